This design comes from an exercise in tuning for small area on the open sky130 flow, not from production work.
RTL that was checked went through simulation tests only; none was proved equivalent to the original.
Order is by start time. A run may have started before the one above it ended, and the first run may already hold edits.
Some runs may be left out. An edit can pass the tests and still lose a function that they never use.
The RTL of runs 4 to 6 was laid out without a check of its function.
Power and IR drop assume default switching activity.

[design/flow/run.sh]
#!/bin/bash
# synth_recipe.tcl (not shown) runs the flow's synth.tcl, then flattens the netlist and writes it again
# the make line also repeats each setting of config.mk as NAME=value (left out here)
make -C /OpenROAD-flow-scripts/flow DESIGN_CONFIG=/design/flow/config.mk WORK_HOME=/design/flow/orfs CLKGATE_MAP_FILE= SYNTH_SCRIPT=/design/flow/synth_recipe.tcl finish
[design/flow/config.mk]
export PLATFORM = sky130hd
export DESIGN_NAME = dbgseq
export DESIGN_NICKNAME = dbgseq
export VERILOG_FILES = /design/flow/design.v
export SDC_FILE = /design/flow/constraint.sdc
export NUM_CORES = 4
export LEC_CHECK = 0
export CAP_MARGIN = 20
export CORE_MARGIN = 2
export CORE_UTILIZATION = 40
export SLEW_MARGIN = 20
[design/flow/constraint.sdc]
create_clock -name core_clock -period 10.0 [get_ports {clk}]
set_input_delay 2.0000 -clock core_clock [delete_from_list [all_inputs] [get_ports {clk}]]
set_output_delay 2.0000 -clock core_clock [all_outputs]
set_load 0.01 [all_outputs]
[design/flow/design.v]
module dbgseq_engine (
    input  wire        clk,
    input  wire        rst,
    input  wire        start,
    input  wire [7:0]  start_op,
    input  wire [7:0]  start_b,
    input  wire [5:0]  start_n,
    input  wire [31:0] start_wdata,
    input  wire [31:0] start_dlen,
    input  wire        setdir,
    input  wire        setdir_val,
    input  wire        swdio_i,
    output reg         swclk,
    output reg         dir,
    output reg         swdio_o,
    output reg  [31:0] cyccnt,
    output reg  [2:0]  sstate,
    output reg         busy,
    output reg         buf_we,
    output reg  [3:0]  buf_widx,
    output reg  [31:0] buf_wword,
    output reg         done,
    output reg  [3:0]  done_result,
    output reg         done_recovered,
    output reg         done_wr_rdata,
    output reg  [31:0] done_rdata,
    output reg         done_wr_idcode,
    output reg  [31:0] done_idcode,
    output reg         done_wr_acks,
    output reg  [10:0] done_acks,
    output reg         done_wr_dcount,
    output reg  [31:0] done_dcount
);
    localparam [7:0] OP_PULSE   = 8'h01;
    localparam [7:0] OP_RDBIT   = 8'h02;
    localparam [7:0] OP_WRBIT   = 8'h03;
    localparam [7:0] OP_WRBITS  = 8'h05;
    localparam [7:0] OP_RDBITS  = 8'h06;
    localparam [7:0] OP_CONNECT = 8'h10;
    localparam [7:0] OP_XFER_RD = 8'h20;
    localparam [7:0] OP_XFER_WR = 8'h21;
    localparam [7:0] OP_DUMP    = 8'h30;
    localparam [3:0] RES_NONE      = 4'h0;
    localparam [3:0] RES_OK        = 4'h1;
    localparam [3:0] RES_FAIL      = 4'h2;
    localparam [3:0] RES_FOUND     = 4'h3;
    localparam [3:0] RES_NOT_FOUND = 4'h4;
    localparam [2:0] SS_WAKE        = 3'd1;
    localparam [2:0] SS_LINE_RESET  = 3'd2;
    localparam [2:0] SS_MODE_SWITCH = 3'd3;
    localparam [2:0] SS_LINE_RESET2 = 3'd4;
    localparam [2:0] SS_ID_REQUEST  = 3'd5;
    localparam [2:0] SS_FOUND       = 3'd6;
    localparam [2:0] SS_NOT_FOUND   = 3'd7;
    localparam [7:0] LINE_RESET_HIGH = 8'd62;
    localparam [7:0] LINE_RESET_IDLE = 8'd2;
    localparam [2:0] ACK_OK          = 3'b001;
    localparam [127:0] ALERT      = 128'h19BC0EA2_E3DDAFE9_86852D95_6209F392;
    localparam [7:0]   ACTIVATION = 8'h1A;
    localparam [15:0]  SWITCH_SEQ = 16'hE79E;
    localparam [7:0]   REQ_ID     = 8'hA5;
    localparam [7:0]   REQ_ABORT  = 8'h81;
    localparam [7:0]   REQ_SELECT = 8'hB1;
    localparam [7:0]   REQ_ADDR   = 8'h8B;
    localparam [7:0]   REQ_DATA   = 8'h9F;
    localparam [31:0]  ABORT_VAL  = 32'h0000001E;
    localparam [4:0] Q_PULSE = 5'd0;    
    localparam [4:0] Q_RDB   = 5'd1;    
    localparam [4:0] Q_WRB   = 5'd2;    
    localparam [4:0] Q_A0    = 5'd3;    
    localparam [4:0] Q_A1    = 5'd4;    
    localparam [4:0] Q_A2    = 5'd5;    
    localparam [4:0] Q_A3    = 5'd6;    
    localparam [4:0] Q_WI    = 5'd7;    
    localparam [4:0] Q_ACT   = 5'd8;    
    localparam [4:0] Q_LRH   = 5'd9;    
    localparam [4:0] Q_LRI   = 5'd10;   
    localparam [4:0] Q_MS    = 5'd11;   
    localparam [4:0] Q_REQ   = 5'd12;   
    localparam [4:0] Q_TRN   = 5'd13;   
    localparam [4:0] Q_ACK   = 5'd14;   
    localparam [4:0] Q_RD    = 5'd15;   
    localparam [4:0] Q_RPAR  = 5'd16;   
    localparam [4:0] Q_IDLE  = 5'd17;   
    localparam [4:0] Q_WTRN  = 5'd18;   
    localparam [4:0] Q_WD    = 5'd19;   
    localparam [4:0] Q_WPAR  = 5'd20;   
    localparam [4:0] Q_FTRN  = 5'd21;   
    localparam [4:0] Q_RTRN  = 5'd22;   
    localparam [1:0] TP_FIRST   = 2'd0;
    localparam [1:0] TP_ABORT   = 2'd1;
    localparam [1:0] TP_REISSUE = 2'd2;
    reg [7:0]  l_op;
    reg [7:0]  l_b;
    reg [5:0]  l_n;
    reg [31:0] l_wdata;
    reg [31:0] l_dlen;
    reg        ph;           
    reg [4:0]  seq;
    reg [5:0]  cnt;
    reg        lr2;          
    reg [31:0] rx;           
    reg [7:0]  tx_r;
    reg        tx_rd;
    reg [31:0] tx_v;
    reg        tx_recov;     
    reg [1:0]  tx_ph;
    reg [2:0]  t_ack1;
    reg [2:0]  t_acka;
    reg [2:0]  t_ack2;
    reg        t_rpar;
    reg        t_hasrd;
    reg [31:0] t_data;
    reg        rec_any;
    reg [1:0]  dstep;        
    reg [4:0]  di;           
    reg [4:0]  words;        
    wire [5:0] n_bits = (l_op == OP_RDBITS || l_op == OP_WRBITS) ? l_n : 6'd1;
    wire [31:0] wr_val = (l_op == OP_WRBIT) ? {31'b0, l_b[0]} : l_wdata;
    wire [7:0]  cur_req = (tx_ph == TP_ABORT) ? REQ_ABORT : tx_r;
    wire [31:0] cur_pay = (tx_ph == TP_ABORT) ? ABORT_VAL : tx_v;
    wire        pay_par = ^cur_pay;
    reg [5:0] seg_len;
    reg       cyc_dir;
    reg       cyc_wr;
    reg       cyc_rd;
    reg       cyc_bit;
    always @(*) begin
        seg_len = 6'd1;
        cyc_dir = 1'b1;
        cyc_wr  = 1'b1;
        cyc_rd  = 1'b0;
        cyc_bit = 1'b0;
        case (seq)
            Q_PULSE: begin seg_len = 6'd1;  cyc_dir = dir;  cyc_wr = 1'b0; end
            Q_RDB:   begin seg_len = n_bits; cyc_dir = dir; cyc_wr = 1'b0; cyc_rd = 1'b1; end
            Q_WRB:   begin seg_len = n_bits; cyc_dir = dir; cyc_bit = wr_val[cnt[4:0]]; end
            Q_A0:    begin seg_len = 6'd32; cyc_bit = ALERT[{2'd0, cnt[4:0]}]; end
            Q_A1:    begin seg_len = 6'd32; cyc_bit = ALERT[{2'd1, cnt[4:0]}]; end
            Q_A2:    begin seg_len = 6'd32; cyc_bit = ALERT[{2'd2, cnt[4:0]}]; end
            Q_A3:    begin seg_len = 6'd32; cyc_bit = ALERT[{2'd3, cnt[4:0]}]; end
            Q_WI:    begin seg_len = 6'd4;  cyc_bit = 1'b0; end
            Q_ACT:   begin seg_len = 6'd8;  cyc_bit = ACTIVATION[cnt[2:0]]; end
            Q_LRH:   begin seg_len = LINE_RESET_HIGH[5:0]; cyc_bit = 1'b1; end
            Q_LRI:   begin seg_len = LINE_RESET_IDLE[5:0]; cyc_bit = 1'b0; end
            Q_MS:    begin seg_len = 6'd16; cyc_bit = SWITCH_SEQ[cnt[3:0]]; end
            Q_REQ:   begin seg_len = 6'd8;  cyc_bit = cur_req[cnt[2:0]]; end
            Q_TRN:   begin seg_len = 6'd1;  cyc_dir = 1'b0; cyc_wr = 1'b0; end
            Q_ACK:   begin seg_len = 6'd3;  cyc_dir = 1'b0; cyc_wr = 1'b0; cyc_rd = 1'b1; end
            Q_RD:    begin seg_len = 6'd32; cyc_dir = 1'b0; cyc_wr = 1'b0; cyc_rd = 1'b1; end
            Q_RPAR:  begin seg_len = 6'd1;  cyc_dir = 1'b0; cyc_wr = 1'b0; cyc_rd = 1'b1; end
            Q_IDLE:  begin seg_len = 6'd4;  cyc_bit = 1'b0; end
            Q_WTRN:  begin seg_len = 6'd1;  cyc_dir = 1'b0; cyc_wr = 1'b0; end
            Q_WD:    begin seg_len = 6'd32; cyc_bit = cur_pay[cnt[4:0]]; end
            Q_WPAR:  begin seg_len = 6'd1;  cyc_bit = pay_par; end
            Q_FTRN:  begin seg_len = 6'd1;  cyc_dir = 1'b0; cyc_wr = 1'b0; end
            Q_RTRN:  begin seg_len = 6'd1;  cyc_dir = 1'b0; cyc_wr = 1'b0; end
            default: begin seg_len = 6'd1;  cyc_dir = dir;  cyc_wr = 1'b0; end
        endcase
    end
    wire       seg_last = (cnt == seg_len - 6'd1);
    wire [2:0] ack      = rx[2:0];
    wire       ack_ok   = (ack == ACK_OK);
    wire [4:0] dump_k   = {1'b0, l_dlen[5:2]} + {4'b0, |l_dlen[1:0]} + 5'd1;
    wire [31:0] words_bytes = {25'b0, words, 2'b00};
    wire [31:0] dump_fail_count = (l_dlen < words_bytes) ? l_dlen : words_bytes;
    wire        t_perr = t_hasrd ? (t_rpar ^ (^t_data)) : 1'b0;
    wire [10:0] t_pack = {t_perr, t_hasrd ? t_rpar : 1'b0, t_ack2, t_acka, t_ack1};
    task start_tx;
        input [7:0]  r;
        input        rd;
        input [31:0] v;
        input        recov;
        begin
            seq      <= Q_REQ;
            tx_r     <= r;
            tx_rd    <= rd;
            tx_v     <= v;
            tx_recov <= recov;
            tx_ph    <= TP_FIRST;
            t_ack1   <= 3'b0;
            t_acka   <= 3'b0;
            t_ack2   <= 3'b0;
            t_rpar   <= 1'b0;
            t_hasrd  <= 1'b0;
        end
    endtask
    task finish;
        begin
            busy <= 1'b0;
            done <= 1'b1;
        end
    endtask
    task tx_end;
        input ok;
        begin
            case (l_op)
                OP_CONNECT: begin
                    finish;
                    sstate         <= ok ? SS_FOUND : SS_NOT_FOUND;
                    done_result    <= ok ? RES_FOUND : RES_NOT_FOUND;
                    done_recovered <= 1'b0;
                    done_wr_idcode <= 1'b1;
                    done_idcode    <= ok ? t_data : 32'b0;
                    done_wr_acks   <= 1'b1;
                    done_acks      <= t_pack;
                end
                OP_XFER_RD, OP_XFER_WR: begin
                    finish;
                    done_result    <= ok ? RES_OK : RES_FAIL;
                    done_recovered <= rec_any;
                    done_wr_rdata  <= ok && (l_op == OP_XFER_RD);
                    done_rdata     <= t_data;
                    done_wr_acks   <= 1'b1;
                    done_acks      <= t_pack;
                end
                default: begin  
                    if (!ok) begin
                        finish;
                        done_result    <= RES_FAIL;
                        done_recovered <= rec_any;
                        done_wr_acks   <= 1'b1;
                        done_acks      <= t_pack;
                        done_wr_dcount <= 1'b1;
                        done_dcount    <= dump_fail_count;
                    end else if (dstep == 2'd0) begin
                        dstep <= 2'd1;
                        start_tx(REQ_SELECT, 1'b0, 32'h0, 1'b1);
                    end else if (dstep == 2'd1) begin
                        dstep <= 2'd2;
                        start_tx(REQ_ADDR, 1'b0, l_wdata, 1'b1);
                    end else if (dstep == 2'd2) begin
                        dstep <= 2'd3;
                        di    <= 5'd0;
                        start_tx(REQ_DATA, 1'b1, 32'h0, 1'b1);
                    end else begin
                        if (di != 5'd0) begin
                            buf_we    <= 1'b1;
                            buf_widx  <= di[3:0] - 4'd1;
                            buf_wword <= t_data;
                            words     <= words + 5'd1;
                        end
                        if (di == dump_k - 5'd1) begin
                            finish;
                            done_result    <= RES_OK;
                            done_recovered <= rec_any;
                            done_wr_acks   <= 1'b1;
                            done_acks      <= t_pack;
                            done_wr_dcount <= 1'b1;
                            done_dcount    <= l_dlen;
                        end else begin
                            di <= di + 5'd1;
                            start_tx(REQ_DATA, 1'b1, 32'h0, 1'b1);
                        end
                    end
                end
            endcase
        end
    endtask
    always @(posedge clk) begin
        done           <= 1'b0;
        done_wr_rdata  <= 1'b0;
        done_wr_idcode <= 1'b0;
        done_wr_acks   <= 1'b0;
        done_wr_dcount <= 1'b0;
        buf_we         <= 1'b0;
        if (rst) begin
            swclk   <= 1'b1;
            dir     <= 1'b0;
            swdio_o <= 1'b0;
            cyccnt  <= 32'b0;
            sstate  <= 3'd0;
            busy    <= 1'b0;
            ph      <= 1'b0;
            seq     <= Q_PULSE;
            cnt     <= 6'd0;
            lr2     <= 1'b0;
            rx      <= 32'b0;
            l_op    <= 8'b0;
            l_b     <= 8'b0;
            l_n     <= 6'b0;
            l_wdata <= 32'b0;
            l_dlen  <= 32'b0;
            tx_r    <= 8'b0;
            tx_rd   <= 1'b0;
            tx_v    <= 32'b0;
            tx_recov <= 1'b0;
            tx_ph   <= TP_FIRST;
            t_ack1  <= 3'b0;
            t_acka  <= 3'b0;
            t_ack2  <= 3'b0;
            t_rpar  <= 1'b0;
            t_hasrd <= 1'b0;
            t_data  <= 32'b0;
            rec_any <= 1'b0;
            dstep   <= 2'd0;
            di      <= 5'd0;
            words   <= 5'd0;
            done_result    <= RES_NONE;
            done_recovered <= 1'b0;
            done_rdata     <= 32'b0;
            done_idcode    <= 32'b0;
            done_acks      <= 11'b0;
            done_dcount    <= 32'b0;
            buf_widx       <= 4'd0;
            buf_wword      <= 32'b0;
        end else if (!busy) begin
            if (setdir)
                dir <= setdir_val;
            if (start) begin
                busy    <= 1'b1;
                ph      <= 1'b0;
                cnt     <= 6'd0;
                lr2     <= 1'b0;
                rx      <= 32'b0;
                l_op    <= start_op;
                l_b     <= start_b;
                l_n     <= start_n;
                l_wdata <= start_wdata;
                l_dlen  <= start_dlen;
                rec_any <= 1'b0;
                dstep   <= 2'd0;
                di      <= 5'd0;
                words   <= 5'd0;
                case (start_op)
                    OP_PULSE:              seq <= Q_PULSE;
                    OP_RDBIT, OP_RDBITS:   seq <= Q_RDB;
                    OP_WRBIT, OP_WRBITS:   seq <= Q_WRB;
                    OP_CONNECT: begin
                        seq    <= Q_A0;
                        sstate <= SS_WAKE;
                    end
                    OP_XFER_RD: start_tx(start_b, 1'b1, 32'h0, 1'b1);
                    OP_XFER_WR: start_tx(start_b, 1'b0, start_wdata, 1'b1);
                    default:    start_tx(REQ_ABORT, 1'b0, ABORT_VAL, 1'b1);  
                endcase
            end
        end else if (!ph) begin
            ph      <= 1'b1;
            swclk   <= 1'b0;
            dir     <= cyc_dir;
            if (cyc_wr)
                swdio_o <= cyc_bit;
            if (cyc_rd)
                rx[cnt[4:0]] <= swdio_i;
        end else begin
            ph     <= 1'b0;
            swclk  <= 1'b1;
            cyccnt <= cyccnt + 32'd1;
            if (!seg_last) begin
                cnt <= cnt + 6'd1;
            end else begin
                cnt <= 6'd0;
                case (seq)
                    Q_PULSE, Q_WRB: begin
                        finish;
                        done_result    <= RES_NONE;
                        done_recovered <= 1'b0;
                    end
                    Q_RDB: begin
                        finish;
                        done_result    <= RES_NONE;
                        done_recovered <= 1'b0;
                        done_wr_rdata  <= 1'b1;
                        done_rdata     <= rx;
                    end
                    Q_A0:  seq <= Q_A1;
                    Q_A1:  seq <= Q_A2;
                    Q_A2:  seq <= Q_A3;
                    Q_A3:  seq <= Q_WI;
                    Q_WI:  seq <= Q_ACT;
                    Q_ACT: begin
                        seq    <= Q_LRH;
                        sstate <= SS_LINE_RESET;
                    end
                    Q_LRH: seq <= Q_LRI;
                    Q_LRI: begin
                        if (!lr2) begin
                            seq    <= Q_MS;
                            sstate <= SS_MODE_SWITCH;
                        end else begin
                            sstate <= SS_ID_REQUEST;
                            start_tx(REQ_ID, 1'b1, 32'h0, 1'b0);
                        end
                    end
                    Q_MS: begin
                        seq    <= Q_LRH;
                        lr2    <= 1'b1;
                        sstate <= SS_LINE_RESET2;
                    end
                    Q_REQ: seq <= Q_TRN;
                    Q_TRN: seq <= Q_ACK;
                    Q_ACK: begin
                        case (tx_ph)
                            TP_FIRST:   t_ack1 <= ack;
                            TP_ABORT:   t_acka <= ack;
                            default:    t_ack2 <= ack;
                        endcase
                        if (tx_ph == TP_ABORT)
                            seq <= Q_WTRN;
                        else if (ack_ok)
                            seq <= tx_rd ? Q_RD : Q_WTRN;
                        else if (tx_ph == TP_FIRST && tx_recov) begin
                            seq     <= Q_RTRN;
                            rec_any <= 1'b1;
                        end else
                            seq <= Q_FTRN;
                    end
                    Q_RTRN: begin
                        seq   <= Q_REQ;
                        tx_ph <= TP_ABORT;
                    end
                    Q_RD: begin
                        seq    <= Q_RPAR;
                        t_data <= rx;
                    end
                    Q_RPAR: begin
                        seq     <= Q_IDLE;
                        t_rpar  <= rx[0];
                        t_hasrd <= 1'b1;
                    end
                    Q_WTRN: seq <= Q_WD;
                    Q_WD:   seq <= Q_WPAR;
                    Q_WPAR: seq <= Q_IDLE;
                    Q_IDLE: begin
                        if (tx_ph == TP_ABORT) begin
                            seq   <= Q_REQ;
                            tx_ph <= TP_REISSUE;
                        end else
                            tx_end(1'b1);
                    end
                    Q_FTRN: begin
                        dir <= 1'b1;    
                        tx_end(1'b0);
                    end
                    default: finish;
                endcase
            end
        end
    end
endmodule
module dbgseq (
    input  wire        clk,
    input  wire        rst,
    input  wire        bus_en,
    input  wire        bus_we,
    input  wire [1:0]  bus_size,
    input  wire [12:0] bus_addr,
    input  wire [31:0] bus_wdata,
    output reg  [31:0] bus_rdata,
    output reg         bus_err,
    output wire        swclk,
    output wire        swdio_o,
    output wire        swdio_oe,
    input  wire        swdio_i
);
    localparam integer DUMP_CAPACITY = 64;    
    localparam [31:0]  PARAM1 = 32'h0001023E;
    localparam [7:0] OP_PULSE   = 8'h01;
    localparam [7:0] OP_RDBIT   = 8'h02;
    localparam [7:0] OP_WRBIT   = 8'h03;
    localparam [7:0] OP_SETDIR  = 8'h04;
    localparam [7:0] OP_WRBITS  = 8'h05;
    localparam [7:0] OP_RDBITS  = 8'h06;
    localparam [7:0] OP_PARITY  = 8'h07;
    localparam [7:0] OP_CONNECT = 8'h10;
    localparam [7:0] OP_XFER_RD = 8'h20;
    localparam [7:0] OP_XFER_WR = 8'h21;
    localparam [7:0] OP_DUMP    = 8'h30;
    localparam [3:0] RES_NONE         = 4'h0;
    localparam [3:0] RES_CAP_EXCEEDED = 4'h5;
    reg        err_cmd;
    reg        err_busy;
    reg        recovered;
    reg [3:0]  result;
    reg [31:0] wdata;
    reg [31:0] rdata;
    reg [31:0] dlen;
    reg [31:0] idcode;
    reg [10:0] acks;
    reg [31:0] dcount;
    reg [31:0] bufmem [0:DUMP_CAPACITY/4-1];
    wire        eng_busy;
    wire        eng_done;
    wire        swclk_q;
    wire        dir_q;
    wire        swdio_q;
    wire [31:0] cyccnt;
    wire [2:0]  sstate;
    wire        buf_we;
    wire [3:0]  buf_widx;
    wire [31:0] buf_wword;
    wire [3:0]  done_result;
    wire        done_recovered;
    wire        done_wr_rdata;
    wire [31:0] done_rdata;
    wire        done_wr_idcode;
    wire [31:0] done_idcode;
    wire        done_wr_acks;
    wire [10:0] done_acks;
    wire        done_wr_dcount;
    wire [31:0] done_dcount;
    wire busy = eng_busy | eng_done;
    assign swclk    = swclk_q;
    assign swdio_oe = dir_q;
    assign swdio_o  = swdio_q;
    wire        is_reg    = (bus_addr < 13'h030);
    wire        is_buf    = (bus_addr >= 13'h1000) && (bus_addr < 13'h1040);
    wire        reg_ok    = is_reg && (bus_size == 2'd2) && (bus_addr[1:0] == 2'b00);
    wire        buf_ok    = is_buf && !bus_we &&
                            ((bus_size == 2'd0) || ((bus_size == 2'd2) && (bus_addr[1:0] == 2'b00)));
    wire        acc_ok    = reg_ok || buf_ok;
    wire        reg_wr    = bus_en && bus_we && reg_ok;
    wire [7:0]  c_op = bus_wdata[7:0];
    wire [7:0]  c_b  = bus_wdata[15:8];
    wire [5:0]  c_n  = bus_wdata[21:16];
    reg         c_legal;
    always @(*) begin
        c_legal = 1'b0;
        if (bus_wdata[31:22] == 10'b0) begin
            case (c_op)
                OP_PULSE, OP_RDBIT, OP_PARITY, OP_CONNECT, OP_DUMP:
                    c_legal = (bus_wdata[21:8] == 14'b0);
                OP_WRBIT, OP_SETDIR:
                    c_legal = (bus_wdata[21:9] == 13'b0);
                OP_WRBITS, OP_RDBITS:
                    c_legal = (c_b == 8'b0) && (c_n >= 6'd1) && (c_n <= 6'd32);
                OP_XFER_RD, OP_XFER_WR:
                    c_legal = (c_n == 6'b0);
                default:
                    c_legal = 1'b0;
            endcase
        end
    end
    wire cmd_wr      = reg_wr && (bus_addr[5:2] == 4'h0);
    wire cmd_accept  = cmd_wr && !busy && c_legal;
    wire cap_exceed  = (dlen >= DUMP_CAPACITY);
    wire do_setdir   = cmd_accept && (c_op == OP_SETDIR);
    wire do_parity   = cmd_accept && (c_op == OP_PARITY);
    wire do_capfail  = cmd_accept && (c_op == OP_DUMP) && cap_exceed;
    wire eng_start   = cmd_accept && !(c_op == OP_SETDIR) && !(c_op == OP_PARITY) &&
                       !((c_op == OP_DUMP) && cap_exceed);
    dbgseq_engine u_engine (
        .clk            (clk),
        .rst            (rst),
        .start          (eng_start),
        .start_op       (c_op),
        .start_b        (c_b),
        .start_n        (c_n),
        .start_wdata    (wdata),
        .start_dlen     (dlen),
        .setdir         (do_setdir),
        .setdir_val     (c_b[0]),
        .swdio_i        (swdio_i),
        .swclk          (swclk_q),
        .dir            (dir_q),
        .swdio_o        (swdio_q),
        .cyccnt         (cyccnt),
        .sstate         (sstate),
        .busy           (eng_busy),
        .buf_we         (buf_we),
        .buf_widx       (buf_widx),
        .buf_wword      (buf_wword),
        .done           (eng_done),
        .done_result    (done_result),
        .done_recovered (done_recovered),
        .done_wr_rdata  (done_wr_rdata),
        .done_rdata     (done_rdata),
        .done_wr_idcode (done_wr_idcode),
        .done_idcode    (done_idcode),
        .done_wr_acks   (done_wr_acks),
        .done_acks      (done_acks),
        .done_wr_dcount (done_wr_dcount),
        .done_dcount    (done_dcount)
    );
    always @(posedge clk) begin
        if (rst) begin
            err_cmd   <= 1'b0;
            err_busy  <= 1'b0;
            recovered <= 1'b0;
            result    <= RES_NONE;
            wdata     <= 32'b0;
            rdata     <= 32'b0;
            dlen      <= 32'b0;
            idcode    <= 32'b0;
            acks      <= 11'b0;
            dcount    <= 32'b0;
        end else begin
            if (reg_wr) begin
                case (bus_addr[5:2])
                    4'h0: begin  
                        if (busy)
                            err_busy <= 1'b1;
                        else if (!c_legal)
                            err_cmd <= 1'b1;
                    end
                    4'h1: begin  
                        if (bus_wdata[1]) err_cmd  <= 1'b0;
                        if (bus_wdata[2]) err_busy <= 1'b0;
                    end
                    4'h2: wdata <= bus_wdata;
                    4'h4: dlen  <= bus_wdata;
                    default: ;
                endcase
            end
            if (do_setdir) begin
                result    <= RES_NONE;
                recovered <= 1'b0;
            end
            if (do_parity) begin
                result    <= RES_NONE;
                recovered <= 1'b0;
                rdata     <= {31'b0, ^wdata};
            end
            if (do_capfail) begin
                result    <= RES_CAP_EXCEEDED;
                recovered <= 1'b0;
                dcount    <= 32'b0;
            end
            if (eng_done) begin
                result    <= done_result;
                recovered <= done_recovered;
                if (done_wr_rdata)  rdata  <= done_rdata;
                if (done_wr_idcode) idcode <= done_idcode;
                if (done_wr_acks)   acks   <= done_acks;
                if (done_wr_dcount) dcount <= done_dcount;
            end
        end
    end
    always @(posedge clk) begin
        if (buf_we)
            bufmem[buf_widx] <= {buf_wword[7:0], buf_wword[15:8], buf_wword[23:16], buf_wword[31:24]};
    end
    wire [31:0] status = {21'b0, sstate, result, recovered, err_busy, err_cmd, busy};
    wire [31:0] pins   = {29'b0, swdio_q, dir_q, swclk_q};
    reg [31:0] reg_rd;
    always @(*) begin
        case (bus_addr[5:2])
            4'h0:    reg_rd = 32'b0;
            4'h1:    reg_rd = status;
            4'h2:    reg_rd = wdata;
            4'h3:    reg_rd = rdata;
            4'h4:    reg_rd = dlen;
            4'h5:    reg_rd = idcode;
            4'h6:    reg_rd = {21'b0, acks};
            4'h7:    reg_rd = dcount;
            4'h8:    reg_rd = cyccnt;
            4'h9:    reg_rd = pins;
            4'hA:    reg_rd = DUMP_CAPACITY;
            4'hB:    reg_rd = PARAM1;
            default: reg_rd = 32'b0;
        endcase
    end
    wire [31:0] buf_word = bufmem[bus_addr[5:2]];
    reg  [7:0]  buf_byte;
    always @(*) begin
        case (bus_addr[1:0])
            2'd0:    buf_byte = buf_word[7:0];
            2'd1:    buf_byte = buf_word[15:8];
            2'd2:    buf_byte = buf_word[23:16];
            default: buf_byte = buf_word[31:24];
        endcase
    end
    always @(posedge clk) begin
        if (rst) begin
            bus_rdata <= 32'b0;
            bus_err   <= 1'b0;
        end else if (bus_en) begin
            bus_err <= !acc_ok;
            if (!bus_we && acc_ok) begin
                if (is_reg)
                    bus_rdata <= reg_rd;
                else if (bus_size == 2'd0)
                    bus_rdata <= {24'b0, buf_byte};
                else
                    bus_rdata <= buf_word;
            end else begin
                bus_rdata <= 32'b0;
            end
        end
    end
endmodule
==> summary.txt, run 1 <==
STA
  – Slew @ Worst Pin: 1.18 ns
  – Setup violators final: 0
  – Final period util: 56.7%
  – Max Transition Viols Final: 0
  – Unrepaired setup endpoints after global routing: false
  – Max transition margin: 21.5%
  – Setup TNS Final: 0 ns
  – Endpoints failing hold: 0
  – Max Clk Rate: 0.177 GHz
  – Layout Skew: 0.0589 ns
  – Crit path time final: 5.67 ns
  – Setup WS post-layout: 4.33 ns

Outcome
  – Status: no timing/DRC/antenna violations

GRT
  – Grt total ovfl: 0
  – Largest net degree at the start of global routing: 207
  – Met1 Usage GRT: 34.9%
  – Total Routing Usage GR: 25.2%
  – Busiest layer in global routing: met2
  – GRT met3 Usage: 3.88%
  – First-pass GRT wire length: 238 mm
  – Initial antenna violation count: 0
  – Vias in the first global route: 34800
  – M2 GR Usage: 39.8%

CTS
  – Reg clk slew, reported paths: 0.06 ns
  – Clock Tree Root: clkbuf_16
  – TritonCTS clock tree: done
  – Sink Count: 1138
  – CTS Buf Count: 115
  – Hold Buf Count CTS: 0
  – Htree depth: 3
  – Postcts setup bufs: 0
  – CTS Buffer Depth: 3
  – Post-CTS sizing: 0
  – Worst skew pair latency: 0.74 ns

Synthesis
  – Synth Warn #: 2
  – Post-synth EDFFs: 512
  – Area contributors post-synth: edfxtp_1 (31%), dfxtp_1 (26%), mux4_2 (7.7%)
  – Top-area cell type share of the netlist area: 31.3%
  – Simple-gate share of the synthesized area: 13.6%
  – Sequential element share of the synthesized area: 56.8%
  – Top_reg_cell synth: dfxtp_1
  – Multiplexer share of the synthesized area: 10.7%
  – Syn Nets: 4592
  – Ys async rst share: 0%
  – #FFs+latches synth: 1138
  – Post-Synthesis Cells: 4514
  – Distinct cells, synth: 88
  – Compound-cell area share of the yosys netlist: 12.6%
  – Xor and xnor area share after synthesis: 2.53%
  – Post-Synthesis Cell Area: 0.0491 mm2
  – Main combinational cell family by area after synthesis: simple AND/OR/NAND/NOR gates
  – Avg Synthesized Cell Area: 10.9 um2
  – Largest area contributor in the netlist: edfxtp_1
  – Post-synthesis adder-cell area fraction: 0.663%

Final layout
  – Non-filler cells, final: 6188
  – FF+latch area: 0.0279 mm2
  – Area growth, synth to finish: 13.2%
  – Share of cells above drive strength 1: 12.0%
  – Footprint of the multi-input gates: 0.0199 mm2
  – Antenna Cells: 0
  – Fin nets: 4542
  – Fillers: 11200

Worst setup path
  – Worst Path Required: 10.58 ns
  – Reg2reg setup slack: 4.93 ns
  – Crit path kind: in2reg
  – CP endpoint kind: register
  – Worst EP arrival: 6.24 ns
  – CP Launch Type: primary input
  – R2R Path End: u_engine.done_rdata[9]$_SDFFE_PP0P_
  – Setup crit end: u_engine.t_acka[2]$_SDFFE_PP0P_
  – Worst R2R Start: u_engine.seq[0]$_SDFFE_PP0P_
  – Critical Path Start: bus_wdata[1]
  – Worst reg-to-reg path cell count: 15
  – Crit path max fanout: 17

Route
  – TritonRoute pass-1 iters: 6
  – Routed Wire Length: 162 mm
  – 1st-iter DRT viols: 4801
  – Vias per cell: 5.95
  – DRC errors left: 0
  – DR WL/cell: 26.2 um
  – Via count: 36800
  – Post-route ant nets: 0

Floorplanning
  – I/O pin count: 88
  – Site Rows: 128
  – Die Width: 354 um
  – DIE AREA: 0.126 mm2
  – Initial Util: 40.3%
  – Core Area: 0.122 mm2
  – Die height: 354 um

Place
  – Hpwl dp: 105 mm
  – # port buffers: 87
  – RePlAce Congestion: 1.01
  – Setup Slack @ Placement: 3.75 ns
  – Inst Count DP: 5972

Run
  – Max Cap Viol: 0

Power
  – Pwr Density: 174 mW/mm2
  – P_leak: 0.0178 uW
  – Max VDD drop: 0.170 mV
  – Tot Pwr: 9680 uW

Min path
  – Min-delay worst type: reg2reg
kinds of logic after synthesis:
kind of cell,count (synthesis)
muxes,309
and+or+nand+nor,1507
xor gates and xnor gates,142
DFF,1138
buffers and inverters,373
adders and majority gates,26
AOI/OAI and AO/OA,1019
flip-flops by register name (all words and copies together), names as in the netlist, 6 cells and up:
name,cells
u_engine.tx_r,8
dcount,32
dlen,32
idcode,32
u_engine.l_dlen,32
u_engine.cnt,6
rdata,32
u_engine.t_data,32
bus_rdata,32
u_engine.l_wdata,32
u_engine.l_n,6
acks,11
u_engine.rx,32
u_engine.done_dcount,32
u_engine.l_op,8
wdata,32
u_engine.tx_v,32
u_engine.done_acks,11
u_engine.done_rdata,32
u_engine.cyccnt,32
u_engine.buf_wword,32
bufmem,512
u_engine.done_idcode,32
placed cells by master, fill, tap and decap left out, types with 9 or more instances in the layout:
master           count
mux4_2             168
and2_1              28
a211oi_1            51
clkbuf_1            24
or2_2                9
o21ai_0            116
dfxtp_1            625
xnor2_1            104
a22oi_1            125
ha_1                26
nor4_1              27
a221oi_1            21
a31oi_1             47
nand2_1            675
xor2_1              38
nor3_1              44
inv_1               29
nor2b_1             24
clkdlybuf4s50_1     83
a22o_1              14
or3_1               20
buf_4               84
nor2_4              13
edfxtp_1           512
mux2i_1            103
nand3_1            185
clkbuf_8            22
nor2_1             348
and3_1              23
a21o_1              21
clkbuf_16          120
a21oi_1            521
nand4_1             25
o211ai_1            10
mux2_2              38
bufinv_16           11
o22ai_1             12
clkinv_2            15
or4_1               10
nand2b_1            27
where the power goes:
group          leakage [uW]  switching [uW]  internal [uW]
logic               0.00606             180            108
registers           0.00978           0.207           4820
clock network       0.00198            1920           2660
stage by stage:
step / hold WS (ns) / util, % / cell area (um2)
6_report: 0.432 / 45.7 / 55600
2_1_floorplan: 0.428 / - / 49100
5_1_grt: 0.456 / 45.7 / 55600
3_5_place_dp: 0.440 / 42.3 / 51500
3_3_place_gp: 0.435 / 42.3 / 51500
4_1_cts: 0.439 / 45.7 / 55600
critical path, stage by stage:
cell and delay (ns):
clkdlybuf4s50_1 0.81, or3b_1 0.52, a2111oi_0 0.40, o21a_1 0.21
a221o_1 0.17, and4_1 0.43, a31oi_2 0.15, a21oi_1 0.86
o211ai_1 0.33, a32o_1 0.34
Yosys cell counts (103+ instances only):
| cell | n |
|---|---|
| dfxtp_1 | 626 |
| a21oi_1 | 522 |
| a22oi_1 | 125 |
| o21ai_0 | 117 |
| mux4_2 | 168 |
| nor2_1 | 361 |
| mux2i_1 | 103 |
| nand3_1 | 187 |
| xnor2_1 | 104 |
| edfxtp_1 | 512 |
| clkbuf_1 | 258 |
| nand2_1 | 675 |
metal layers:
layer	share of wire (%)	wire, um
met1	42	67400
met5	0	0
met2	46	74600
met4	4.0	6460
met3	8.3	13400
layout make-up:
type                    instances  area share (%)
clock buffers                 166            6.11
clock inverters                50            1.24
inverters                      32           0.216
multi-input cells            3003            35.7
flip-flops and latches       1138            50.2
well taps                    1625            3.66
repair buffers                174            2.83
how the worst min path moves through the flow:
stage                     cells past startpoint                                   from                               end  slack (ns)
after floorplan                               2    u_engine.done_acks[10]$_SDFFE_PP0P_             acks[10]$_SDFFE_PP0P_        0.43
after global placement                        2  u_engine.done_dcount[30]$_SDFFE_PP0P_             dcount[30]$_SDFF_PP0_        0.43
after detailed placement                      2  u_engine.done_dcount[17]$_SDFFE_PP0P_             dcount[17]$_SDFF_PP0_        0.44
after CTS                                     2   u_engine.done_rdata[12]$_SDFFE_PP0P_              rdata[12]$_SDFF_PP0_        0.44
after global routing                          2           u_engine.rx[29]$_SDFFE_PP0P_  u_engine.t_data[29]$_SDFFE_PP0P_        0.46
final                                         2   u_engine.done_rdata[12]$_SDFFE_PP0P_              rdata[12]$_SDFF_PP0_        0.43
==> run 2, diff against run 1 <==
==> design/flow/design.v (replaced) <==
module dbgseq (
    input  wire        clk,
    input  wire        rst,
    input  wire        bus_en,
    input  wire        bus_we,
    input  wire [1:0]  bus_size,
    input  wire [12:0] bus_addr,
    input  wire [31:0] bus_wdata,
    output reg  [31:0] bus_rdata,
    output reg         bus_err,
    output wire        swclk,
    output wire        swdio_o,
    output wire        swdio_oe,
    input  wire        swdio_i
);
    localparam [31:0]  PARAM1 = 32'h0001023E;
    localparam [7:0] OP_PULSE   = 8'h01;
    localparam [7:0] OP_RDBIT   = 8'h02;
    localparam [7:0] OP_WRBIT   = 8'h03;
    localparam [7:0] OP_SETDIR  = 8'h04;
    localparam [7:0] OP_WRBITS  = 8'h05;
    localparam [7:0] OP_RDBITS  = 8'h06;
    localparam [7:0] OP_PARITY  = 8'h07;
    localparam [7:0] OP_CONNECT = 8'h10;
    localparam [7:0] OP_XFER_RD = 8'h20;
    localparam [7:0] OP_XFER_WR = 8'h21;
    localparam [7:0] OP_DUMP    = 8'h30;
    localparam [2:0] RES_NONE      = 3'd0;
    localparam [2:0] RES_OK        = 3'd1;
    localparam [2:0] RES_FAIL      = 3'd2;
    localparam [2:0] RES_FOUND     = 3'd3;
    localparam [2:0] RES_NOT_FOUND = 3'd4;
    localparam [2:0] RES_CAP       = 3'd5;
    localparam [2:0] SS_WAKE        = 3'd1;
    localparam [2:0] SS_LINE_RESET  = 3'd2;
    localparam [2:0] SS_MODE_SWITCH = 3'd3;
    localparam [2:0] SS_LINE_RESET2 = 3'd4;
    localparam [2:0] SS_ID_REQUEST  = 3'd5;
    localparam [2:0] SS_FOUND       = 3'd6;
    localparam [2:0] SS_NOT_FOUND   = 3'd7;
    localparam [127:0] ALERT      = 128'h19BC0EA2_E3DDAFE9_86852D95_6209F392;
    localparam [7:0]   ACTIVATION = 8'h1A;
    localparam [15:0]  SWITCH_SEQ = 16'hE79E;
    localparam [7:0]   REQ_ID     = 8'hA5;
    localparam [7:0]   REQ_ABORT  = 8'h81;
    localparam [7:0]   REQ_SELECT = 8'hB1;
    localparam [7:0]   REQ_ADDR   = 8'h8B;
    localparam [7:0]   REQ_DATA   = 8'h9F;
    localparam [31:0]  ABORT_VAL  = 32'h0000001E;
    localparam [2:0] K_PULSE = 3'd0;
    localparam [2:0] K_RDB   = 3'd1;
    localparam [2:0] K_WRB   = 3'd2;
    localparam [2:0] K_XRD   = 3'd4;
    localparam [2:0] K_XWR   = 3'd5;
    localparam [2:0] K_CONN  = 3'd6;
    localparam [2:0] K_DUMP  = 3'd7;
    localparam [4:0] Q_PRIM  = 5'd0;    
    localparam [4:0] Q_A0    = 5'd3;    
    localparam [4:0] Q_A1    = 5'd4;
    localparam [4:0] Q_A2    = 5'd5;
    localparam [4:0] Q_A3    = 5'd6;    
    localparam [4:0] Q_WI    = 5'd7;    
    localparam [4:0] Q_ACT   = 5'd8;    
    localparam [4:0] Q_LRH   = 5'd9;    
    localparam [4:0] Q_LRI   = 5'd10;   
    localparam [4:0] Q_MS    = 5'd11;   
    localparam [4:0] Q_REQ   = 5'd12;   
    localparam [4:0] Q_TRN   = 5'd13;   
    localparam [4:0] Q_ACK   = 5'd14;   
    localparam [4:0] Q_RD    = 5'd15;   
    localparam [4:0] Q_RPAR  = 5'd16;   
    localparam [4:0] Q_IDLE  = 5'd17;   
    localparam [4:0] Q_WTRN  = 5'd18;   
    localparam [4:0] Q_WD    = 5'd19;   
    localparam [4:0] Q_WPAR  = 5'd20;   
    localparam [4:0] Q_FTRN  = 5'd21;   
    localparam [4:0] Q_RTRN  = 5'd22;   
    localparam [1:0] TP_FIRST   = 2'd0;
    localparam [1:0] TP_ABORT   = 2'd1;
    localparam [1:0] TP_REISSUE = 2'd2;
    reg        err_cmd;
    reg        err_busy;
    reg        recovered;
    reg [2:0]  result;
    reg [31:0] wdata;
    reg [31:0] rdata;
    reg [31:0] dlen;
    reg [31:0] idcode;
    reg [10:0] acks;
    reg [5:0]  dcount;       
    reg [31:0] ring [0:15];
    reg [3:0]  rot;
    reg        swp;          
    reg        swclk_q;
    reg        dir_q;
    reg        sdo_q;
    reg [31:0] cyccnt;
    reg [2:0]  sstate;
    reg        busy;         
    reg        done;         
    reg        ph;           
    reg [4:0]  seq;
    reg [5:0]  cnt;
    reg        lr2;
    reg [2:0]  op;
    reg [7:0]  arg;          
    reg [31:0] sh;           
    reg [1:0]  tph;
    reg [8:0]  tack;         
    reg        trpar;        
    reg        par;          
    reg        rec_any;
    reg        ok_q;
    reg [2:0]  dstep;        
    reg [4:0]  wc;           
    reg        bwe;          
    wire hbusy = busy | done;
    assign swclk    = swclk_q;
    assign swdio_oe = dir_q;
    assign swdio_o  = sdo_q;
    wire        is_reg    = (bus_addr < 13'h030);
    wire        is_buf    = (bus_addr >= 13'h1000) && (bus_addr < 13'h1040);
    wire        reg_ok    = is_reg && (bus_size == 2'd2) && (bus_addr[1:0] == 2'b00);
    wire        buf_ok    = is_buf && !bus_we &&
                            ((bus_size == 2'd0) || ((bus_size == 2'd2) && (bus_addr[1:0] == 2'b00)));
    wire        acc_ok    = reg_ok || buf_ok;
    wire        reg_wr    = bus_en && bus_we && reg_ok;
    wire [7:0]  c_op = bus_wdata[7:0];
    wire [7:0]  c_b  = bus_wdata[15:8];
    wire [5:0]  c_n  = bus_wdata[21:16];
    reg         c_legal;
    always @(*) begin
        c_legal = 1'b0;
        if (bus_wdata[31:22] == 10'b0) begin
            case (c_op)
                OP_PULSE, OP_RDBIT, OP_PARITY, OP_CONNECT, OP_DUMP:
                    c_legal = (bus_wdata[21:8] == 14'b0);
                OP_WRBIT, OP_SETDIR:
                    c_legal = (bus_wdata[21:9] == 13'b0);
                OP_WRBITS, OP_RDBITS:
                    c_legal = (c_b == 8'b0) && (c_n >= 6'd1) && (c_n <= 6'd32);
                OP_XFER_RD, OP_XFER_WR:
                    c_legal = (c_n == 6'b0);
                default:
                    c_legal = 1'b0;
            endcase
        end
    end
    wire cmd_wr      = reg_wr && (bus_addr[5:2] == 4'h0);
    wire cmd_accept  = cmd_wr && !hbusy && c_legal;
    wire cap_exceed  = |dlen[31:6];
    wire do_setdir   = cmd_accept && (c_op == OP_SETDIR);
    wire do_parity   = cmd_accept && (c_op == OP_PARITY);
    wire do_capfail  = cmd_accept && (c_op == OP_DUMP) && cap_exceed;
    wire eng_start   = cmd_accept && !(c_op == OP_SETDIR) && !(c_op == OP_PARITY) &&
                       !((c_op == OP_DUMP) && cap_exceed);
    wire       is_tx   = op[2];
    wire       tx_rd   = (op == K_XRD) || (op == K_CONN) || ((op == K_DUMP) && dstep[2:1] != 2'b00 && dstep != 3'd2);
    wire       tx_recov = (op != K_CONN);
    reg [7:0]  cur_req;
    always @(*) begin
        if (tph == TP_ABORT)
            cur_req = REQ_ABORT;
        else if (!op[1])
            cur_req = arg;
        else if (!op[0])
            cur_req = REQ_ID;
        else case (dstep)
            3'd0:    cur_req = REQ_ABORT;
            3'd1:    cur_req = REQ_SELECT;
            3'd2:    cur_req = REQ_ADDR;
            default: cur_req = REQ_DATA;
        endcase
    end
    wire       pay_const = (tph == TP_ABORT) || ((op == K_DUMP) && (dstep[1:0] != 2'd2));
    wire       pay_cval  = (tph == TP_ABORT || dstep[1:0] == 2'd0) ? ABORT_VAL[cnt[4:0]] : 1'b0;
    wire       pay_bit   = pay_const ? pay_cval : sh[cnt[4:0]];
    reg [5:0] seg_len;
    reg       cyc_dir;
    reg       cyc_wr;
    reg       cyc_rd;
    reg       cyc_bit;
    always @(*) begin
        seg_len = 6'd1;
        cyc_dir = 1'b1;
        cyc_wr  = 1'b1;
        cyc_rd  = 1'b0;
        cyc_bit = 1'b0;
        case (seq)
            Q_PRIM:  begin seg_len = {1'b0, arg[4:0]} + 6'd1; cyc_dir = dir_q;
                           cyc_wr = (op == K_WRB); cyc_rd = (op == K_RDB); cyc_bit = sh[cnt[4:0]]; end
            Q_A0:    begin seg_len = 6'd32; cyc_bit = ALERT[{2'd0, cnt[4:0]}]; end
            Q_A1:    begin seg_len = 6'd32; cyc_bit = ALERT[{2'd1, cnt[4:0]}]; end
            Q_A2:    begin seg_len = 6'd32; cyc_bit = ALERT[{2'd2, cnt[4:0]}]; end
            Q_A3:    begin seg_len = 6'd32; cyc_bit = ALERT[{2'd3, cnt[4:0]}]; end
            Q_WI:    begin seg_len = 6'd4;  cyc_bit = 1'b0; end
            Q_ACT:   begin seg_len = 6'd8;  cyc_bit = ACTIVATION[cnt[2:0]]; end
            Q_LRH:   begin seg_len = 6'd62; cyc_bit = 1'b1; end
            Q_LRI:   begin seg_len = 6'd2;  cyc_bit = 1'b0; end
            Q_MS:    begin seg_len = 6'd16; cyc_bit = SWITCH_SEQ[cnt[3:0]]; end
            Q_REQ:   begin seg_len = 6'd8;  cyc_bit = cur_req[cnt[2:0]]; end
            Q_TRN:   begin seg_len = 6'd1;  cyc_dir = 1'b0; cyc_wr = 1'b0; end
            Q_ACK:   begin seg_len = 6'd3;  cyc_dir = 1'b0; cyc_wr = 1'b0; cyc_rd = 1'b1; end
            Q_RD:    begin seg_len = 6'd32; cyc_dir = 1'b0; cyc_wr = 1'b0; cyc_rd = 1'b1; end
            Q_RPAR:  begin seg_len = 6'd1;  cyc_dir = 1'b0; cyc_wr = 1'b0; cyc_rd = 1'b1; end
            Q_IDLE:  begin seg_len = 6'd4;  cyc_bit = 1'b0; end
            Q_WTRN:  begin seg_len = 6'd1;  cyc_dir = 1'b0; cyc_wr = 1'b0; end
            Q_WD:    begin seg_len = 6'd32; cyc_bit = pay_bit; end
            Q_WPAR:  begin seg_len = 6'd1;  cyc_bit = par; end
            Q_FTRN:  begin seg_len = 6'd1;  cyc_dir = 1'b0; cyc_wr = 1'b0; end
            Q_RTRN:  begin seg_len = 6'd1;  cyc_dir = 1'b0; cyc_wr = 1'b0; end
            default: begin seg_len = 6'd1;  cyc_dir = dir_q; cyc_wr = 1'b0; end
        endcase
    end
    wire       seg_last = (cnt == seg_len - 6'd1);
    reg  [2:0] ack;
    always @(*) begin
        case (tph)
            TP_FIRST: ack = tack[2:0];
            TP_ABORT: ack = tack[5:3];
            default:  ack = tack[8:6];
        endcase
    end
    wire       ack_ok   = (ack == 3'b001);
    wire [3:0] ack_idx  = {1'b0, tph, 1'b0} + {2'b0, tph} + {2'b0, cnt[1:0]};
    wire [4:0] need     = {1'b0, arg[5:2]} + {4'b0, |arg[1:0]};
    wire [6:0] wbytes   = {wc, 2'b00};
    wire [5:0] fail_cnt = (wbytes < {1'b0, arg[5:0]}) ? wbytes[5:0] : arg[5:0];
    wire       st_win = busy && (seq == Q_IDLE) && (tph != TP_ABORT) && (op == K_DUMP) &&
                        (dstep == 3'd4) && !swp;
    wire       st_now = st_win && (wc[2:0] == ~rot[2:0]);
    wire       st_at0 = st_now && (wc[3] == ~rot[3]);
    wire       st_at8 = st_now && (wc[3] == rot[3]);
    wire [31:0] sh_sw = {sh[7:0], sh[15:8], sh[23:16], sh[31:24]};
    integer i;
    always @(posedge clk) begin
        for (i = 1; i < 16; i = i + 1)
            if (i != 8) ring[i] <= ring[i-1];
        ring[0] <= st_at0 ? sh_sw : ring[15];
        ring[8] <= st_at8 ? sh_sw : ring[7];
        rot     <= rst ? 4'd0 : rot + 4'd1;
    end
    task start_tx;
        begin
            seq   <= Q_REQ;
            tph   <= TP_FIRST;
            tack  <= 9'b0;
            trpar <= 1'b0;
        end
    endtask
    task finish;
        input ok;
        begin
            busy <= 1'b0;
            done <= 1'b1;
            ok_q <= ok;
        end
    endtask
    task tx_end;
        input ok;
        begin
            if (op == K_CONN) begin
                finish(ok);
                sstate <= ok ? SS_FOUND : SS_NOT_FOUND;
            end else if (op != K_DUMP) begin
                finish(ok);
            end else if (!ok) begin
                finish(1'b0);
            end else if (dstep != 3'd4) begin
                if (dstep == 3'd3 && need == 5'd0)
                    finish(1'b1);
                else begin
                    dstep <= dstep + 3'd1;
                    start_tx;
                end
            end else begin
                bwe <= 1'b1;
                if (wc + 5'd1 == need)
                    finish(1'b1);
                else
                    start_tx;
            end
        end
    endtask
    always @(posedge clk) begin
        done <= 1'b0;
        bwe  <= 1'b0;
        if (rst) begin
            swclk_q <= 1'b1;
            dir_q   <= 1'b0;
            sdo_q   <= 1'b0;
            cyccnt  <= 32'b0;
            sstate  <= 3'd0;
            busy    <= 1'b0;
            swp     <= 1'b0;
        end else if (!busy) begin
            if (bwe) begin
                wc  <= wc + 5'd1;
                swp <= 1'b0;
            end
            if (do_setdir)
                dir_q <= c_b[0];
            if (eng_start) begin
                busy    <= 1'b1;
                ph      <= 1'b0;
                cnt     <= 6'd0;
                lr2     <= 1'b0;
                rec_any <= 1'b0;
                dstep   <= 3'd0;
                wc      <= 5'd0;
                sh      <= (c_op == OP_RDBIT || c_op == OP_RDBITS) ? 32'b0 :
                           {wdata[31:1], (c_op == OP_WRBIT) ? c_b[0] : wdata[0]};
                case (c_op)
                    OP_PULSE:   begin op <= K_PULSE; seq <= Q_PRIM; arg <= 8'd0; end
                    OP_RDBIT:   begin op <= K_RDB;   seq <= Q_PRIM; arg <= 8'd0; end
                    OP_RDBITS:  begin op <= K_RDB;   seq <= Q_PRIM; arg <= {2'b0, c_n - 6'd1}; end
                    OP_WRBIT:   begin op <= K_WRB;   seq <= Q_PRIM; arg <= 8'd0; end
                    OP_WRBITS:  begin op <= K_WRB;   seq <= Q_PRIM; arg <= {2'b0, c_n - 6'd1}; end
                    OP_CONNECT: begin op <= K_CONN;  seq <= Q_A0; sstate <= SS_WAKE; end
                    OP_XFER_RD: begin op <= K_XRD;   arg <= c_b; start_tx; end
                    OP_XFER_WR: begin op <= K_XWR;   arg <= c_b; start_tx; end
                    default:    begin op <= K_DUMP;  arg <= {2'b0, dlen[5:0]}; start_tx; end
                endcase
            end
        end else if (!ph) begin
            if (bwe) begin
                wc  <= wc + 5'd1;
                swp <= 1'b0;
            end
            if (st_now) begin
                sh  <= st_at0 ? ring[15] : ring[7];
                swp <= 1'b1;
            end
            ph      <= 1'b1;
            swclk_q <= 1'b0;
            dir_q   <= cyc_dir;
            if (cyc_wr)
                sdo_q <= cyc_bit;
            if (seq == Q_REQ)
                par <= 1'b0;
            if (seq == Q_ACK)
                tack[ack_idx] <= swdio_i;
            else if (cyc_rd && seq != Q_RPAR)
                sh[cnt[4:0]] <= swdio_i;
            if (seq == Q_RD || seq == Q_WD || seq == Q_RPAR || seq == Q_WPAR)
                par <= par ^ (cyc_rd ? swdio_i : cyc_bit);
            if (seq == Q_RPAR)
                trpar <= swdio_i;
        end else begin
            if (st_now) begin
                sh  <= st_at0 ? ring[15] : ring[7];
                swp <= 1'b1;
            end
            ph      <= 1'b0;
            swclk_q <= 1'b1;
            cyccnt  <= cyccnt + 32'd1;
            if (!seg_last) begin
                cnt <= cnt + 6'd1;
            end else begin
                cnt <= 6'd0;
                case (seq)
                    Q_PRIM: finish(1'b1);
                    Q_A0:  seq <= Q_A1;
                    Q_A1:  seq <= Q_A2;
                    Q_A2:  seq <= Q_A3;
                    Q_A3:  seq <= Q_WI;
                    Q_WI:  seq <= Q_ACT;
                    Q_ACT: begin
                        seq    <= Q_LRH;
                        sstate <= SS_LINE_RESET;
                    end
                    Q_LRH: seq <= Q_LRI;
                    Q_LRI: begin
                        if (!lr2) begin
                            seq    <= Q_MS;
                            sstate <= SS_MODE_SWITCH;
                        end else begin
                            sstate <= SS_ID_REQUEST;
                            start_tx;
                        end
                    end
                    Q_MS: begin
                        seq    <= Q_LRH;
                        lr2    <= 1'b1;
                        sstate <= SS_LINE_RESET2;
                    end
                    Q_REQ: seq <= Q_TRN;
                    Q_TRN: seq <= Q_ACK;
                    Q_ACK: begin
                        if (tph == TP_ABORT)
                            seq <= Q_WTRN;
                        else if (ack_ok)
                            seq <= tx_rd ? Q_RD : Q_WTRN;
                        else if (tph == TP_FIRST && tx_recov) begin
                            seq     <= Q_RTRN;
                            rec_any <= 1'b1;
                        end else
                            seq <= Q_FTRN;
                    end
                    Q_RTRN: begin
                        seq <= Q_REQ;
                        tph <= TP_ABORT;
                    end
                    Q_RD:   seq <= Q_RPAR;
                    Q_RPAR: seq <= Q_IDLE;
                    Q_WTRN: seq <= Q_WD;
                    Q_WD:   seq <= Q_WPAR;
                    Q_WPAR: seq <= Q_IDLE;
                    Q_IDLE: begin
                        if (tph == TP_ABORT) begin
                            seq <= Q_REQ;
                            tph <= TP_REISSUE;
                        end else
                            tx_end(1'b1);
                    end
                    Q_FTRN: begin
                        dir_q <= 1'b1;    
                        tx_end(1'b0);
                    end
                    default: finish(1'b1);
                endcase
            end
        end
    end
    always @(posedge clk) begin
        if (rst) begin
            err_cmd   <= 1'b0;
            err_busy  <= 1'b0;
            recovered <= 1'b0;
            result    <= RES_NONE;
            wdata     <= 32'b0;
            rdata     <= 32'b0;
            dlen      <= 32'b0;
            idcode    <= 32'b0;
            acks      <= 11'b0;
            dcount    <= 6'b0;
        end else begin
            if (reg_wr) begin
                case (bus_addr[5:2])
                    4'h0: begin  
                        if (hbusy)
                            err_busy <= 1'b1;
                        else if (!c_legal)
                            err_cmd <= 1'b1;
                    end
                    4'h1: begin  
                        if (bus_wdata[1]) err_cmd  <= 1'b0;
                        if (bus_wdata[2]) err_busy <= 1'b0;
                    end
                    4'h2: wdata <= bus_wdata;
                    4'h4: dlen  <= bus_wdata;
                    default: ;
                endcase
            end
            if (do_setdir) begin
                result    <= RES_NONE;
                recovered <= 1'b0;
            end
            if (do_parity) begin
                result    <= RES_NONE;
                recovered <= 1'b0;
                rdata     <= {31'b0, ^wdata};
            end
            if (do_capfail) begin
                result    <= RES_CAP;
                recovered <= 1'b0;
                dcount    <= 6'b0;
            end
            if (done) begin
                if (!is_tx) begin
                    result    <= RES_NONE;
                    recovered <= 1'b0;
                    if (op == K_RDB)
                        rdata <= sh;
                end else begin
                    acks <= {par, trpar, tack};
                    if (op == K_CONN) begin
                        result    <= ok_q ? RES_FOUND : RES_NOT_FOUND;
                        recovered <= 1'b0;
                        idcode    <= ok_q ? sh : 32'b0;
                    end else begin
                        result    <= ok_q ? RES_OK : RES_FAIL;
                        recovered <= rec_any;
                        if (ok_q && op == K_XRD)
                            rdata <= sh;
                        if (op == K_DUMP)
                            dcount <= ok_q ? arg[5:0] : fail_cnt;
                    end
                end
            end
        end
    end
    wire [31:0] status = {21'b0, sstate, 1'b0, result, recovered, err_busy, err_cmd, hbusy};
    wire [31:0] pins   = {29'b0, sdo_q, dir_q, swclk_q};
    reg [31:0] reg_rd;
    always @(*) begin
        case (bus_addr[5:2])
            4'h0:    reg_rd = 32'b0;
            4'h1:    reg_rd = status;
            4'h2:    reg_rd = wdata;
            4'h3:    reg_rd = rdata;
            4'h4:    reg_rd = dlen;
            4'h5:    reg_rd = idcode;
            4'h6:    reg_rd = {21'b0, acks};
            4'h7:    reg_rd = {26'b0, dcount};
            4'h8:    reg_rd = cyccnt;
            4'h9:    reg_rd = pins;
            4'hA:    reg_rd = 32'd64;
            default: reg_rd = PARAM1;
        endcase
    end
    wire [3:0]  buf_at   = bus_addr[5:2] + rot;
    reg  [31:0] rq [0:3];
    integer j;
    always @(*) begin
        for (j = 0; j < 4; j = j + 1)
            case (buf_at[1:0])
                2'd0: rq[j] = ring[4*j];
                2'd1: rq[j] = ring[4*j+1];
                2'd2: rq[j] = ring[4*j+2];
                default: rq[j] = ring[4*j+3];
            endcase
    end
    reg [31:0] rsel;
    always @(*) begin
        case (buf_at[3:2])
            2'd0: rsel = rq[0];
            2'd1: rsel = rq[1];
            2'd2: rsel = rq[2];
            default: rsel = rq[3];
        endcase
    end
    wire [31:0] buf_word = (swp && bus_addr[5:2] == wc[3:0]) ? sh : rsel;
    reg  [7:0]  buf_byte;
    always @(*) begin
        case (bus_addr[1:0])
            2'd0:    buf_byte = buf_word[7:0];
            2'd1:    buf_byte = buf_word[15:8];
            2'd2:    buf_byte = buf_word[23:16];
            default: buf_byte = buf_word[31:24];
        endcase
    end
    always @(posedge clk) begin
        if (bus_en) begin
            bus_err <= !acc_ok;
            if (!bus_addr[12])
                bus_rdata <= reg_rd;
            else
                bus_rdata <= {buf_word[31:8] & {24{bus_size[1]}}, buf_byte};
        end
    end
endmodule
==> run 2 against run 1 <==
  * Die area down 31%
  * Sequential share of layout area down 4.3 points
  * First-iteration DRC count down 31%
  * Clock power down 31%
  * Clock-buffer cell count down 45
  * Non-clock buffer count down 42
  * Synthesized area down 32%
  * Core utilization up 0.18 points
  * Routed wire length down 35%
  * Synthesized cell count down 31%
  * Register-to-register slack better by 0.46 ns
  * Cell count down 31%
  * Largest cell class unchanged
  * Largest power group unchanged
==> summary.txt, run 2 <==
Outcome
  – Status: no timing/DRC/antenna violations

GRT
  – Largest net degree at the start of global routing: 92 (-56%)
  – Vias in the first global route: 23700 (-32%)
  – Grt total ovfl: 0 (unchanged)
  – First-pass GRT wire length: 158 mm (-34%)
  – Total Routing Usage GR: 24.2% (-0.98 points)
  – Initial antenna violation count: 3 (+3)

Worst setup path
  – Crit path max fanout: 49 (+32)
  – R2R Path End: seq[0]$_DFFE_PP_
  – CP Launch Type: primary input
  – Crit path kind: in2reg
  – Reg2reg setup slack: 5.39 ns (+0.46 ns)
  – Worst Path Required: 10.39 ns (-0.19 ns)
  – Worst R2R Start: seq[0]$_DFFE_PP_
  – Worst reg-to-reg path cell count: 11 (-4)
  – Critical Path Start: bus_addr[2]
  – CP endpoint kind: register
  – Worst EP arrival: 6.47 ns (+0.23 ns)

Final layout
  – Commonest non-fill, non-tap cells in the layout: dfxtp_1 (708), nand2_1 (352), a21oi_1 (213)
  – Most flop-heavy register: ring
  – Fin nets: 3195 (-30%)
  – Area growth, synth to finish: 13.8%
  – FF+latch area: 0.0176 mm2 (-37%)
  – Fillers: 7656 (-32%)
  – Footprint of the multi-input gates: 0.0151 mm2 (-24%)
  – Share of cells above drive strength 1: 13.6% (+1.6 points)
  – Max reg flops: 512 (unchanged)
  – Commonest non-fill, non-tap cell in the layout: dfxtp_1

Route
  – Vias per cell: 5.95 (-0.11%)
  – DRC errors left: 0 (unchanged)
  – Routed Wire Length: 106 mm (-35%)
  – DR WL/cell: 24.9 um (-4.8%)
  – Post-route ant nets: 0 (unchanged)
  – 1st-iter DRT viols: 3291 (-31%)
  – Via count: 25300 (-31%)
  – TritonRoute pass-1 iters: 8 (+2)

CTS
  – Reg clk slew, reported paths: 0.06 ns (about the same)
  – Hold Buf Count CTS: 0 (unchanged)
  – Clock Tree Root: clkbuf_16
  – Post-CTS sizing: 0 (unchanged)
  – Postcts setup bufs: 0 (unchanged)
  – TritonCTS clock tree: done
  – CTS Buf Count: 83 (-28%)
  – Htree depth: 3 (unchanged)
  – Sink Count: 821 (-28%)
  – Worst skew pair latency: 0.65 ns (-0.09 ns)
  – CTS Buffer Depth: 3 (unchanged)

Power
  – Tot Pwr: 6990 uW (-28%)
  – Pwr Density: 183 mW/mm2 (+4.9%)
  – P_leak: 0.0137 uW (-23%)
  – Max VDD drop: 0.121 mV (-29%)

Min path
  – Min-delay worst type: reg2reg
  – Hold EP: ring[12][29]$_DFF_P_
  – Hold_sp: ring[11][29]$_DFF_P_
  – Hold depth: 0 (-2)

Synthesis
  – Area contributors post-synth: dfxtp_1 (42%), edfxtp_1 (10%), mux4_2 (9.2%)
  – #FFs+latches synth: 821 (-28%)
  – Synth Warn #: 3 (+1)
  – Post-synth EDFFs: 112 (-78%)
  – Most frequent cell after synthesis: dfxtp_1
  – Top-area cell type share of the netlist area: 42.2% (+11 points)
  – Avg Synthesized Cell Area: 10.8 um2 (-0.70%)
  – Syn Nets: 3203 (-30%)
  – Largest area contributor in the netlist: dfxtp_1
  – Distinct cells, synth: 84 (-4.5%)
  – Ys async rst share: 0% (unchanged)
  – Most frequent cells after synthesis: dfxtp_1 (709), nand2_1 (353), a21oi_1 (214), nor2_1 (200), clkbuf_1 (180)
  – Post-Synthesis Cell Area: 0.0336 mm2 (-32%)
  – Sequential element share of the synthesized area: 52.3% (-4.6 points)
  – Top_reg_cell synth: dfxtp_1
  – Post-Synthesis Cells: 3111 (-31%)

STA
  – Max transition margin: 27.7% (+6.2 points)
  – Endpoints failing hold: 0 (unchanged)
  – Slew @ Worst Pin: 1.08 ns (-0.0927 ns)
  – Crit path time final: 6.08 ns (+0.416 ns)
  – Layout Skew: 0.0415 ns (-0.0174 ns)
  – Setup violators final: 0 (unchanged)
  – Setup TNS Final: 0 ns (unchanged)
  – Unrepaired setup endpoints after global routing: false
  – Max Clk Rate: 0.164 GHz (-6.8%)
  – Final period util: 60.8% (+4.2 points)
  – Max Transition Viols Final: 0 (unchanged)

Floorplanning
  – Core Area: 0.0834 mm2 (-31%)
  – I/O pin count: 88 (unchanged)
  – Initial Util: 40.3% (-0.059 points)
  – Die height: 294 um (-17%)
  – Die Width: 294 um (-17%)
  – Site Rows: 106 (-17%)
  – DIE AREA: 0.0863 mm2 (-31%)

Run
  – Max Cap Viol: 0 (unchanged)

Place
  – # port buffers: 87 (unchanged)
  – RePlAce Congestion: 0.948 (-6.1%)
  – Hpwl dp: 73.0 mm (-30%)
-- run 2: cell types whose count changed after synthesis, moves of 34 or more --
cell,delta
a21oi_1,-308
edfxtp_1,-400
xnor2_1,-36
a31oi_1,-34
a22oi_1,-59
nand3_1,-100
nor2_1,-161
nand2_1,-322
dfxtp_1,+83
clkbuf_1,-78
mux2_2,+43
-- run 2: power breakdown --
group / leakage [uW] / internal [uW] / switching [uW]
Clock: 0.00139 / 1820 / 1360
Combinational: 0.00544 / 169 / 271
Sequential: 0.00686 / 3350 / 18.0
-- run 2: cell families after synthesis --
| family | Yosys count | share of synthesized area, % |
|---|---|---|
| AO/OA/AOI/OAI | 680 | 13.5 |
| XOR/XNOR | 110 | 2.93 |
| adder cells (fa/ha/maj) | 40 | 1.56 |
| buffers and inverters | 278 | 3.28 |
| flip-flops | 821 | 52.3 |
| multiplexers | 305 | 14.5 |
| AND/OR/NAND/NOR | 877 | 12.0 |
-- run 2: final cells by class --
class                           count  area share [%]
Antenna cell                        2          0.0131
Tap cell                         1080            3.53
Multi-Input combinational cell   2012            39.5
Clock buffer                      121            6.47
Timing Repair Buffer              132            3.24
Inverter                           53           0.520
Clock inverter                     30           0.854
Sequential cell                   821            45.9
-- run 2: metrics by stage --
step	std cells	utilization (%)	setup slack [ns]	instance area, um2	hold WS [ns]
floorplan	3111	-	4.36	33600	0.326
global placement	4097	42.4	3.39	35400	0.328
detailed placement	4097	42.4	3.27	35400	0.331
CTS	4248	45.8	3.96	38200	0.330
global route	4250	45.8	3.66	38200	0.342
finish	4251	45.8	3.92	38200	0.327
-- run 2: how the worst max path moves through the flow --
stage                                        end  cells after the start
after global routing      bus_rdata[4]$_DFFE_PP_                     14
after global placement    bus_rdata[3]$_DFFE_PP_                     13
after CTS                 bus_rdata[4]$_DFFE_PP_                     14
final                     bus_rdata[1]$_DFFE_PP_                     14
after floorplan                 ph$_SDFFCE_PN0P_                      8
after detailed placement  bus_rdata[4]$_DFFE_PP_                     14
-- run 2: worst max-delay path: stages --
cell	delay (ns)
clkdlybuf4s50_1	0.40
buf_4	0.22
ha_4	0.19
fa_4	0.46
xor2_4	0.77
buf_4	0.46
buf_4	0.62
nor2b_1	0.14
a211oi_1	0.24
a211oi_1	0.08
a21oi_1	0.46
mux2i_1	0.13
o22ai_1	0.19
nor2_1	0.07
-- run 2: per-layer routing --
layer | share of wire [%] | track usage (%) | up-vias
met5 | 0.012 | 0 | -
met4 | 3.4 | 8.85 | 2
met3 | 9.2 | 4.21 | 176
met2 | 44 | 36.4 | 1261
met1 | 44 | 34.8 | 12500
li1 | - | - | 11400
==> run 3, diff against run 2 <==
--- a/design/flow/config.mk
+++ b/design/flow/config.mk
@@ -9,3 +9,5 @@
 export CORE_MARGIN = 2
 export CORE_UTILIZATION = 40
+export CTS_BUF_LIST = sky130_fd_sc_hd__clkbuf_4 sky130_fd_sc_hd__clkbuf_8
+export CTS_CLUSTER_SIZE = 25
 export SLEW_MARGIN = 20
==> run 3 against run 2 <==
  * Core utilization is 0.18 points higher
  * Sequential power hardly changed
  * Power hardly changed
  * First-iteration DRC count is 5.6% lower
  * Via count is 1.1% higher
  * Flip-flop and latch count stayed put
  * Clock-buffer cell count is 80 higher
  * Still clean
==> summary.txt, run 3 <==
Min path
  – Hold depth: 0 (unchanged)
  – Min-delay worst type: reg2reg
  – Hold_sp: ring[5][31]$_DFF_P_

Final layout
  – Post-route cell area: 0.0384 mm2 (+0.40%)
  – Max reg flops: 512 (unchanged)
  – Final Util: 46.0% (+0.18 points)
  – Commonest non-fill, non-tap cells in the layout: dfxtp_1 (708), nand2_1 (352), a21oi_1 (213)
  – Share of cells above drive strength 1: 16.3% (+2.7 points)
  – Fillers: 7707 (+0.67%)
  – Commonest non-fill, non-tap cell in the layout: dfxtp_1
  – Area growth, synth to finish: 14.3%
  – Fin nets: 3243 (+1.5%)
  – Most flop-heavy register: ring
  – Non-filler cells, final: 4336 (+2.0%)

Route
  – Via count: 25600 (+1.1%)
  – DRC errors left: 0 (unchanged)
  – Routed Wire Length: 106 mm (+0.31%)
  – 1st-iter DRT viols: 3108 (-5.6%)
  – TritonRoute pass-1 iters: 12 (+4)
  – DR WL/cell: 24.5 um (-1.7%)
  – Vias per cell: 5.89 (-0.89%)
  – Post-route ant nets: 0 (unchanged)

CTS
  – Sink Count: 821 (unchanged)
  – TritonCTS clock tree: done
  – Hold Buf Count CTS: 0 (unchanged)
  – Htree depth: 4 (+1)
  – CTS Buffer Depth: 3 (unchanged)
  – Post-CTS sizing: 0 (unchanged)
  – Postcts setup bufs: 0 (unchanged)
  – Worst skew pair latency: 0.84 ns (+0.19 ns)
  – Clock Tree Root: clkbuf_8
  – CTS Buf Count: 131 (+58%)
  – Reg clk slew, reported paths: 0.06 ns (about the same)

STA
  – Unrepaired setup endpoints after global routing: false
  – Max Transition Viols Final: 0 (unchanged)
  – Crit path time final: 5.88 ns (-0.201 ns)
  – Max transition margin: 25.3% (-2.4 points)
  – Layout Skew: 0.0709 ns (+0.0294 ns)
  – Setup WS post-layout: 4.12 ns (+0.201 ns)
  – Final period util: 58.8% (-2.0 points)
  – Setup violators final: 0 (unchanged)
  – Max Clk Rate: 0.170 GHz (+3.4%)
  – Endpoints failing hold: 0 (unchanged)
  – Setup TNS Final: 0 ns (unchanged)
  – Slew @ Worst Pin: 1.12 ns (+0.0354 ns)

Worst setup path
  – Critical Path Start: bus_addr[2]
  – Worst R2R Start: seq[0]$_DFFE_PP_
  – CP endpoint kind: register
  – CP Launch Type: primary input
  – Worst reg-to-reg path cell count: 11 (unchanged)
  – Crit path max fanout: 49 (unchanged)
  – Worst EP arrival: 6.43 ns (-0.04 ns)
  – Crit path kind: in2reg
  – Worst Path Required: 10.55 ns (+0.16 ns)

Power
  – P_leak: 0.0139 uW (+1.3%)
  – Pwr Density: 182 mW/mm2 (-0.40%)
  – Max VDD drop: 0.118 mV (-2.6%)

Place
  – RePlAce Congestion: 0.948 (unchanged)
  – Hpwl dp: 73.0 mm (unchanged)
  – Setup Slack @ Placement: 3.27 ns (unchanged)
  – # port buffers: 87 (unchanged)
  – Inst Count DP: 4097 (unchanged)
  – Cell Area, Placed: 0.0354 mm2 (unchanged)

GRT
  – Grt total ovfl: 0 (unchanged)
  – Largest net degree at the start of global routing: 92 (unchanged)
  – First-pass GRT wire length: 159 mm (+0.52%)
  – Total Routing Usage GR: 24.4% (+0.25 points)
  – Initial antenna violation count: 1 (-2)
  – Vias in the first global route: 24100 (+1.9%)

Synthesis
  – Avg Synthesized Cell Area: 10.8 um2 (unchanged)
  – Post-synth EDFFs: 112 (unchanged)
  – Most frequent cells after synthesis: dfxtp_1 (709), nand2_1 (353), a21oi_1 (214), nor2_1 (200), clkbuf_1 (180)
  – Synth Warn #: 3 (unchanged)
  – Area contributors post-synth: dfxtp_1 (42%), edfxtp_1 (10%), mux4_2 (9.2%)
  – Sequential element share of the synthesized area: 52.3% (unchanged)
  – Post-Synthesis Cells: 3111 (unchanged)
  – Distinct cells, synth: 84 (unchanged)
  – Ys async rst share: 0% (unchanged)
  – Most frequent cell after synthesis: dfxtp_1
  – Syn Nets: 3203 (unchanged)
  – Top-area cell type share of the netlist area: 42.2% (unchanged)
  – Top_reg_cell synth: dfxtp_1
  – Post-Synthesis Cell Area: 0.0336 mm2 (unchanged)
  – #FFs+latches synth: 821 (unchanged)
  – Largest area contributor in the netlist: dfxtp_1

Floorplanning
  – Die height: 294 um (unchanged)
  – Die Width: 294 um (unchanged)
  – Initial Util: 40.3% (unchanged)
  – Core Area: 0.0834 mm2 (unchanged)
  – Site Rows: 106 (unchanged)
  – I/O pin count: 88 (unchanged)
  – DIE AREA: 0.0863 mm2 (unchanged)

Run
  – Max Cap Viol: 0 (unchanged)

Outcome
  – Status: no timing/DRC/antenna violations
[run 3: cell count changes in the layout (fill, tap and decap cells not counted), moves of 3 or more]
cell       change
clkbuf_8     +147
clkinv_2       -4
clkbuf_4      +39
clkinv_1       +4
clkbuf_1      -18
inv_8          +4
inv_12         +6
clkbuf_16     -88
inv_16         -3
[run 3: layer usage]
layer  routed length [um]  vias up  GRT usage (%)
li1                     -    11500              -
met2                46500     1338           36.6
met5                    0        -              0
met4                 3690        0           9.73
met1                46000    12500           34.6
met3                10000      203           4.77
[run 3: worst max-delay path, stage by stage]
cell and delay, ns:
clkdlybuf4s50_1 0.40, buf_4 0.22, ha_4 0.19, fa_4 0.46
xor2_4 0.77, buf_4 0.46, buf_4 0.62, nor2b_1 0.11
a211oi_1 0.24, a211oi_1 0.08, a21oi_1 0.28, mux2i_1 0.22
a31oi_1 0.20, o21ai_0 0.10
[run 3: layout make-up]
class,instances,area [um2],share of cell area [%]
Sequential cell,821,17600,45.7
Clock buffer,201,2520,6.57
Clock inverter,36,434,1.13
Tap cell,1080,1350,3.52
Multi-Input combinational cell,2012,15100,39.3
Timing Repair Buffer,132,1240,3.22
Antenna cell,1,2.50,0.00652
Inverter,53,199,0.518
[run 3: worst paths after layout]
| check | end | slack, ns |
|---|---|---|
| setup / recovery | bus_rdata[4]$_DFFE_PP_ | 4.12 |
| hold reg to reg | ring[6][31]$_DFF_P_ | 0.32 |
| setup reg to reg | seq[3]$_DFFE_PP_ | 5.39 |
| hold / removal | ring[6][31]$_DFF_P_ | 0.32 |
[run 3: power by group]
part           internal, uW  switching [uW]
combinational           169             272
sequential             3350            17.9
clock                  1770            1400
[run 3: logic make-up (layout without fill, tap and decap cells)]
family	count (synthesis)	in the layout	share of synthesized area (%)
flops	821	821	52.3
xor+xnor	110	110	2.93
simple gates	877	877	12.0
buf+inv	278	422	3.28
other cells	0	1	0
compound gates	680	680	13.5
fa+ha+maj	40	40	1.56
mux	305	305	14.5
[run 3: through the flow]
stage               power (uW)  hold WS, ns
finish                    6990        0.321
global route              7210        0.331
CTS                       7030        0.320
detailed placement        3880        0.331
global placement          3880        0.328
floorplan                 3710        0.326
==> run 4, diff against run 3 <==
--- a/design/flow/design.v
+++ b/design/flow/design.v
@@ -223,5 +223,5 @@
     end
     wire       ack_ok   = (ack == 3'b001);
-    wire [3:0] ack_idx  = {1'b0, tph, 1'b0} + {2'b0, tph} + {2'b0, cnt[1:0]};
+    wire [2:0] ack_sh   = {swdio_i, ack[2:1]};
     wire [4:0] need     = {1'b0, arg[5:2]} + {4'b0, |arg[1:0]};
     wire [6:0] wbytes   = {wc, 2'b00};
@@ -283,4 +283,6 @@
         end
     endtask
+    always @(posedge clk)
+        cyccnt <= rst ? 32'b0 : cyccnt + {31'b0, busy & ph};
     always @(posedge clk) begin
         done <= 1'b0;
@@ -290,5 +292,4 @@
             dir_q   <= 1'b0;
             sdo_q   <= 1'b0;
-            cyccnt  <= 32'b0;
             sstate  <= 3'd0;
             busy    <= 1'b0;
@@ -339,7 +340,11 @@
             if (seq == Q_REQ)
                 par <= 1'b0;
-            if (seq == Q_ACK)
-                tack[ack_idx] <= swdio_i;
-            else if (cyc_rd && seq != Q_RPAR)
+            if (seq == Q_ACK) begin
+                case (tph)
+                    TP_FIRST: tack[2:0] <= ack_sh;
+                    TP_ABORT: tack[5:3] <= ack_sh;
+                    default:  tack[8:6] <= ack_sh;
+                endcase
+            end else if (cyc_rd && seq != Q_RPAR)
                 sh[cnt[4:0]] <= swdio_i;
             if (seq == Q_RD || seq == Q_WD || seq == Q_RPAR || seq == Q_WPAR)
@@ -354,5 +359,4 @@
             ph      <= 1'b0;
             swclk_q <= 1'b1;
-            cyccnt  <= cyccnt + 32'd1;
             if (!seg_last) begin
                 cnt <= cnt + 6'd1;
--- a/design/flow/config.mk
+++ b/design/flow/config.mk
@@ -8,6 +8,6 @@
 export CAP_MARGIN = 20
 export CORE_MARGIN = 2
-export CORE_UTILIZATION = 40
-export CTS_BUF_LIST = sky130_fd_sc_hd__clkbuf_4 sky130_fd_sc_hd__clkbuf_8
+export CORE_UTILIZATION = 60
+export CTS_CLUSTER_DIAMETER = 60
 export CTS_CLUSTER_SIZE = 25
 export SLEW_MARGIN = 20
==> run 4 against run 3 <==
  * Largest cell class unchanged
  * First-iteration DRC count hardly changed
  * Flip-flop and latch count unchanged
  * Core utilization rose by 20 points
  * Synthesized area shrank 0.58%
  * Register-to-register slack lost 0.25 ns
  * Clock power shrank 31%
  * Critical path depth shrank 4
  * Worst hold slack better by 0.020 ns
  * Sequential share of layout area grew 2.4 points
  * Cell area is 5.0% lower
  * Routed wire length is 0.90% lower
  * Cell count fell by 11%
==> summary.txt, run 4 <==
Outcome
  – Status: no timing/DRC/antenna violations

Worst setup path
  – CP endpoint kind: register
  – Crit path kind: in2reg
  – Slowest-stage cell, CP: fa_4
  – CP max stage delay: 1.40 ns (+0.63 ns)
  – Worst EP arrival: 7.07 ns (+0.64 ns)
  – Critical Path Start: bus_addr[2]
  – CP Launch Type: primary input
  – Worst Path Required: 10.37 ns (-0.18 ns)
  – CP cell instances: clkdlybuf4s50_1 -> ha_4 -> fa_4 -> buf_4 -> mux4_2 -> nand2_1 -> a21oi_1 -> a2111oi_0 -> a311o_1 -> a21oi_1
  – Crit-path most repeated cell: a21oi_1
  – Crit path max fanout: 65 (+33%)
  – Worst R2R Start: arg[0]$_DFFE_PP_

STA
  – Crit path time final: 6.70 ns (+0.818 ns)
  – Slew @ Worst Pin: 1.17 ns (+0.0471 ns)
  – Unrepaired setup endpoints after global routing: false
  – Setup violators final: 0 (unchanged)
  – Layout Skew: 0.0258 ns (-0.0450 ns)
  – Worst Hold Slack: 0.340 ns (+0.0196 ns)
  – Max Transition Viols Final: 0 (unchanged)
  – Setup TNS Final: 0 ns (unchanged)
  – Max Clk Rate: 0.149 GHz (-12%)
  – Max transition margin: 22.0% (-3.4 points)
  – Endpoints failing hold: 0 (unchanged)
  – Final period util: 67.0% (+8.2 points)

Power
  – P_int: 4540 uW (-14%)
  – Pwr Density: 164 mW/mm2 (-9.8%)
  – Switching share of power: 24.2% (about the same)
  – Combinational fraction of design power: 7.3% (+1.0 points)
  – Clk pwr share: 36.6% (-8.9 points)
  – P_sw: 1450 uW (-14%)
  – P_leak: 0.0130 uW (-6.2%)
  – Share of power burned in registers: 56.1% (+7.9 points)
  – Max VDD drop: 0.141 mV (+20%)

Final layout
  – Commonest non-fill, non-tap cells in the layout: dfxtp_1 (709), nand2_1 (405), a21oi_1 (220)
  – Max reg flops: 512 (unchanged)
  – Area growth, synth to finish: 9.22%
  – Final Util: 66.2% (+20 points)
  – Most flop-heavy register: ring
  – Antenna Cells: 0 (-1)
  – Fin nets: 3165 (-2.4%)
  – Share of cells above drive strength 1: 12.5% (-3.8 points)
  – Commonest non-fill, non-tap cell in the layout: dfxtp_1

Synthesis
  – Largest area contributor in the netlist: dfxtp_1
  – Simple-gate share of the synthesized area: 13.2% (+1.2 points)
  – Synth Warn #: 3 (unchanged)
  – Sequential element share of the synthesized area: 52.6% (+0.30 points)
  – Ys async rst share: 0% (unchanged)
  – Syn Nets: 3199 (-0.12%)
  – Xor and xnor area share after synthesis: 2.76% (-0.17 points)
  – Distinct cells, synth: 87 (+3.6%)
  – Most frequent cell after synthesis: dfxtp_1
  – Multiplexer share of the synthesized area: 14.4% (-0.12 points)
  – Top-area cell type share of the netlist area: 42.5% (+0.25 points)
  – Post-Synthesis Cell Area: 0.0334 mm2 (-0.58%)
  – Post-Synthesis Cells: 3114 (+0.096%)
  – #FFs+latches synth: 821 (unchanged)
  – Area contributors post-synth: dfxtp_1 (42%), edfxtp_1 (10%), mux4_2 (9.3%)
  – Compound-cell area share of the yosys netlist: 12.7% (-0.77 points)
  – Post-synthesis adder-cell area fraction: 1.26% (-0.30 points)
  – Top_reg_cell synth: dfxtp_1
  – Most frequent cells after synthesis: dfxtp_1 (709), nand2_1 (406), a21oi_1 (221), nor2_1 (172), clkbuf_1 (161)
  – Post-synth EDFFs: 112 (unchanged)
  – Avg Synthesized Cell Area: 10.7 um2 (-0.67%)
  – Main combinational cell family by area after synthesis: multiplexers

Route
  – DRC errors left: 0 (unchanged)
  – Post-route ant nets: 0 (unchanged)
  – Vias per cell: 6.59 (+12%)
  – DR WL/cell: 27.3 um (+11%)
  – Via count: 25400 (-0.47%)
  – 1st-iter DRT viols: 3110 (+0.064%)
  – Routed Wire Length: 105 mm (-0.90%)
  – TritonRoute pass-1 iters: 6 (-6)

Floorplanning
  – Die height: 240 um (-18%)
  – DIE AREA: 0.0576 mm2 (-33%)
  – I/O pin count: 88 (unchanged)
  – Initial Util: 60.6% (+20 points)
  – Die Width: 240 um (-18%)
  – Core Area: 0.0551 mm2 (-34%)
  – Site Rows: 86 (-19%)

GRT
  – Vias in the first global route: 24200 (+0.29%)
  – GRT met3 Usage: 6.15% (+1.4 points)
  – Busiest layer in global routing: met2
  – M2 GR Usage: 56.1% (+20 points)
  – Total Routing Usage GR: 36.4% (+12 points)
  – Largest net degree at the start of global routing: 114 (+24%)
  – First-pass GRT wire length: 156 mm (-1.7%)
  – Initial antenna violation count: 3 (+2)
  – Met1 Usage GRT: 51.1% (+16 points)
  – Grt total ovfl: 0 (unchanged)

CTS
  – CTS Buffer Depth: 3 (unchanged)
  – Reg clk slew, reported paths: 0.10 ns (+0.04 ns)
  – TritonCTS clock tree: done
  – Htree depth: 2 (-2)
  – CTS Buf Count: 48 (-63%)
  – Post-CTS sizing: 0 (unchanged)
  – Worst skew pair latency: 0.63 ns (-0.21 ns)
  – Clock Tree Root: clkbuf_16
  – Postcts setup bufs: 0 (unchanged)
  – Hold Buf Count CTS: 0 (unchanged)
  – Sink Count: 821 (unchanged)

Min path
  – Min-delay worst type: reg2reg
  – Hold_sp: ring[2][29]$_DFF_P_

Place
  – RePlAce Congestion: 0.993 (+4.7%)
  – Hpwl dp: 74.1 mm (+1.5%)
  – # port buffers: 87 (unchanged)

Run
  – Max Cap Viol: 0 (unchanged)
## run 4: final timing paths
path	endpoint	slack (ns)	cells past startpoint
setup / recovery	bus_rdata[3]$_DFFE_PP_	3.30	10
hold / removal	ring[3][29]$_DFF_P_	0.34	0
setup reg to reg	tack[3]$_DFFE_PP_	5.14	14
hold reg to reg	ring[3][29]$_DFF_P_	0.34	0
## run 4: layout make-up
cell class,instances,area [um2]
clock buffer,61,1330
clock inverter,21,253
fill,4294,18600
inverter,40,150
multi-input combinational,2029,15000
sequential,821,17600
tap,748,936
timing repair buffer,140,1290
## run 4: kinds of logic after synthesis
| family | Yosys count |
|---|---|
| buffers and inverters | 264 |
| AO/OA/AOI/OAI | 649 |
| adder cells (fa/ha/maj) | 33 |
| flip-flops | 821 |
| AND/OR/NAND/NOR | 945 |
| XOR/XNOR | 103 |
| multiplexers | 299 |
## run 4: power groups by stage
stage / clock network [uW] / registers, uW / logic (uW)
2_1_floorplan: 0 / 3430 / 269
3_3_place_gp: 0 / 3440 / 429
3_5_place_dp: 0 / 3440 / 433
4_1_cts: 2210 / 3360 / 434
5_1_grt: 2310 / 3360 / 459
6_report: 2190 / 3360 / 435
## run 4: metrics by stage
stage,setup WS [ns],area (um2),power [uW],instances
2_1_floorplan,4.23,33400,3700,3114
3_3_place_gp,2.80,34800,3870,3775
6_report,3.30,36500,5990,3860
3_5_place_dp,2.78,34900,3870,3775
5_1_grt,3.20,36500,6130,3860
4_1_cts,3.41,36400,6000,3857
## run 4: metal layers
metal  routed length (um)  part of all wire (%)  up-vias
li1                     -                     -    11300
met1                43200                    41    12500
met2                47100                    45     1361
met3                10200                   9.7      257
met4                 4710                   4.5        6
met5                   32                 0.030        -
## run 4: worst max-delay path: cells and delay by family
kind / cells / cell delay, ns
buffers and inverters: 2 / 1.70
muxes: 1 / 0.41
AOI/OAI and AO/OA: 4 / 0.96
adders and majority gates: 2 / 1.81
and+or+nand+nor: 1 / 0.08
==> run 5, diff against run 4 <==
--- a/design/flow/config.mk
+++ b/design/flow/config.mk
@@ -8,6 +8,6 @@
 export CAP_MARGIN = 20
 export CORE_MARGIN = 2
-export CORE_UTILIZATION = 60
-export CTS_CLUSTER_DIAMETER = 60
-export CTS_CLUSTER_SIZE = 25
+export CORE_UTILIZATION = 40
+export CTS_CLUSTER_DIAMETER = 70
+export CTS_CLUSTER_SIZE = 20
 export SLEW_MARGIN = 20
==> run 5 against run 4 <==
  * Sequential share of layout area is 0.53 points lower
  * Via count is 2.1% lower
  * Sequential power hardly changed
  * Critical path depth is 1 higher
  * Synthesized area stayed put
  * Register-to-register slack better by 0.06 ns
  * Combinational power hardly changed
==> summary.txt, run 5 <==
Route
  – DR WL/cell: 25.2 um (-7.7%)
  – Vias per cell: 5.95 (-9.7%)
  – 1st-iter DRT viols: 2675 (-14%)
  – Post-route ant nets: 0 (unchanged)
  – Via count: 24900 (-2.1%)
  – Routed Wire Length: 105 mm (about the same)
  – TritonRoute pass-1 iters: 6 (unchanged)
  – DRC errors left: 0 (unchanged)

Worst setup path
  – Worst Path Required: 10.40 ns (+0.03 ns)
  – Worst EP arrival: 6.61 ns (-0.46 ns)
  – CP Launch Type: primary input
  – CP max stage delay: 1.36 ns (-0.04 ns)
  – Worst R2R Start: arg[0]$_DFFE_PP_
  – Crit path max fanout: 57 (-12%)
  – Crit path kind: in2reg
  – R2R Path End: tack[5]$_DFFE_PP_
  – Reg2reg setup slack: 5.20 ns (+0.06 ns)
  – CP cell instances: clkdlybuf4s50_1 -> ha_4 -> fa_4 -> buf_4 -> mux4_2 -> mux2_2 -> o22ai_1 -> a31oi_1 -> mux2i_1 -> a311o_1 -> a21oi_1
  – CP endpoint kind: register
  – Slowest-stage cell, CP: fa_4
  – Worst reg-to-reg path cell count: 14 (unchanged)

CTS
  – TritonCTS clock tree: done
  – Sink Count: 821 (unchanged)
  – Clock Tree Root: clkbuf_16
  – Htree depth: 2 (unchanged)
  – CTS Buffer Depth: 3 (unchanged)
  – Hold Buf Count CTS: 0 (unchanged)
  – Worst skew pair latency: 0.67 ns (+0.04 ns)
  – CTS Buf Count: 52 (+8.3%)
  – Postcts setup bufs: 0 (unchanged)
  – Reg clk slew, reported paths: 0.09 ns (about the same)
  – Post-CTS sizing: 0 (unchanged)

STA
  – Setup WS post-layout: 3.79 ns (+0.486 ns)
  – Unrepaired setup endpoints after global routing: false
  – Final period util: 62.1% (-4.9 points)
  – Max transition margin: 10.6% (-11 points)
  – Slew @ Worst Pin: 1.34 ns (+0.174 ns)
  – Endpoints failing hold: 0 (unchanged)
  – Crit path time final: 6.21 ns (-0.486 ns)
  – Max Transition Viols Final: 0 (unchanged)
  – Max Clk Rate: 0.161 GHz (+7.8%)
  – Setup violators final: 0 (unchanged)
  – Setup TNS Final: 0 ns (unchanged)
  – Layout Skew: 0.0596 ns (+0.0338 ns)

Synthesis
  – Area contributors post-synth: dfxtp_1 (42%), edfxtp_1 (10%), mux4_2 (9.3%)
  – Avg Synthesized Cell Area: 10.7 um2 (unchanged)
  – #FFs+latches synth: 821 (unchanged)
  – Post-Synthesis Cells: 3114 (unchanged)
  – Top_reg_cell synth: dfxtp_1
  – Post-Synthesis Cell Area: 0.0334 mm2 (unchanged)
  – Most frequent cells after synthesis: dfxtp_1 (709), nand2_1 (406), a21oi_1 (221), nor2_1 (172), clkbuf_1 (161)
  – Synth Warn #: 3 (unchanged)
  – Sequential element share of the synthesized area: 52.6% (unchanged)
  – Most frequent cell after synthesis: dfxtp_1
  – Distinct cells, synth: 87 (unchanged)
  – Ys async rst share: 0% (unchanged)
  – Post-synth EDFFs: 112 (unchanged)
  – Largest area contributor in the netlist: dfxtp_1
  – Syn Nets: 3199 (unchanged)
  – Top-area cell type share of the netlist area: 42.5% (unchanged)

Floorplanning
  – Site Rows: 105 (+22%)
  – I/O pin count: 88 (unchanged)
  – Core Area: 0.0824 mm2 (+50%)
  – Initial Util: 40.6% (-20 points)
  – Die height: 293 um (+22%)
  – DIE AREA: 0.0858 mm2 (+49%)
  – Die Width: 293 um (+22%)

Power
  – Pwr Density: 162 mW/mm2 (-1.1%)
  – Combinational fraction of design power: 7.3% (about the same)
  – P_int: 4500 uW (-0.85%)
  – Clk pwr share: 36.7% (about the same)
  – Switching share of power: 24.9% (+0.66 points)
  – P_sw: 1490 uW (+2.8%)
  – P_leak: 0.0130 uW (-0.11%)
  – Share of power burned in registers: 56.1% (about the same)
  – Max VDD drop: 0.155 mV (+9.7%)

GRT
  – Vias in the first global route: 23600 (-2.3%)
  – Largest net degree at the start of global routing: 108 (-5.3%)
  – Initial antenna violation count: 2 (-1)
  – Total Routing Usage GR: 24.0% (-12 points)
  – Grt total ovfl: 0 (unchanged)
  – First-pass GRT wire length: 157 mm (+0.37%)

Final layout
  – Non-filler cells, final: 4185 (+8.4%)
  – Fin nets: 3171 (+0.19%)
  – Fillers: 7686 (+79%)
  – Area growth, synth to finish: 10.4%
  – Commonest non-fill, non-tap cells in the layout: dfxtp_1 (709), nand2_1 (405), a21oi_1 (220)
  – Final Util: 44.8% (-21 points)
  – Antenna Cells: 0 (unchanged)
  – Most flop-heavy register: ring
  – Footprint of the multi-input gates: 0.0150 mm2 (about the same)
  – Commonest non-fill, non-tap cell in the layout: dfxtp_1
  – FF+latch area: 0.0176 mm2 (unchanged)
  – Share of cells above drive strength 1: 12.2% (-0.24 points)
  – Max reg flops: 512 (unchanged)

Place
  – Hpwl dp: 73.6 mm (-0.69%)
  – RePlAce Congestion: 0.959 (-3.4%)
  – # port buffers: 87 (unchanged)
  – Setup Slack @ Placement: 3.16 ns (+0.387 ns)
  – Inst Count DP: 4101 (+8.6%)

Outcome
  – Status: no timing/DRC/antenna violations

Min path
  – Hold depth: 0 (unchanged)
  – Min-delay worst type: reg2reg
  – Hold_sp: ring[10][8]$_DFF_P_
  – Hold EP: ring[11][8]$_DFF_P_

Run
  – Max Cap Viol: 0 (unchanged)
[run 5: area by class of cell]
class | count | share of cell area, %
clock buffers | 68 | 3.69
inverters | 40 | 0.407
well taps | 1070 | 3.63
repair buffers | 142 | 3.53
flip-flops and latches | 821 | 47.6
clock inverters | 15 | 0.627
multi-input cells | 2029 | 40.5
[run 5: worst max-delay path by stage]
stage,start,end,depth (start not counted)
floorplan,bus_wdata[3],ph$_SDFFCE_PN0N_,9
global placement,bus_addr[2],bus_rdata[3]$_DFFE_PP_,11
detailed placement,bus_addr[2],bus_rdata[3]$_DFFE_PP_,11
CTS,bus_addr[2],bus_rdata[3]$_DFFE_PP_,11
global route,bus_addr[3],bus_rdata[6]$_DFFE_PP_,11
finish,bus_addr[2],bus_rdata[3]$_DFFE_PP_,11
[run 5: cells by family (layout without fill, tap and decap cells)]
kind of cell | count (synthesis) | count (layout) | share of synthesized area, %
XOR/XNOR | 103 | 103 | 2.76
AO/OA/AOI/OAI | 649 | 649 | 12.7
AND/OR/NAND/NOR | 945 | 945 | 13.2
flip-flops | 821 | 821 | 52.6
multiplexers | 299 | 299 | 14.4
adder cells (fa/ha/maj) | 33 | 33 | 1.26
buffers and inverters | 264 | 265 | 3.13
[run 5: power by group through the flow]
stage / clock network (uW) / logic (uW) / registers (uW)
floorplan: 0 / 269 / 3430
global placement: 0 / 435 / 3440
detailed placement: 0 / 436 / 3440
CTS: 2240 / 437 / 3360
global route: 2360 / 460 / 3360
finish: 2200 / 435 / 3360
[run 5: critical path: cells and delay by family]
family | cells | cell delay [ns]
compound gates | 4 | 0.48
buf+inv | 2 | 1.43
fa+ha+maj | 2 | 1.73
mux | 3 | 0.88
[run 5: stage by stage]
stage	hold slack [ns]	power [uW]	instance area, um2
floorplan	0.326	3700	33400
global route	0.328	6180	36900
CTS	0.316	6030	36900
global placement	0.326	3870	35300
detailed placement	0.331	3870	35300
finish	0.320	5990	36900
[run 5: layer usage]
layer	share of wire, %	GRT usage (%)	up-vias
li1	-	-	11300
met1	44	33.9	12400
met2	45	37.3	1080
met3	8.2	4.27	181
met4	3.4	7.94	0
met5	0	0	-
==> run 6, diff against run 5 <==
--- a/design/flow/design.v
+++ b/design/flow/design.v
@@ -39,5 +39,5 @@
     localparam [2:0] SS_FOUND       = 3'd6;
     localparam [2:0] SS_NOT_FOUND   = 3'd7;
-    localparam [127:0] ALERT      = 128'h19BC0EA2_E3DDAFE9_86852D95_6209F392;
+    localparam [6:0]   ALERT_SEED = 7'd76;
     localparam [7:0]   ACTIVATION = 8'h1A;
     localparam [15:0]  SWITCH_SEQ = 16'hE79E;
@@ -176,4 +176,5 @@
     wire       pay_cval  = (tph == TP_ABORT || dstep[1:0] == 2'd0) ? ABORT_VAL[cnt[4:0]] : 1'b0;
     wire       pay_bit   = pay_const ? pay_cval : sh[cnt[4:0]];
+    wire      alert_bit = sh[0] ^ sh[3] ^ sh[5] ^ sh[6];
     reg [5:0] seg_len;
     reg       cyc_dir;
@@ -190,8 +191,8 @@
             Q_PRIM:  begin seg_len = {1'b0, arg[4:0]} + 6'd1; cyc_dir = dir_q;
                            cyc_wr = (op == K_WRB); cyc_rd = (op == K_RDB); cyc_bit = sh[cnt[4:0]]; end
-            Q_A0:    begin seg_len = 6'd32; cyc_bit = ALERT[{2'd0, cnt[4:0]}]; end
-            Q_A1:    begin seg_len = 6'd32; cyc_bit = ALERT[{2'd1, cnt[4:0]}]; end
-            Q_A2:    begin seg_len = 6'd32; cyc_bit = ALERT[{2'd2, cnt[4:0]}]; end
-            Q_A3:    begin seg_len = 6'd32; cyc_bit = ALERT[{2'd3, cnt[4:0]}]; end
+            Q_A0:    begin seg_len = 6'd32; cyc_bit = alert_bit; end
+            Q_A1:    begin seg_len = 6'd32; cyc_bit = alert_bit; end
+            Q_A2:    begin seg_len = 6'd32; cyc_bit = alert_bit; end
+            Q_A3:    begin seg_len = 6'd32; cyc_bit = alert_bit; end
             Q_WI:    begin seg_len = 6'd4;  cyc_bit = 1'b0; end
             Q_ACT:   begin seg_len = 6'd8;  cyc_bit = ACTIVATION[cnt[2:0]]; end
@@ -311,4 +312,5 @@
                 wc      <= 5'd0;
                 sh      <= (c_op == OP_RDBIT || c_op == OP_RDBITS) ? 32'b0 :
+                           (c_op == OP_CONNECT) ? {25'b0, ALERT_SEED} :
                            {wdata[31:1], (c_op == OP_WRBIT) ? c_b[0] : wdata[0]};
                 case (c_op)
@@ -340,4 +342,6 @@
             if (seq == Q_REQ)
                 par <= 1'b0;
+            if (seq == Q_A0 || seq == Q_A1 || seq == Q_A2 || seq == Q_A3)
+                sh[6:0] <= {sh[5:0], alert_bit};
             if (seq == Q_ACK) begin
                 case (tph)
==> design/flow/flow/run.sh (new file) <==
#!/bin/bash
# The standard layout (standard.sh, standard synthesis included) with two
# changes passed to ORFS through its own variables:
#  - clock tree: sink clusters of up to 20 registers within 70 um, and no
#    dummy loads on the leaf buffers
#  - port buffers: sky130_fd_sc_hd__buf_1 instead of the delay buffer
# make's full output goes to flow_make.log; each ORFS step also keeps its
# own log under orfs/logs/.
set -euo pipefail
export CTS_ARGS="-sink_clustering_enable -repair_clock_nets -dont_use_dummy_load -sink_clustering_size 20 -sink_clustering_max_diameter 70"
export BUFFER_PORTS_ARGS="-buffer_cell sky130_fd_sc_hd__buf_1"
bash standard.sh > flow_make.log 2>&1
==> design/flow/standard.sh (new file) <==
#!/bin/bash
# synth_recipe.tcl (not shown) runs the flow's synth.tcl, then flattens the netlist and writes it again
# the make line also repeats each setting of config.mk as NAME=value (left out here)
make -C /OpenROAD-flow-scripts/flow DESIGN_CONFIG=/design/flow/config.mk WORK_HOME=/design/flow/orfs CLKGATE_MAP_FILE= SYNTH_SCRIPT=/design/flow/synth_recipe.tcl "${@:-finish}"
--- a/design/flow/config.mk
+++ b/design/flow/config.mk
@@ -9,5 +9,4 @@
 export CORE_MARGIN = 2
 export CORE_UTILIZATION = 40
-export CTS_CLUSTER_DIAMETER = 70
-export CTS_CLUSTER_SIZE = 20
+export GPL_TIMING_DRIVEN = 0
 export SLEW_MARGIN = 20
removed: design/flow/run.sh
==> run 6 against run 5 <==
  * Sequential power hardly changed
  * Synthesized area is 0.22% lower
  * Synthesized cell count is 1.8% lower
  * Routed wire length rose by 9.7%
  * Clock-buffer cell count shrank 16
  * Worst hold slack got worse by 0.039 ns
  * Clock skew up 0.060 ns
  * Critical endpoint is now bus_rdata[2]$_DFFE_PP_
==> summary.txt, run 6 <==
Route
  – TritonRoute pass-1 iters: 6 (unchanged)
  – DRC errors left: 0 (unchanged)
  – 1st-iter DRT viols: 3390 (+27%)
  – DR WL/cell: 27.0 um (+7.5%)
  – Post-route ant nets: 0 (unchanged)
  – Routed Wire Length: 115 mm (+9.7%)
  – Via count: 26100 (+4.9%)
  – Vias per cell: 6.12 (+2.8%)

Synthesis
  – Post-Synthesis Cell Area: 0.0333 mm2 (-0.22%)
  – Synth Warn #: 3 (unchanged)
  – Avg Synthesized Cell Area: 10.9 um2 (+1.6%)
  – Largest area contributor in the netlist: dfxtp_1
  – #FFs+latches synth: 821 (unchanged)
  – Area contributors post-synth: dfxtp_1 (43%), edfxtp_1 (10%), mux4_2 (9.5%)
  – Ys async rst share: 0% (unchanged)
  – Sequential element share of the synthesized area: 52.7% (+0.12 points)
  – Post-synth EDFFs: 112 (unchanged)
  – Most frequent cells after synthesis: dfxtp_1 (709), nand2_1 (332), nor2_1 (195), clkbuf_1 (183), a21oi_1 (181)
  – Top_reg_cell synth: dfxtp_1
  – Most frequent cell after synthesis: dfxtp_1
  – Post-Synthesis Cells: 3059 (-1.8%)
  – Top-area cell type share of the netlist area: 42.6% (+0.096 points)
  – Syn Nets: 3141 (-1.8%)
  – Distinct cells, synth: 85 (-2.3%)

Power
  – Switching share of power: 24.5% (-0.34 points)
  – Pwr Density: 160 mW/mm2 (-1.2%)
  – P_sw: 1430 uW (-3.9%)
  – Share of power burned in registers: 57.4% (+1.3 points)
  – Clk pwr share: 34.4% (-2.3 points)
  – Max VDD drop: 0.140 mV (-9.6%)
  – Combinational fraction of design power: 8.2% (+0.9 points)
  – P_leak: 0.0127 uW (-2.1%)
  – P_int: 4410 uW (-2.1%)

CTS
  – Clock Tree Root: clkbuf_16
  – Sink Count: 821 (unchanged)
  – CTS Buf Count: 52 (unchanged)
  – Post-CTS sizing: 0 (unchanged)
  – Postcts setup bufs: 0 (unchanged)
  – TritonCTS clock tree: done
  – Reg clk slew, reported paths: 0.08 ns (about the same)
  – Htree depth: 2 (unchanged)
  – Hold Buf Count CTS: 0 (unchanged)
  – Worst skew pair latency: 0.67 ns (about the same)
  – CTS Buffer Depth: 3 (unchanged)

Final layout
  – Fin nets: 3282 (+3.5%)
  – Post-route cell area: 0.0364 mm2 (-1.4%)
  – Share of cells above drive strength 1: 10.4% (-1.8 points)
  – Max reg flops: 512 (unchanged)
  – Most flop-heavy register: ring
  – Footprint of the multi-input gates: 0.0148 mm2 (-1.3%)
  – Commonest non-fill, non-tap cells in the layout: dfxtp_1 (709), nand2_1 (332), nor2_1 (195)
  – Commonest non-fill, non-tap cell in the layout: dfxtp_1
  – FF+latch area: 0.0176 mm2 (unchanged)
  – Fillers: 7835 (+1.9%)
  – Area growth, synth to finish: 9.19%

GRT
  – First-pass GRT wire length: 167 mm (+6.5%)
  – Vias in the first global route: 24400 (+3.4%)
  – Largest net degree at the start of global routing: 34 (-69%)
  – Total Routing Usage GR: 26.2% (+2.2 points)
  – Initial antenna violation count: 1 (-1)
  – Grt total ovfl: 0 (unchanged)

Min path
  – Hold EP: ring[11][8]$_DFF_P_
  – Min-delay worst type: reg2reg
  – Hold_sp: ring[10][8]$_DFF_P_
  – Hold depth: 0 (unchanged)

Worst setup path
  – R2R Path End: tack[5]$_DFFE_PP_
  – Worst EP arrival: 7.07 ns (+0.46 ns)
  – Worst R2R Start: seq[2]$_DFFE_PP_
  – Crit path kind: in2reg
  – CP Launch Type: primary input
  – CP endpoint kind: register
  – Worst Path Required: 10.40 ns (about the same)
  – Reg2reg setup slack: 4.68 ns (-0.52 ns)
  – Crit path max fanout: 10 (-82%)
  – Worst reg-to-reg path cell count: 14 (unchanged)

Run
  – Max Cap Viol: 0 (unchanged)

Floorplanning
  – Die height: 293 um (-0.11%)
  – Die Width: 293 um (-0.11%)
  – Initial Util: 40.5% (about the same)
  – Site Rows: 105 (unchanged)
  – Core Area: 0.0822 mm2 (-0.16%)
  – I/O pin count: 88 (unchanged)
  – DIE AREA: 0.0857 mm2 (-0.22%)

Outcome
  – Status: no timing/DRC/antenna violations

Place
  – RePlAce Congestion: 0.997 (+4.0%)
  – Hpwl dp: 86.1 mm (+17%)
  – Cell Area, Placed: 0.0351 mm2 (-0.59%)
  – # port buffers: 82 (-5.7%)

STA
  – Crit path time final: 6.67 ns (+0.458 ns)
  – Layout Skew: 0.119 ns (+0.0598 ns)
  – Final period util: 66.7% (+4.6 points)
  – Setup TNS Final: 0 ns (unchanged)
  – Max Clk Rate: 0.150 GHz (-6.9%)
  – Endpoints failing hold: 0 (unchanged)
  – Setup violators final: 0 (unchanged)
  – Unrepaired setup endpoints after global routing: false
  – Max transition margin: 19.1% (+8.5 points)
  – Slew @ Worst Pin: 1.21 ns (-0.127 ns)
  – Max Transition Viols Final: 0 (unchanged)
-- run 6: metrics by stage --
step / worst slack [ns] / util (%) / total power [uW] / instances / hold WS (ns)
2_1_floorplan: 4.82 / - / 3700 / 3059 / 0.326
3_3_place_gp: 2.72 / 42.5 / 3900 / 4211 / 0.327
3_5_place_dp: 2.88 / 42.6 / 3900 / 4215 / 0.331
4_1_cts: 3.53 / 44.2 / 5860 / 4267 / 0.277
5_1_grt: 3.37 / 44.2 / 6000 / 4268 / 0.303
6_report: 3.33 / 44.3 / 5840 / 4270 / 0.281
-- run 6: final cells by class --
class / count / area share, %
inverters: 49 / 0.505
clock buffers: 52 / 3.58
diodes: 2 / 0.0138
repair buffers: 87 / 1.00
well taps: 1070 / 3.68
plain buffers: 223 / 2.42
multi-input cells: 1966 / 40.6
flip-flops and latches: 821 / 48.2
-- run 6: cell families (layout without fill, tap and decap cells) --
family	Yosys count	after routing	synth area share [%]
simple gates	861	861	12.0
flops	821	821	52.7
compound gates	660	660	13.3
mux	308	308	14.8
buf+inv	272	411	3.18
xor+xnor	107	107	2.81
fa+ha+maj	30	30	1.15
other cells	0	2	0
-- run 6: power by group through the flow --
stage,Sequential (uW),Clock (uW),Combinational (uW)
floorplan,3430,0,272
global placement,3430,0,470
detailed placement,3430,0,473
CTS,3350,2030,474
global route,3350,2150,498
finish,3350,2010,480
-- run 6: worst max-delay path by stage --
stage                            start                      to  slack (ns)  cells past startpoint
after floorplan           bus_wdata[4]        ph$_SDFFCE_PN0N_        4.82                     10
after global placement     bus_addr[2]  bus_rdata[1]$_DFFE_PP_        2.72                     11
after detailed placement   bus_addr[2]  bus_rdata[2]$_DFFE_PP_        2.88                     13
after CTS                  bus_addr[2]  bus_rdata[2]$_DFFE_PP_        3.53                     13
after global routing       bus_addr[2]  bus_rdata[4]$_DFFE_PP_        3.37                     13
final                      bus_addr[2]  bus_rdata[2]$_DFFE_PP_        3.33                     13
-- run 6: worst max-delay path, stage by stage --
cell and delay [ns]:
buf_1 0.28, ha_1 0.34, fa_1 0.56, clkbuf_1 0.56
clkbuf_1 0.70, buf_1 0.76, mux4_2 0.37, mux2i_1 0.08
mux2i_1 0.40, mux2i_1 0.15, mux2i_1 0.25, o2bb2ai_1 0.13
a221oi_1 0.47
-- run 6: metal layers --
layer	wire length, um	global-route usage [%]
met1	49500	37.4
met2	49800	39.4
met3	11300	5.29
met4	4790	9.68
met5	0	0
==> run 7, diff against run 6 <==
--- a/design/flow/design.v
+++ b/design/flow/design.v
@@ -83,8 +83,12 @@
     reg        recovered;
     reg [2:0]  result;
-    reg [31:0] wdata;
+    reg [31:0] wdata_q;
     reg [31:0] rdata;
-    reg [31:0] dlen;
-    reg [31:0] idcode;
+    reg [31:0] dlen_q;
+    reg [31:0] idcode_q;
+    reg        z_wd, z_dl, z_id;
+    wire [31:0] wdata  = z_wd ? 32'b0 : wdata_q;
+    wire [31:0] dlen   = z_dl ? 32'b0 : dlen_q;
+    wire [31:0] idcode = z_id ? 32'b0 : idcode_q;
     reg [10:0] acks;
     reg [5:0]  dcount;       
@@ -437,8 +441,8 @@
             recovered <= 1'b0;
             result    <= RES_NONE;
-            wdata     <= 32'b0;
+            z_wd      <= 1'b1;
             rdata     <= 32'b0;
-            dlen      <= 32'b0;
-            idcode    <= 32'b0;
+            z_dl      <= 1'b1;
+            z_id      <= 1'b1;
             acks      <= 11'b0;
             dcount    <= 6'b0;
@@ -456,6 +460,6 @@
                         if (bus_wdata[2]) err_busy <= 1'b0;
                     end
-                    4'h2: wdata <= bus_wdata;
-                    4'h4: dlen  <= bus_wdata;
+                    4'h2: begin wdata_q <= bus_wdata; z_wd <= 1'b0; end
+                    4'h4: begin dlen_q  <= bus_wdata; z_dl <= 1'b0; end
                     default: ;
                 endcase
@@ -486,5 +490,6 @@
                         result    <= ok_q ? RES_FOUND : RES_NOT_FOUND;
                         recovered <= 1'b0;
-                        idcode    <= ok_q ? sh : 32'b0;
+                        idcode_q  <= sh;
+                        z_id      <= !ok_q;
                     end else begin
                         result    <= ok_q ? RES_OK : RES_FAIL;
==> design/flow/run.sh (new file) <==
#!/bin/bash
# synth_recipe.tcl (not shown) runs the flow's synth.tcl, then flattens the netlist and writes it again
# the make line also repeats each setting of config.mk as NAME=value (left out here)
make -C /OpenROAD-flow-scripts/flow DESIGN_CONFIG=/design/flow/config.mk WORK_HOME=/design/flow/orfs CLKGATE_MAP_FILE= SYNTH_SCRIPT=/design/flow/synth_recipe.tcl finish
--- a/design/flow/config.mk
+++ b/design/flow/config.mk
@@ -9,4 +9,5 @@
 export CORE_MARGIN = 2
 export CORE_UTILIZATION = 40
-export GPL_TIMING_DRIVEN = 0
+export CTS_CLUSTER_DIAMETER = 70
+export CTS_CLUSTER_SIZE = 20
 export SLEW_MARGIN = 20
removed: design/flow/flow/run.sh
removed: design/flow/standard.sh
==> run 7 against run 6 <==
  * Critical endpoint is now seq[2]$_DFFE_PP_
  * Die area fell by 1.1%
  * Global-route usage decreased by 1.2 points
  * Flip-flop and latch count grew 3
  * Via count down 9.0%
  * Highest routed layer is now met5
  * Fmax rose by 0.14%
  * Cell area grew 0.25%
  * Non-clock buffer count is 168 lower
  * Synthesized cell count decreased by 9.3%
  * Worst hold slack improved by 0.067 ns
  * Sequential power up 2%
==> summary.txt, run 7 <==
Outcome
  – Status: no timing/DRC/antenna violations

Synthesis
  – Avg Synthesized Cell Area: 11.9 um2 (+9.0%)
  – Xor and xnor area share after synthesis: 2.82% (+0.0063 points)
  – Multiplexer share of the synthesized area: 14.7% (-0.15 points)
  – Most frequent cells after synthesis: dfxtp_1 (616), nand2_1 (255), edfxtp_1 (208), clkbuf_1 (139), mux4_2 (139)
  – Simple-gate share of the synthesized area: 10.9% (-1.2 points)
  – Post-synthesis adder-cell area fraction: 1.12% (-0.025 points)
  – Distinct cells, synth: 91 (+7.1%)
  – Most frequent cell after synthesis: dfxtp_1
  – Ys async rst share: 0% (unchanged)
  – Synth Warn #: 3 (unchanged)
  – Top_reg_cell synth: dfxtp_1
  – Compound-cell area share of the yosys netlist: 11.1% (-2.2 points)
  – Post-Synthesis Cells: 2775 (-9.3%)
  – Syn Nets: 2856 (-9.1%)
  – Main combinational cell family by area after synthesis: multiplexers
  – Top-area cell type share of the netlist area: 37.4% (-5.2 points)
  – Largest area contributor in the netlist: dfxtp_1
  – Post-synth EDFFs: 208 (+86%)
  – Post-Synthesis Cell Area: 0.0329 mm2 (-1.2%)
  – Area contributors post-synth: dfxtp_1 (37%), edfxtp_1 (19%), mux4_2 (9.5%)
  – #FFs+latches synth: 824 (+0.37%)
  – Sequential element share of the synthesized area: 56.4% (+3.7 points)

Worst setup path
  – Worst Path Required: 10.27 ns (-0.13 ns)
  – Worst EP arrival: 6.93 ns (-0.14 ns)
  – CP endpoint kind: register
  – Crit path max fanout: 17 (+7)
  – Crit path kind: in2reg
  – Reg2reg setup slack: 5.01 ns (+0.33 ns)
  – CP Launch Type: primary input

STA
  – Final period util: 66.6% (-0.090 points)
  – Endpoints failing hold: 0 (unchanged)
  – Slew @ Worst Pin: 1.23 ns (+0.0206 ns)
  – Layout Skew: 0.0432 ns (-0.0762 ns)
  – Unrepaired setup endpoints after global routing: false
  – Crit path time final: 6.66 ns (-0.00899 ns)
  – Setup TNS Final: 0 ns (unchanged)
  – Setup violators final: 0 (unchanged)
  – Max Transition Viols Final: 0 (unchanged)
  – Max Clk Rate: 0.150 GHz (+0.14%)
  – Setup WS post-layout: 3.34 ns (+0.00899 ns)
  – Max transition margin: 17.1% (-2.0 points)

Final layout
  – Max reg flops: 512 (unchanged)
  – Share of cells above drive strength 1: 13.7% (+3.3 points)
  – Area growth, synth to finish: 10.7%
  – Fin nets: 2865 (-13%)
  – Antenna Cells: 0 (-2)
  – Commonest non-fill, non-tap cells in the layout: dfxtp_1 (615), nand2_1 (254), edfxtp_1 (208)
  – Post-route cell area: 0.0365 mm2 (+0.25%)
  – Final Util: 44.6% (+0.32 points)
  – Most flop-heavy register: ring
  – Commonest non-fill, non-tap cell in the layout: dfxtp_1

Floorplanning
  – Die height: 291 um (-0.57%)
  – Core Area: 0.0818 mm2 (-0.48%)
  – I/O pin count: 88 (unchanged)
  – Initial Util: 40.3% (-0.28 points)
  – DIE AREA: 0.0847 mm2 (-1.1%)
  – Site Rows: 105 (unchanged)
  – Die Width: 291 um (-0.57%)

GRT
  – Total Routing Usage GR: 25.0% (-1.2 points)
  – Vias in the first global route: 23600 (-3.5%)
  – Largest net degree at the start of global routing: 91 (+170%)
  – Initial antenna violation count: 4 (+3)
  – First-pass GRT wire length: 160 mm (-4.3%)
  – Grt total ovfl: 0 (unchanged)

CTS
  – CTS Buf Count: 50 (-3.8%)
  – Worst skew pair latency: 0.67 ns (about the same)
  – CTS Buffer Depth: 3 (unchanged)
  – Post-CTS sizing: 0 (unchanged)
  – Hold Buf Count CTS: 0 (unchanged)
  – Sink Count: 824 (+0.37%)
  – TritonCTS clock tree: done
  – Htree depth: 2 (unchanged)
  – Reg clk slew, reported paths: 0.08 ns (about the same)
  – Clock Tree Root: clkbuf_16
  – Postcts setup bufs: 0 (unchanged)

Run
  – Max Cap Viol: 0 (unchanged)

Power
  – Switching share of power: 24.2% (-0.32 points)
  – Clk pwr share: 35.8% (+1.4 points)
  – P_sw: 1460 uW (+2.2%)
  – P_int: 4580 uW (+3.9%)
  – Share of power burned in registers: 56.8% (-0.6 points)
  – Tot Pwr: 6050 uW (+3.5%)
  – Pwr Density: 166 mW/mm2 (+3.2%)
  – P_leak: 0.0129 uW (+1.2%)
  – Max VDD drop: 0.143 mV (+1.9%)
  – Combinational fraction of design power: 7.5% (-0.7 points)

Route
  – DRC errors left: 0 (unchanged)
  – TritonRoute pass-1 iters: 9 (+3)
  – Vias per cell: 6.12 (about the same)
  – DR WL/cell: 27.8 um (+2.9%)
  – Routed Wire Length: 108 mm (-6.3%)
  – Post-route ant nets: 0 (unchanged)
  – 1st-iter DRT viols: 3138 (-7.4%)
  – Via count: 23800 (-9.0%)

Place
  – RePlAce Congestion: 0.955 (-4.3%)
  – # port buffers: 87 (+6.1%)
  – Cell Area, Placed: 0.0349 mm2 (-0.42%)
  – Setup Slack @ Placement: 2.80 ns (-0.0843 ns)
  – Hpwl dp: 75.8 mm (-12%)

Min path
  – Min-delay worst type: reg2reg
-- run 7: path summary, 6_finish.rpt --
path,to,depth (start not counted),from
setup / recovery,seq[2]$_DFFE_PP_,10,bus_addr[4]
hold reg to reg,ring[6][30]$_DFF_P_,0,ring[5][30]$_DFF_P_
hold / removal,ring[6][30]$_DFF_P_,0,ring[5][30]$_DFF_P_
setup reg to reg,seq[2]$_DFFE_PP_,14,arg[0]$_DFFE_PP_
-- run 7: power groups by stage --
stage               combinational, uW  clock, uW  sequential [uW]
floorplan                         261          0             3500
global placement                  444          0             3510
detailed placement                448          0             3510
CTS                               450       2190             3430
global route                      471       2310             3430
finish                            450       2160             3430
-- run 7: stage by stage --
step	cells	hold slack [ns]
6_report	3887	0.348
5_1_grt	3887	0.349
4_1_cts	3886	0.343
3_5_place_dp	3801	0.331
3_3_place_gp	3801	0.328
2_1_floorplan	2775	0.326
-- run 7: cell families after synthesis --
| logic type | after synthesis |
|---|---|
| and+or+nand+nor | 738 |
| DFF | 824 |
| adders and majority gates | 29 |
| muxes | 299 |
| xor gates and xnor gates | 106 |
| buffers and inverters | 246 |
| AOI/OAI and AO/OA | 533 |
-- run 7: critical path, stage by stage --
cell and delay, ns:
clkdlybuf4s50_1 0.85, inv_1 0.50, o2111ai_1 0.30, nor3_1 1.06, and3_1 0.34, o211ai_1 0.17, nor2_1 0.71, a21oi_2 0.11
or2_1 0.38, a21oi_1 0.50
-- run 7: layer usage --
metal	wire (um)	part of all wire (%)	up-vias	global-route usage (%)
met5	13	0.012	-	0
met4	4700	4.3	2	9.83
met3	8960	8.3	255	4.04
met2	49300	46	1174	39.8
met1	45200	42	12000	34.2
li1	-	-	10400	-
-- run 7: cell type report --
type	count	area, um2
Fill cell	7414	45400
Sequential cell	824	18600
Multi-Input combinational cell	1705	13500
Clock buffer	74	1410
Tap cell	1070	1340
Timing Repair Buffer	142	1300
Inverter	61	229
Clock inverter	11	139
==> run 8, diff against run 7 <==
==> design/flow/flow/run.sh (new file) <==
#!/bin/bash
# The standard layout (standard.sh, standard synthesis included) with two
# changes passed to ORFS through its own variables:
#  - clock tree: sink clusters of up to 20 registers within 70 um, and no
#    dummy loads on the leaf buffers
#  - port buffers: sky130_fd_sc_hd__buf_1 instead of the delay buffer
# make's full output goes to flow_make.log; each ORFS step also keeps its
# own log under orfs/logs/.
set -euo pipefail
export CTS_ARGS="-sink_clustering_enable -repair_clock_nets -dont_use_dummy_load -sink_clustering_size 20 -sink_clustering_max_diameter 70"
export BUFFER_PORTS_ARGS="-buffer_cell sky130_fd_sc_hd__buf_1"
bash standard.sh > flow_make.log 2>&1
==> design/flow/standard.sh (new file) <==
#!/bin/bash
# synth_recipe.tcl (not shown) runs the flow's synth.tcl, then flattens the netlist and writes it again
# the make line also repeats each setting of config.mk as NAME=value (left out here)
make -C /OpenROAD-flow-scripts/flow DESIGN_CONFIG=/design/flow/config.mk WORK_HOME=/design/flow/orfs CLKGATE_MAP_FILE= SYNTH_SCRIPT=/design/flow/synth_recipe.tcl "${@:-finish}"
--- a/design/flow/config.mk
+++ b/design/flow/config.mk
@@ -9,5 +9,3 @@
 export CORE_MARGIN = 2
 export CORE_UTILIZATION = 40
-export CTS_CLUSTER_DIAMETER = 70
-export CTS_CLUSTER_SIZE = 20
 export SLEW_MARGIN = 20
removed: design/flow/run.sh
==> run 8 against run 7 <==
  * Clock-buffer cell count is 23 lower
  * Synthesized cell count is the same
  * Core utilization is 0.94 points lower
  * Clock skew grew 0.027 ns
  * Power is 3.4% lower
  * Non-clock buffer count is 7 higher
  * Critical endpoint is now bus_rdata[7]$_DFFE_PP_
  * Largest cell class unchanged
==> summary.txt, run 8 <==
Floorplanning
  – Initial Util: 40.3% (unchanged)
  – Die Width: 291 um (unchanged)
  – Site Rows: 105 (unchanged)
  – DIE AREA: 0.0847 mm2 (unchanged)
  – Die height: 291 um (unchanged)
  – I/O pin count: 88 (unchanged)
  – Core Area: 0.0818 mm2 (unchanged)

Worst setup path
  – CP endpoint kind: register
  – CP cell instances: buf_1 -> buf_4 -> ha_4 -> fa_4 -> buf_4 -> buf_4 -> mux4_2 -> nand2_1 -> a32oi_1 -> o21ai_0 -> mux4_2 -> o21ai_0
  – Worst Path Required: 10.47 ns (+0.20 ns)
  – CP max stage delay: 1.18 ns (+0.12 ns)
  – Crit path kind: in2reg
  – Worst EP arrival: 6.54 ns (-0.39 ns)
  – Crit-path most repeated cell: buf_4
  – Slowest-stage cell, CP: fa_4
  – CP Launch Type: primary input
  – Crit path max fanout: 48 (+31)

Synthesis
  – Ys async rst share: 0% (unchanged)
  – Syn Nets: 2856 (unchanged)
  – Sequential element share of the synthesized area: 56.4% (unchanged)
  – Post-Synthesis Cells: 2775 (unchanged)
  – Largest area contributor in the netlist: dfxtp_1
  – Compound-cell area share of the yosys netlist: 11.1% (unchanged)
  – Most frequent cell after synthesis: dfxtp_1
  – Post-synthesis adder-cell area fraction: 1.12% (unchanged)
  – Xor and xnor area share after synthesis: 2.82% (unchanged)
  – Simple-gate share of the synthesized area: 10.9% (unchanged)
  – Post-synth EDFFs: 208 (unchanged)
  – #FFs+latches synth: 824 (unchanged)
  – Top_reg_cell synth: dfxtp_1
  – Avg Synthesized Cell Area: 11.9 um2 (unchanged)
  – Post-Synthesis Cell Area: 0.0329 mm2 (unchanged)
  – Main combinational cell family by area after synthesis: multiplexers
  – Distinct cells, synth: 91 (unchanged)
  – Synth Warn #: 3 (unchanged)
  – Area contributors post-synth: dfxtp_1 (37%), edfxtp_1 (19%), mux4_2 (9.5%)
  – Top-area cell type share of the netlist area: 37.4% (unchanged)
  – Most frequent cells after synthesis: dfxtp_1 (616), nand2_1 (255), edfxtp_1 (208), clkbuf_1 (139), mux4_2 (139)
  – Multiplexer share of the synthesized area: 14.7% (unchanged)

Route
  – 1st-iter DRT viols: 2720 (-13%)
  – DRC errors left: 0 (unchanged)
  – Post-route ant nets: 0 (unchanged)
  – Vias per cell: 6.17 (+0.84%)
  – DR WL/cell: 27.6 um (-0.71%)
  – Via count: 23800 (+0.17%)
  – Routed Wire Length: 107 mm (-1.4%)
  – TritonRoute pass-1 iters: 10 (+1)

STA
  – Worst Hold Slack: 0.309 ns (-0.0395 ns)
  – Max Transition Viols Final: 0 (unchanged)
  – Final period util: 60.7% (-5.9 points)
  – Slew @ Worst Pin: 1.21 ns (-0.0207 ns)
  – Layout Skew: 0.0699 ns (+0.0267 ns)
  – Unrepaired setup endpoints after global routing: false
  – Crit path time final: 6.07 ns (-0.590 ns)
  – Setup WS post-layout: 3.93 ns (+0.590 ns)
  – Setup TNS Final: 0 ns (unchanged)
  – Endpoints failing hold: 0 (unchanged)
  – Max Clk Rate: 0.165 GHz (+9.7%)
  – Max transition margin: 18.5% (+1.4 points)
  – Setup violators final: 0 (unchanged)

CTS
  – Hold Buf Count CTS: 0 (unchanged)
  – CTS Buffer Depth: 3 (unchanged)
  – CTS Buf Count: 51 (+2.0%)
  – Post-CTS sizing: 0 (unchanged)
  – Htree depth: 2 (unchanged)
  – Clock Tree Root: clkbuf_16
  – Sink Count: 824 (unchanged)
  – Reg clk slew, reported paths: 0.08 ns (about the same)
  – TritonCTS clock tree: done
  – Postcts setup bufs: 0 (unchanged)
  – Worst skew pair latency: 0.64 ns (-0.03 ns)

Place
  – Cell Area, Placed: 0.0344 mm2 (-1.4%)
  – Setup Slack @ Placement: 3.30 ns (+0.505 ns)
  – RePlAce Congestion: 0.989 (+3.6%)
  – # port buffers: 87 (unchanged)
  – Hpwl dp: 75.1 mm (-0.91%)

Final layout
  – FF+latch area: 0.0186 mm2 (unchanged)
  – Most flop-heavy register: ring
  – Commonest non-fill, non-tap cell in the layout: dfxtp_1
  – Final Util: 43.6% (-0.94 points)
  – Commonest non-fill, non-tap cells in the layout: dfxtp_1 (615), nand2_1 (254), edfxtp_1 (208)
  – Fin nets: 2873 (+0.28%)
  – Footprint of the multi-input gates: 0.0135 mm2 (about the same)
  – Share of cells above drive strength 1: 13.6% (-0.15 points)
  – Fillers: 7476 (+0.84%)
  – Post-route cell area: 0.0357 mm2 (-2.1%)
  – Area growth, synth to finish: 8.42%
  – Max reg flops: 512 (unchanged)

GRT
  – Largest net degree at the start of global routing: 95 (+4.4%)
  – Vias in the first global route: 23600 (-0.013%)
  – Grt total ovfl: 0 (unchanged)
  – Initial antenna violation count: 10 (+6)
  – First-pass GRT wire length: 158 mm (-1.2%)
  – Total Routing Usage GR: 24.6% (-0.35 points)

Outcome
  – Status: no timing/DRC/antenna violations

Power
  – Pwr Density: 164 mW/mm2 (-1.3%)
  – Max VDD drop: 0.117 mV (-18%)
  – P_leak: 0.0125 uW (-2.4%)

Run
  – Max Cap Viol: 0 (unchanged)

Min path
  – Min-delay worst type: reg2reg
[run 8: final cells by class]
| class | instances | area share, % |
|---|---|---|
| multi-input cells | 1705 | 37.7 |
| inverters | 61 | 0.641 |
| flip-flops and latches | 824 | 52.0 |
| clock buffers | 51 | 3.57 |
| well taps | 1070 | 3.75 |
| diodes | 1 | 0.00701 |
| repair buffers | 149 | 2.29 |
[run 8: metrics by stage]
stage | instances | power, uW
after floorplan | 2775 | 3760
after global placement | 3808 | 3920
after global routing | 3860 | 6000
final | 3861 | 5840
after detailed placement | 3808 | 3930
after CTS | 3859 | 5870
[run 8: worst paths after layout]
check / from / to / slack, ns / depth (start not counted)
worst max-delay path: bus_addr[2] / bus_rdata[7]$_DFFE_PP_ / 3.93 / 12
worst min-delay path: ring[4][30]$_DFF_P_ / ring[5][30]$_DFF_P_ / 0.31 / 0
worst max register to register: arg[0]$_DFFE_PP_ / seq[2]$_DFFE_PP_ / 4.93 / 14
worst min register to register: ring[4][30]$_DFF_P_ / ring[5][30]$_DFF_P_ / 0.31 / 0
[run 8: where the power goes]
part           total [uW]  switching, uW  internal [uW]
clock network        1990           1090            901
logic                 424            283            142
registers            3430           14.4           3420
total                5840           1380           4460
[run 8: kinds of logic (layout without fill, tap and decap cells)]
logic type,after synthesis,count (layout)
compound gates,533,533
xor+xnor,106,106
fa+ha+maj,29,29
buf+inv,246,261
flops,824,824
mux,299,299
other cells,0,1
simple gates,738,738
[run 8: worst max-delay path: cells and delay by family]
| family | cells | cell delay (ns) |
|---|---|---|
| buf+inv | 4 | 1.61 |
| fa+ha+maj | 2 | 1.38 |
| mux | 2 | 0.80 |
| compound gates | 3 | 0.58 |
| simple gates | 1 | 0.06 |
[run 8: metal layers]
metal,GRT usage [%],routed length [um]
met5,0,48
met2,38.6,48000
met4,9.90,4610
met3,5.30,9800
met1,33.3,44200
==> run 9, diff against run 8 <==
--- a/design/flow/design.v
+++ b/design/flow/design.v
@@ -103,8 +103,6 @@
     reg        busy;         
     reg        done;         
-    reg        ph;           
     reg [4:0]  seq;
     reg [5:0]  cnt;
-    reg        lr2;
     reg [2:0]  op;
     reg [7:0]  arg;          
@@ -120,4 +118,5 @@
     reg        bwe;          
     wire hbusy = busy | done;
+    wire ph = ~swclk_q;
     assign swclk    = swclk_q;
     assign swdio_oe = dir_q;
@@ -309,7 +308,5 @@
             if (eng_start) begin
                 busy    <= 1'b1;
-                ph      <= 1'b0;
                 cnt     <= 6'd0;
-                lr2     <= 1'b0;
                 rec_any <= 1'b0;
                 dstep   <= 3'd0;
@@ -339,5 +336,4 @@
                 swp <= 1'b1;
             end
-            ph      <= 1'b1;
             swclk_q <= 1'b0;
             dir_q   <= cyc_dir;
@@ -365,5 +361,4 @@
                 swp <= 1'b1;
             end
-            ph      <= 1'b0;
             swclk_q <= 1'b1;
             if (!seg_last) begin
@@ -384,5 +379,5 @@
                     Q_LRH: seq <= Q_LRI;
                     Q_LRI: begin
-                        if (!lr2) begin
+                        if (sstate == SS_LINE_RESET) begin
                             seq    <= Q_MS;
                             sstate <= SS_MODE_SWITCH;
@@ -394,5 +389,4 @@
                     Q_MS: begin
                         seq    <= Q_LRH;
-                        lr2    <= 1'b1;
                         sstate <= SS_LINE_RESET2;
                     end
==> run 9 against run 8 <==
  * Power decreased by 0.65%
  * Core utilization increased by 0.23 points
  * Sequential share of layout area grew 0.22 points
  * Cell count shrank 2.0%
  * Highest routed layer unchanged
  * Fmax increased by 9.0%
  * Worst setup slack improved by 0.50 ns
  * Flip-flop and latch count shrank 2
  * Combinational power down 3%
  * Synthesized cell count is 2.0% lower
  * Via count decreased by 3.0%
  * Largest cell class unchanged
  * Still clean on timing, DRC and antenna
  * Worst hold slack got worse by 0.0067 ns
==> summary.txt, run 9 <==
Outcome
  – Status: no timing/DRC/antenna violations

Floorplanning
  – Die height: 290 um (-0.35%)
  – Core Area: 0.0808 mm2 (-1.3%)
  – I/O pin count: 88 (unchanged)
  – Site Rows: 104 (-0.95%)
  – DIE AREA: 0.0841 mm2 (-0.71%)
  – Initial Util: 40.5% (+0.23 points)
  – Die Width: 290 um (-0.35%)

CTS
  – Htree depth: 2 (unchanged)
  – TritonCTS clock tree: done
  – Reg clk slew, reported paths: 0.08 ns (about the same)
  – CTS Buf Count: 51 (unchanged)
  – Postcts setup bufs: 0 (unchanged)
  – Worst skew pair latency: 0.65 ns (about the same)
  – CTS Buffer Depth: 3 (unchanged)
  – Hold Buf Count CTS: 0 (unchanged)
  – Post-CTS sizing: 0 (unchanged)
  – Clock Tree Root: clkbuf_16
  – Sink Count: 822 (-0.24%)

Place
  – RePlAce Congestion: 0.978 (-1.1%)
  – Inst Count DP: 3730 (-2.0%)
  – Hpwl dp: 72.0 mm (-4.1%)
  – # port buffers: 87 (unchanged)

STA
  – Crit path time final: 5.57 ns (-0.501 ns)
  – Endpoints failing hold: 0 (unchanged)
  – Setup violators final: 0 (unchanged)
  – Max Transition Viols Final: 0 (unchanged)
  – Setup TNS Final: 0 ns (unchanged)
  – Max transition margin: 23.6% (+5.1 points)
  – Max Clk Rate: 0.179 GHz (+9.0%)
  – Worst Hold Slack: 0.302 ns (-0.00674 ns)
  – Layout Skew: 0.0777 ns (+0.00783 ns)
  – Slew @ Worst Pin: 1.14 ns (-0.0694 ns)
  – Unrepaired setup endpoints after global routing: false
  – Final period util: 55.7% (-5.0 points)

Final layout
  – Fillers: 7367 (-1.5%)
  – Non-filler cells, final: 3782 (-2.0%)
  – Commonest non-fill, non-tap cell in the layout: dfxtp_1
  – Fin nets: 2805 (-2.4%)
  – Commonest non-fill, non-tap cells in the layout: dfxtp_1 (616), edfxtp_1 (206), nor2_1 (189)
  – Final Util: 43.9% (+0.23 points)
  – Area growth, synth to finish: 8.38% (about the same)
  – Most flop-heavy register: ring
  – Max reg flops: 512 (unchanged)
  – Share of cells above drive strength 1: 13.2% (-0.39 points)

Synthesis
  – Syn Nets: 2801 (-1.9%)
  – #FFs+latches synth: 822 (-0.24%)
  – Synth Warn #: 3 (unchanged)
  – Distinct cells, synth: 84 (-7.7%)
  – Post-synth EDFFs: 206 (-0.96%)
  – Sequential element share of the synthesized area: 56.6% (+0.22 points)
  – Most frequent cell after synthesis: dfxtp_1
  – Post-Synthesis Cells: 2719 (-2.0%)
  – Top-area cell type share of the netlist area: 37.7% (+0.27 points)
  – Largest area contributor in the netlist: dfxtp_1
  – Area contributors post-synth: dfxtp_1 (38%), edfxtp_1 (19%), mux4_2 (9.5%)
  – Post-Synthesis Cell Area: 0.0327 mm2 (-0.72%)
  – Top_reg_cell synth: dfxtp_1
  – Ys async rst share: 0% (unchanged)
  – Avg Synthesized Cell Area: 12.0 um2 (+1.3%)
  – Most frequent cells after synthesis: dfxtp_1 (616), edfxtp_1 (206), nor2_1 (194), nand2_1 (161), clkbuf_1 (147)

GRT
  – Largest net degree at the start of global routing: 129 (+36%)
  – Initial antenna violation count: 4 (-6)
  – Total Routing Usage GR: 23.9% (-0.78 points)
  – First-pass GRT wire length: 153 mm (-3.2%)
  – Grt total ovfl: 0 (unchanged)
  – Vias in the first global route: 22800 (-3.4%)

Worst setup path
  – Crit path max fanout: 22 (-54%)
  – CP cell instances: buf_1 -> buf_4 -> or4b_4 -> a2111oi_4 -> nand4_2 -> or4_4 -> o32ai_4 -> nand2_4 -> a21oi_1 -> nand2_1 -> nor4_1
  – CP endpoint kind: register
  – Worst Path Required: 10.24 ns (-0.23 ns)
  – Family with the most delay on the worst path: simple AND/OR/NAND/NOR gates
  – CP Launch Type: primary input
  – Slowest-stage cell, CP: a21oi_1
  – Crit path kind: in2reg
  – Worst EP arrival: 5.81 ns (-0.73 ns)
  – Bufs and invs on worst path: 2 (-2)
  – CP max stage delay: 0.69 ns (-0.49 ns)

Route
  – Vias per cell: 6.11 (-0.96%)
  – TritonRoute pass-1 iters: 9 (-1)
  – DR WL/cell: 27.1 um (-2.0%)
  – Via count: 23100 (-3.0%)
  – DRC errors left: 0 (unchanged)
  – Routed Wire Length: 102 mm (-4.0%)
  – Post-route ant nets: 0 (unchanged)
  – 1st-iter DRT viols: 2674 (-1.7%)

Min path
  – Min-delay worst type: reg2reg

Power
  – P_leak: 0.0124 uW (-1.4%)
  – Max VDD drop: 0.109 mV (-6.4%)
  – P_sw: 1360 uW (-2.0%)
  – P_int: 4450 uW (-0.23%)
  – Combinational fraction of design power: 7.1% (-0.2 points)
  – Share of power burned in registers: 58.9% (+0.2 points)
  – Clk pwr share: 34.0% (about the same)
  – Switching share of power: 23.4% (-0.32 points)
  – Pwr Density: 164 mW/mm2 (+0.11%)

Run
  – Max Cap Viol: 0 (unchanged)
run 9: cell count changes in the layout (fill, tap and decap cells not counted), sizes merged, moves of 10 or more:
cell    delta
xor2      +11
a211oi    +72
nand2     -93
a32oi     -14
nand3     -52
buf       -14
a22o      -16
nor2      +62
and3      -10
a31oi     -13
nor2b     +34
a22oi     +34
o221ai    -17
run 9: layer usage:
metal / GRT usage [%] / routed length (um)
met1: 34.4 / 44500
met2: 36.7 / 45300
met3: 4.47 / 9350
met4: 6.75 / 3170
met5: 0 / 13
run 9: worst register-to-register path: stages (launching register included):
cell,delay (ns)
edfxtp_1,0.74
nor2_1,0.55
nand2_1,0.24
o21ai_0,0.49
and2_1,0.21
a211oi_1,0.07
o31ai_1,0.34
nand3_1,0.38
a21o_1,0.35
nor4_1,0.62
run 9: final cells by class:
type                            count  area (um2)  area share [%]
Antenna cell                        1        2.50         0.00706
Multi-Input combinational cell   1660       13400            37.8
Timing Repair Buffer              135         714            2.02
Clock buffer                       51        1280            3.60
Inverter                           53         199           0.561
Tap cell                         1060        1330            3.74
Sequential cell                   822       18500            52.2
run 9: logic make-up (layout without fill, tap and decap cells):
| logic type | after synthesis | count (layout) | share of synthesized area (%) |
|---|---|---|---|
| other cells | 0 | 1 | 0 |
| simple gates | 667 | 667 | 10.1 |
| mux | 300 | 300 | 14.8 |
| flops | 822 | 822 | 56.6 |
| fa+ha+maj | 30 | 30 | 1.17 |
| buf+inv | 237 | 239 | 2.80 |
| compound gates | 552 | 552 | 11.6 |
| xor+xnor | 111 | 111 | 2.97 |
run 9: path summary, 6_finish.rpt:
path | start | to | slack, ns | cells past startpoint
min reg2reg | ring[12][13]$_DFF_P_ | ring[13][13]$_DFF_P_ | 0.30 | 0
min | ring[12][13]$_DFF_P_ | ring[13][13]$_DFF_P_ | 0.30 | 0
max | bus_addr[0] | tph[0]$_SDFFCE_PN0P_ | 4.43 | 11
max reg2reg | seq[1]$_DFFE_PP_ | tack[0]$_DFFE_PP_ | 5.66 | 9
run 9: power groups by stage:
stage               Combinational (uW)  Clock [uW]  Sequential [uW]
floorplan                          269           0             3490
global placement                   408           0             3500
detailed placement                 410           0             3500
CTS                                410        2000             3420
global route                       435        2120             3420
finish                             410        1970             3420
run 9: stage by stage:
step | total power (uW) | instance area, um2 | setup WS (ns)
2_1_floorplan | 3760 | 32700 | 4.06
4_1_cts | 5830 | 35400 | 4.46
3_5_place_dp | 3910 | 34200 | 3.86
6_report | 5800 | 35500 | 4.43
3_3_place_gp | 3900 | 34200 | 3.94
5_1_grt | 5980 | 35400 | 4.14
==> run 10, diff against run 9 <==
==> design/flow/flow/run.sh (replaced) <==
#!/bin/bash
# The standard layout (standard.sh, standard synthesis included) with two
# changes passed to ORFS through its own variables:
#  - clock tree: sink clusters of up to 28 registers within 80 um, and no
#    dummy loads on the leaf buffers
#  - port buffers: sky130_fd_sc_hd__buf_1 instead of the delay buffer
# make's full output goes to flow_make.log; each ORFS step also keeps its
# own log under orfs/logs/.
set -euo pipefail
export CTS_ARGS="-sink_clustering_enable -repair_clock_nets -dont_use_dummy_load -sink_clustering_size 28 -sink_clustering_max_diameter 80"
export BUFFER_PORTS_ARGS="-buffer_cell sky130_fd_sc_hd__buf_1"
bash standard.sh > flow_make.log 2>&1
==> run 10 against run 9 <==
  * Clock-buffer cell count decreased by 12
  * Sequential power hardly changed
  * Largest power group unchanged
  * Fmax decreased by 1.2%
==> summary.txt, run 10 <==
Outcome
  – Status: no timing/DRC/antenna violations

Worst setup path
  – CP Launch Type: primary input
  – Crit path kind: in2reg
  – Critical Path Start: bus_addr[0]
  – Worst Path Required: 10.21 ns (-0.03 ns)
  – Slowest-stage cell, CP: a21oi_1
  – Worst reg-to-reg path cell count: 10 (+1)
  – Reg2reg setup slack: 5.65 ns (about the same)
  – Worst R2R Start: seq[1]$_DFFE_PP_
  – Worst EP arrival: 5.85 ns (+0.04 ns)
  – CP max stage delay: 0.70 ns (about the same)
  – CP cell instances: buf_1 -> buf_4 -> or4b_4 -> a2111oi_4 -> nand4_2 -> or4_4 -> o32ai_4 -> nand2_4 -> a21oi_1 -> nand2_1 -> nor4_1
  – R2R Path End: tack[0]$_DFFE_PP_
  – CP endpoint kind: register
  – Crit path max fanout: 22 (unchanged)

Power
  – Pwr Density: 158 mW/mm2 (-3.4%)
  – Max VDD drop: 0.0964 mV (-12%)
  – P_leak: 0.0122 uW (-1.2%)

CTS
  – Worst skew pair latency: 0.62 ns (-0.03 ns)
  – Clock Tree Root: clkbuf_16
  – Hold Buf Count CTS: 0 (unchanged)
  – Postcts setup bufs: 0 (unchanged)
  – Reg clk slew, reported paths: 0.10 ns (+0.02 ns)
  – CTS Buf Count: 39 (-24%)
  – TritonCTS clock tree: done
  – Sink Count: 822 (unchanged)
  – Post-CTS sizing: 0 (unchanged)
  – Htree depth: 2 (unchanged)
  – CTS Buffer Depth: 3 (unchanged)

STA
  – Max transition margin: 22.2% (-1.4 points)
  – Setup WS post-layout: 4.36 ns (-0.0668 ns)
  – Setup TNS Final: 0 ns (unchanged)
  – Final period util: 56.4% (+0.67 points)
  – Crit path time final: 5.64 ns (+0.0668 ns)
  – Unrepaired setup endpoints after global routing: false
  – Max Clk Rate: 0.177 GHz (-1.2%)
  – Slew @ Worst Pin: 1.17 ns (+0.0241 ns)
  – Max Transition Viols Final: 0 (unchanged)
  – Layout Skew: 0.0759 ns (-0.00186 ns)
  – Endpoints failing hold: 0 (unchanged)
  – Setup violators final: 0 (unchanged)

Final layout
  – Max reg flops: 512 (unchanged)
  – Commonest non-fill, non-tap cell in the layout: dfxtp_1
  – Most flop-heavy register: ring
  – Final Util: 43.5% (-0.37 points)
  – Area growth, synth to finish: 7.47%
  – Fin nets: 2794 (-0.39%)
  – Share of cells above drive strength 1: 12.8% (-0.35 points)
  – Commonest non-fill, non-tap cells in the layout: dfxtp_1 (616), edfxtp_1 (206), nor2_1 (189)
  – Antenna Cells: 0 (-1)

Route
  – WL met1: 44.1 mm (-1.0%)
  – Met2 Wirelength: 45.1 mm (-0.46%)
  – Vias per cell: 6.10 (-0.27%)
  – 1st-iter DRT viols: 2519 (-5.8%)
  – DRC errors left: 0 (unchanged)
  – Routed Wire Length: 102 mm (-0.49%)
  – DR WL/cell: 27.0 um (-0.18%)
  – TritonRoute pass-1 iters: 8 (-1)
  – Top Layer Used: met5
  – DR WL met3: 9.62 mm (+2.8%)
  – Via count: 23000 (-0.59%)
  – Post-route ant nets: 0 (unchanged)

Min path
  – Hold EP: ring[3][16]$_DFF_P_
  – Min-delay worst type: reg2reg
  – Hold depth: 0 (unchanged)
  – Hold_sp: ring[2][16]$_DFF_P_

Floorplanning
  – I/O pin count: 88 (unchanged)
  – Die Width: 290 um (unchanged)
  – Core Area: 0.0808 mm2 (unchanged)
  – Die height: 290 um (unchanged)
  – Site Rows: 104 (unchanged)
  – DIE AREA: 0.0841 mm2 (unchanged)
  – Initial Util: 40.5% (unchanged)

Run
  – Max Cap Viol: 0 (unchanged)

Synthesis
  – Distinct cells, synth: 84 (unchanged)
  – Avg Synthesized Cell Area: 12.0 um2 (unchanged)
  – Post-Synthesis Cells: 2719 (unchanged)
  – Post-synth EDFFs: 206 (unchanged)
  – Ys async rst share: 0% (unchanged)
  – Syn Nets: 2801 (unchanged)
  – Top-area cell type share of the netlist area: 37.7% (unchanged)
  – Sequential element share of the synthesized area: 56.6% (unchanged)
  – Largest area contributor in the netlist: dfxtp_1
  – Synth Warn #: 3 (unchanged)
  – Top_reg_cell synth: dfxtp_1
  – Area contributors post-synth: dfxtp_1 (38%), edfxtp_1 (19%), mux4_2 (9.5%)
  – #FFs+latches synth: 822 (unchanged)
  – Post-Synthesis Cell Area: 0.0327 mm2 (unchanged)
  – Most frequent cell after synthesis: dfxtp_1
  – Most frequent cells after synthesis: dfxtp_1 (616), edfxtp_1 (206), nor2_1 (194), nand2_1 (161), clkbuf_1 (147)

Place
  – Hpwl dp: 72.0 mm (unchanged)
  – # port buffers: 87 (unchanged)
  – RePlAce Congestion: 0.978 (unchanged)
  – Setup Slack @ Placement: 3.86 ns (unchanged)

GRT
  – First-pass GRT wire length: 152 mm (-0.51%)
  – Initial antenna violation count: 4 (unchanged)
  – Largest net degree at the start of global routing: 129 (unchanged)
  – Total Routing Usage GR: 23.8% (-0.10 points)
  – Vias in the first global route: 22600 (-0.77%)
  – Grt total ovfl: 0 (unchanged)
[run 10: worst max-delay path by stage]
stage,end,slack (ns),cells past startpoint
6_report,tph[0]$_SDFFCE_PN0P_,4.36,11
5_1_grt,tph[1]$_SDFFCE_PN0P_,4.11,11
4_1_cts,tph[0]$_SDFFCE_PN0P_,4.43,11
3_5_place_dp,tph[1]$_SDFFCE_PN0P_,3.86,11
3_3_place_gp,bus_rdata[2]$_DFFE_PP_,3.94,12
2_1_floorplan,sh[0]$_DFFE_PN_,4.06,7
[run 10: cell families after synthesis]
family	count (synthesis)	synth area share [%]
xor gates and xnor gates	111	2.97
muxes	300	14.8
adders and majority gates	30	1.17
buffers and inverters	237	2.80
AOI/OAI and AO/OA	552	11.6
DFF	822	56.6
and+or+nand+nor	667	10.1
[run 10: layout make-up]
cell class / count / area, um2
Multi-Input combinational cell: 1660 / 13400
Sequential cell: 822 / 18500
Inverter: 53 / 199
Fill cell: 7391 / 45700
Tap cell: 1060 / 1330
Clock buffer: 39 / 976
Timing Repair Buffer: 136 / 719
[run 10: where the power goes]
part           internal [uW]  switching [uW]  total (uW)
Sequential              3410            13.4        3420
Combinational            139             270         409
Clock                    702            1030        1730
[run 10: routing by layer]
layer | GRT usage (%) | up-vias
met5 | 0 | -
met1 | 34.1 | 11600
met2 | 36.5 | 1124
li1 | - | 10100
met3 | 4.71 | 164
met4 | 6.45 | 2
[run 10: worst max-delay path: cells and delay by family]
kind | cells | cell delay (ns)
compound gates | 3 | 1.30
buf+inv | 2 | 0.29
simple gates | 6 | 2.25
[run 10: through the flow]
stage / total power (uW) / instance area, um2 / hold WS, ns / instances
2_1_floorplan: 3760 / 32700 / 0.326 / 2719
3_3_place_gp: 3900 / 34200 / 0.327 / 3729
3_5_place_dp: 3910 / 34200 / 0.332 / 3730
4_1_cts: 5570 / 35100 / 0.289 / 3769
5_1_grt: 5720 / 35200 / 0.287 / 3770
6_report: 5560 / 35200 / 0.296 / 3770
==> run 11, diff against run 10 <==
--- a/design/flow/design.v
+++ b/design/flow/design.v
@@ -110,8 +110,8 @@
     reg [1:0]  tph;
     reg [8:0]  tack;         
+    wire       ok_q = (tack[2:0] == 3'b001) | (tack[8:6] == 3'b001);
     reg        trpar;        
     reg        par;          
     reg        rec_any;
-    reg        ok_q;
     reg [2:0]  dstep;        
     reg [4:0]  wc;           
@@ -229,6 +229,5 @@
     wire [2:0] ack_sh   = {swdio_i, ack[2:1]};
     wire [4:0] need     = {1'b0, arg[5:2]} + {4'b0, |arg[1:0]};
-    wire [6:0] wbytes   = {wc, 2'b00};
-    wire [5:0] fail_cnt = (wbytes < {1'b0, arg[5:0]}) ? wbytes[5:0] : arg[5:0];
+    wire [5:0] fail_cnt = {wc[3:0], 2'b00};
     wire       st_win = busy && (seq == Q_IDLE) && (tph != TP_ABORT) && (op == K_DUMP) &&
                         (dstep == 3'd4) && !swp;
@@ -258,5 +257,4 @@
             busy <= 1'b0;
             done <= 1'b1;
-            ok_q <= ok;
         end
     endtask
==> design/flow/flow/run.sh (replaced) <==
#!/bin/bash
# The standard layout (standard.sh, standard synthesis included) with two
# changes passed to ORFS through its own variables:
#  - clock tree: sink clusters of up to 20 registers within 70 um, and no
#    dummy loads on the leaf buffers
#  - port buffers: sky130_fd_sc_hd__buf_1 instead of the delay buffer
# make's full output goes to flow_make.log; each ORFS step also keeps its
# own log under orfs/logs/.
set -euo pipefail
export CTS_ARGS="-sink_clustering_enable -repair_clock_nets -dont_use_dummy_load -sink_clustering_size 20 -sink_clustering_max_diameter 70"
export BUFFER_PORTS_ARGS="-buffer_cell sky130_fd_sc_hd__buf_1"
bash standard.sh > flow_make.log 2>&1
==> run 11 against run 10 <==
  * Largest cell class unchanged
  * Cell count grew 1.8%
  * Core utilization grew 0.42 points
  * Synthesized area shrank 0.33%
  * Sequential share of layout area shrank 0.42 points
  * Clock power grew 14%
  * Die area shrank 0.33%
  * Critical path type unchanged
  * Clock-buffer cell count grew 12
  * Synthesized cell count grew 1.8%
  * Critical path depth grew 1
  * Combinational power shrank 2%
  * Clock skew grew 0.0084 ns
  * Worst hold slack gained 0.018 ns
==> summary.txt, run 11 <==
Outcome
  – Status: no timing/DRC/antenna violations

Synthesis
  – Avg Synthesized Cell Area: 11.8 um2 (-2.1%)
  – Distinct cells, synth: 86 (+2.4%)
  – Most frequent cells after synthesis: dfxtp_1 (616), nand2_1 (226), nor2_1 (209), edfxtp_1 (205), a21oi_1 (161)
  – Synth Warn #: 3 (unchanged)
  – Sequential element share of the synthesized area: 56.7% (+0.095 points)
  – Post-synth EDFFs: 205 (-0.49%)
  – Top-area cell type share of the netlist area: 37.8% (+0.12 points)
  – Largest area contributor in the netlist: dfxtp_1
  – Top_reg_cell synth: dfxtp_1
  – #FFs+latches synth: 821 (-0.12%)
  – Syn Nets: 2845 (+1.6%)
  – Most frequent cell after synthesis: dfxtp_1
  – Ys async rst share: 0% (unchanged)
  – Area contributors post-synth: dfxtp_1 (38%), edfxtp_1 (19%), mux4_2 (9.7%)
  – Post-Synthesis Cells: 2767 (+1.8%)
  – Post-Synthesis Cell Area: 0.0326 mm2 (-0.33%)

Floorplanning
  – DIE AREA: 0.0838 mm2 (-0.33%)
  – Die Width: 289 um (-0.16%)
  – Site Rows: 104 (unchanged)
  – Die height: 289 um (-0.16%)
  – I/O pin count: 88 (unchanged)
  – Initial Util: 40.5% (about the same)
  – Core Area: 0.0805 mm2 (-0.32%)

STA
  – Max Transition Viols Final: 0 (unchanged)
  – Max Clk Rate: 0.179 GHz (+0.97%)
  – Crit path time final: 5.58 ns (-0.0540 ns)
  – Setup violators final: 0 (unchanged)
  – Setup TNS Final: 0 ns (unchanged)
  – Setup WS post-layout: 4.42 ns (+0.0540 ns)
  – Slew @ Worst Pin: 1.15 ns (-0.0134 ns)
  – Layout Skew: 0.0843 ns (+0.00843 ns)
  – Endpoints failing hold: 0 (unchanged)
  – Unrepaired setup endpoints after global routing: false
  – Final period util: 55.8% (-0.54 points)
  – Max transition margin: 22.9% (+0.70 points)

CTS
  – CTS Buffer Depth: 3 (unchanged)
  – Worst skew pair latency: 0.65 ns (+0.03 ns)
  – Reg clk slew, reported paths: 0.08 ns (-0.02 ns)
  – CTS Buf Count: 51 (+31%)
  – Post-CTS sizing: 0 (unchanged)
  – Postcts setup bufs: 0 (unchanged)
  – Htree depth: 2 (unchanged)
  – Sink Count: 821 (-0.12%)
  – Clock Tree Root: clkbuf_16
  – Hold Buf Count CTS: 0 (unchanged)
  – TritonCTS clock tree: done

Power
  – P_leak: 0.0123 uW (+0.36%)
  – Max VDD drop: 0.139 mV (+45%)
  – Pwr Density: 164 mW/mm2 (+3.4%)

Place
  – RePlAce Congestion: 0.947 (-3.2%)
  – Inst Count DP: 3784 (+1.4%)
  – Hpwl dp: 75.1 mm (+4.3%)
  – # port buffers: 87 (unchanged)
  – Setup Slack @ Placement: 3.76 ns (-0.0991 ns)

GRT
  – First-pass GRT wire length: 155 mm (+2.2%)
  – Largest net degree at the start of global routing: 76 (-41%)
  – Grt total ovfl: 0 (unchanged)
  – Total Routing Usage GR: 24.8% (+1.0 points)
  – Vias in the first global route: 23200 (+2.6%)
  – Initial antenna violation count: 4 (unchanged)

Route
  – 1st-iter DRT viols: 2876 (+14%)
  – DR WL/cell: 27.5 um (+1.6%)
  – Via count: 23600 (+2.6%)
  – Vias per cell: 6.15 (+0.85%)
  – DRC errors left: 0 (unchanged)
  – Routed Wire Length: 105 mm (+3.4%)
  – Post-route ant nets: 0 (unchanged)
  – TritonRoute pass-1 iters: 7 (-1)

Worst setup path
  – Crit path kind: in2reg
  – Crit path max fanout: 48 (+120%)
  – CP Launch Type: primary input
  – CP endpoint kind: register
  – Worst Path Required: 10.36 ns (+0.15 ns)
  – Worst EP arrival: 5.94 ns (+0.09 ns)

Final layout
  – Commonest non-fill, non-tap cells in the layout: dfxtp_1 (616), nand2_1 (225), nor2_1 (205), edfxtp_1 (205), a21oi_1 (160)
  – FF+latch area: 0.0185 mm2 (-0.16%)
  – Share of cells above drive strength 1: 12.5% (-0.38 points)
  – Most flop-heavy register: ring
  – Max reg flops: 512 (unchanged)
  – Antenna Cells: 0 (unchanged)
  – Commonest non-fill, non-tap cell in the layout: dfxtp_1
  – Fin nets: 2856 (+2.2%)
  – Area growth, synth to finish: 8.51%
  – Non-filler cells, final: 3836 (+1.8%)
  – Fillers: 7416 (+0.34%)
  – Footprint of the multi-input gates: 0.0133 mm2 (-0.55%)

Run
  – Max Cap Viol: 0 (unchanged)

Min path
  – Min-delay worst type: reg2reg
==> run 11: changes by cell type after synthesis, sizes merged, moves of 14 or more <==
cell,before,now
a221oi,29,43
a21oi,121,163
nor2,194,209
nand2,162,226
a32oi,4,19
nor2b,63,22
a211oi,82,18
a31oi,14,31
==> run 11: cell type report <==
cell class	instances	area share (%)
Tap cell	1060	3.75
Timing Repair Buffer	139	2.06
Clock buffer	51	3.61
Inverter	58	0.615
Multi-Input combinational cell	1707	37.7
Sequential cell	821	52.3
==> run 11: logic make-up (layout without fill, tap and decap cells) <==
kind of cell | after synthesis | count (layout) | synth area share [%]
AO/OA/AOI/OAI | 579 | 579 | 12.0
multiplexers | 283 | 283 | 14.3
AND/OR/NAND/NOR | 714 | 714 | 10.3
flip-flops | 821 | 821 | 56.7
adder cells (fa/ha/maj) | 26 | 26 | 1.02
buffers and inverters | 239 | 248 | 2.85
XOR/XNOR | 105 | 105 | 2.82
==> run 11: worst max-delay path, stage by stage <==
cell,delay (ns)
buf_1,0.07
buf_4,0.22
ha_4,0.21
fa_4,0.97
buf_4,0.62
mux4_2,0.41
nand2_1,0.09
a21oi_1,0.07
a2111oi_0,0.87
a31oi_1,0.08
o21ai_0,0.14
a21oi_1,0.11
==> run 11: final timing paths <==
check,start,end,slack (ns),cells past startpoint
min reg2reg,ring[11][16]$_DFF_P_,ring[12][16]$_DFF_P_,0.31,0
max reg2reg,seq[0]$_DFFE_PP_,tack[0]$_DFFE_PP_,5.42,9
max,bus_addr[2],bus_rdata[5]$_DFFE_PP_,4.42,12
min,ring[11][16]$_DFF_P_,ring[12][16]$_DFF_P_,0.31,0
==> run 11: metal layers <==
layer / vias up / global-route usage (%) / routed length [um]
met1: 11900 / 35.1 / 45100
met3: 180 / 4.50 / 9420
li1: 10300 / - / -
met4: 6 / 7.65 / 3460
met2: 1177 / 38.7 / 47300
met5: - / 0 / 40
==> run 11: metrics by stage <==
step	hold slack, ns	total power (uW)	util, %	instance area (um2)
after floorplan	0.326	3740	-	32600
after global placement	0.328	3890	42.3	34100
after detailed placement	0.332	3890	42.3	34100
after CTS	0.316	5810	43.9	35400
after global routing	0.316	5950	43.9	35400
final	0.314	5790	43.9	35400
==> run 11: report_power, final <==
| part | total [uW] | internal (uW) | switching [uW] |
|---|---|---|---|
| clock network | 1970 | 901 | 1070 |
| registers | 3410 | 3400 | 14.1 |
| logic | 400 | 130 | 271 |
| total | 5790 | 4430 | 1360 |
==> run 12, diff against run 11 <==
==> design/flow/flow/run.sh (replaced) <==
#!/bin/bash
# The standard layout (standard.sh, standard synthesis included) with two
# changes passed to ORFS through its own variables:
#  - clock tree: sink clusters of up to 28 registers within 80 um, and no
#    dummy loads on the leaf buffers
#  - port buffers: sky130_fd_sc_hd__buf_1 instead of the delay buffer
# make's full output goes to flow_make.log; each ORFS step also keeps its
# own log under orfs/logs/.
set -euo pipefail
export CTS_ARGS="-sink_clustering_enable -repair_clock_nets -dont_use_dummy_load -sink_clustering_size 28 -sink_clustering_max_diameter 80"
export BUFFER_PORTS_ARGS="-buffer_cell sky130_fd_sc_hd__buf_1"
bash standard.sh > flow_make.log 2>&1
--- a/design/flow/config.mk
+++ b/design/flow/config.mk
@@ -8,4 +8,5 @@
 export CAP_MARGIN = 20
 export CORE_MARGIN = 2
-export CORE_UTILIZATION = 40
+export CORE_UTILIZATION = 55
+export PLACE_DENSITY = 0.75
 export SLEW_MARGIN = 20
==> run 12 against run 11 <==
  * Still clean
  * Non-clock buffer count down 11
  * Synthesized cell count is the same
  * Clock power down 14%
  * Critical endpoint is now bus_rdata[6]$_DFFE_PP_
==> summary.txt, run 12 <==
Outcome
  – Status: no timing/DRC/antenna violations

Run
  – Max Cap Viol: 0 (unchanged)

CTS
  – CTS Buffer Depth: 3 (unchanged)
  – Postcts setup bufs: 0 (unchanged)
  – Sink Count: 821 (unchanged)
  – Hold Buf Count CTS: 0 (unchanged)
  – Post-CTS sizing: 0 (unchanged)
  – Worst skew pair latency: 0.62 ns (-0.03 ns)
  – Reg clk slew, reported paths: 0.10 ns (+0.02 ns)
  – CTS Buf Count: 39 (-24%)
  – TritonCTS clock tree: done
  – Clock Tree Root: clkbuf_16
  – Htree depth: 2 (unchanged)

Worst setup path
  – Reg2reg setup slack: 5.51 ns (+0.09 ns)
  – Worst Path Required: 10.48 ns (+0.12 ns)
  – Crit path max fanout: 69 (+44%)
  – R2R Path End: tack[2]$_DFFE_PP_
  – Worst EP arrival: 5.95 ns (about the same)
  – Worst reg-to-reg path cell count: 11 (+2)
  – CP Launch Type: primary input
  – Setup crit end: bus_rdata[6]$_DFFE_PP_
  – CP endpoint kind: register
  – Critical Path Start: bus_addr[2]
  – Worst R2R Start: seq[0]$_DFFE_PP_
  – Crit path kind: in2reg

Synthesis
  – Top-area cell type share of the netlist area: 37.8% (unchanged)
  – Most frequent cell after synthesis: dfxtp_1
  – Post-synth EDFFs: 205 (unchanged)
  – #FFs+latches synth: 821 (unchanged)
  – Synth Warn #: 3 (unchanged)
  – Avg Synthesized Cell Area: 11.8 um2 (unchanged)
  – Post-Synthesis Cells: 2767 (unchanged)
  – Area contributors post-synth: dfxtp_1 (38%), edfxtp_1 (19%), mux4_2 (9.7%)
  – Most frequent cells after synthesis: dfxtp_1 (616), nand2_1 (226), nor2_1 (209), edfxtp_1 (205), a21oi_1 (161)
  – Largest area contributor in the netlist: dfxtp_1
  – Top_reg_cell synth: dfxtp_1
  – Post-Synthesis Cell Area: 0.0326 mm2 (unchanged)
  – Ys async rst share: 0% (unchanged)
  – Syn Nets: 2845 (unchanged)
  – Sequential element share of the synthesized area: 56.7% (unchanged)
  – Distinct cells, synth: 86 (unchanged)

Final layout
  – Non-filler cells, final: 3526 (-8.1%)
  – Commonest non-fill, non-tap cell in the layout: dfxtp_1
  – Commonest non-fill, non-tap cells in the layout: dfxtp_1 (616), nand2_1 (226), edfxtp_1 (205)
  – Max reg flops: 512 (unchanged)
  – Antenna Cells: 0 (unchanged)
  – Most flop-heavy register: ring
  – Share of cells above drive strength 1: 11.8% (-0.66 points)
  – Fillers: 4681 (-37%)
  – Area growth, synth to finish: 6.16%
  – Fin nets: 2833 (-0.81%)
  – Post-route cell area: 0.0346 mm2 (-2.2%)

Floorplanning
  – DIE AREA: 0.0612 mm2 (-27%)
  – Initial Util: 55.4% (+15 points)
  – Site Rows: 89 (-14%)
  – Core Area: 0.0588 mm2 (-27%)
  – I/O pin count: 88 (unchanged)
  – Die height: 247 um (-15%)
  – Die Width: 247 um (-15%)

GRT
  – Grt total ovfl: 0 (unchanged)
  – Initial antenna violation count: 3 (-1)
  – Largest net degree at the start of global routing: 83 (+9.2%)
  – First-pass GRT wire length: 147 mm (-5.1%)
  – Vias in the first global route: 22700 (-2.1%)
  – Total Routing Usage GR: 32.3% (+7.5 points)

Route
  – Post-route ant nets: 0 (unchanged)
  – Top Layer Used: met5
  – WL met1: 38.9 mm (-14%)
  – DR WL/cell: 28.3 um (+3.2%)
  – DRC errors left: 0 (unchanged)
  – DR WL met3: 11.1 mm (+17%)
  – 1st-iter DRT viols: 3421 (+19%)
  – Via count: 23700 (+0.58%)
  – Routed Wire Length: 99.9 mm (-5.1%)
  – TritonRoute pass-1 iters: 8 (+1)
  – Met2 Wirelength: 45.2 mm (-4.4%)
  – Vias per cell: 6.73 (+9.4%)

STA
  – Layout Skew: 0.0865 ns (+0.00222 ns)
  – Max Transition Viols Final: 0 (unchanged)
  – Unrepaired setup endpoints after global routing: false
  – Final period util: 54.7% (-1.1 points)
  – Crit path time final: 5.47 ns (-0.114 ns)
  – Setup TNS Final: 0 ns (unchanged)
  – Max transition margin: 28.9% (+6.1 points)
  – Endpoints failing hold: 0 (unchanged)
  – Setup WS post-layout: 4.53 ns (+0.114 ns)
  – Slew @ Worst Pin: 1.06 ns (-0.0938 ns)
  – Setup violators final: 0 (unchanged)
  – Max Clk Rate: 0.183 GHz (+2.1%)

Power
  – P_leak: 0.0121 uW (-1.7%)
  – Tot Pwr: 5510 uW (-4.8%)
  – Max VDD drop: 0.187 mV (+34%)
  – Pwr Density: 159 mW/mm2 (-2.7%)

Place
  – RePlAce Congestion: 0.975 (+3.0%)
  – Setup Slack @ Placement: 3.91 ns (+0.145 ns)
  – # port buffers: 87 (unchanged)
  – Hpwl dp: 70.7 mm (-5.8%)
  – Cell Area, Placed: 0.0336 mm2 (-1.3%)
  – Inst Count DP: 3487 (-7.8%)

Min path
  – Min-delay worst type: reg2reg
[run 12: final cells by class]
| class | count | area, um2 | share of cell area (%) |
|---|---|---|---|
| timing repair buffer | 128 | 639 | 1.85 |
| inverter | 58 | 218 | 0.629 |
| clock buffer | 39 | 976 | 2.82 |
| sequential | 821 | 18500 | 53.4 |
| multi-input combinational | 1707 | 13300 | 38.5 |
| tap | 773 | 967 | 2.79 |
[run 12: worst min path at each step]
stage,start,endpoint,cells after the start
after floorplan,ring[10][0]$_DFF_P_,ring[11][0]$_DFF_P_,0
after global placement,ring[11][14]$_DFF_P_,ring[12][14]$_DFF_P_,0
after detailed placement,ring[10][23]$_DFF_P_,ring[11][23]$_DFF_P_,0
after CTS,ring[13][25]$_DFF_P_,ring[14][25]$_DFF_P_,0
after global routing,ring[13][25]$_DFF_P_,ring[14][25]$_DFF_P_,0
final,ring[13][25]$_DFF_P_,ring[14][25]$_DFF_P_,0
[run 12: cell families (layout without fill, tap and decap cells)]
group / after synthesis / count (layout) / share of synthesized area [%]
simple gates: 714 / 714 / 10.3
buf+inv: 239 / 225 / 2.85
xor+xnor: 105 / 105 / 2.82
compound gates: 579 / 579 / 12.0
mux: 283 / 283 / 14.3
flops: 821 / 821 / 56.7
fa+ha+maj: 26 / 26 / 1.02
[run 12: metrics by stage]
stage | hold slack, ns | utilization (%)
floorplan | 0.326 | -
global placement | 0.328 | 57.2
detailed placement | 0.331 | 57.2
CTS | 0.279 | 58.8
global route | 0.291 | 58.9
finish | 0.291 | 58.9
[run 12: layer usage]
layer / vias up / GRT usage, %
li1: 10200 / -
met1: 11700 / 44.3
met2: 1518 / 50.3
met3: 286 / 6.64
met4: 4 / 13.4
met5: - / 0
[run 12: critical path, cell delays in order]
cell and delay [ns]:
buf_1 0.07, buf_4 0.22, ha_4 0.21, fa_4 0.87, buf_4 0.75, mux4_2 0.38
nand2_1 0.06, a32oi_1 0.51, o21ai_0 0.31, a21oi_1 0.30, a21o_1 0.18
[run 12: power by group]
group          total [uW]  switching [uW]  internal [uW]
Combinational         388             262            127
Sequential           3420            16.4           3400
Clock                1700            1000            701
Total                5510            1280           4230
==> run 13, diff against run 12 <==
==> design/flow/flow/run.sh (replaced) <==
#!/bin/bash
# The standard layout (standard.sh, standard synthesis included) with two
# changes passed to ORFS through its own variables:
#  - clock tree: sink clusters of up to 34 registers within 75 um, and no
#    dummy loads on the leaf buffers
#  - port buffers: sky130_fd_sc_hd__buf_1 instead of the delay buffer
# make's full output goes to flow_make.log; each ORFS step also keeps its
# own log under orfs/logs/.
set -euo pipefail
export CTS_ARGS="-sink_clustering_enable -repair_clock_nets -dont_use_dummy_load -sink_clustering_size 34 -sink_clustering_max_diameter 75"
export BUFFER_PORTS_ARGS="-buffer_cell sky130_fd_sc_hd__buf_1"
bash standard.sh > flow_make.log 2>&1
--- a/design/flow/config.mk
+++ b/design/flow/config.mk
@@ -8,5 +8,5 @@
 export CAP_MARGIN = 20
 export CORE_MARGIN = 2
-export CORE_UTILIZATION = 55
-export PLACE_DENSITY = 0.75
+export CORE_UTILIZATION = 65
+export PLACE_DENSITY = 0.85
 export SLEW_MARGIN = 20
==> run 13 against run 12 <==
  * Clock power shrank 3%
  * Synthesized cell count unchanged
  * Highest routed layer unchanged
  * Routed wire length is 0.51% higher
  * Flip-flop and latch count is the same
  * Die area is 15% lower
  * Register-to-register slack got worse by 0.23 ns
  * Clock-buffer cell count down 2
  * Cell count shrank 2.7%
  * Still clean on timing, DRC and antenna
  * Core utilization is 10 points higher
  * Synthesized area is the same
==> summary.txt, run 13 <==
GRT
  – Vias in the first global route: 24000 (+5.8%)
  – Initial antenna violation count: 4 (+1)
  – GRT met3 Usage: 9.45% (+2.8 points)
  – Total Routing Usage GR: 38.2% (+5.8 points)
  – Met1 Usage GRT: 50.6% (+6.3 points)
  – First-pass GRT wire length: 150 mm (+2.2%)
  – Grt total ovfl: 0 (unchanged)
  – M2 GR Usage: 58.8% (+8.5 points)
  – Busiest layer in global routing: met2
  – Largest net degree at the start of global routing: 129 (+55%)

STA
  – Max Transition Viols Final: 0 (unchanged)
  – Endpoints failing hold: 0 (unchanged)
  – Slew @ Worst Pin: 1.08 ns (+0.0161 ns)
  – Unrepaired setup endpoints after global routing: false
  – Final period util: 60.2% (+5.5 points)
  – Max Clk Rate: 0.166 GHz (-9.2%)
  – Crit path time final: 6.02 ns (+0.554 ns)
  – Setup violators final: 0 (unchanged)
  – Layout Skew: 0.0931 ns (+0.00658 ns)
  – Max transition margin: 28.0% (-0.96 points)
  – Setup TNS Final: 0 ns (unchanged)
  – Worst Hold Slack: 0.325 ns (+0.0345 ns)

Floorplanning
  – DIE AREA: 0.0520 mm2 (-15%)
  – Die height: 228 um (-7.9%)
  – Site Rows: 82 (-7.9%)
  – Core Area: 0.0499 mm2 (-15%)
  – Die Width: 228 um (-7.9%)
  – Initial Util: 65.4% (+9.9 points)
  – I/O pin count: 88 (unchanged)

Worst setup path
  – Worst Path Required: 10.30 ns (-0.18 ns)
  – R2R Path End: bus_rdata[3]$_DFFE_PP_
  – Worst EP arrival: 6.33 ns (+0.38 ns)
  – Setup crit end: bus_rdata[3]$_DFFE_PP_
  – CP endpoint kind: register
  – Worst R2R Start: rot[0]$_SDFF_PP0_
  – Critical Path Start: bus_addr[2]
  – Reg2reg setup slack: 5.28 ns (-0.23 ns)
  – Slowest-stage cell, CP: fa_4
  – Crit path kind: in2reg
  – CP max stage delay: 1.46 ns (+0.59 ns)
  – Crit path max fanout: 66 (-4.3%)
  – CP Launch Type: primary input
  – Worst reg-to-reg path cell count: 8 (-3)
  – CP cell instances: buf_1 -> buf_4 -> ha_4 -> fa_4 -> buf_4 -> mux4_2 -> mux4_2 -> a221o_1 -> a21oi_1 -> a311oi_1

CTS
  – Reg clk slew, reported paths: 0.11 ns (about the same)
  – Post-CTS sizing: 0 (unchanged)
  – Postcts setup bufs: 0 (unchanged)
  – Clock Tree Root: clkbuf_16
  – Sink Count: 821 (unchanged)
  – CTS Buf Count: 37 (-5.1%)
  – TritonCTS clock tree: done
  – CTS Buffer Depth: 3 (unchanged)
  – Htree depth: 2 (unchanged)
  – Hold Buf Count CTS: 0 (unchanged)
  – Worst skew pair latency: 0.62 ns (about the same)

Synthesis
  – Most frequent cell after synthesis: dfxtp_1
  – Compound-cell area share of the yosys netlist: 12.0% (unchanged)
  – Post-Synthesis Cells: 2767 (unchanged)
  – Avg Synthesized Cell Area: 11.8 um2 (unchanged)
  – Synth Warn #: 3 (unchanged)
  – Syn Nets: 2845 (unchanged)
  – #FFs+latches synth: 821 (unchanged)
  – Ys async rst share: 0% (unchanged)
  – Xor and xnor area share after synthesis: 2.82% (unchanged)
  – Most frequent cells after synthesis: dfxtp_1 (616), nand2_1 (226), nor2_1 (209), edfxtp_1 (205), a21oi_1 (161)
  – Area contributors post-synth: dfxtp_1 (38%), edfxtp_1 (19%), mux4_2 (9.7%)
  – Top-area cell type share of the netlist area: 37.8% (unchanged)
  – Main combinational cell family by area after synthesis: multiplexers
  – Post-Synthesis Cell Area: 0.0326 mm2 (unchanged)
  – Largest area contributor in the netlist: dfxtp_1
  – Post-synth EDFFs: 205 (unchanged)
  – Simple-gate share of the synthesized area: 10.3% (unchanged)
  – Sequential element share of the synthesized area: 56.7% (unchanged)
  – Top_reg_cell synth: dfxtp_1
  – Multiplexer share of the synthesized area: 14.3% (unchanged)
  – Distinct cells, synth: 86 (unchanged)
  – Post-synthesis adder-cell area fraction: 1.02% (unchanged)

Route
  – DRC errors left: 0 (unchanged)
  – Routed Wire Length: 100 mm (+0.51%)
  – Vias per cell: 7.11 (+5.8%)
  – 1st-iter DRT viols: 3816 (+12%)
  – DR WL/cell: 29.3 um (+3.3%)
  – Via count: 24400 (+2.9%)
  – TritonRoute pass-1 iters: 9 (+1)
  – Post-route ant nets: 0 (unchanged)

Final layout
  – Most flop-heavy register: ring
  – Fin nets: 2836 (+0.11%)
  – Max reg flops: 512 (unchanged)
  – Commonest non-fill, non-tap cells in the layout: dfxtp_1 (616), nand2_1 (226), nor2_1 (207)
  – Commonest non-fill, non-tap cell in the layout: dfxtp_1
  – Share of cells above drive strength 1: 11.7% (-0.085 points)
  – Area growth, synth to finish: 5.81%

Power
  – P_leak: 0.0121 uW (+0.10%)
  – Max VDD drop: 0.154 mV (-18%)
  – Pwr Density: 159 mW/mm2 (-0.33%)

Run
  – Max Cap Viol: 0 (unchanged)

Place
  – Hpwl dp: 70.0 mm (-0.99%)
  – RePlAce Congestion: 0.998 (+2.4%)
  – # port buffers: 87 (unchanged)

Outcome
  – Status: no timing/DRC/antenna violations

Min path
  – Min-delay worst type: reg2reg
run 13: cell counts after synthesis:
Identical to the previous run, type by type.
run 13: layer usage:
metal,part of all wire [%],up-vias
li1,-,10300
met1,36,11900
met2,45,1886
met3,13,363
met4,5.6,2
met5,0.014,-
run 13: worst min path at each step:
stage	cells past startpoint	end	from
3_3_place_gp	0	ring[15][10]$_DFF_P_	ring[14][10]$_DFF_P_
4_1_cts	0	ring[7][1]$_DFF_P_	ring[6][1]$_DFF_P_
3_5_place_dp	0	ring[15][31]$_DFF_P_	ring[14][31]$_DFF_P_
2_1_floorplan	0	ring[11][0]$_DFF_P_	ring[10][0]$_DFF_P_
6_report	0	ring[7][1]$_DFF_P_	ring[6][1]$_DFF_P_
5_1_grt	0	ring[7][1]$_DFF_P_	ring[6][1]$_DFF_P_
run 13: area by class of cell:
| class | instances | area [um2] |
|---|---|---|
| Sequential cell | 821 | 18500 |
| Antenna cell | 2 | 5.00 |
| Multi-Input combinational cell | 1707 | 13300 |
| Fill cell | 3509 | 15400 |
| Clock buffer | 37 | 926 |
| Timing Repair Buffer | 133 | 707 |
| Tap cell | 672 | 841 |
| Inverter | 58 | 218 |
run 13: cells by family after synthesis:
kind of cell,Yosys count
simple gates,714
compound gates,579
fa+ha+maj,26
xor+xnor,105
flops,821
buf+inv,239
mux,283
run 13: report_power, final:
group / switching (uW) / total (uW) / leakage [uW] / internal, uW
logic: 271 / 401 / 0.00475 / 130
clock network: 986 / 1650 / 0.000456 / 668
registers: 13.9 / 3420 / 0.00686 / 3400
run 13: worst max-delay path, delay by kind of cell:
kind	cells	cell delay, ns
AO/OA/AOI/OAI	3	0.53
adder cells (fa/ha/maj)	2	1.66
buffers and inverters	3	1.14
multiplexers	2	0.87
run 13: stage by stage:
stage | worst slack (ns) | total power (uW) | instance area, um2 | utilization (%) | instances
after detailed placement | 3.45 | 3880 | 33500 | 67.2 | 3388
final | 3.98 | 5470 | 34500 | 69.2 | 3430
after floorplan | 2.97 | 3740 | 32600 | - | 2767
after global routing | 3.78 | 5580 | 34500 | 69.2 | 3428
after CTS | 4.07 | 5460 | 34400 | 69.1 | 3425
after global placement | 3.52 | 3870 | 33500 | 67.2 | 3388

-- static timing again, ports no longer ideal --
No port has a modelled driver above. Below, the same layouts with a new extraction and two added sets of constraints.
Step 1 sets driving cells, clkbuf_16 on the clock port and buf_2 on the other inputs (assumed; they add their load-dependent delay and slew).
Step 2, shift: input delay + t, output delay - t, t = (earliest + latest rising clock arrival at the registers) / 2. This alone moves slack from input paths to output paths.
a / b / c = no drivers / after step 1 / after step 2; a / b = the first two.
| run | shift t [ns] | setup WS [ns] | worst register clock-pin slew, ns |
|---|---|---|---|
| run 1 | 0.785 | 4.334 / 4.392 / 3.607 | 0.07 / 0.07 |
| run 2 | 0.701 | 3.919 / 3.930 / 3.229 | 0.07 / 0.07 |
| run 3 | 0.867 | 4.120 / 4.110 / 3.243 | 0.07 / 0.07 |
| run 4 | 0.683 | 3.301 / 3.294 / 2.611 | 0.10 / 0.10 |
| run 5 | 0.705 | 3.787 / 3.786 / 3.081 | 0.10 / 0.10 |
| run 6 | 0.681 | 3.329 / 3.352 / 2.671 | 0.10 / 0.10 |
| run 7 | 0.711 | 3.338 / 3.351 / 2.640 | 0.09 / 0.09 |
| run 8 | 0.675 | 3.928 / 3.973 / 3.298 | 0.10 / 0.10 |
| run 9 | 0.677 | 4.429 / 4.474 / 3.797 | 0.09 / 0.09 |
| run 10 | 0.650 | 4.362 / 4.406 / 3.756 | 0.12 / 0.12 |
| run 11 | 0.671 | 4.416 / 4.459 / 3.788 | 0.09 / 0.09 |
| run 12 | 0.639 | 4.529 / 4.569 / 3.930 | 0.11 / 0.11 |
| run 13 | 0.635 | 3.975 / 4.019 / 3.383 | 0.12 / 0.12 |
After both steps every run listed still meets setup and hold. The setup slack of run 3, which loses most, moves by -0.010 ns with the drivers and by -0.877 ns with both steps.
